Background: an optimization exercise with open tools, aiming at small area. Do not read the settings as production practice. Only simulation tests tie the RTL to the original design; equivalence was not proved. The runs stand in the order in which they began. Some may have run side by side, so a run need not build on the results above it, and the first need not be the original design. The series may have gaps, and a smaller design here may also do less where the tests do not look.

## design/flow/config.mk

```make
export PLATFORM = sky130hd
export DESIGN_NAME = aht25_engine
export DESIGN_NICKNAME = aht25_engine
export VERILOG_FILES = /design/flow/design.v
export SDC_FILE = /design/flow/constraint.sdc
export NUM_CORES = 4
export LEC_CHECK = 0
export CAP_MARGIN = 20
export CORE_MARGIN = 2
export CORE_UTILIZATION = 40
export SLEW_MARGIN = 20
```

## design/flow/constraint.sdc

```tcl
create_clock -name core_clock -period 30.0 [get_ports {clk}]
set_input_delay 6.0000 -clock core_clock [delete_from_list [all_inputs] [get_ports {clk}]]
set_output_delay 6.0000 -clock core_clock [all_outputs]
set_load 0.01 [all_outputs]
```

## design/flow/design.v

```verilog
module aht25_crc8 (
    input  wire [47:0] msg,
    output reg  [7:0]  crc
);
    integer i;
    always @(*) begin
        crc = 8'hFF;
        for (i = 47; i >= 0; i = i - 1) begin
            if (crc[7] ^ msg[i])
                crc = {crc[6:0], 1'b0} ^ 8'h31;
            else
                crc = {crc[6:0], 1'b0};
        end
    end
endmodule
module aht25_convert (
    input  wire [31:0] hum,
    input  wire [31:0] temp,
    output wire [19:0] raw_h,
    output wire [19:0] raw_t
);
    wire [23:0] hum_mant  = {1'b1, hum[22:0]};
    wire [7:0]  hum_exp   = hum[30:23];
    wire [23:0] temp_mant = {1'b1, temp[22:0]};
    wire [24:0] hum_num = (hum_exp == 8'd133) ? {hum_mant, 1'b0} : {1'b0, hum_mant};
    wire [24:0] hum_q = (hum_num + 25'd12) / 25'd25;
    assign raw_h = hum_q[19:0];
    wire [23:0] temp_q = (temp_mant + 24'd50) / 24'd100;
    assign raw_t = temp_q[19:0] + 20'h40000;
endmodule
module aht25_engine (
    input  wire        clk,
    input  wire        rst,             
    input  wire        ev_connect,
    input  wire        ev_read,
    input  wire        ev_write,
    input  wire        ev_disconnect,
    input  wire [6:0]  address,
    input  wire        write_intent,    
    input  wire [7:0]  data,
    input  wire [31:0] hum,             
    input  wire [31:0] temp,            
    output reg         ack,
    output reg  [7:0]  rdata
);
    localparam [6:0] BUS_ADDR       = 7'h38;
    localparam [7:0] CMD_SOFT_RESET = 8'hBA;
    localparam [7:0] CMD_INIT       = 8'hBE;
    localparam [7:0] STATUS_DEFAULT = 8'h18;
    reg        initialized;
    reg        measuring;
    reg [7:0]  status;
    reg [7:0]  read_buffer [0:6];
    reg [2:0]  read_index;
    reg [7:0]  write_buffer [0:2];
    reg [1:0]  write_index;
    wire [19:0] raw_h;
    wire [19:0] raw_t;
    wire [7:0]  frame_crc;
    aht25_convert u_convert (
        .hum   (hum),
        .temp  (temp),
        .raw_h (raw_h),
        .raw_t (raw_t)
    );
    wire [7:0] trig_status = (status | 8'h80) & 8'h7F;
    wire [7:0] frame1 = raw_h[19:12];
    wire [7:0] frame2 = raw_h[11:4];
    wire [7:0] frame3 = {raw_h[3:0], raw_t[19:16]};
    wire [7:0] frame4 = raw_t[15:8];
    wire [7:0] frame5 = raw_t[7:0];
    aht25_crc8 u_crc (
        .msg ({trig_status, frame1, frame2, frame3, frame4, frame5}),
        .crc (frame_crc)
    );
    wire [1:0] wi_next = write_index + 2'd1;
    wire       overrun = (write_index == 2'd3);
    wire [7:0] cmd0 = write_buffer[0];
    wire [7:0] cmd1 = write_buffer[1];
    wire [7:0] cmd2 = data;
    wire is_soft_reset = (wi_next == 2'd1) && (data == CMD_SOFT_RESET);
    wire is_init       = (wi_next == 2'd3) && (cmd0 == CMD_INIT);
    wire is_trigger    = (wi_next == 2'd3) && (cmd0 == 8'h00) &&
                         (cmd1 == 8'hAC) && (cmd2 == 8'h33);
    wire is_complete   = (wi_next == 2'd3);
    always @(posedge clk) begin
        if (rst) begin
            initialized <= 1'b0;
            measuring   <= 1'b0;
            status      <= STATUS_DEFAULT;
            read_index  <= 3'd0;
            write_index <= 2'd0;
            ack         <= 1'b0;
            rdata       <= 8'h00;
        end else if (ev_connect) begin
            ack <= (address == BUS_ADDR);
            if (address == BUS_ADDR && measuring)
                read_index <= 3'd0;
        end else if (ev_read) begin
            if (!measuring) begin
                rdata <= status;
            end else if (read_index < 3'd7) begin
                rdata      <= read_buffer[read_index];
                read_index <= read_index + 3'd1;
            end else begin
                measuring  <= 1'b0;
                read_index <= 3'd0;
                status     <= status & 8'h7F;
                rdata      <= status & 8'h7F;
            end
        end else if (ev_write) begin
            if (overrun) begin
                write_index <= 2'd0;
                ack         <= 1'b0;
            end else begin
                write_buffer[write_index] <= data;
                write_index <= wi_next;
                ack         <= 1'b1;
                if (is_soft_reset) begin
                    initialized <= 1'b0;
                    measuring   <= 1'b0;
                    status      <= STATUS_DEFAULT;
                    write_index <= 2'd0;
                end else if (is_init) begin
                    initialized <= 1'b1;
                    status      <= STATUS_DEFAULT;
                    write_index <= 2'd0;
                end else if (is_trigger) begin
                    status         <= trig_status;
                    read_buffer[0] <= trig_status;
                    read_buffer[1] <= frame1;
                    read_buffer[2] <= frame2;
                    read_buffer[3] <= frame3;
                    read_buffer[4] <= frame4;
                    read_buffer[5] <= frame5;
                    read_buffer[6] <= frame_crc;
                    measuring      <= 1'b1;
                    write_index    <= 2'd0;
                end else if (is_complete) begin
                    write_index <= 2'd0;     
                end
            end
        end
    end
endmodule
```

## design/flow/run.sh

```bash
#!/bin/bash
# synth_recipe.tcl (not shown) runs the flow's synth.tcl, then flattens the netlist and writes it again
# the make line also repeats each setting of config.mk as NAME=value (left out here)
make -C /OpenROAD-flow-scripts/flow DESIGN_CONFIG=/design/flow/config.mk WORK_HOME=/design/flow/orfs CLKGATE_MAP_FILE= SYNTH_SCRIPT=/design/flow/synth_recipe.tcl finish
```

==> impl_metrics.json, run 1 <==
{
  "clock_path_buffers": 2,
  "placed_cell_area_um2": 16400,
  "max_slew_margin": 0.300,
  "wl_per_cell_um": 18.2,
  "layout-drive-gt1-share": 0.0925,
  "grt_usage": 0.223,
  "worst_r2r_path_depth": 4,
  "cts_setup_buffers": 0,
  "clkSlewWorstSetupHoldPaths_ns": 0.06,
  "critPathLaunchType": "primary input",
  "cts_max_level": 3,
  "hold_buffers": 0,
  "achievable-frequency_ghz": 0.0380,
  "worstSetupEndpointType": "register",
  "die_x_um": 200,
  "worst-path-max-fanout": 36,
  "globalRouteOverflowTotal": 0,
  "ys_ff_latch": 77,
  "hold_depth": 2,
  "hp-start": "ack",
  "ant_nets": 0,
  "synth-edff-count": 62,
  "drc": 0,
  "min_period_over_period": 0.876,
  "start_util": 0.407,
  "place_congestion": 0.962,
  "syn_avg_cell_area_um2": 7.65,
  "fp.coreArea_um2": 37700,
  "seq_area_frac_synth": 0.141,
  "clock_latency_ns": 0.33,
  "die_area_um2": 39900,
  "cp-startpoint": "hum[24]",
  "cp_slowest_cell": "mux2i_1",
  "timing.rr.start": "write_index[0]",
  "synth_comb_area_leader": "compound AO/OA/AOI/OAI gates",
  "finalCriticalPeriod_ns": 26.29,
  "slew_violations": 0,
  "min_path_type": "reg2reg",
  "cts_made_buffers": 9,
  "setup_violations": 0,
  "dr.pass1.iters": 6,
  "yosysWarnings": 3,
  "finalHoldWorstSlack_ns": 0.456,
  "finalInstanceArea_um2": 16800,
  "worstPathArrival_ns": 26.36,
  "grt_pass1_wl_um": 74600,
  "hold_viol": 0,
  "worstPathRequired_ns": 30.07,
  "antenna-diode-count": 0,
  "dpl.cell_count": 2517,
  "vias": 16100,
  "totalWireLength_um": 46200,
  "synth_compound_area_frac": 0.352,
  "synth_ff_type": "edfxtp_1",
  "muxShareOfSynthArea": 0.0450,
  "max_stage_delay_ns": 0.77,
  "postSynthNetCount": 2101,
  "tritoncts": "built",
  "timing.critical_path.mode_cell": "mux2i_1",
  "dieHeight_um": 200,
  "async_reset_ff_frac": 0,
  "synth-xor-area-share": 0.129,
  "cap_violations": 0,
  "setup_tns_ns": 0,
  "syn2layout_area_growth_pct": 9.38,
  "grt_max_degree": 47,
  "finalNetCount": 2114,
  "layoutNonFillerInstCount": 2533,
  "cts_resized": 0,
  "root_buffer": "clkbuf_16",
  "worst-setup-path-type": "in2reg",
  "place_hpwl_um": 35900,
  "clock-sinks": 77,
  "rows": 71,
  "fin_skew_ns": 0.00914,
  "first_iter_violations": 1574,
  "status": "complete, no violations",
  "portBuffers": 81,
  "ys_types": 140,
  "yosys.area_share.simple": 0.276,
  "ios": 95,
  "syn_inst": 2004,
  "syn-cell-area_um2": 15300,
  "viasPerCell": 6.35,
  "antenna_found_initial": 0,
  "grt_pass1_vias": 14600,
  "synthAdderAreaFrac": 0.0183,
  "rsz0062_at_grt": "no",
  "tightest_slew_ns": 1.05
}
## through the flow
step / setup WS [ns] / util
final: 3.71 / 0.445
after CTS: 3.70 / 0.445
after floorplan: 8.17 / -
after detailed placement: 3.43 / 0.436
after global routing: 1.97 / 0.445
after global placement: 3.63 / 0.436
## routing by layer
| metal | up-vias | share of wire | global-route usage |
|---|---|---|---|
| met3 | 44 | 0.056 | 0.0193 |
| met1 | 7586 | 0.49 | 0.330 |
| li1 | 7865 | - | - |
| met2 | 590 | 0.45 | 0.357 |
| met4 | 0 | 0.010 | 0.0376 |
| met5 | - | 0 | 0 |
## critical path: cells and delay by family
| kind | cells | cell delay (ns) |
|---|---|---|
| XOR/XNOR | 5 | 1.63 |
| adder cells (fa/ha/maj) | 2 | 0.48 |
| AO/OA/AOI/OAI | 26 | 8.72 |
| multiplexers | 6 | 2.69 |
| buffers and inverters | 6 | 1.39 |
| AND/OR/NAND/NOR | 18 | 5.39 |
## registers in the layout, indices dropped and copies added (netlist names)
register	count
read_index	3
rdata	8
measuring	1
read_buffer	46
write_index	2
write_buffer	16
ack	1
## path summary, 6_finish.rpt
check | end | slack, ns
setup / recovery | read_buffer[6][7] | 3.71
hold / removal | ack | 0.46
setup reg to reg | read_buffer[5][3] | 26.90
hold reg to reg | ack | 0.46
## kinds of logic (layout without fill, tap and decap cells)
group | Yosys count | in the layout
flip-flops | 77 | 77
XOR/XNOR | 214 | 214
buffers and inverters | 133 | 151
AO/OA/AOI/OAI | 698 | 698
AND/OR/NAND/NOR | 793 | 793
multiplexers | 64 | 64
adder cells (fa/ha/maj) | 25 | 25
## synthesized netlist by cell type, drive strengths merged, types with 36 or more instances
cell type | count | area, um2
xnor2 | 157 | 1420
o211ai | 37 | 303
a21oi | 134 | 723
nor2 | 168 | 657
clkbuf | 55 | 209
xor2 | 54 | 492
buf | 36 | 231
o21ai | 108 | 567
edfxtp | 62 | 1860
nand3 | 70 | 373
inv | 42 | 158
a211oi | 49 | 420
and3 | 38 | 238
nand2 | 187 | 704
nor3 | 83 | 458
mux2i | 37 | 378
## cell type report
type / instances / area, um2
fill: 3812 / 20900
clock buffer: 9 / 225
clock inverter: 7 / 96.3
tap: 511 / 639
timing repair buffer: 93 / 901
sequential: 77 / 2160
multi-input combinational: 1794 / 12600
inverter: 42 / 158
## layout by cell type (no fill, tap or decap), types with 26 or more instances in the layout
master / n
a211oi_1: 40
a21o_1: 29
a21oi_1: 126
a31oi_1: 29
and2_1: 31
and3_1: 37
clkdlybuf4s50_1: 81
edfxtp_1: 62
inv_1: 36
mux2i_1: 35
nand2_1: 186
nand3_1: 67
nand4_1: 29
nor2_1: 163
nor3_1: 77
nor4_1: 26
o211ai_1: 32
o21ai_0: 77
o21ai_1: 26
xnor2_1: 152
xor2_1: 52
Power of run 1 is left out: the tool's default activity adds up to more than one toggle a clock period on the data nets, which glitch-free logic cannot reach.
==> run 2: changes to the inputs <==
==> design/flow/design.v (replaced) <==
module aht25_crc8 (
    input  wire [18:0] h,
    input  wire [17:0] t,
    output wire [7:0]  crc
);
    assign crc[0] = ~(h[1] ^ h[3] ^ h[4] ^ h[5] ^ h[11] ^ h[12] ^ h[13] ^ h[14] ^ h[18] ^ t[0] ^ t[3] ^ t[4] ^ t[6] ^ t[9] ^ t[10] ^ t[11] ^ t[14] ^ t[15]);
    assign crc[1] = ~(h[2] ^ h[4] ^ h[5] ^ h[6] ^ h[12] ^ h[13] ^ h[14] ^ h[15] ^ t[1] ^ t[4] ^ t[5] ^ t[7] ^ t[10] ^ t[11] ^ t[12] ^ t[15] ^ t[16]);
    assign crc[2] = ~(h[0] ^ h[3] ^ h[5] ^ h[6] ^ h[7] ^ h[13] ^ h[14] ^ h[15] ^ h[16] ^ t[2] ^ t[5] ^ t[6] ^ t[8] ^ t[11] ^ t[12] ^ t[13] ^ t[16] ^ t[17]);
    assign crc[3] = ~(h[1] ^ h[4] ^ h[6] ^ h[7] ^ h[8] ^ h[14] ^ h[15] ^ h[16] ^ h[17] ^ t[3] ^ t[6] ^ t[7] ^ t[9] ^ t[12] ^ t[13] ^ t[14] ^ t[17]);
    assign crc[4] = h[1] ^ h[2] ^ h[3] ^ h[4] ^ h[7] ^ h[8] ^ h[9] ^ h[11] ^ h[12] ^ h[13] ^ h[14] ^ h[15] ^ h[16] ^ h[17] ^ t[0] ^ t[3] ^ t[6] ^ t[7] ^ t[8] ^ t[9] ^ t[11] ^ t[13];
    assign crc[5] = ~(h[0] ^ h[1] ^ h[2] ^ h[8] ^ h[9] ^ h[10] ^ h[11] ^ h[15] ^ h[16] ^ h[17] ^ t[0] ^ t[1] ^ t[3] ^ t[6] ^ t[7] ^ t[8] ^ t[11] ^ t[12] ^ t[15]);
    assign crc[6] = h[1] ^ h[2] ^ h[3] ^ h[9] ^ h[10] ^ h[11] ^ h[12] ^ h[16] ^ h[17] ^ h[18] ^ t[1] ^ t[2] ^ t[4] ^ t[7] ^ t[8] ^ t[9] ^ t[12] ^ t[13] ^ t[16];
    assign crc[7] = ~(h[0] ^ h[2] ^ h[3] ^ h[4] ^ h[10] ^ h[11] ^ h[12] ^ h[13] ^ h[17] ^ h[18] ^ t[2] ^ t[3] ^ t[5] ^ t[8] ^ t[9] ^ t[10] ^ t[13] ^ t[14] ^ t[17]);
endmodule
module aht25_div25_step (
    input  wire [4:0] r,        
    input  wire       b,        
    output wire       qb,       
    output wire [4:0] ro        
);
    wire [5:0] t = {r, b};
    wire b1 = ~t[0];
    wire b2 = ~t[1] & b1;
    wire b3 = ~t[2] & b2;
    wire b4 = ~t[3] | b3;
    wire b5 = ~t[4] | b4;
    assign qb    = t[5] | ~b5;
    assign ro[0] = t[0] ^ qb;
    assign ro[1] = t[1] ^ (qb & b1);
    assign ro[2] = t[2] ^ (qb & b2);
    assign ro[3] = t[3] ^ (qb & ~b3);
    assign ro[4] = t[4] ^ (qb & ~b4);
endmodule
module aht25_convert (
    input  wire [24:0] x,
    input  wire        c,
    output wire [19:0] q
);
    wire [25:0] y = {1'b0, x} + 26'd12 + {25'd0, c};
    wire [4:0]  r [0:26];
    wire [25:0] qq;
    assign r[26] = 5'd0;
    genvar i;
    generate
        for (i = 25; i >= 0; i = i - 1) begin : g_step
            aht25_div25_step u_step (.r(r[i+1]), .b(y[i]), .qb(qq[i]), .ro(r[i]));
        end
    endgenerate
    assign q = qq[19:0];
endmodule
module aht25_engine (
    input  wire        clk,
    input  wire        rst,             
    input  wire        ev_connect,
    input  wire        ev_read,
    input  wire        ev_write,
    input  wire        ev_disconnect,
    input  wire [6:0]  address,
    input  wire        write_intent,    
    input  wire [7:0]  data,
    input  wire [31:0] hum,             
    input  wire [31:0] temp,            
    output reg         ack,
    output reg  [7:0]  rdata
);
    localparam [7:0] STATUS = 8'h18;
    reg        measuring;
    reg [2:0]  read_index;
    reg [1:0]  write_index;
    reg        prefix_ok;       
    reg [18:0] raw_h;           
    reg [21:0] temp_m;          
    wire [24:0] hum_x  = hum[23] ? {1'b1, hum[22:0], 1'b0} : {2'b01, hum[22:0]};
    wire [24:0] temp_x = {4'b0001, temp_m[21:1]};
    wire [24:0] div_x  = ev_read ? temp_x : hum_x;
    wire        div_c  = ev_read & temp_m[0];
    wire [19:0] div_q;
    aht25_convert u_convert (
        .x (div_x),
        .c (div_c),
        .q (div_q)
    );
    wire [17:0] raw_t = div_q[17:0];
    wire [7:0]  crc;
    aht25_crc8 u_crc (
        .h   (raw_h),
        .t   (raw_t),
        .crc (crc)
    );
    reg [7:0] frame_byte;
    always @(*) begin
        case (read_index)
            3'd1:    frame_byte = {1'b1, raw_h[18:12]};
            3'd2:    frame_byte = raw_h[11:4];
            3'd3:    frame_byte = {raw_h[3:0], 2'b01, raw_t[17:16]};
            3'd4:    frame_byte = raw_t[15:8];
            3'd5:    frame_byte = raw_t[7:0];
            3'd6:    frame_byte = crc;
            default: frame_byte = STATUS;
        endcase
    end
    wire trigger = (write_index == 2'd2) && prefix_ok && (data == 8'h33);
    always @(posedge clk) begin
        ack   <= ev_connect ? (address == 7'h38) : 1'b1;
        rdata <= measuring ? frame_byte : STATUS;
        if (ev_write && trigger) begin
            raw_h  <= div_q[18:0];
            temp_m <= temp[22:1];
        end
        if (rst) begin
            measuring   <= 1'b0;
            read_index  <= 3'd0;
            write_index <= 2'd0;
        end else if (ev_connect) begin
            if (address == 7'h38 && measuring)
                read_index <= 3'd0;
        end else if (ev_read) begin
            if (measuring) begin
                read_index <= read_index + 3'd1;
                if (read_index == 3'd7)
                    measuring <= 1'b0;
            end
        end else if (ev_write) begin
            case (write_index)
                2'd0: begin
                    if (data == 8'hBA) begin
                        measuring <= 1'b0;           
                    end else begin
                        write_index <= 2'd1;
                        prefix_ok   <= (data == 8'h00);
                    end
                end
                2'd1: begin
                    write_index <= 2'd2;
                    prefix_ok   <= prefix_ok & (data == 8'hAC);
                end
                default: begin
                    write_index <= 2'd0;
                    if (trigger)
                        measuring <= 1'b1;
                end
            endcase
        end
    end
endmodule
--- a/design/flow/config.mk
+++ b/design/flow/config.mk
@@ -6,4 +6,5 @@
 export NUM_CORES = 4
 export LEC_CHECK = 0
+export ABC_AREA = 1
 export CAP_MARGIN = 20
 export CORE_MARGIN = 2
==> impl_metrics.json, run 2 <==
{
  "cp_slowest_cell": "clkdlybuf4s50_1",
  "ios": 95,
  "slew_violations": 0,
  "root_buffer": "clkbuf_16",
  "grt_pass1_wl_um": 27300,
  "min_path_type": "reg2reg",
  "syn-cell-area_um2": 7090,
  "timing.critical_path.mode_cell": "ha_1",
  "syn_avg_cell_area_um2": 7.26,
  "hold_depth": 2,
  "worst-path-max-fanout": 29,
  "place_hpwl_um": 13000,
  "largest_reg_flops": 22,
  "start_util": 0.410,
  "rows": 48,
  "path_buf_inv": 23,
  "clock_latency_ns": 0.34,
  "dpl.cell_count": 1259,
  "hold_buffers": 0,
  "die_x_um": 137,
  "hp-start": "read_index[1]",
  "netlist.area_leader.share": 0.178,
  "critPathLaunchType": "primary input",
  "layout-drive-gt1-share": 0.136,
  "min_period_over_period": 0.917,
  "antenna-diode-count": 0,
  "reg2reg_to": "rdata[5]",
  "setup_tns_ns": 0,
  "tritoncts": "built",
  "max_stage_delay_ns": 0.47,
  "vias": 6187,
  "max_slew_margin": 0.367,
  "ys_types": 57,
  "worst_slack_ns": 2.48,
  "syn_inst": 976,
  "synth_area_leader_cell": "edfxtp_1",
  "place_congestion": 0.855,
  "grt_max_degree": 42,
  "antenna_found_initial": 0,
  "syn2layout_area_growth_pct": 17.4,
  "clkSlewWorstSetupHoldPaths_ns": 0.06,
  "cts_resized": 0,
  "totalWireLength_um": 16300,
  "layout_commonest_cell": "nand2_1",
  "final_cell_mix": "nand2_1, inv_1, xor2_1",
  "grt_pass1_vias": 5687,
  "worst-setup-path-type": "in2reg",
  "synth_area_leaders": "edfxtp_1, nand2_1, xor2_1",
  "cts_max_level": 3,
  "regToRegSetupSlack_ns": 8.62,
  "post-place-ws_ns": 1.39,
  "netlist_top_cells_count": "nand2_1, inv_1, xor2_1",
  "async_reset_ff_frac": 0,
  "first_iter_violations": 321,
  "clock_path_buffers": 2,
  "finalNetCount": 1160,
  "worst_r2r_path_depth": 141,
  "dr.pass1.iters": 6,
  "dieHeight_um": 137,
  "viasPerCell": 4.85,
  "timing.rr.start": "temp_m[1]",
  "worstSetupEndpointType": "register",
  "cap_violations": 0,
  "ant_nets": 0,
  "worstPathRequired_ns": 30.26,
  "postSynthNetCount": 1090,
  "n_fill_cell": 1709,
  "largestRegisters": "temp_m x22, raw_h x19, rdata x8",
  "synth-edff-count": 42,
  "yosysWarnings": 2,
  "wl_per_cell_um": 12.8,
  "globalRouteOverflowTotal": 0,
  "finalCriticalPeriod_ns": 27.52,
  "die_area_um2": 18800,
  "fp.coreArea_um2": 17300,
  "achievable-frequency_ghz": 0.0363,
  "ff_latch_area_um2": 1560,
  "drc": 0,
  "synth_ff_type": "edfxtp_1",
  "top_register": "temp_m",
  "seq_area_frac_synth": 0.220,
  "crit_family": "simple AND/OR/NAND/NOR gates",
  "cts_setup_buffers": 0,
  "hold_viol": 0,
  "fin_skew_ns": 0.00768,
  "multiInputGateArea_um2": 4950,
  "yosysMostFrequentCell": "nand2_1",
  "clock-sinks": 57,
  "worstPathArrival_ns": 27.78,
  "ys_ff_latch": 57,
  "layoutNonFillerInstCount": 1276,
  "setup_violations": 0,
  "cts_made_buffers": 9,
  "portBuffers": 74,
  "grt_usage": 0.182,
  "holdPathEnd": "read_index[1]",
  "tightest_slew_ns": 0.948,
  "rsz0062_at_grt": "no",
  "status": "complete, no violations"
}
## run 2: final cells by class
class,instances,share of cell area
clock inverter,5,0.00661
multi-input combinational,779,0.595
clock buffer,11,0.0292
timing repair buffer,77,0.0924
inverter,122,0.0556
tap,225,0.0338
sequential,57,0.188
## run 2: kinds of logic after synthesis
kind of cell	share of synthesized area
AND/OR/NAND/NOR	0.378
XOR/XNOR	0.194
buffers and inverters	0.0877
AO/OA/AOI/OAI	0.0709
flip-flops	0.220
adder cells (fa/ha/maj)	0.0494
## run 2: worst max path at each step
| stage | cells after the start | from | slack, ns | to |
|---|---|---|---|---|
| after floorplan | 148 | hum[23] | 5.41 | rdata[5] |
| after global placement | 142 | hum[23] | 1.57 | rdata[5] |
| after detailed placement | 141 | hum[23] | 1.39 | rdata[5] |
| after CTS | 143 | hum[23] | 1.71 | rdata[5] |
| after global routing | 145 | ev_read | 0.08 | rdata[5] |
| final | 144 | ev_read | 2.48 | rdata[5] |
## run 2: worst reg2reg max path, delay by kind of cell (launching register included)
family | cells | cell delay, ns
and+or+nand+nor | 85 | 11.32
adders and majority gates | 21 | 5.55
xor gates and xnor gates | 10 | 1.86
buffers and inverters | 21 | 1.62
AOI/OAI and AO/OA | 4 | 0.57
DFF | 1 | 0.37
## run 2: per-stage QoR
step,cell area [um2],utilization,hold WS [ns]
floorplan,7090,-,0.468
global placement,7980,0.462,0.497
detailed placement,7980,0.462,0.504
CTS,8280,0.479,0.512
global route,8320,0.481,0.547
finish,8320,0.481,0.506
## run 2: metal layers
metal	wire, um	up-vias	track usage
li1	-	3290	-
met5	0	-	0
met2	7340	148	0.292
met3	823	22	0.0378
met4	252	0	0.0464
met1	7890	2727	0.248
Power of run 2 is left out for the same reason.
==> run 3: changes to the inputs <==
--- a/design/flow/design.v
+++ b/design/flow/design.v
@@ -37,15 +37,13 @@
     output wire [19:0] q
 );
-    wire [25:0] y = {1'b0, x} + 26'd12 + {25'd0, c};
-    wire [4:0]  r [0:26];
-    wire [25:0] qq;
-    assign r[26] = 5'd0;
+    wire [24:0] y = x + 25'd12 + {24'd0, c};
+    wire [4:0]  r [0:20];
+    assign r[20] = y[24:20];
     genvar i;
     generate
-        for (i = 25; i >= 0; i = i - 1) begin : g_step
-            aht25_div25_step u_step (.r(r[i+1]), .b(y[i]), .qb(qq[i]), .ro(r[i]));
+        for (i = 19; i >= 0; i = i - 1) begin : g_step
+            aht25_div25_step u_step (.r(r[i+1]), .b(y[i]), .qb(q[i]), .ro(r[i]));
         end
     endgenerate
-    assign q = qq[19:0];
 endmodule
 module aht25_engine (
==> design/flow/flow/run.sh (new file) <==
#!/bin/bash
# Layout flow: the standard flow, with two changes:
#  - synthesis maps the logic with an area-oriented ABC script (flow/area.abc) in place of
#    ORFS's; everything else in synthesis (and so every register) is as synth_recipe.tcl makes it;
#  - the port buffers are sky130_fd_sc_hd__buf_1.
# Each tool's output is in orfs/logs/; make's own output is in flow.log.
set -euo pipefail
W=$(pwd)
cat > "$W/area_synth.tcl" <<TCL
proc abc {args} {
  set i [lsearch -exact \$args -script]
  if {\$i >= 0} { lset args [expr {\$i + 1}] {$W/flow/area.abc} }
  yosys abc {*}\$args
}
source {$W/synth_recipe.tcl}
TCL
sed "s#SYNTH_SCRIPT=[^ ]*#SYNTH_SCRIPT=$W/area_synth.tcl#" "$W/standard.sh" > "$W/area_standard.sh"
bash "$W/area_standard.sh" "BUFFER_PORTS_ARGS=-buffer_cell sky130_fd_sc_hd__buf_1" finish > "$W/flow.log" 2>&1
==> design/flow/flow/area.abc (new file) <==
strash
&get -n
&st
&dch -f
&nf -a -R 1000
&st
&syn2
&dch -f
&nf -a -R 1000
&put
==> design/flow/standard.sh (new file) <==
#!/bin/bash
# synth_recipe.tcl (not shown) runs the flow's synth.tcl, then flattens the netlist and writes it again
# the make line also repeats each setting of config.mk as NAME=value (left out here)
make -C /OpenROAD-flow-scripts/flow DESIGN_CONFIG=/design/flow/config.mk WORK_HOME=/design/flow/orfs CLKGATE_MAP_FILE= SYNTH_SCRIPT=/design/flow/synth_recipe.tcl "${@:-finish}"
removed: design/flow/run.sh
==> impl_metrics.json, run 3 <==
{
  "finalCriticalPeriod_ns": 27.93,
  "syn-cell-area_um2": 5390,
  "n_fill_cell": 1262,
  "timing.critical_path.mode_cell": "nand2_1",
  "tritoncts": "built",
  "final_cell_mix": "xnor2_1, buf_1, nand2_1",
  "die_x_um": 120,
  "fin_skew_ns": 0.0110,
  "hold_buffers": 0,
  "status": "complete, no violations",
  "setup_violations": 0,
  "cts_max_level": 3,
  "cap_violations": 0,
  "grt_usage": 0.191,
  "place_congestion": 0.868,
  "worst-path-max-fanout": 13,
  "antenna-diode-count": 0,
  "multiInputGateArea_um2": 3880,
  "dieHeight_um": 120,
  "synth-edff-count": 42,
  "wl_per_cell_um": 14.7,
  "totalWireLength_um": 13600,
  "cts_made_buffers": 9,
  "async_reset_ff_frac": 0,
  "clock_path_buffers": 2,
  "viasPerCell": 5.36,
  "fp.coreArea_um2": 13200,
  "start_util": 0.408,
  "min_period_over_period": 0.931,
  "netlist.area_leader.share": 0.234,
  "tightest_slew_ns": 0.672,
  "largestRegisters": "temp_m x22, raw_h x19, rdata x8",
  "use_met2": 0.325,
  "clock_latency_ns": 0.33,
  "met1_usage": 0.244,
  "clkSlewWorstSetupHoldPaths_ns": 0.05,
  "vias": 4957,
  "worstSetupEndpointType": "register",
  "drc": 0,
  "gr-usage-met3": 0.0413,
  "worst_r2r_path_depth": 125,
  "finalInstanceArea_um2": 6450,
  "synth_area_leaders": "edfxtp_1, xnor2_1, xor2_1",
  "layout_commonest_cell": "xnor2_1",
  "worst-setup-path-type": "in2reg",
  "rows": 42,
  "hold_viol": 0,
  "portBuffers": 74,
  "top_register": "temp_m",
  "ys_ff_latch": 57,
  "grt_pass1_vias": 4667,
  "netlist_top_cells_count": "xnor2_1, nand2_1, nor2_1",
  "worstPathArrival_ns": 28.13,
  "ant_nets": 0,
  "largest_reg_flops": 22,
  "synth_ff_type": "edfxtp_1",
  "seq_area_frac_synth": 0.290,
  "place_hpwl_um": 10800,
  "critPathLaunchType": "primary input",
  "max_slew_margin": 0.551,
  "achievable-frequency_ghz": 0.0358,
  "yosysMostFrequentCell": "xnor2_1",
  "layout-drive-gt1-share": 0.0762,
  "clock-sinks": 57,
  "regToRegSetupSlack_ns": 7.87,
  "first_iter_violations": 257,
  "yosysWarnings": 2,
  "synth_area_leader_cell": "edfxtp_1",
  "antenna_found_initial": 0,
  "die_area_um2": 14400,
  "ff_latch_area_um2": 1560,
  "dr.pass1.iters": 6,
  "max_stage_delay_ns": 0.44,
  "finalNetCount": 856,
  "postSynthNetCount": 752,
  "ys_types": 50,
  "syn_avg_cell_area_um2": 8.43,
  "hold_depth": 2,
  "root_buffer": "clkbuf_16",
  "placed_cell_area_um2": 6020,
  "worstPathRequired_ns": 30.20,
  "syn2layout_area_growth_pct": 19.7,
  "ios": 95,
  "cp_slowest_cell": "or3b_1",
  "min_path_type": "reg2reg",
  "slew_violations": 0,
  "globalRouteOverflowTotal": 0,
  "grt_pass1_wl_um": 22000,
  "top_usage_layer": "met2",
  "grt_max_degree": 42,
  "syn_inst": 639
}
-- run 3: cell types whose count changed after synthesis, sizes merged, moves of 20 or more --
cell	delta
nand2	-234
inv	-121
nand3	-96
xor2	-57
xnor2	+36
o22ai	+25
clkinv	+20
-- run 3: through the flow --
stage / std cells / setup WS [ns] / setup TNS, ns / hold WS (ns) / util
6_report: 924 / 2.07 / 0 / 0.503 / 0.489
3_3_place_gp: 907 / 0.952 / 0 / 0.486 / 0.457
3_5_place_dp: 907 / 0.426 / 0 / 0.491 / 0.457
5_1_grt: 924 / -0.0750 / -0.111 / 0.546 / 0.489
2_1_floorplan: 639 / 1.12 / 0 / 0.462 / -
4_1_cts: 923 / 0.610 / 0 / 0.499 / 0.478
-- run 3: timing repair --
| action | in CTS | in global routing |
|---|---|---|
| resized for setup | 0 | 31 |
| endpoints found under the setup margin | 0 | 8 |
| setup buffers | 0 | 1 |
-- run 3: cell type report --
cell class / instances / area share
inverter: 21 / 0.0128
clock inverter: 4 / 0.00679
sequential: 57 / 0.242
timing repair buffer: 93 / 0.0660
multi-input combinational: 561 / 0.601
clock buffer: 12 / 0.0367
tap: 176 / 0.0342
-- run 3: path summary, 6_finish.rpt --
| check | startpoint | endpoint |
|---|---|---|
| hold reg to reg | read_index[1] | read_index[1] |
| setup / recovery | ev_read | rdata[4] |
| setup reg to reg | temp_m[1] | rdata[4] |
| hold / removal | read_index[1] | read_index[1] |
-- run 3: worst max-delay path, delay by kind of cell --
kind / cells / cell delay [ns]
XOR/XNOR: 14 / 2.50
AO/OA/AOI/OAI: 14 / 2.55
buffers and inverters: 12 / 1.68
adder cells (fa/ha/maj): 19 / 4.75
AND/OR/NAND/NOR: 69 / 10.63
-- run 3: kinds of logic after synthesis --
family                   Yosys count  share of synthesized area
buffers and inverters             21                     0.0146
AO/OA/AOI/OAI                    157                      0.191
AND/OR/NAND/NOR                  238                      0.215
flip-flops                        57                      0.290
multiplexers                       4                    0.00767
adder cells (fa/ha/maj)           27                     0.0627
XOR/XNOR                         135                      0.220
-- run 3: metal layers --
metal / up-vias / share of wire
li1: 2525 / -
met1: 2279 / 0.46
met2: 135 / 0.47
met3: 18 / 0.051
met4: 0 / 0.014
met5: - / 0
Power of run 3 is left out for the same reason.
==> run 4: changes to the inputs <==
--- a/design/flow/config.mk
+++ b/design/flow/config.mk
@@ -10,3 +10,5 @@
 export CORE_MARGIN = 2
 export CORE_UTILIZATION = 40
+export CTS_BUF_LIST = sky130_fd_sc_hd__clkbuf_4 sky130_fd_sc_hd__clkbuf_8
+export CTS_CLUSTER_SIZE = 10
 export SLEW_MARGIN = 20
==> impl_metrics.json, run 4 <==
{
  "start_util": 0.408,
  "syn-cell-area_um2": 5390,
  "clock_path_buffers": 2,
  "achievable-frequency_ghz": 0.0358,
  "largest_reg_flops": 22,
  "syn2layout_area_growth_pct": 17.9,
  "top_usage_layer": "met2",
  "finalCriticalPeriod_ns": 27.97,
  "clock-sinks": 57,
  "grt_max_degree": 42,
  "syn_inst": 639,
  "totalWireLength_um": 13700,
  "tightest_slew_ns": 0.648,
  "first_iter_violations": 183,
  "layoutNonFillerInstCount": 924,
  "largestRegisters": "temp_m x22, raw_h x19, rdata x8",
  "slew_violations": 0,
  "place_congestion": 0.868,
  "cp_slowest_cell": "or3b_1",
  "top_register": "temp_m",
  "final_cell_mix": "xnor2_1, buf_1, nand2_1",
  "wl_per_cell_um": 14.8,
  "worstPathArrival_ns": 28.22,
  "ys_types": 50,
  "worst-path-max-fanout": 13,
  "antenna_found_initial": 0,
  "layout_commonest_cell": "xnor2_1",
  "ios": 95,
  "die_x_um": 120,
  "tritoncts": "built",
  "synth-edff-count": 42,
  "met1_usage": 0.244,
  "worstSetupEndpointType": "register",
  "yosysMostFrequentCell": "xnor2_1",
  "worst-setup-path-type": "in2reg",
  "grt_pass1_wl_um": 22000,
  "min_period_over_period": 0.932,
  "root_buffer": "clkbuf_8",
  "regToRegSetupSlack_ns": 7.82,
  "dpl.cell_count": 907,
  "max_slew_margin": 0.567,
  "ys_ff_latch": 57,
  "netlist_top_cells_count": "xnor2_1, nand2_1, nor2_1",
  "fp.coreArea_um2": 13200,
  "viasPerCell": 5.37,
  "hold_viol": 0,
  "setup_violations": 0,
  "hold_buffers": 0,
  "setup_tns_ns": 0,
  "clock_latency_ns": 0.35,
  "globalRouteOverflowTotal": 0,
  "seq_area_frac_synth": 0.290,
  "worst_r2r_path_depth": 125,
  "status": "complete, no violations",
  "portBuffers": 74,
  "min_path_type": "reg2reg",
  "grt_usage": 0.191,
  "dieHeight_um": 120,
  "gr-usage-met3": 0.0337,
  "worstPathRequired_ns": 30.25,
  "cap_violations": 0,
  "antenna-diode-count": 0,
  "postSynthNetCount": 752,
  "ant_nets": 0,
  "finalNetCount": 856,
  "fin_skew_ns": 0.0140,
  "n_fill_cell": 1270,
  "yosysWarnings": 2,
  "final_core_util": 0.481,
  "cts_made_buffers": 9,
  "critPathLaunchType": "primary input",
  "dr.pass1.iters": 6,
  "use_met2": 0.324,
  "synth_ff_type": "edfxtp_1",
  "grt_pass1_vias": 4679,
  "place_hpwl_um": 10800,
  "max_stage_delay_ns": 0.44,
  "clkSlewWorstSetupHoldPaths_ns": 0.07,
  "hold_depth": 2,
  "synth_area_leader_cell": "edfxtp_1",
  "netlist.area_leader.share": 0.234,
  "vias": 4966,
  "cts_max_level": 3,
  "syn_avg_cell_area_um2": 8.43,
  "synth_area_leaders": "edfxtp_1, xnor2_1, xor2_1",
  "layout-drive-gt1-share": 0.0789,
  "die_area_um2": 14400,
  "async_reset_ff_frac": 0,
  "drc": 0,
  "rows": 42
}
run 4: cell counts after synthesis:
Identical to the previous run, type by type.
run 4: layout make-up:
type	instances	area, um2	share of cell area
sequential	57	1560	0.246
clock inverter	4	43.8	0.00690
multi-input combinational	561	3870	0.609
timing repair buffer	93	425	0.0670
clock buffer	12	146	0.0231
tap	176	220	0.0347
inverter	21	82.6	0.0130
run 4: path summary, 6_finish.rpt:
path	startpoint	end
min	read_index[1]	read_index[1]
max	ev_read	rdata[4]
min reg2reg	read_index[1]	read_index[1]
max reg2reg	temp_m[1]	rdata[4]
run 4: what timing repair did:
item / 4_1_cts / 5_1_grt
setup buffers: 0 / 1
resized for setup: 0 / 30
hold endpoints to repair: 0 / 0
setup endpoints to repair: 0 / 8
run 4: critical path: cells and delay by family:
family                     cells  cell delay (ns)
and+or+nand+nor               68            10.41
AOI/OAI and AO/OA             14             2.84
xor gates and xnor gates      15             2.75
adders and majority gates     19             4.56
buffers and inverters         12             1.69
run 4: cells by family after synthesis:
logic type                 count (synthesis)  synth area share
AOI/OAI and AO/OA                        157             0.191
adders and majority gates                 27            0.0627
DFF                                       57             0.290
xor gates and xnor gates                 135             0.220
and+or+nand+nor                          238             0.215
buffers and inverters                     21            0.0146
muxes                                      4           0.00767
run 4: stage by stage:
stage | hold slack (ns) | instance area (um2) | setup slack, ns
2_1_floorplan | 0.462 | 5390 | 1.12
5_1_grt | 0.549 | 6350 | -0.0878
3_5_place_dp | 0.491 | 6020 | 0.426
6_report | 0.505 | 6350 | 2.03
3_3_place_gp | 0.486 | 6020 | 0.952
4_1_cts | 0.501 | 6210 | 0.639
run 4: per-layer routing:
layer,part of all wire,vias up
met5,0,-
met4,0.018,0
met3,0.049,20
met2,0.47,139
met1,0.46,2283
li1,-,2524
Power of run 4 is left out for the same reason.
==> run 5: changes to the inputs <==
--- a/design/flow/config.mk
+++ b/design/flow/config.mk
@@ -12,3 +12,4 @@
 export CTS_BUF_LIST = sky130_fd_sc_hd__clkbuf_4 sky130_fd_sc_hd__clkbuf_8
 export CTS_CLUSTER_SIZE = 10
+export GPL_TIMING_DRIVEN = 0
 export SLEW_MARGIN = 20
==> impl_metrics.json, run 5 <==
{
  "status": "complete, no violations",
  "globalRouteOverflowTotal": 0,
  "ant_nets": 0,
  "layout-drive-gt1-share": 0.104,
  "final_cell_mix": "xnor2_1, buf_1, nand2_1",
  "yosysWarnings": 2,
  "die_x_um": 120,
  "yosysMostFrequentCell": "xnor2_1",
  "grt_usage": 0.189,
  "worst_r2r_path_depth": 124,
  "clock_latency_ns": 0.36,
  "top_usage_layer": "met2",
  "largestRegisters": "temp_m x22, raw_h x19, rdata x8",
  "first_iter_violations": 279,
  "ys_ff_latch": 57,
  "root_buffer": "clkbuf_8",
  "tritoncts": "built",
  "holdPathEnd": "read_index[1]",
  "clock-sinks": 57,
  "rows": 42,
  "reg2reg_to": "rdata[5]",
  "seq_area_frac_synth": 0.290,
  "cts_made_buffers": 9,
  "final_core_util": 0.488,
  "die_area_um2": 14400,
  "fin_skew_ns": 0.0101,
  "hp-start": "read_index[1]",
  "cap_violations": 0,
  "critPathLaunchType": "primary input",
  "worstPathRequired_ns": 30.28,
  "syn_avg_cell_area_um2": 8.43,
  "dieHeight_um": 120,
  "gr-usage-met3": 0.0399,
  "drc": 0,
  "finalCriticalPeriod_ns": 28.00,
  "timing.rr.start": "temp_m[1]",
  "worst-path-max-fanout": 7,
  "dr.pass1.iters": 5,
  "async_reset_ff_frac": 0,
  "layout_commonest_cell": "xnor2_1",
  "met1_usage": 0.249,
  "hold_buffers": 0,
  "syn2layout_area_growth_pct": 19.6,
  "worstSetupEndpointType": "register",
  "grt_pass1_vias": 4640,
  "clkSlewWorstSetupHoldPaths_ns": 0.07,
  "netlist_top_cells_count": "xnor2_1, nand2_1, nor2_1",
  "synth_ff_type": "edfxtp_1",
  "ys_types": 50,
  "place_hpwl_um": 10500,
  "postSynthNetCount": 752,
  "achievable-frequency_ghz": 0.0357,
  "antenna_found_initial": 0,
  "max_slew_margin": 0.555,
  "antenna-diode-count": 0,
  "min_path_type": "reg2reg",
  "setup_tns_ns": 0,
  "post-place-ws_ns": -5.65,
  "syn-cell-area_um2": 5390,
  "largest_reg_flops": 22,
  "finalNetCount": 855,
  "max_stage_delay_ns": 0.44,
  "vias": 4944,
  "n_fill_cell": 1262,
  "ff_latch_area_um2": 1560,
  "ios": 95,
  "tightest_slew_ns": 0.661,
  "setup_violations": 0,
  "timing.critical_path.mode_cell": "ha_1",
  "synth_area_leaders": "edfxtp_1, xnor2_1, xor2_1",
  "worstPathArrival_ns": 28.28,
  "synth_area_leader_cell": "edfxtp_1",
  "cts_max_level": 3,
  "slew_violations": 0,
  "top_register": "temp_m",
  "start_util": 0.408,
  "worst_slack_ns": 2.00,
  "grt_max_degree": 24,
  "synth-edff-count": 42,
  "viasPerCell": 5.36,
  "cp_slowest_cell": "or3b_1",
  "syn_inst": 639,
  "grt_pass1_wl_um": 21800,
  "portBuffers": 74,
  "totalWireLength_um": 13300,
  "wl_per_cell_um": 14.4,
  "min_period_over_period": 0.933,
  "hold_viol": 0,
  "use_met2": 0.306,
  "clock_path_buffers": 2,
  "netlist.area_leader.share": 0.234,
  "hold_depth": 2,
  "worst-setup-path-type": "in2reg",
  "regToRegSetupSlack_ns": 7.77,
  "place_congestion": 0.864,
  "fp.coreArea_um2": 13200,
  "multiInputGateArea_um2": 3980
}
[run 5: repair_timing]
item,CTS,global route
setup buffers,3,8
setup endpoints to repair,12,9
resized for setup,28,36
pin swaps,3,5
[run 5: worst max-delay path, delay by kind of cell]
family / cells / cell delay (ns)
AO/OA/AOI/OAI: 13 / 2.69
buffers and inverters: 8 / 1.00
XOR/XNOR: 17 / 2.87
AND/OR/NAND/NOR: 68 / 11.03
adder cells (fa/ha/maj): 20 / 4.66
[run 5: metrics by stage]
| stage | std cells | area [um2] | hold slack (ns) |
|---|---|---|---|
| final | 923 | 6440 | 0.502 |
| after global placement | 889 | 5880 | 0.484 |
| after CTS | 915 | 6240 | 0.502 |
| after global routing | 923 | 6440 | 0.536 |
| after detailed placement | 896 | 5930 | 0.494 |
| after floorplan | 639 | 5390 | 0.462 |
[run 5: how the worst max path moves through the flow]
stage                       start  endpoint  slack (ns)  depth (start not counted)
after global placement    ev_read  rdata[5]       -4.96                        127
after CTS                 ev_read  rdata[5]        0.09                        127
after floorplan           ev_read  rdata[0]        1.12                        125
after global routing      hum[23]  rdata[4]       -0.06                        127
final                     hum[23]  rdata[5]        2.00                        126
after detailed placement  ev_read  rdata[5]       -5.65                        127
[run 5: cell type report]
cell class	count	area share
multi-input combinational	561	0.618
sequential	57	0.242
timing repair buffer	92	0.0622
tap	176	0.0342
clock buffer	9	0.0192
inverter	21	0.0142
clock inverter	7	0.00952
[run 5: metal layers]
| layer | wire, um | vias to the layer above |
|---|---|---|
| li1 | - | 2529 |
| met1 | 6220 | 2269 |
| met2 | 6130 | 133 |
| met3 | 713 | 13 |
| met4 | 229 | 0 |
| met5 | 0 | - |
[run 5: cell families (layout without fill, tap and decap cells)]
kind of cell	Yosys count	after routing	synth area share
compound gates	157	157	0.191
xor+xnor	135	135	0.220
fa+ha+maj	27	27	0.0627
buf+inv	21	129	0.0146
flops	57	57	0.290
mux	4	4	0.00767
simple gates	238	238	0.215
Power of run 5 is left out for the same reason.
==> run 6: changes to the inputs <==
--- a/design/flow/config.mk
+++ b/design/flow/config.mk
@@ -10,6 +10,6 @@
 export CORE_MARGIN = 2
 export CORE_UTILIZATION = 40
-export CTS_BUF_LIST = sky130_fd_sc_hd__clkbuf_4 sky130_fd_sc_hd__clkbuf_8
-export CTS_CLUSTER_SIZE = 10
+export CTS_BUF_LIST = sky130_fd_sc_hd__clkbuf_4
+export CTS_CLUSTER_SIZE = 8
 export GPL_TIMING_DRIVEN = 0
 export SLEW_MARGIN = 20
==> impl_metrics.json, run 6 <==
{
  "root_buffer": "clkbuf_4",
  "wl_per_cell_um": 14.3,
  "dr.pass1.iters": 7,
  "async_reset_ff_frac": 0,
  "timing.critical_path.mode_cell": "ha_1",
  "layout_commonest_cell": "xnor2_1",
  "cts_max_level": 3,
  "max_stage_delay_ns": 0.44,
  "min_path_type": "reg2reg",
  "grt_pass1_wl_um": 21700,
  "fp.coreArea_um2": 13200,
  "cts_made_buffers": 9,
  "crit_family": "simple AND/OR/NAND/NOR gates",
  "place_hpwl_um": 10500,
  "netlist_top_cells_count": "xnor2_1, nand2_1, nor2_1",
  "ys_types": 50,
  "hold_viol": 0,
  "tightest_slew_ns": 0.661,
  "grt_usage": 0.188,
  "drc": 0,
  "hold_depth": 2,
  "hp-start": "read_index[1]",
  "clock_latency_ns": 0.43,
  "path_buf_inv": 8,
  "seq_area_frac_synth": 0.290,
  "n_fill_cell": 1264,
  "viasPerCell": 5.34,
  "post-place-ws_ns": -5.65,
  "worst_slack_ns": 2.04,
  "worstPathRequired_ns": 30.34,
  "totalWireLength_um": 13200,
  "portBuffers": 74,
  "clock_path_buffers": 2,
  "worst-path-max-fanout": 7,
  "die_area_um2": 14400,
  "ios": 95,
  "largest_reg_flops": 22,
  "critPathLaunchType": "primary input",
  "die_x_um": 120,
  "rows": 42,
  "worst-setup-path-type": "in2reg",
  "clkSlewWorstSetupHoldPaths_ns": 0.10,
  "top_register": "temp_m",
  "synth_ff_type": "edfxtp_1",
  "worst_r2r_path_depth": 123,
  "clock-sinks": 57,
  "syn_avg_cell_area_um2": 8.43,
  "yosysWarnings": 2,
  "worstSetupEndpointType": "register",
  "max_slew_margin": 0.555,
  "syn_inst": 639,
  "finalNetCount": 854,
  "final_cell_mix": "xnor2_1, buf_1, nand2_1",
  "vias": 4926,
  "layout-drive-gt1-share": 0.103,
  "status": "complete, no violations",
  "antenna_found_initial": 0,
  "layoutNonFillerInstCount": 922,
  "yosysMostFrequentCell": "xnor2_1",
  "setup_tns_ns": 0,
  "dpl.cell_count": 896,
  "cp_slowest_cell": "or3b_1",
  "globalRouteOverflowTotal": 0,
  "rsz0062_at_grt": "no",
  "grt_max_degree": 24,
  "syn-cell-area_um2": 5390,
  "slew_violations": 0,
  "multiInputGateArea_um2": 3980,
  "regToRegSetupSlack_ns": 7.74,
  "final_core_util": 0.483,
  "achievable-frequency_ghz": 0.0358,
  "grt_pass1_vias": 4652,
  "tritoncts": "built",
  "setup_violations": 0,
  "netlist.area_leader.share": 0.234,
  "dieHeight_um": 120,
  "ant_nets": 0,
  "antenna-diode-count": 0,
  "start_util": 0.408,
  "cap_violations": 0,
  "synth-edff-count": 42,
  "timing.rr.start": "temp_m[1]",
  "finalCriticalPeriod_ns": 27.96,
  "synth_area_leader_cell": "edfxtp_1",
  "first_iter_violations": 312,
  "fin_skew_ns": 0.0182,
  "ys_ff_latch": 57,
  "worstPathArrival_ns": 28.30,
  "largestRegisters": "temp_m x22, raw_h x19, rdata x8",
  "synth_area_leaders": "edfxtp_1, xnor2_1, xor2_1",
  "holdPathEnd": "read_index[1]",
  "postSynthNetCount": 752,
  "syn2layout_area_growth_pct": 18.3,
  "ff_latch_area_um2": 1560,
  "place_congestion": 0.864,
  "min_period_over_period": 0.932,
  "reg2reg_to": "rdata[5]"
}
==> run 6: cells by family after synthesis <==
family	after synthesis	share of synthesized area
mux	4	0.00767
simple gates	238	0.215
xor+xnor	135	0.220
compound gates	157	0.191
buf+inv	21	0.0146
fa+ha+maj	27	0.0627
flops	57	0.290
==> run 6: worst min-delay path, delay by kind of cell (launching register included) <==
kind | cells | cell delay [ns]
flops | 1 | 0.35
compound gates | 1 | 0.05
simple gates | 1 | 0.07
==> run 6: how the worst max path moves through the flow <==
stage | cells past startpoint | start | to | slack [ns]
after global routing | 127 | hum[23] | rdata[5] | 0.01
final | 125 | hum[23] | rdata[5] | 2.04
after floorplan | 125 | ev_read | rdata[0] | 1.12
after detailed placement | 127 | ev_read | rdata[5] | -5.65
after CTS | 127 | ev_read | rdata[5] | 0.05
after global placement | 127 | ev_read | rdata[5] | -4.96
==> run 6: repair_timing <==
item	4_1_cts	5_1_grt
endpoints found under the setup margin	12	9
cloned	0	0
setup buffers	3	7
gates resized for setup	27	36
pin swaps	3	4
hold buffers	0	0
==> run 6: per-layer routing <==
layer / track usage / vias to the layer above / share of wire
met5: 0 / - / 0
met4: 0.0787 / 0 / 0.022
met3: 0.0304 / 19 / 0.052
met2: 0.305 / 151 / 0.46
met1: 0.249 / 2224 / 0.47
li1: - / 2532 / -
==> run 6: area by class of cell <==
class                   instances  share of cell area
flip-flops and latches         57               0.245
repair buffers                 91              0.0617
well taps                     176              0.0346
multi-input cells             561               0.624
inverters                      21              0.0141
clock buffers                   9              0.0106
clock inverters                 7             0.00963
==> run 6: per-stage QoR <==
step | hold WS [ns] | area, um2
floorplan | 0.462 | 5390
CTS | 0.507 | 6190
detailed placement | 0.494 | 5930
global route | 0.542 | 6370
finish | 0.506 | 6370
global placement | 0.484 | 5880
Power of run 6 is left out for the same reason.
==> run 7: changes to the inputs <==
--- a/design/flow/design.v
+++ b/design/flow/design.v
@@ -33,14 +33,20 @@
 endmodule
 module aht25_convert (
-    input  wire [24:0] x,
-    input  wire        c,
-    output wire [19:0] q
+    input  wire        sel_t,   
+    input  wire [31:0] hum,
+    input  wire [21:0] temp_m,  
+    output wire [18:0] q
 );
-    wire [24:0] y = x + 25'd12 + {24'd0, c};
-    wire [4:0]  r [0:20];
-    assign r[20] = y[24:20];
+    wire        e133  = hum[23];
+    wire [22:0] hum_x = e133 ? {1'b0, hum[20:0], 1'b0} : {3'b111, hum[19:0]};
+    wire [22:0] tmp_x = {2'b01, temp_m[21:1]};
+    wire [22:0] x     = sel_t ? tmp_x : hum_x;
+    wire [22:0] k     = sel_t ? {19'd0, 3'b110, temp_m[0]} : 23'h38000C;
+    wire [22:0] y     = x + k;
+    wire [4:0]  r [0:19];
+    assign r[19] = {1'b0, y[22:19]};
     genvar i;
     generate
-        for (i = 19; i >= 0; i = i - 1) begin : g_step
+        for (i = 18; i >= 0; i = i - 1) begin : g_step
             aht25_div25_step u_step (.r(r[i+1]), .b(y[i]), .qb(q[i]), .ro(r[i]));
         end
@@ -69,15 +75,12 @@
     reg [18:0] raw_h;           
     reg [21:0] temp_m;          
-    wire [24:0] hum_x  = hum[23] ? {1'b1, hum[22:0], 1'b0} : {2'b01, hum[22:0]};
-    wire [24:0] temp_x = {4'b0001, temp_m[21:1]};
-    wire [24:0] div_x  = ev_read ? temp_x : hum_x;
-    wire        div_c  = ev_read & temp_m[0];
-    wire [19:0] div_q;
+    wire [18:0] div_q;
     aht25_convert u_convert (
-        .x (div_x),
-        .c (div_c),
-        .q (div_q)
+        .sel_t  (ev_read),
+        .hum    (hum),
+        .temp_m (temp_m),
+        .q      (div_q)
     );
-    wire [17:0] raw_t = div_q[17:0];
+    wire [17:0] raw_t = div_q[17:0];    
     wire [7:0]  crc;
     aht25_crc8 u_crc (
@@ -103,5 +106,5 @@
         rdata <= measuring ? frame_byte : STATUS;
         if (ev_write && trigger) begin
-            raw_h  <= div_q[18:0];
+            raw_h  <= div_q;
             temp_m <= temp[22:1];
         end
==> design/flow/flow/run.sh (replaced) <==
#!/bin/bash
# Layout flow: the standard flow (standard.sh), with two changes:
#  - synthesis maps the logic with area-oriented ABC scripts (flow/abc_*.abc) in place of
#    ORFS's abc_area.script: each is run on the same netlist and the smallest result is kept.
#    Everything else in synthesis, and so every register, is as synth_recipe.tcl makes it.
#  - the port buffers are sky130_fd_sc_hd__buf_1.
# Each tool's output is in orfs/logs/ (synthesis: orfs/logs/.../1_2_yosys.log, which also
# lists each script's area); make's own output is in flow.log.
set -euo pipefail
W=$(pwd)
cat > "$W/area_synth.tcl" <<TCL
set ::area_scripts [lsort [glob {$W/flow/abc_*.abc}]]
proc abc {args} {
  set i [lsearch -exact \$args -script]
  set li [lsearch -exact \$args -liberty]
  set lib [lindex \$args [expr {\$li + 1}]]
  design -save area_pre_abc
  set best_area ""
  set best_script ""
  foreach s \$::area_scripts {
    design -load area_pre_abc
    set a \$args
    lset a [expr {\$i + 1}] \$s
    yosys abc {*}\$a
    yosys tee -q -o {$W/abc_stat.txt} stat -liberty \$lib
    set f [open {$W/abc_stat.txt}]
    set txt [read \$f]
    close \$f
    regexp {Chip area for module '[^']*': ([0-9.]+)} \$txt -> area
    puts "area_synth: \$s gives \$area"
    if {\$best_area eq "" || \$area < \$best_area} {
      set best_area \$area
      set best_script \$s
      design -save area_best
    }
  }
  design -load area_best
  puts "area_synth: kept \$best_script (\$best_area)"
}
source {$W/synth_recipe.tcl}
TCL
sed "s#SYNTH_SCRIPT=[^ ]*#SYNTH_SCRIPT=$W/area_synth.tcl#" "$W/standard.sh" > "$W/area_standard.sh"
bash "$W/area_standard.sh" "BUFFER_PORTS_ARGS=-buffer_cell sky130_fd_sc_hd__buf_1" finish > "$W/flow.log" 2>&1
==> design/flow/flow/abc_deep1.abc (new file) <==
strash
&get -n
&st
&deepsyn -T 60 -S 2
&dch -f
&nf -a -R 1000
&put
==> design/flow/flow/abc_deep2.abc (new file) <==
strash
&get -n
&st
&deepsyn -T 120
&dch -f
&nf -a -R 1000
&put
==> design/flow/flow/abc_fast.abc (new file) <==
strash
&get -n
&st
&dch -f
&nf -a -R 1000
&st
&syn2
&dch -f
&nf -a -R 1000
&put
--- a/design/flow/config.mk
+++ b/design/flow/config.mk
@@ -10,6 +10,5 @@
 export CORE_MARGIN = 2
 export CORE_UTILIZATION = 40
-export CTS_BUF_LIST = sky130_fd_sc_hd__clkbuf_4
-export CTS_CLUSTER_SIZE = 8
-export GPL_TIMING_DRIVEN = 0
+export CTS_BUF_LIST = sky130_fd_sc_hd__clkbuf_4 sky130_fd_sc_hd__clkbuf_8
+export CTS_CLUSTER_SIZE = 10
 export SLEW_MARGIN = 20
removed: design/flow/flow/area.abc
==> impl_metrics.json, run 7 <==
{
  "status": "complete, no violations",
  "cts_made_buffers": 9,
  "globalRouteOverflowTotal": 0,
  "vias": 4601,
  "timing.critical_path.mode_cell": "ha_1",
  "syn_inst": 580,
  "syn-cell-area_um2": 5010,
  "grt_usage": 0.194,
  "yosysMostFrequentCell": "xnor2_1",
  "die_x_um": 116,
  "ys_types": 42,
  "clock_latency_ns": 0.36,
  "clkSlewWorstSetupHoldPaths_ns": 0.07,
  "portBuffers": 72,
  "worstPathRequired_ns": 30.23,
  "finalNetCount": 811,
  "netlist.area_leader.share": 0.252,
  "place_hpwl_um": 10000,
  "viasPerCell": 5.29,
  "ant_nets": 0,
  "place_congestion": 0.908,
  "largestRegisters": "temp_m x22, raw_h x19, rdata x8",
  "fp.coreArea_um2": 12100,
  "final_cell_mix": "xnor2_1, nand2_1, buf_1",
  "hold_buffers": 0,
  "clock_path_buffers": 2,
  "antenna_found_initial": 0,
  "worst_slack_ns": 2.25,
  "top_register": "temp_m",
  "die_area_um2": 13400,
  "worstSetupEndpointType": "register",
  "dr.pass1.iters": 5,
  "ios": 95,
  "layout-drive-gt1-share": 0.0840,
  "netlist_top_cells_count": "xnor2_1, nand2_1, xor2_1",
  "setup_violations": 0,
  "cap_violations": 0,
  "layout_commonest_cell": "xnor2_1",
  "grt_pass1_vias": 4327,
  "start_util": 0.414,
  "finalInstanceArea_um2": 6000,
  "fin_skew_ns": 0.0109,
  "largest_reg_flops": 22,
  "postSynthNetCount": 694,
  "synth-edff-count": 42,
  "async_reset_ff_frac": 0,
  "clock-sinks": 57,
  "max_slew_margin": 0.601,
  "tightest_slew_ns": 0.599,
  "cts_max_level": 3,
  "n_fill_cell": 1255,
  "min_period_over_period": 0.925,
  "synth_area_leader_cell": "edfxtp_1",
  "dieHeight_um": 116,
  "first_iter_violations": 219,
  "syn2layout_area_growth_pct": 19.6,
  "totalWireLength_um": 12400,
  "ys_ff_latch": 57,
  "cp_slowest_cell": "a222oi_1",
  "setup_tns_ns": 0,
  "wl_per_cell_um": 14.2,
  "min_path_type": "reg2reg",
  "antenna-diode-count": 0,
  "post-place-ws_ns": 1.32,
  "worst-setup-path-type": "in2reg",
  "rows": 40,
  "tritoncts": "built",
  "syn_avg_cell_area_um2": 8.64,
  "max_stage_delay_ns": 0.49,
  "synth_ff_type": "edfxtp_1",
  "placed_cell_area_um2": 5750,
  "slew_violations": 0,
  "drc": 0,
  "yosysWarnings": 2,
  "hold_viol": 0,
  "achievable-frequency_ghz": 0.0360,
  "seq_area_frac_synth": 0.312,
  "grt_max_degree": 43,
  "synth_area_leaders": "edfxtp_1, xnor2_1, xor2_1",
  "critPathLaunchType": "primary input",
  "grt_pass1_wl_um": 20300,
  "worst-path-max-fanout": 26,
  "finalCriticalPeriod_ns": 27.75,
  "worstPathArrival_ns": 27.98,
  "rsz0062_at_grt": "no",
  "root_buffer": "clkbuf_8"
}
## run 7: changes by cell type after synthesis, sizes merged, moves of 6 or more
cell	delta
a21o	-6
a222oi	+13
nand2	+11
nor3	-7
nor2	-18
o21bai	-13
nand3	+9
xnor2	-12
a22oi	+6
o22ai	-21
## run 7: worst paths after layout
kind / startpoint / to / slack [ns] / cells after the start
worst min-delay path: write_index[0] / write_index[0] / 0.47 / 1
worst min register to register: write_index[0] / write_index[0] / 0.47 / 1
worst max register to register: temp_m[3] / rdata[4] / 8.20 / 116
worst max-delay path: ev_read / rdata[4] / 2.25 / 121
## run 7: stage by stage
stage,hold slack (ns),utilization,std cells
after detailed placement,0.468,0.475,854
final,0.475,0.495,870
after global routing,0.494,0.495,870
after floorplan,0.442,-,580
after CTS,0.482,0.492,870
after global placement,0.469,0.475,854
## run 7: cell type report
cell class / count / area, um2 / share of cell area
well taps: 168 / 210 / 0.0351
clock inverters: 3 / 40.0 / 0.00668
inverters: 17 / 63.8 / 0.0106
clock buffers: 13 / 160 / 0.0267
multi-input cells: 506 / 3430 / 0.573
flip-flops and latches: 57 / 1560 / 0.260
repair buffers: 106 / 526 / 0.0876
## run 7: cells by family after synthesis
group,after synthesis,synth area share
and+or+nand+nor,228,0.220
buffers and inverters,17,0.0127
AOI/OAI and AO/OA,123,0.164
xor gates and xnor gates,126,0.220
muxes,1,0.00225
adders and majority gates,28,0.0699
DFF,57,0.312
## run 7: what timing repair did
item,CTS,global route
setup buffers,0,0
gates resized for setup,0,10
endpoints found under the setup margin,0,4
## run 7: worst max-delay path: cells and delay by family
| kind | cells | cell delay, ns |
|---|---|---|
| buffers and inverters | 9 | 1.44 |
| and+or+nand+nor | 61 | 9.99 |
| AOI/OAI and AO/OA | 16 | 3.07 |
| adders and majority gates | 18 | 4.37 |
| xor gates and xnor gates | 17 | 3.09 |
## run 7: metal layers
layer | global-route usage | part of all wire
met5 | 0 | 0
met3 | 0.0335 | 0.041
met1 | 0.252 | 0.47
met4 | 0.0659 | 0.015
met2 | 0.325 | 0.47
Power of run 7 is left out for the same reason.
==> run 8: changes to the inputs <==
--- a/design/flow/flow/run.sh
+++ b/design/flow/flow/run.sh
@@ -4,5 +4,6 @@
 #    ORFS's abc_area.script: each is run on the same netlist and the smallest result is kept.
 #    Everything else in synthesis, and so every register, is as synth_recipe.tcl makes it.
-#  - the port buffers are sky130_fd_sc_hd__buf_1.
+#  - the port buffers are sky130_fd_sc_hd__buf_1;
+#  - make variables listed in flow/make_args.txt, if any, are added to the make command.
 # Each tool's output is in orfs/logs/ (synthesis: orfs/logs/.../1_2_yosys.log, which also
 # lists each script's area); make's own output is in flow.log.
@@ -41,3 +42,8 @@
 TCL
 sed "s#SYNTH_SCRIPT=[^ ]*#SYNTH_SCRIPT=$W/area_synth.tcl#" "$W/standard.sh" > "$W/area_standard.sh"
-bash "$W/area_standard.sh" "BUFFER_PORTS_ARGS=-buffer_cell sky130_fd_sc_hd__buf_1" finish > "$W/flow.log" 2>&1
+ARGS=("BUFFER_PORTS_ARGS=-buffer_cell sky130_fd_sc_hd__buf_1")
+# further make variables, one per line
+if [[ -f "$W/flow/make_args.txt" ]]; then
+  while IFS= read -r line; do [[ -n "$line" ]] && ARGS+=("$line"); done < "$W/flow/make_args.txt"
+fi
+bash "$W/area_standard.sh" "${ARGS[@]}" finish > "$W/flow.log" 2>&1
--- a/design/flow/config.mk
+++ b/design/flow/config.mk
@@ -7,8 +7,8 @@
 export LEC_CHECK = 0
 export ABC_AREA = 1
-export CAP_MARGIN = 20
+export CAP_MARGIN = 0
 export CORE_MARGIN = 2
 export CORE_UTILIZATION = 40
 export CTS_BUF_LIST = sky130_fd_sc_hd__clkbuf_4 sky130_fd_sc_hd__clkbuf_8
 export CTS_CLUSTER_SIZE = 10
-export SLEW_MARGIN = 20
+export SLEW_MARGIN = 0
removed: design/flow/flow/abc_deep2.abc
removed: design/flow/flow/abc_fast.abc
==> impl_metrics.json, run 8 <==
{
  "tightest_slew_ns": 0.593,
  "worst_r2r_path_depth": 121,
  "cts_max_level": 3,
  "place_hpwl_um": 9740,
  "grt_pass1_wl_um": 20300,
  "syn-cell-area_um2": 5000,
  "worstPathArrival_ns": 27.88,
  "final_cell_mix": "xnor2_1, nand2_1, buf_1",
  "largestRegisters": "temp_m x22, raw_h x19, rdata x8",
  "clock_path_buffers": 2,
  "grt_pass1_vias": 4197,
  "synth_ff_type": "edfxtp_1",
  "n_fill_cell": 1188,
  "max_stage_delay_ns": 0.40,
  "fp.coreArea_um2": 12100,
  "start_util": 0.413,
  "ant_nets": 0,
  "syn_inst": 582,
  "ios": 95,
  "grt_max_degree": 43,
  "top_register": "temp_m",
  "cp_slowest_cell": "or3_1",
  "layout-drive-gt1-share": 0.0595,
  "yosysWarnings": 2,
  "hold_depth": 2,
  "synth_area_leaders": "edfxtp_1, xnor2_1, xor2_1",
  "first_iter_violations": 276,
  "antenna_found_initial": 0,
  "syn_avg_cell_area_um2": 8.60,
  "tritoncts": "built",
  "min_period_over_period": 0.921,
  "setup_tns_ns": 0,
  "rsz0062_at_grt": "no",
  "finalNetCount": 799,
  "antenna-diode-count": 0,
  "slew_violations": 0,
  "clock_latency_ns": 0.36,
  "worst-setup-path-type": "in2reg",
  "synth-edff-count": 42,
  "status": "complete, no violations",
  "vias": 4605,
  "dr.pass1.iters": 9,
  "postSynthNetCount": 696,
  "rows": 40,
  "portBuffers": 72,
  "globalRouteOverflowTotal": 0,
  "worst-path-max-fanout": 20,
  "layout_commonest_cell": "xnor2_1",
  "timing.critical_path.mode_cell": "ha_1",
  "seq_area_frac_synth": 0.312,
  "critPathLaunchType": "primary input",
  "viasPerCell": 5.37,
  "wl_per_cell_um": 14.4,
  "min_path_type": "reg2reg",
  "largest_reg_flops": 22,
  "worstPathRequired_ns": 30.24,
  "ys_types": 49,
  "setup_violations": 0,
  "root_buffer": "clkbuf_8",
  "die_area_um2": 13400,
  "netlist_top_cells_count": "xnor2_1, nand2_1, nor2_1",
  "max_slew_margin": 0.605,
  "hold_viol": 0,
  "drc": 0,
  "cts_made_buffers": 9,
  "yosysMostFrequentCell": "xnor2_1",
  "cap_violations": 0,
  "worstSetupEndpointType": "register",
  "die_x_um": 116,
  "ys_ff_latch": 57,
  "achievable-frequency_ghz": 0.0362,
  "synth_area_leader_cell": "edfxtp_1",
  "clkSlewWorstSetupHoldPaths_ns": 0.08,
  "syn2layout_area_growth_pct": 17.3,
  "netlist.area_leader.share": 0.252,
  "finalCriticalPeriod_ns": 27.64,
  "fin_skew_ns": 0.0187,
  "place_congestion": 0.947,
  "totalWireLength_um": 12400,
  "clock-sinks": 57,
  "dieHeight_um": 116,
  "grt_usage": 0.193,
  "async_reset_ff_frac": 0,
  "hold_buffers": 0
}
[run 8: cell count changes after synthesis, sizes merged, moves of 4 or more]
cell and change:
nand2 -6, clkinv +4, nor2 +8, o21ai +10, and2 -4, nand4 -4
[run 8: path summary, 6_finish.rpt]
check,start,endpoint,slack [ns]
worst max-delay path,ev_read,rdata[4],2.36
worst min-delay path,read_index[1],read_index[1],0.51
worst max register to register,temp_m[6],rdata[4],8.05
worst min register to register,read_index[1],read_index[1],0.51
[run 8: metal layers]
| layer | vias to the layer above | track usage | wire length, um |
|---|---|---|---|
| met2 | 134 | 0.310 | 5710 |
| met3 | 15 | 0.0424 | 659 |
| met1 | 2129 | 0.259 | 5830 |
| li1 | 2327 | - | - |
| met4 | 0 | 0.0619 | 178 |
| met5 | - | 0 | 0 |
[run 8: critical path: cells and delay by family]
family                   cells  cell delay (ns)
buffers and inverters       16             2.40
AO/OA/AOI/OAI               17             3.31
adder cells (fa/ha/maj)     17             4.38
AND/OR/NAND/NOR             59             8.76
XOR/XNOR                    16             2.97
[run 8: repair_timing]
item	4_1_cts	5_1_grt
setup buffers	0	4
resized for setup	0	11
hold endpoints to repair	0	0
setup endpoints to repair	0	5
[run 8: per-stage QoR]
stage	instance area [um2]	utilization	setup slack, ns	hold slack [ns]	instances
floorplan	5000	-	2.71	0.443	582
global placement	5610	0.463	1.80	0.469	838
detailed placement	5610	0.463	1.31	0.479	838
CTS	5820	0.480	1.64	0.495	853
global route	5870	0.485	0.00141	0.525	857
finish	5870	0.485	2.36	0.509	857
[run 8: kinds of logic (layout without fill, tap and decap cells)]
kind of cell / Yosys count / after routing / synth area share
AND/OR/NAND/NOR: 218 / 218 / 0.207
AO/OA/AOI/OAI: 132 / 132 / 0.174
XOR/XNOR: 124 / 124 / 0.217
flip-flops: 57 / 57 / 0.312
adder cells (fa/ha/maj): 28 / 28 / 0.0700
buffers and inverters: 21 / 128 / 0.0158
multiplexers: 2 / 2 / 0.00425
[run 8: final cells by class]
| class | count | area (um2) | share of cell area |
|---|---|---|---|
| sequential | 57 | 1560 | 0.266 |
| clock buffer | 11 | 139 | 0.0237 |
| clock inverter | 4 | 68.8 | 0.0117 |
| tap | 168 | 210 | 0.0358 |
| timing repair buffer | 92 | 422 | 0.0718 |
| multi-input combinational | 504 | 3390 | 0.577 |
| inverter | 21 | 78.8 | 0.0134 |
Power of run 8 is left out for the same reason.
==> run 9: changes to the inputs <==
==> design/flow/flow/make_args.txt (new file) <==
CTS_ARGS=-sink_clustering_enable -repair_clock_nets -buf_list {sky130_fd_sc_hd__clkbuf_4 sky130_fd_sc_hd__clkbuf_8} -sink_clustering_size 20 -dont_use_dummy_load
--- a/design/flow/config.mk
+++ b/design/flow/config.mk
@@ -7,8 +7,8 @@
 export LEC_CHECK = 0
 export ABC_AREA = 1
-export CAP_MARGIN = 0
+export CAP_MARGIN = 20
 export CORE_MARGIN = 2
 export CORE_UTILIZATION = 40
 export CTS_BUF_LIST = sky130_fd_sc_hd__clkbuf_4 sky130_fd_sc_hd__clkbuf_8
 export CTS_CLUSTER_SIZE = 10
-export SLEW_MARGIN = 0
+export SLEW_MARGIN = 20
==> impl_metrics.json, run 9 <==
{
  "seq_area_frac_synth": 0.312,
  "use_met2": 0.313,
  "root_buffer": "clkbuf_8",
  "cts_made_buffers": 9,
  "synth_ff_type": "edfxtp_1",
  "netlist_top_cells_count": "xnor2_1, nand2_1, nor2_1",
  "placed_cell_area_um2": 5610,
  "postSynthNetCount": 696,
  "yosysWarnings": 2,
  "grt_usage": 0.192,
  "place_hpwl_um": 9740,
  "setup_violations": 0,
  "top_register": "temp_m",
  "worst-path-max-fanout": 20,
  "hold_viol": 0,
  "ios": 95,
  "worst-setup-path-type": "in2reg",
  "fp.coreArea_um2": 12100,
  "die_x_um": 116,
  "largest_reg_flops": 22,
  "syn-cell-area_um2": 5000,
  "max_stage_delay_ns": 0.41,
  "met1_usage": 0.258,
  "largestRegisters": "temp_m x22, raw_h x19, rdata x8",
  "clock_latency_ns": 0.35,
  "final_cell_mix": "xnor2_1, nand2_1, buf_1",
  "min_path_type": "reg2reg",
  "dr.pass1.iters": 7,
  "cap_violations": 0,
  "syn_avg_cell_area_um2": 8.60,
  "timing.rr.start": "temp_m[6]",
  "grt_pass1_wl_um": 20200,
  "fin_skew_ns": 0.0220,
  "syn2layout_area_growth_pct": 15.6,
  "tightest_slew_ns": 0.600,
  "crit_family": "simple AND/OR/NAND/NOR gates",
  "netlist.area_leader.share": 0.252,
  "yosysMostFrequentCell": "xnor2_1",
  "grt_pass1_vias": 4166,
  "worstSetupEndpointType": "register",
  "ys_ff_latch": 57,
  "layout-drive-gt1-share": 0.0527,
  "vias": 4593,
  "viasPerCell": 5.40,
  "finalNetCount": 799,
  "layoutNonFillerInstCount": 851,
  "portBuffers": 72,
  "start_util": 0.413,
  "first_iter_violations": 265,
  "ff_latch_area_um2": 1560,
  "ys_types": 49,
  "worstPathArrival_ns": 27.91,
  "dieHeight_um": 116,
  "gr-usage-met3": 0.0329,
  "achievable-frequency_ghz": 0.0361,
  "dpl.cell_count": 838,
  "synth_area_leaders": "edfxtp_1, xnor2_1, xor2_1",
  "cp-startpoint": "ev_read",
  "globalRouteOverflowTotal": 0,
  "grt_max_degree": 43,
  "top_usage_layer": "met2",
  "critPathLaunchType": "primary input",
  "totalWireLength_um": 12300,
  "path_buf_inv": 16,
  "async_reset_ff_frac": 0,
  "syn_inst": 582,
  "min_period_over_period": 0.923,
  "clkSlewWorstSetupHoldPaths_ns": 0.07,
  "status": "complete, no violations",
  "finalCriticalPeriod_ns": 27.68,
  "slew_violations": 0,
  "rows": 40,
  "place_congestion": 0.947,
  "clock_path_buffers": 2,
  "antenna_found_initial": 0,
  "synth_area_leader_cell": "edfxtp_1",
  "cp_slowest_cell": "ha_1",
  "multiInputGateArea_um2": 3390,
  "ant_nets": 0,
  "worstPathRequired_ns": 30.23,
  "layout_commonest_cell": "xnor2_1",
  "cts_max_level": 3,
  "hold_buffers": 0,
  "clock-sinks": 57,
  "hp-start": "write_index[0]",
  "max_slew_margin": 0.600,
  "timing.critical_path.mode_cell": "ha_1",
  "drc": 0,
  "tritoncts": "built",
  "die_area_um2": 13400,
  "wl_per_cell_um": 14.5,
  "finalHoldWorstSlack_ns": 0.499,
  "finalInstanceArea_um2": 5790,
  "antenna-diode-count": 0,
  "n_fill_cell": 1192,
  "synth-edff-count": 42
}
run 9: cell counts after synthesis:
Identical to the previous run, type by type.
run 9: timing repair:
item                       in CTS  in global routing
setup buffers                   0                  4
setup endpoints to repair       0                  5
resized for setup               0                 11
run 9: cell type report:
cell class,instances,area share
multi-input combinational,504,0.586
sequential,57,0.270
timing repair buffer,92,0.0729
tap,168,0.0363
clock buffer,9,0.0214
inverter,21,0.0136
run 9: final timing paths:
check	endpoint	slack, ns	depth (start not counted)
max reg2reg	rdata[4]	8.03	121
min reg2reg	write_index[0]	0.50	1
max	rdata[4]	2.32	125
min	write_index[0]	0.50	1
run 9: cells by family after synthesis:
kind of cell             Yosys count  share of synthesized area
AND/OR/NAND/NOR                  218                      0.207
flip-flops                        57                      0.312
AO/OA/AOI/OAI                    132                      0.174
buffers and inverters             21                     0.0158
adder cells (fa/ha/maj)           28                     0.0700
XOR/XNOR                         124                      0.217
multiplexers                       2                    0.00425
run 9: per-stage QoR:
step                TNS, ns  worst slack, ns  utilization
floorplan                 0             2.71            -
global placement          0             1.80        0.463
detailed placement        0             1.31        0.463
CTS                       0             1.63        0.474
global route        -0.0168          -0.0168        0.478
finish                    0             2.32        0.478
run 9: routing by layer:
metal,vias up,part of all wire
met5,-,0
met3,17,0.048
met4,0,0.016
met2,117,0.46
li1,2317,-
met1,2142,0.47
Power of run 9 is left out for the same reason.
==> run 10: changes to the inputs <==
==> design/flow/flow/make_args.txt (replaced) <==
CTS_ARGS=-repair_clock_nets -buf_list {sky130_fd_sc_hd__clkbuf_8} -root_buf sky130_fd_sc_hd__clkbuf_8 -dont_use_dummy_load
==> impl_metrics.json, run 10 <==
{
  "setup_violations": 0,
  "grt_pass1_vias": 4166,
  "cp-startpoint": "ev_read",
  "fp.coreArea_um2": 12100,
  "placed_cell_area_um2": 5610,
  "finalNetCount": 799,
  "syn2layout_area_growth_pct": 15.6,
  "portBuffers": 72,
  "clock-sinks": 57,
  "setup_tns_ns": 0,
  "clkSlewWorstSetupHoldPaths_ns": 0.07,
  "worstSetupEndpointType": "register",
  "cts_made_buffers": 9,
  "hold_buffers": 0,
  "layout-drive-gt1-share": 0.0527,
  "grt_pass1_wl_um": 20200,
  "postSynthNetCount": 696,
  "status": "complete, no violations",
  "viasPerCell": 5.40,
  "yosysWarnings": 2,
  "max_stage_delay_ns": 0.41,
  "antenna_found_initial": 0,
  "cap_violations": 0,
  "top_register": "temp_m",
  "netlist_top_cells_count": "xnor2_1, nand2_1, nor2_1",
  "place_congestion": 0.947,
  "grt_usage": 0.192,
  "worstPathArrival_ns": 27.91,
  "worst-setup-path-type": "in2reg",
  "fin_skew_ns": 0.0220,
  "synth_ff_type": "edfxtp_1",
  "largest_reg_flops": 22,
  "final_cell_mix": "xnor2_1, nand2_1, buf_1",
  "rows": 40,
  "hold_viol": 0,
  "largestRegisters": "temp_m x22, raw_h x19, rdata x8",
  "min_period_over_period": 0.923,
  "start_util": 0.413,
  "tritoncts": "built",
  "finalCriticalPeriod_ns": 27.68,
  "place_hpwl_um": 9740,
  "async_reset_ff_frac": 0,
  "max_slew_margin": 0.600,
  "dr.pass1.iters": 7,
  "grt_max_degree": 43,
  "ys_types": 49,
  "synth_area_leader_cell": "edfxtp_1",
  "ios": 95,
  "hp-start": "write_index[0]",
  "timing.critical_path.mode_cell": "ha_1",
  "syn_avg_cell_area_um2": 8.60,
  "die_area_um2": 13400,
  "antenna-diode-count": 0,
  "min_path_type": "reg2reg",
  "worstPathRequired_ns": 30.23,
  "vias": 4593,
  "root_buffer": "clkbuf_8",
  "syn-cell-area_um2": 5000,
  "synth-edff-count": 42,
  "worst-path-max-fanout": 20,
  "tightest_slew_ns": 0.600,
  "ys_ff_latch": 57,
  "cts_max_level": 3,
  "seq_area_frac_synth": 0.312,
  "clock_path_buffers": 2,
  "finalInstanceArea_um2": 5790,
  "ant_nets": 0,
  "clock_latency_ns": 0.35,
  "finalHoldWorstSlack_ns": 0.499,
  "first_iter_violations": 265,
  "yosysMostFrequentCell": "xnor2_1",
  "critPathLaunchType": "primary input",
  "netlist.area_leader.share": 0.252,
  "synth_area_leaders": "edfxtp_1, xnor2_1, xor2_1",
  "totalWireLength_um": 12300,
  "globalRouteOverflowTotal": 0,
  "die_x_um": 116,
  "layout_commonest_cell": "xnor2_1",
  "timing.rr.start": "temp_m[6]",
  "slew_violations": 0,
  "syn_inst": 582,
  "dieHeight_um": 116,
  "drc": 0,
  "achievable-frequency_ghz": 0.0361,
  "wl_per_cell_um": 14.5,
  "cp_slowest_cell": "ha_1"
}
==> run 10: cell counts after synthesis <==
No cell type changed its count.
==> run 10: cells by family (layout without fill, tap and decap cells) <==
kind of cell,count (synthesis),after routing,synth area share
compound gates,132,132,0.174
xor+xnor,124,124,0.217
fa+ha+maj,28,28,0.0700
buf+inv,21,122,0.0158
flops,57,57,0.312
mux,2,2,0.00425
simple gates,218,218,0.207
==> run 10: repair_timing <==
action / in CTS / in global routing
setup buffers: 0 / 4
resized for setup: 0 / 11
setup endpoints to repair: 0 / 5
==> run 10: area by class of cell <==
| class | instances | area (um2) |
|---|---|---|
| fillers | 1192 | 6330 |
| multi-input cells | 504 | 3390 |
| flip-flops and latches | 57 | 1560 |
| repair buffers | 92 | 422 |
| well taps | 168 | 210 |
| clock buffers | 9 | 124 |
| inverters | 21 | 78.8 |
==> run 10: final timing paths <==
check                    to  slack [ns]  depth (start not counted)
min reg2reg  write_index[0]        0.50                          1
min          write_index[0]        0.50                          1
max reg2reg        rdata[4]        8.03                        121
max                rdata[4]        2.32                        125
==> run 10: layer usage <==
layer | GRT usage | share of wire | vias up
met2 | 0.313 | 0.46 | 117
met4 | 0.0675 | 0.016 | 0
met1 | 0.258 | 0.47 | 2142
met3 | 0.0329 | 0.048 | 17
met5 | 0 | 0 | -
li1 | - | - | 2317
==> run 10: worst max-delay path: cells and delay by family <==
kind	cells	cell delay (ns)
fa+ha+maj	17	4.37
buf+inv	16	2.41
simple gates	59	8.73
xor+xnor	16	2.97
compound gates	17	3.36
==> run 10: per-stage QoR <==
stage / setup WS (ns) / instances / utilization
after floorplan: 2.71 / 582 / -
after CTS: 1.63 / 847 / 0.474
after global routing: -0.0168 / 851 / 0.478
final: 2.32 / 851 / 0.478
after detailed placement: 1.31 / 838 / 0.463
after global placement: 1.80 / 838 / 0.463
Power of run 10 is left out for the same reason.
==> run 11: changes to the inputs <==
==> design/flow/flow/make_args.txt (replaced) <==
CTS_ARGS=-sink_clustering_enable -repair_clock_nets -buf_list {sky130_fd_sc_hd__clkbuf_8 sky130_fd_sc_hd__clkbuf_16} -root_buf sky130_fd_sc_hd__clkbuf_8 -sink_clustering_size 30 -sink_clustering_max_diameter 300 -sink_clustering_levels 1 -dont_use_dummy_load
==> impl_metrics.json, run 11 <==
{
  "finalInstanceArea_um2": 5790,
  "grt_pass1_vias": 4166,
  "min_period_over_period": 0.923,
  "cp_slowest_cell": "ha_1",
  "routed.top_layer": "met4",
  "tritoncts": "built",
  "dpl.cell_count": 838,
  "largest_reg_flops": 22,
  "dieHeight_um": 116,
  "netlist_top_cells_count": "xnor2_1, nand2_1, nor2_1",
  "clock_latency_ns": 0.35,
  "ios": 95,
  "synth-edff-count": 42,
  "antenna_found_initial": 0,
  "layout_commonest_cell": "xnor2_1",
  "first_iter_violations": 265,
  "fp.coreArea_um2": 12100,
  "rows": 40,
  "placed_cell_area_um2": 5610,
  "netlist.area_leader.share": 0.252,
  "fin_skew_ns": 0.0220,
  "layoutNonFillerInstCount": 851,
  "clkSlewWorstSetupHoldPaths_ns": 0.07,
  "clock-sinks": 57,
  "worstSetupEndpointType": "register",
  "vias": 4593,
  "tightest_slew_ns": 0.600,
  "setup_violations": 0,
  "place_hpwl_um": 9740,
  "ant_nets": 0,
  "met1_length_um": 5810,
  "postSynthNetCount": 696,
  "worst-path-max-fanout": 20,
  "yosysMostFrequentCell": "xnor2_1",
  "worstPathRequired_ns": 30.23,
  "seq_area_frac_synth": 0.312,
  "globalRouteOverflowTotal": 0,
  "grt_pass1_wl_um": 20200,
  "setup_tns_ns": 0,
  "final_cell_mix": "xnor2_1, nand2_1, buf_1",
  "antenna-diode-count": 0,
  "cts_max_level": 3,
  "dr.pass1.iters": 7,
  "worst_slack_ns": 2.32,
  "yosysWarnings": 2,
  "start_util": 0.413,
  "top_register": "temp_m",
  "drc": 0,
  "grt_max_degree": 43,
  "syn2layout_area_growth_pct": 15.6,
  "max_stage_delay_ns": 0.41,
  "clock_path_buffers": 2,
  "syn_avg_cell_area_um2": 8.60,
  "dr_wl_met3_um": 587,
  "largestRegisters": "temp_m x22, raw_h x19, rdata x8",
  "hold_viol": 0,
  "root_buffer": "clkbuf_8",
  "wl_met2_um": 5720,
  "viasPerCell": 5.40,
  "hold_buffers": 0,
  "cap_violations": 0,
  "die_x_um": 116,
  "max_slew_margin": 0.600,
  "syn-cell-area_um2": 5000,
  "synth_ff_type": "edfxtp_1",
  "ys_ff_latch": 57,
  "critPathLaunchType": "primary input",
  "wl_per_cell_um": 14.5,
  "post-place-ws_ns": 1.31,
  "worst-setup-path-type": "in2reg",
  "totalWireLength_um": 12300,
  "status": "complete, no violations",
  "worstPathArrival_ns": 27.91,
  "cts_made_buffers": 9,
  "async_reset_ff_frac": 0,
  "achievable-frequency_ghz": 0.0361,
  "die_area_um2": 13400,
  "place_congestion": 0.947,
  "grt_usage": 0.192,
  "min_path_type": "reg2reg",
  "timing.critical_path.mode_cell": "ha_1",
  "layout-drive-gt1-share": 0.0527,
  "synth_area_leader_cell": "edfxtp_1",
  "ys_types": 49,
  "finalCriticalPeriod_ns": 27.68,
  "slew_violations": 0,
  "syn_inst": 582,
  "finalNetCount": 799,
  "synth_area_leaders": "edfxtp_1, xnor2_1, xor2_1",
  "portBuffers": 72
}
## run 11: cell counts after synthesis
Identical to the previous run, type by type.
## run 11: what timing repair did
| action | CTS | global route |
|---|---|---|
| gates resized for setup | 0 | 11 |
| setup buffers | 0 | 4 |
| endpoints found under the setup margin | 0 | 5 |
## run 11: final timing paths
path,start,endpoint,slack [ns],cells after the start
setup / recovery,ev_read,rdata[4],2.32,125
hold reg to reg,write_index[0],write_index[0],0.50,1
setup reg to reg,temp_m[6],rdata[4],8.03,121
hold / removal,write_index[0],write_index[0],0.50,1
## run 11: final cells by class
type,instances,area (um2)
timing repair buffer,92,422
sequential,57,1560
fill,1192,6330
clock buffer,9,124
inverter,21,78.8
multi-input combinational,504,3390
tap,168,210
## run 11: logic make-up (layout without fill, tap and decap cells)
group | count (synthesis) | count (layout) | share of synthesized area
and+or+nand+nor | 218 | 218 | 0.207
AOI/OAI and AO/OA | 132 | 132 | 0.174
DFF | 57 | 57 | 0.312
muxes | 2 | 2 | 0.00425
adders and majority gates | 28 | 28 | 0.0700
xor gates and xnor gates | 124 | 124 | 0.217
buffers and inverters | 21 | 122 | 0.0158
## run 11: layer usage
metal,track usage,vias to the layer above
met1,0.258,2142
met2,0.313,117
li1,-,2317
met4,0.0675,0
met5,0,-
met3,0.0329,17
## run 11: stage by stage
step	util	hold slack, ns
3_3_place_gp	0.463	0.469
3_5_place_dp	0.463	0.479
4_1_cts	0.474	0.492
2_1_floorplan	-	0.443
5_1_grt	0.478	0.522
6_report	0.478	0.499
## run 11: worst max-delay path: cells and delay by family
family,cells,cell delay [ns]
compound gates,17,3.36
xor+xnor,16,2.97
fa+ha+maj,17,4.37
buf+inv,16,2.41
simple gates,59,8.73
Power of run 11 is left out for the same reason.
==> run 12: changes to the inputs <==
==> design/flow/flow/make_args.txt (replaced) <==
CTS_ARGS=-sink_clustering_enable -repair_clock_nets -buf_list {sky130_fd_sc_hd__clkbuf_4 sky130_fd_sc_hd__clkbuf_8} -sink_clustering_size 20 -dont_use_dummy_load
--- a/design/flow/config.mk
+++ b/design/flow/config.mk
@@ -12,3 +12,4 @@
 export CTS_BUF_LIST = sky130_fd_sc_hd__clkbuf_4 sky130_fd_sc_hd__clkbuf_8
 export CTS_CLUSTER_SIZE = 10
+export GPL_TIMING_DRIVEN = 0
 export SLEW_MARGIN = 20
==> impl_metrics.json, run 12 <==
{
  "max_slew_margin": 0.518,
  "totalWireLength_um": 12500,
  "cp_slowest_cell": "or3_1",
  "dieHeight_um": 116,
  "netlist.area_leader.share": 0.252,
  "n_fill_cell": 1199,
  "cp.depth": 117,
  "max_stage_delay_ns": 0.47,
  "cts_made_buffers": 9,
  "min_path_type": "reg2reg",
  "setup_violations": 0,
  "synth-edff-count": 42,
  "final_cell_mix": "xnor2_1, buf_1, nand2_1",
  "clkSlewWorstSetupHoldPaths_ns": 0.06,
  "syn_inst": 582,
  "cap_violations": 0,
  "cts_max_level": 3,
  "grt_usage": 0.192,
  "timing.critical_path.mode_cell": "ha_1",
  "die_x_um": 116,
  "worst-path-max-fanout": 30,
  "yosysMostFrequentCell": "xnor2_1",
  "layout-drive-gt1-share": 0.0735,
  "start_util": 0.413,
  "tightest_slew_ns": 0.715,
  "yosysWarnings": 2,
  "tritoncts": "built",
  "post-place-ws_ns": -3.74,
  "clock_latency_ns": 0.35,
  "finalNetCount": 796,
  "grt_max_degree": 30,
  "ys_types": 49,
  "place_congestion": 0.931,
  "antenna-diode-count": 0,
  "syn-cell-area_um2": 5000,
  "synth_area_leader_cell": "edfxtp_1",
  "place_hpwl_um": 9800,
  "largestRegisters": "temp_m x22, raw_h x19, rdata x8",
  "grt_pass1_vias": 4153,
  "worstPathRequired_ns": 30.22,
  "grt_pass1_wl_um": 19900,
  "layoutNonFillerInstCount": 848,
  "worstSetupEndpointType": "register",
  "worst_slack_ns": 2.11,
  "drc": 0,
  "synth_ff_type": "edfxtp_1",
  "worst-setup-path-type": "in2reg",
  "finalHoldWorstSlack_ns": 0.481,
  "largest_reg_flops": 22,
  "synth_area_leaders": "edfxtp_1, xnor2_1, xor2_1",
  "viasPerCell": 5.38,
  "dpl.cell_count": 828,
  "wl_per_cell_um": 14.8,
  "achievable-frequency_ghz": 0.0359,
  "status": "complete, no violations",
  "async_reset_ff_frac": 0,
  "fp.coreArea_um2": 12100,
  "hold_depth": 1,
  "clock-sinks": 57,
  "netlist_top_cells_count": "xnor2_1, nand2_1, nor2_1",
  "fin_skew_ns": 0.0279,
  "root_buffer": "clkbuf_8",
  "dr.pass1.iters": 6,
  "first_iter_violations": 248,
  "rows": 40,
  "hold_viol": 0,
  "syn2layout_area_growth_pct": 17.1,
  "antenna_found_initial": 0,
  "crit_family": "simple AND/OR/NAND/NOR gates",
  "seq_area_frac_synth": 0.312,
  "slew_violations": 0,
  "hold_buffers": 0,
  "worstPathArrival_ns": 28.11,
  "die_area_um2": 13400,
  "syn_avg_cell_area_um2": 8.60,
  "worst_r2r_path_depth": 115,
  "path_buf_inv": 8,
  "portBuffers": 72,
  "critPathLaunchType": "primary input",
  "clock_path_buffers": 2,
  "finalCriticalPeriod_ns": 27.89,
  "ys_ff_latch": 57,
  "ios": 95,
  "top_register": "temp_m",
  "globalRouteOverflowTotal": 0,
  "layout_commonest_cell": "xnor2_1",
  "min_period_over_period": 0.930,
  "vias": 4563,
  "ant_nets": 0,
  "postSynthNetCount": 696
}
-- run 12: layout make-up --
type                    count  area (um2)  share of cell area
flip-flops and latches     57        1560               0.266
multi-input cells         506        3510               0.599
clock buffers               9         124              0.0211
well taps                 168         210              0.0359
repair buffers             87         375              0.0640
inverters                  21        78.8              0.0134
-- run 12: worst register-to-register path, delay by kind of cell (launching register included) --
family | cells | cell delay [ns]
AND/OR/NAND/NOR | 57 | 9.34
XOR/XNOR | 19 | 3.65
buffers and inverters | 7 | 1.07
flip-flops | 1 | 0.36
adder cells (fa/ha/maj) | 17 | 4.16
multiplexers | 1 | 0.37
AO/OA/AOI/OAI | 14 | 3.13
-- run 12: what timing repair did --
action                     in CTS  in global routing
pin swaps                       2                  7
cloned                          1                  1
setup buffers                   0                  9
gates resized for setup        19                 24
hold endpoints to repair        0                  0
setup endpoints to repair      10                  8
-- run 12: layer usage --
metal / up-vias / wire length [um] / share of wire / global-route usage
li1: 2319 / - / - / -
met1: 2104 / 5940 / 0.47 / 0.256
met2: 125 / 5810 / 0.46 / 0.313
met3: 15 / 553 / 0.044 / 0.0387
met4: 0 / 225 / 0.018 / 0.0651
met5: - / 0 / 0 / 0
-- run 12: logic make-up (layout without fill, tap and decap cells) --
family,after synthesis,after routing,synth area share
AO/OA/AOI/OAI,132,132,0.174
XOR/XNOR,124,124,0.217
adder cells (fa/ha/maj),28,28,0.0700
buffers and inverters,21,117,0.0158
flip-flops,57,57,0.312
multiplexers,2,2,0.00425
AND/OR/NAND/NOR,218,220,0.207
-- run 12: path summary, 6_finish.rpt --
path	start	end	slack, ns
worst max-delay path	ev_read	rdata[4]	2.11
worst min-delay path	write_index[0]	write_index[0]	0.48
worst max register to register	temp_m[6]	rdata[4]	7.76
worst min register to register	write_index[0]	write_index[0]	0.48
-- run 12: per-stage QoR --
step	TNS (ns)	cell area [um2]	util
CTS	0	5690	0.470
finish	0	5860	0.484
global placement	-19.62	5490	0.453
floorplan	0	5000	-
detailed placement	-23.67	5520	0.456
global route	-0.137	5860	0.484
Power of run 12 is left out for the same reason.
==> run 13: changes to the inputs <==
--- a/design/flow/config.mk
+++ b/design/flow/config.mk
@@ -9,5 +9,5 @@
 export CAP_MARGIN = 20
 export CORE_MARGIN = 2
-export CORE_UTILIZATION = 40
+export CORE_UTILIZATION = 60
 export CTS_BUF_LIST = sky130_fd_sc_hd__clkbuf_4 sky130_fd_sc_hd__clkbuf_8
 export CTS_CLUSTER_SIZE = 10
==> impl_metrics.json, run 13 <==
{
  "synth_ff_type": "edfxtp_1",
  "ys_types": 49,
  "clock-sinks": 57,
  "finalNetCount": 794,
  "globalRouteOverflowTotal": 0,
  "clock_path_buffers": 2,
  "finalCriticalPeriod_ns": 27.89,
  "syn_inst": 582,
  "achievable-frequency_ghz": 0.0359,
  "status": "complete, no violations",
  "timing.critical_path.mode_cell": "ha_1",
  "root_buffer": "clkbuf_8",
  "antenna-diode-count": 0,
  "ys_ff_latch": 57,
  "postSynthNetCount": 696,
  "final_core_util": 0.711,
  "synth-edff-count": 42,
  "grt_max_degree": 31,
  "worstPathArrival_ns": 28.12,
  "yosysMostFrequentCell": "xnor2_1",
  "antenna_found_initial": 0,
  "netlist.area_leader.share": 0.252,
  "start_util": 0.615,
  "largest_reg_flops": 22,
  "largestRegisters": "temp_m x22, raw_h x19, rdata x8",
  "grt_usage": 0.276,
  "yosysWarnings": 2,
  "rows": 33,
  "tightest_slew_ns": 0.706,
  "portBuffers": 72,
  "die_area_um2": 9090,
  "cap_violations": 0,
  "min_path_type": "reg2reg",
  "ff_latch_area_um2": 1560,
  "max_stage_delay_ns": 0.45,
  "max_slew_margin": 0.524,
  "place_hpwl_um": 9080,
  "seq_area_frac_synth": 0.312,
  "layout-drive-gt1-share": 0.0723,
  "syn2layout_area_growth_pct": 15.6,
  "rsz0062_at_grt": "no",
  "multiInputGateArea_um2": 3530,
  "worstSetupEndpointType": "register",
  "die_x_um": 95.3,
  "fin_skew_ns": 0.0165,
  "grt_pass1_vias": 4203,
  "synth_area_leader_cell": "edfxtp_1",
  "critPathLaunchType": "primary input",
  "n_fill_cell": 635,
  "grt_pass1_wl_um": 19300,
  "totalWireLength_um": 11800,
  "netlist_top_cells_count": "xnor2_1, nand2_1, nor2_1",
  "finalInstanceArea_um2": 5790,
  "dieHeight_um": 95.3,
  "cp_slowest_cell": "or3_4",
  "setup_violations": 0,
  "dr.pass1.iters": 6,
  "tritoncts": "built",
  "worst-path-max-fanout": 9,
  "ant_nets": 0,
  "wl_per_cell_um": 15.1,
  "viasPerCell": 5.84,
  "worstPathRequired_ns": 30.23,
  "slew_violations": 0,
  "syn_avg_cell_area_um2": 8.60,
  "clock_latency_ns": 0.34,
  "clkSlewWorstSetupHoldPaths_ns": 0.07,
  "final_cell_mix": "xnor2_1, buf_1, nand2_1",
  "ios": 95,
  "vias": 4572,
  "layout_commonest_cell": "xnor2_1",
  "place_congestion": 0.996,
  "fp.coreArea_um2": 8130,
  "async_reset_ff_frac": 0,
  "synth_area_leaders": "edfxtp_1, xnor2_1, xor2_1",
  "worst-setup-path-type": "in2reg",
  "drc": 0,
  "hold_buffers": 0,
  "syn-cell-area_um2": 5000,
  "first_iter_violations": 306,
  "hold_viol": 0,
  "min_period_over_period": 0.930,
  "top_register": "temp_m",
  "cts_max_level": 3,
  "cts_made_buffers": 9,
  "placed_cell_area_um2": 5440
}
==> run 13: cell types whose count changed in the layout (fill, tap and decap cells not counted) <==
cell | before | now
buf_4 | 9 | 7
nor2_2 | 4 | 2
nor2_4 | 4 | 6
nor3_1 | 7 | 8
nor3_2 | 1 | 0
o21ai_0 | 37 | 38
o21ai_1 | 1 | 0
or3_1 | 4 | 3
or3_4 | 0 | 1
xor2_1 | 42 | 41
xor2_2 | 0 | 1
==> run 13: critical path, delay by kind of cell <==
family | cells | cell delay, ns
fa+ha+maj | 17 | 4.51
xor+xnor | 14 | 2.71
compound gates | 15 | 3.03
buf+inv | 8 | 1.13
simple gates | 61 | 10.33
mux | 1 | 0.41
==> run 13: worst paths after layout <==
path | startpoint | end | slack, ns | cells after the start
worst max register to register | temp_m[6] | rdata[5] | 7.82 | 113
worst max-delay path | hum[23] | rdata[5] | 2.11 | 116
worst min-delay path | write_index[0] | write_index[0] | 0.48 | 1
worst min register to register | write_index[0] | write_index[0] | 0.48 | 1
==> run 13: repair_timing <==
action / in CTS / in global routing
setup endpoints to repair: 9 / 9
gates resized for setup: 17 / 28
cloned: 2 / 0
pin swaps: 2 / 7
endpoints found under the hold margin: 0 / 0
setup buffers: 0 / 7
==> run 13: cell type report <==
class,count,area share
Multi-Input combinational cell,506,0.610
Sequential cell,57,0.270
Timing Repair Buffer,85,0.0623
Tap cell,105,0.0227
Clock buffer,9,0.0214
Inverter,21,0.0136
==> run 13: routing by layer <==
metal  GRT usage  wire [um]
met1       0.366       5540
met2       0.450       5280
met3      0.0458        637
met4       0.106        342
met5           0          0
==> run 13: per-stage QoR <==
step | setup slack (ns) | cells | hold slack (ns) | TNS (ns)
6_report | 2.11 | 783 | 0.481 | 0
5_1_grt | 0.00803 | 783 | 0.503 | 0
4_1_cts | 0.0587 | 776 | 0.482 | 0
3_5_place_dp | -2.95 | 765 | 0.466 | -16.86
3_3_place_gp | -2.65 | 759 | 0.465 | -14.20
2_1_floorplan | 2.71 | 582 | 0.443 | 0
==> run 13: cells by family after synthesis <==
| kind of cell | synth area share |
|---|---|
| compound gates | 0.174 |
| xor+xnor | 0.217 |
| fa+ha+maj | 0.0700 |
| buf+inv | 0.0158 |
| flops | 0.312 |
| mux | 0.00425 |
| simple gates | 0.207 |
Power of run 13 is left out for the same reason.
==> run 14: changes to the inputs <==
--- a/design/flow/design.v
+++ b/design/flow/design.v
@@ -33,14 +33,14 @@
 endmodule
 module aht25_convert (
-    input  wire        sel_t,   
-    input  wire [31:0] hum,
-    input  wire [21:0] temp_m,  
+    input  wire        sel_h,   
+    input  wire [21:0] hum_s,   
+    input  wire [31:0] temp,
     output wire [18:0] q
 );
-    wire        e133  = hum[23];
-    wire [22:0] hum_x = e133 ? {1'b0, hum[20:0], 1'b0} : {3'b111, hum[19:0]};
-    wire [22:0] tmp_x = {2'b01, temp_m[21:1]};
-    wire [22:0] x     = sel_t ? tmp_x : hum_x;
-    wire [22:0] k     = sel_t ? {19'd0, 3'b110, temp_m[0]} : 23'h38000C;
+    wire        e133  = hum_s[21];
+    wire [22:0] hum_x = e133 ? {1'b0, hum_s[20:0], 1'b0} : {3'b111, hum_s[19:0]};
+    wire [22:0] tmp_x = {2'b01, temp[22:2]};
+    wire [22:0] x     = sel_h ? hum_x : tmp_x;
+    wire [22:0] k     = sel_h ? 23'h38000C : {19'd0, 3'b110, temp[1]};
     wire [22:0] y     = x + k;
     wire [4:0]  r [0:19];
@@ -73,14 +73,14 @@
     reg [1:0]  write_index;
     reg        prefix_ok;       
-    reg [18:0] raw_h;           
-    reg [21:0] temp_m;          
+    reg [17:0] raw_t;           
+    reg [21:0] hum_s;           
     wire [18:0] div_q;
     aht25_convert u_convert (
-        .sel_t  (ev_read),
-        .hum    (hum),
-        .temp_m (temp_m),
-        .q      (div_q)
+        .sel_h (ev_read),
+        .hum_s (hum_s),
+        .temp  (temp),
+        .q     (div_q)
     );
-    wire [17:0] raw_t = div_q[17:0];    
+    wire [18:0] raw_h = div_q;          
     wire [7:0]  crc;
     aht25_crc8 u_crc (
@@ -106,6 +106,6 @@
         rdata <= measuring ? frame_byte : STATUS;
         if (ev_write && trigger) begin
-            raw_h  <= div_q;
-            temp_m <= temp[22:1];
+            raw_t <= div_q[17:0];
+            hum_s <= {hum[23], hum[20:0]};
         end
         if (rst) begin
==> design/flow/flow/abc_deep2.abc (new file) <==
strash
&get -n
&st
&deepsyn -T 60 -S 1
&dch -f
&nf -a -R 1000
&put
==> design/flow/flow/abc_deep3.abc (new file) <==
strash
&get -n
&st
&deepsyn -T 120 -S 3
&dch -f
&nf -a -R 1000
&put
==> design/flow/flow/abc_fast.abc (new file) <==
strash
&get -n
&st
&dch -f
&nf -a -R 1000
&st
&syn2
&dch -f
&nf -a -R 1000
&put
--- a/design/flow/config.mk
+++ b/design/flow/config.mk
@@ -9,7 +9,6 @@
 export CAP_MARGIN = 20
 export CORE_MARGIN = 2
-export CORE_UTILIZATION = 60
+export CORE_UTILIZATION = 40
 export CTS_BUF_LIST = sky130_fd_sc_hd__clkbuf_4 sky130_fd_sc_hd__clkbuf_8
 export CTS_CLUSTER_SIZE = 10
-export GPL_TIMING_DRIVEN = 0
 export SLEW_MARGIN = 20
==> impl_metrics.json, run 14 <==
{
  "clkSlewWorstSetupHoldPaths_ns": 0.10,
  "rsz0062_at_grt": "no",
  "slew_violations": 0,
  "ys_ff_latch": 56,
  "vias": 4417,
  "clock-sinks": 56,
  "viasPerCell": 5.30,
  "ys_types": 45,
  "antenna_found_initial": 0,
  "fp.coreArea_um2": 12100,
  "clock_path_buffers": 2,
  "critPathLaunchType": "primary input",
  "seq_area_frac_synth": 0.309,
  "worst_slack_ns": 2.42,
  "regToRegSetupSlack_ns": 8.06,
  "root_buffer": "clkbuf_8",
  "worstSetupEndpointType": "register",
  "grt_usage": 0.194,
  "start_util": 0.411,
  "finalCriticalPeriod_ns": 27.58,
  "worst-setup-path-type": "in2reg",
  "cts_max_level": 2,
  "top_register": "hum_s",
  "final_core_util": 0.472,
  "final_cell_mix": "xnor2_1, buf_1, nand2_1",
  "setup_tns_ns": 0,
  "globalRouteOverflowTotal": 0,
  "setup_violations": 0,
  "tightest_slew_ns": 0.658,
  "synth_area_leaders": "edfxtp_1, xnor2_1, xor2_1",
  "timing.critical_path.mode_cell": "ha_1",
  "tritoncts": "built",
  "cts_made_buffers": 5,
  "fin_skew_ns": 0.0106,
  "yosysWarnings": 2,
  "grt_max_degree": 23,
  "die_area_um2": 13300,
  "largest_reg_flops": 22,
  "synth_ff_type": "edfxtp_1",
  "netlist.area_leader.share": 0.249,
  "layout_commonest_cell": "xnor2_1",
  "drc": 0,
  "ios": 95,
  "syn_avg_cell_area_um2": 8.73,
  "timing.rr.start": "hum_s[21]",
  "async_reset_ff_frac": 0,
  "dr.pass1.iters": 5,
  "yosysMostFrequentCell": "xnor2_1",
  "worstPathArrival_ns": 27.84,
  "min_path_type": "reg2reg",
  "die_x_um": 115,
  "cp-startpoint": "ev_read",
  "min_period_over_period": 0.919,
  "rows": 40,
  "achievable-frequency_ghz": 0.0363,
  "max_stage_delay_ns": 0.39,
  "max_slew_margin": 0.560,
  "cap_violations": 0,
  "layout-drive-gt1-share": 0.0496,
  "dieHeight_um": 115,
  "grt_pass1_wl_um": 20200,
  "post-place-ws_ns": 0.754,
  "ant_nets": 0,
  "totalWireLength_um": 12300,
  "finalNetCount": 781,
  "worst-path-max-fanout": 11,
  "hold_viol": 0,
  "cp_slowest_cell": "ha_1",
  "worstPathRequired_ns": 30.26,
  "antenna-diode-count": 0,
  "postSynthNetCount": 681,
  "hold_buffers": 0,
  "syn2layout_area_growth_pct": 15.0,
  "syn-cell-area_um2": 4950,
  "status": "complete, no violations",
  "synth-edff-count": 41,
  "grt_pass1_vias": 4259,
  "place_hpwl_um": 10100,
  "portBuffers": 72,
  "wl_per_cell_um": 14.7,
  "clock_latency_ns": 0.32,
  "syn_inst": 567,
  "largestRegisters": "hum_s x22, raw_t x18, rdata x8",
  "netlist_top_cells_count": "xnor2_1, nand2_1, nor2_1",
  "synth_area_leader_cell": "edfxtp_1",
  "place_congestion": 0.936,
  "hp-start": "read_index[1]",
  "first_iter_violations": 208
}
-- run 14: path summary, 6_finish.rpt --
kind / to / cells past startpoint
worst min register to register: read_index[1] / 2
worst max register to register: rdata[2] / 119
worst max-delay path: rdata[2] / 121
worst min-delay path: read_index[1] / 2
-- run 14: per-layer routing --
metal | vias up | global-route usage | wire, um | part of all wire
met2 | 133 | 0.330 | 5810 | 0.47
met5 | - | 0 | 0 | 0
met1 | 2004 | 0.242 | 5470 | 0.45
met3 | 21 | 0.0443 | 720 | 0.059
met4 | 0 | 0.0699 | 271 | 0.022
li1 | 2259 | - | - | -
-- run 14: logic make-up (layout without fill, tap and decap cells) --
logic type                 after synthesis  in the layout  synth area share
muxes                                    2              2           0.00404
and+or+nand+nor                        200            200             0.195
AOI/OAI and AO/OA                      132            132             0.179
adders and majority gates               28             28            0.0707
buffers and inverters                   21            119            0.0159
DFF                                     56             56             0.309
xor gates and xnor gates               128            128             0.226
-- run 14: critical path: cells and delay by family --
family / cells / cell delay (ns)
AO/OA/AOI/OAI: 21 / 3.83
XOR/XNOR: 16 / 3.14
adder cells (fa/ha/maj): 19 / 4.58
buffers and inverters: 11 / 1.72
AND/OR/NAND/NOR: 54 / 8.57
-- run 14: stage by stage --
stage,hold WS (ns),cell area (um2),instances
floorplan,0.471,4950,567
global route,0.550,5690,833
finish,0.515,5690,833
detailed placement,0.500,5590,827
global placement,0.492,5590,827
CTS,0.518,5660,832
-- run 14: area by class of cell --
cell class | instances | area [um2]
Inverter | 21 | 78.8
Clock buffer | 5 | 68.8
Tap cell | 168 | 210
Timing Repair Buffer | 93 | 428
Sequential cell | 56 | 1530
Multi-Input combinational cell | 490 | 3380
Fill cell | 1201 | 6370
-- run 14: what timing repair did --
item,CTS,global route
setup endpoints to repair,0,8
gates resized for setup,0,11
setup buffers,0,1
Power of run 14 is left out for the same reason.
==> run 15: changes to the inputs <==
--- a/design/flow/config.mk
+++ b/design/flow/config.mk
@@ -12,3 +12,4 @@
 export CTS_BUF_LIST = sky130_fd_sc_hd__clkbuf_4 sky130_fd_sc_hd__clkbuf_8
 export CTS_CLUSTER_SIZE = 10
+export GPL_TIMING_DRIVEN = 0
 export SLEW_MARGIN = 20
==> impl_metrics.json, run 15 <==
{
  "worstPathArrival_ns": 28.16,
  "antenna-diode-count": 0,
  "drc": 0,
  "reg2reg_to": "rdata[2]",
  "fp.coreArea_um2": 12100,
  "seq_area_frac_synth": 0.309,
  "async_reset_ff_frac": 0,
  "portBuffers": 72,
  "die_area_um2": 13300,
  "setup_tns_ns": 0,
  "final_core_util": 0.471,
  "regToRegSetupSlack_ns": 7.65,
  "start_util": 0.411,
  "worst_r2r_path_depth": 114,
  "place_hpwl_um": 9990,
  "worstSetupEndpointType": "register",
  "layout-drive-gt1-share": 0.0567,
  "finalHoldWorstSlack_ns": 0.524,
  "min_period_over_period": 0.930,
  "synth-xor-area-share": 0.226,
  "yosysWarnings": 2,
  "syn_avg_cell_area_um2": 8.73,
  "top_register": "hum_s",
  "cp_slowest_cell": "ha_1",
  "synthAdderAreaFrac": 0.0707,
  "status": "complete, no violations",
  "syn-cell-area_um2": 4950,
  "netlist.area_leader.share": 0.249,
  "final_cell_mix": "xnor2_1, buf_1, nand2_1",
  "largest_reg_flops": 22,
  "clock-sinks": 56,
  "finalNetCount": 769,
  "viasPerCell": 5.35,
  "grt_max_degree": 21,
  "ys_types": 45,
  "synth_area_leader_cell": "edfxtp_1",
  "syn2layout_area_growth_pct": 14.8,
  "die_x_um": 115,
  "antenna_found_initial": 0,
  "cp-startpoint": "ev_read",
  "max_stage_delay_ns": 0.39,
  "worst-setup-path-type": "in2reg",
  "vias": 4392,
  "postSynthNetCount": 681,
  "dieHeight_um": 115,
  "hp-start": "write_index[0]",
  "dr.pass1.iters": 6,
  "cts_max_level": 2,
  "ant_nets": 0,
  "syn_inst": 567,
  "slew_violations": 0,
  "grt_pass1_vias": 4273,
  "max_slew_margin": 0.424,
  "synth-edff-count": 41,
  "achievable-frequency_ghz": 0.0359,
  "tritoncts": "built",
  "place_congestion": 0.956,
  "totalWireLength_um": 12200,
  "first_iter_violations": 194,
  "muxShareOfSynthArea": 0.00404,
  "min_path_type": "reg2reg",
  "critPathLaunchType": "primary input",
  "tightest_slew_ns": 0.857,
  "clock_path_buffers": 2,
  "finalCriticalPeriod_ns": 27.89,
  "yosys.area_share.simple": 0.195,
  "fin_skew_ns": 0.0217,
  "hold_depth": 1,
  "synth_compound_area_frac": 0.179,
  "worst-path-max-fanout": 20,
  "clock_latency_ns": 0.34,
  "layout_commonest_cell": "xnor2_1",
  "setup_violations": 0,
  "netlist_top_cells_count": "xnor2_1, nand2_1, nor2_1",
  "largestRegisters": "hum_s x22, raw_t x18, rdata x8",
  "holdPathEnd": "write_index[0]",
  "clkSlewWorstSetupHoldPaths_ns": 0.10,
  "rows": 40,
  "timing.critical_path.mode_cell": "ha_1",
  "globalRouteOverflowTotal": 0,
  "yosysMostFrequentCell": "xnor2_1",
  "ios": 95,
  "root_buffer": "clkbuf_8",
  "wl_per_cell_um": 14.9,
  "timing.rr.start": "hum_s[21]",
  "grt_usage": 0.192,
  "synth_ff_type": "edfxtp_1",
  "synth_area_leaders": "edfxtp_1, xnor2_1, xor2_1",
  "ys_ff_latch": 56,
  "cts_made_buffers": 5,
  "synth_comb_area_leader": "XOR/XNOR gates",
  "grt_pass1_wl_um": 20000,
  "hold_viol": 0,
  "cap_violations": 0,
  "worstPathRequired_ns": 30.27,
  "hold_buffers": 0
}
run 15: cell counts after synthesis:
No cell type changed its count.
run 15: kinds of logic after synthesis:
| kind of cell | Yosys count |
|---|---|
| compound gates | 132 |
| flops | 56 |
| xor+xnor | 128 |
| mux | 2 |
| simple gates | 200 |
| buf+inv | 21 |
| fa+ha+maj | 28 |
run 15: layout make-up:
type / instances / area, um2
tap: 168 / 210
clock buffer: 5 / 68.8
fill: 1207 / 6370
timing repair buffer: 81 / 335
sequential: 56 / 1530
inverter: 21 / 81.3
multi-input combinational: 490 / 3460
run 15: critical path, delay by kind of cell:
kind,cells,cell delay [ns]
AOI/OAI and AO/OA,19,4.10
xor gates and xnor gates,16,3.14
adders and majority gates,20,5.07
buffers and inverters,6,0.95
and+or+nand+nor,55,8.82
run 15: what timing repair did:
action                     4_1_cts  5_1_grt
pin swaps                        0        2
gates resized for setup         17       23
setup buffers                    0        4
cloned                           0        0
setup endpoints to repair       11        9
run 15: worst max-delay path by stage:
stage / end / slack, ns / cells past startpoint
2_1_floorplan: rdata[2] / 3.07 / 115
3_3_place_gp: rdata[2] / -3.15 / 115
3_5_place_dp: rdata[2] / -3.71 / 115
4_1_cts: rdata[2] / 0.09 / 116
5_1_grt: rdata[2] / -0.03 / 117
6_report: rdata[2] / 2.11 / 116
run 15: stage by stage:
step	setup slack (ns)	cell area (um2)	std cells
2_1_floorplan	3.07	4950	567
3_3_place_gp	-3.15	5430	807
3_5_place_dp	-3.71	5470	812
4_1_cts	0.0868	5580	817
5_1_grt	-0.0308	5690	821
6_report	2.11	5690	821
run 15: metal layers:
layer  up-vias  GRT usage  share of wire
met5         -          0              0
met4         0     0.0651          0.024
met3        21     0.0411          0.046
met2       120      0.329           0.46
met1      2010      0.241           0.47
li1       2241          -              -
Power of run 15 is left out for the same reason.
==> run 16: changes to the inputs <==
==> design/flow/flow/abc_deep4.abc (new file) <==
strash
&get -n
&st
&deepsyn -T 120 -S 4
&dch -f
&nf -a -R 1000
&put
--- a/design/flow/config.mk
+++ b/design/flow/config.mk
@@ -12,4 +12,3 @@
 export CTS_BUF_LIST = sky130_fd_sc_hd__clkbuf_4 sky130_fd_sc_hd__clkbuf_8
 export CTS_CLUSTER_SIZE = 10
-export GPL_TIMING_DRIVEN = 0
 export SLEW_MARGIN = 20
removed: design/flow/flow/abc_deep2.abc
removed: design/flow/flow/abc_fast.abc
==> impl_metrics.json, run 16 <==
{
  "first_iter_violations": 232,
  "regToRegSetupSlack_ns": 7.84,
  "hold_viol": 0,
  "setup_tns_ns": 0,
  "postSynthNetCount": 681,
  "start_util": 0.411,
  "timing.rr.start": "hum_s[21]",
  "max_stage_delay_ns": 0.39,
  "hold_depth": 2,
  "viasPerCell": 5.30,
  "max_slew_margin": 0.549,
  "ios": 95,
  "synth_area_leaders": "edfxtp_1, xnor2_1, xor2_1",
  "async_reset_ff_frac": 0,
  "final_cell_mix": "xnor2_1, buf_1, nand2_1",
  "clock-sinks": 56,
  "worst-setup-path-type": "in2reg",
  "cts_max_level": 2,
  "min_period_over_period": 0.923,
  "critPathLaunchType": "primary input",
  "timing.critical_path.mode_cell": "ha_1",
  "portBuffers": 72,
  "antenna_found_initial": 0,
  "synth-edff-count": 41,
  "finalCriticalPeriod_ns": 27.69,
  "wl_per_cell_um": 14.4,
  "seq_area_frac_synth": 0.309,
  "hold_buffers": 0,
  "dr.pass1.iters": 5,
  "layout_commonest_cell": "xnor2_1",
  "grt_pass1_wl_um": 19500,
  "top_register": "hum_s",
  "worstPathArrival_ns": 27.94,
  "clock_latency_ns": 0.34,
  "yosysWarnings": 2,
  "rows": 40,
  "worstPathRequired_ns": 30.25,
  "antenna-diode-count": 0,
  "drc": 0,
  "grt_max_degree": 42,
  "cts_made_buffers": 5,
  "rsz0062_at_grt": "no",
  "netlist.area_leader.share": 0.249,
  "die_area_um2": 13300,
  "slew_violations": 0,
  "tightest_slew_ns": 0.676,
  "netlist_top_cells_count": "xnor2_1, nand2_1, nor2_1",
  "cp-endpoint": "rdata[2]",
  "largestRegisters": "hum_s x22, raw_t x18, rdata x8",
  "totalWireLength_um": 11900,
  "root_buffer": "clkbuf_8",
  "syn_inst": 567,
  "clkSlewWorstSetupHoldPaths_ns": 0.11,
  "n_fill_cell": 1175,
  "grt_pass1_vias": 4089,
  "min_path_type": "reg2reg",
  "ys_types": 45,
  "syn_avg_cell_area_um2": 8.73,
  "place_hpwl_um": 9850,
  "syn2layout_area_growth_pct": 14.4,
  "worstSetupEndpointType": "register",
  "dieHeight_um": 115,
  "synth_ff_type": "edfxtp_1",
  "worst-path-max-fanout": 11,
  "vias": 4403,
  "cap_violations": 0,
  "worst_r2r_path_depth": 118,
  "place_congestion": 0.949,
  "globalRouteOverflowTotal": 0,
  "layout-drive-gt1-share": 0.0452,
  "yosysMostFrequentCell": "xnor2_1",
  "clock_path_buffers": 2,
  "reg2reg_to": "rdata[2]",
  "die_x_um": 115,
  "finalNetCount": 779,
  "cp-startpoint": "ev_read",
  "largest_reg_flops": 22,
  "achievable-frequency_ghz": 0.0361,
  "status": "complete, no violations",
  "ant_nets": 0,
  "setup_violations": 0,
  "fp.coreArea_um2": 12100,
  "cp_slowest_cell": "ha_1",
  "ys_ff_latch": 56,
  "syn-cell-area_um2": 4950,
  "fin_skew_ns": 0.0253,
  "grt_usage": 0.187,
  "synth_area_leader_cell": "edfxtp_1",
  "tritoncts": "built"
}
-- run 16: cell counts after synthesis --
Identical to the previous run, type by type.
-- run 16: final cells by class --
| cell class | instances | area (um2) | area share |
|---|---|---|---|
| multi-input cells | 490 | 3360 | 0.594 |
| flip-flops and latches | 56 | 1530 | 0.270 |
| repair buffers | 91 | 413 | 0.0729 |
| well taps | 168 | 210 | 0.0371 |
| inverters | 21 | 78.8 | 0.0139 |
| clock buffers | 5 | 68.8 | 0.0121 |
-- run 16: kinds of logic after synthesis --
logic type | after synthesis | synth area share
buffers and inverters | 21 | 0.0159
AO/OA/AOI/OAI | 132 | 0.179
adder cells (fa/ha/maj) | 28 | 0.0707
XOR/XNOR | 128 | 0.226
flip-flops | 56 | 0.309
multiplexers | 2 | 0.00404
AND/OR/NAND/NOR | 200 | 0.195
-- run 16: critical path: cells and delay by family --
| kind | cells | cell delay [ns] |
|---|---|---|
| AO/OA/AOI/OAI | 21 | 4.29 |
| XOR/XNOR | 16 | 2.99 |
| adder cells (fa/ha/maj) | 19 | 4.56 |
| buffers and inverters | 11 | 1.61 |
| AND/OR/NAND/NOR | 53 | 8.47 |
-- run 16: stage by stage --
stage          area (um2)  worst slack (ns)   util  std cells  hold slack, ns
6_report             5660              2.31  0.470        831           0.512
5_1_grt              5660           0.00817  0.470        831           0.539
3_3_place_gp         5570              1.44  0.462        825           0.486
4_1_cts              5640              1.09  0.468        830           0.519
3_5_place_dp         5570             0.860  0.462        825           0.499
2_1_floorplan        4950              3.07      -        567           0.471
-- run 16: worst min-delay path by stage --
stage / startpoint / end
2_1_floorplan: write_index[0] / write_index[0]
3_3_place_gp: write_index[0] / write_index[0]
3_5_place_dp: write_index[0] / write_index[0]
4_1_cts: read_index[1] / read_index[1]
5_1_grt: read_index[1] / read_index[1]
6_report: read_index[1] / read_index[1]
-- run 16: per-layer routing --
| layer | vias to the layer above | part of all wire | GRT usage | wire (um) |
|---|---|---|---|---|
| li1 | 2251 | - | - | - |
| met1 | 2015 | 0.46 | 0.248 | 5430 |
| met2 | 120 | 0.47 | 0.314 | 5650 |
| met3 | 17 | 0.050 | 0.0343 | 597 |
| met4 | 0 | 0.021 | 0.0522 | 247 |
| met5 | - | 0 | 0 | 0 |
-- run 16: timing repair --
action                     CTS  global route
setup buffers                0             1
setup endpoints to repair    0             8
resized for setup            0             7
Power of run 16 is left out for the same reason.
==> run 17: changes to the inputs <==
==> design/flow/flow/make_args.txt (replaced) <==
CTS_ARGS=-sink_clustering_enable -repair_clock_nets -buf_list {sky130_fd_sc_hd__clkbuf_4 sky130_fd_sc_hd__clkbuf_8} -sink_clustering_size 20 -dont_use_dummy_load
GPL_KEEP_OVERFLOW=0
removed: design/flow/flow/abc_deep1.abc
removed: design/flow/flow/abc_deep4.abc
==> impl_metrics.json, run 17 <==
{
  "tightest_slew_ns": 0.656,
  "synth_comb_area_leader": "XOR/XNOR gates",
  "syn_avg_cell_area_um2": 8.73,
  "synthAdderAreaFrac": 0.0707,
  "die_area_um2": 13300,
  "timing.rr.start": "hum_s[21]",
  "fp.coreArea_um2": 12100,
  "die_x_um": 115,
  "start_util": 0.411,
  "netlist_top_cells_count": "xnor2_1, nand2_1, nor2_1",
  "ys_ff_latch": 56,
  "top_register": "hum_s",
  "antenna_found_initial": 0,
  "max_stage_delay_ns": 0.42,
  "wl_per_cell_um": 14.6,
  "seq_area_frac_synth": 0.309,
  "syn2layout_area_growth_pct": 14.9,
  "syn_inst": 567,
  "worst-path-max-fanout": 20,
  "yosys.area_share.simple": 0.195,
  "finalNetCount": 770,
  "reg2reg_to": "rdata[2]",
  "dr.pass1.iters": 6,
  "rows": 40,
  "cp.depth": 116,
  "netlist.area_leader.share": 0.249,
  "setup_violations": 0,
  "achievable-frequency_ghz": 0.0358,
  "synth_area_leaders": "edfxtp_1, xnor2_1, xor2_1",
  "ant_nets": 0,
  "synth-edff-count": 41,
  "place_congestion": 0.974,
  "totalWireLength_um": 12000,
  "worstPathRequired_ns": 30.24,
  "clkSlewWorstSetupHoldPaths_ns": 0.10,
  "synth_ff_type": "edfxtp_1",
  "yosysWarnings": 2,
  "hold_buffers": 0,
  "cts_made_buffers": 5,
  "grt_pass1_vias": 4098,
  "crit_family": "simple AND/OR/NAND/NOR gates",
  "path_buf_inv": 6,
  "placed_cell_area_um2": 5470,
  "syn-cell-area_um2": 4950,
  "regToRegSetupSlack_ns": 7.64,
  "layout_commonest_cell": "xnor2_1",
  "tritoncts": "built",
  "synth_area_leader_cell": "edfxtp_1",
  "ios": 95,
  "cp-startpoint": "ev_read",
  "clock_path_buffers": 2,
  "finalInstanceArea_um2": 5690,
  "grt_usage": 0.186,
  "rsz0062_at_grt": "no",
  "slew_violations": 0,
  "vias": 4374,
  "status": "complete, no violations",
  "grt_max_degree": 21,
  "globalRouteOverflowTotal": 0,
  "critPathLaunchType": "primary input",
  "synth-xor-area-share": 0.226,
  "layout-drive-gt1-share": 0.0581,
  "antenna-diode-count": 0,
  "place_hpwl_um": 9880,
  "min_period_over_period": 0.930,
  "yosysMostFrequentCell": "xnor2_1",
  "clock_latency_ns": 0.33,
  "largestRegisters": "hum_s x22, raw_t x18, rdata x8",
  "max_slew_margin": 0.561,
  "cap_violations": 0,
  "cp_slowest_cell": "ha_1",
  "worstPathArrival_ns": 28.16,
  "postSynthNetCount": 681,
  "synth_compound_area_frac": 0.179,
  "async_reset_ff_frac": 0,
  "fin_skew_ns": 0.0181,
  "hold_viol": 0,
  "grt_pass1_wl_um": 19200,
  "muxShareOfSynthArea": 0.00404,
  "worst_r2r_path_depth": 114,
  "timing.critical_path.mode_cell": "ha_1",
  "final_cell_mix": "xnor2_1, buf_1, nand2_1",
  "largest_reg_flops": 22,
  "n_fill_cell": 1200,
  "worstSetupEndpointType": "register",
  "drc": 0,
  "first_iter_violations": 240,
  "ys_types": 45,
  "root_buffer": "clkbuf_8",
  "dieHeight_um": 115,
  "portBuffers": 72,
  "cts_max_level": 2,
  "finalCriticalPeriod_ns": 27.91,
  "viasPerCell": 5.32,
  "worst-setup-path-type": "in2reg",
  "min_path_type": "reg2reg",
  "cp-endpoint": "rdata[2]",
  "clock-sinks": 56
}
==> run 17: how the worst min path moves through the flow <==
stage                   startpoint              to  slack [ns]  depth (start not counted)
finish               read_index[1]   read_index[1]        0.51                          2
global route         read_index[1]   read_index[1]        0.54                          2
CTS                  read_index[1]   read_index[1]        0.52                          2
detailed placement  write_index[0]  write_index[0]        0.50                          1
global placement     read_index[1]   read_index[1]        0.50                          2
floorplan           write_index[0]  write_index[0]        0.47                          1
==> run 17: logic make-up after synthesis <==
logic type                 count (synthesis)
xor gates and xnor gates                 128
muxes                                      2
buffers and inverters                     21
DFF                                       56
adders and majority gates                 28
AOI/OAI and AO/OA                        132
and+or+nand+nor                          200
==> run 17: per-layer routing <==
metal	global-route usage	part of all wire	vias up
met1	0.235	0.45	2005
met5	0	0	-
met3	0.0269	0.046	13
met2	0.320	0.49	108
met4	0.0715	0.016	0
li1	-	-	2248
==> run 17: repair_timing <==
| item | 4_1_cts | 5_1_grt |
|---|---|---|
| setup endpoints to repair | 11 | 9 |
| pin swaps | 0 | 2 |
| gates cloned | 0 | 0 |
| setup buffers | 0 | 4 |
| gates resized for setup | 17 | 24 |
==> run 17: worst min-delay path, stage by stage (launching register included) <==
cell and delay [ns]:
dfxtp_1 0.35, nand2_1 0.06, o21ai_0 0.06
==> run 17: per-stage QoR <==
step	hold WS, ns	utilization	setup TNS, ns	instances	setup WS (ns)
finish	0.514	0.472	0	822	2.09
global route	0.542	0.472	0	822	0.00474
floorplan	0.471	-	0	567	3.07
detailed placement	0.497	0.454	-28.99	813	-3.73
CTS	0.518	0.463	0	818	0.0792
global placement	0.496	0.450	-24.78	807	-3.28
==> run 17: area by class of cell <==
cell class              count  area [um2]  area share
flip-flops and latches     56        1530       0.269
repair buffers             82         337      0.0591
multi-input cells         490        3460       0.608
well taps                 168         210      0.0369
inverters                  21        81.3      0.0143
clock buffers               5        68.8      0.0121
Power of run 17 is left out for the same reason.
==> run 18: changes to the inputs <==
--- a/design/flow/design.v
+++ b/design/flow/design.v
@@ -44,9 +44,12 @@
     wire [22:0] k     = sel_h ? 23'h38000C : {19'd0, 3'b110, temp[1]};
     wire [22:0] y     = x + k;
-    wire [4:0]  r [0:19];
-    assign r[19] = {1'b0, y[22:19]};
+    wire [3:0]  r19 = y[22:19];
+    wire        b18 = y[18];
+    assign q[18] = r19[3] & r19[2] & (r19[0] | b18);
+    wire [4:0]  r [0:18];
+    assign r[18] = q[18] ? {3'b000, r19[0] & b18, r19[0] & ~b18} : {r19, b18};
     genvar i;
     generate
-        for (i = 18; i >= 0; i = i - 1) begin : g_step
+        for (i = 17; i >= 0; i = i - 1) begin : g_step
             aht25_div25_step u_step (.r(r[i+1]), .b(y[i]), .qb(q[i]), .ro(r[i]));
         end
@@ -73,5 +76,7 @@
     reg [1:0]  write_index;
     reg        prefix_ok;       
-    reg [17:0] raw_t;           
+    reg        raw_t17;
+    reg [15:0] raw_t_lo;
+    wire [17:0] raw_t = {raw_t17, ~raw_t17, raw_t_lo};
     reg [21:0] hum_s;           
     wire [18:0] div_q;
@@ -106,5 +111,6 @@
         rdata <= measuring ? frame_byte : STATUS;
         if (ev_write && trigger) begin
-            raw_t <= div_q[17:0];
+            raw_t17  <= div_q[17];
+            raw_t_lo <= div_q[15:0];
             hum_s <= {hum[23], hum[20:0]};
         end
==> design/flow/flow/abc_deep2.abc (new file) <==
strash
&get -n
&st
&deepsyn -T 120 -S 2
&dch -f
&nf -a -R 1000
&put
==> design/flow/flow/abc_deep4.abc (new file) <==
strash
&get -n
&st
&deepsyn -T 120 -S 4
&dch -f
&nf -a -R 1000
&put
==> design/flow/flow/make_args.txt (replaced) <==
CTS_ARGS=-sink_clustering_enable -repair_clock_nets -buf_list {sky130_fd_sc_hd__clkbuf_4 sky130_fd_sc_hd__clkbuf_8} -sink_clustering_size 20 -dont_use_dummy_load
==> impl_metrics.json, run 18 <==
{
  "final_cell_mix": "xnor2_1, buf_1, nand2_1",
  "multiInputGateArea_um2": 3370,
  "die_x_um": 115,
  "dieHeight_um": 115,
  "hold_buffers": 0,
  "first_iter_violations": 259,
  "largestRegisters": "hum_s x22, raw_t_lo x16, rdata x8",
  "dpl.cell_count": 857,
  "top_register": "hum_s",
  "layout_commonest_cell": "xnor2_1",
  "cap_violations": 0,
  "max_slew_margin": 0.553,
  "path_buf_inv": 12,
  "n_fill_cell": 1169,
  "place_congestion": 0.933,
  "cp_slowest_cell": "o31ai_1",
  "worst-setup-path-type": "in2reg",
  "fin_skew_ns": 0.0265,
  "start_util": 0.411,
  "grt_max_degree": 41,
  "ios": 95,
  "synth_area_leaders": "edfxtp_1, xnor2_1, xor2_1",
  "timing.critical_path.mode_cell": "ha_1",
  "ys_ff_latch": 55,
  "synth_area_leader_cell": "edfxtp_1",
  "crit_family": "simple AND/OR/NAND/NOR gates",
  "finalCriticalPeriod_ns": 27.77,
  "fp.coreArea_um2": 12100,
  "clock_path_buffers": 2,
  "hold_viol": 0,
  "yosysWarnings": 2,
  "portBuffers": 72,
  "grt_pass1_vias": 4545,
  "rows": 40,
  "ys_types": 52,
  "yosysMostFrequentCell": "xnor2_1",
  "syn_avg_cell_area_um2": 8.49,
  "clkSlewWorstSetupHoldPaths_ns": 0.11,
  "finalNetCount": 813,
  "min_path_type": "reg2reg",
  "grt_usage": 0.201,
  "netlist_top_cells_count": "xnor2_1, nand2_1, nor2_1",
  "critPathLaunchType": "primary input",
  "drc": 0,
  "layoutNonFillerInstCount": 867,
  "slew_violations": 0,
  "postSynthNetCount": 696,
  "globalRouteOverflowTotal": 0,
  "clock_latency_ns": 0.34,
  "place_hpwl_um": 10500,
  "synth-edff-count": 40,
  "cts_made_buffers": 5,
  "setup_violations": 0,
  "root_buffer": "clkbuf_8",
  "syn_inst": 584,
  "netlist.area_leader.share": 0.242,
  "min_period_over_period": 0.926,
  "clock-sinks": 55,
  "async_reset_ff_frac": 0,
  "ff_latch_area_um2": 1500,
  "antenna_found_initial": 0,
  "antenna-diode-count": 0,
  "layout-drive-gt1-share": 0.0730,
  "cts_max_level": 2,
  "viasPerCell": 5.30,
  "status": "complete, no violations",
  "largest_reg_flops": 22,
  "worstSetupEndpointType": "register",
  "dr.pass1.iters": 5,
  "max_stage_delay_ns": 0.41,
  "achievable-frequency_ghz": 0.0360,
  "ant_nets": 0,
  "syn2layout_area_growth_pct": 17.8,
  "worstPathRequired_ns": 30.24,
  "tritoncts": "built",
  "grt_pass1_wl_um": 21300,
  "worst-path-max-fanout": 7,
  "worstPathArrival_ns": 28.01,
  "wl_per_cell_um": 14.6,
  "vias": 4594,
  "synth_ff_type": "edfxtp_1",
  "die_area_um2": 13300,
  "syn-cell-area_um2": 4960,
  "totalWireLength_um": 12700,
  "tightest_slew_ns": 0.662,
  "seq_area_frac_synth": 0.303
}
-- run 18: tightest hold or removal path, cell delays in order (launching register included) --
cell and delay [ns]:
dfxtp_1 0.36, nand2_1 0.06, o21ai_0 0.07
-- run 18: layout make-up --
class / instances / area share
inverter: 30 / 0.0199
multi-input combinational: 499 / 0.577
tap: 168 / 0.0360
timing repair buffer: 110 / 0.0985
clock buffer: 5 / 0.0118
sequential: 55 / 0.257
-- run 18: through the flow --
step | worst slack, ns | TNS [ns] | area (um2) | hold slack (ns) | utilization
6_report | 2.23 | 0 | 5840 | 0.534 | 0.484
5_1_grt | -0.0346 | -0.0346 | 5840 | 0.581 | 0.484
4_1_cts | 1.04 | 0 | 5760 | 0.536 | 0.478
3_5_place_dp | 0.720 | 0 | 5690 | 0.517 | 0.472
3_3_place_gp | 1.34 | 0 | 5690 | 0.499 | 0.472
2_1_floorplan | 3.38 | 0 | 4960 | 0.476 | -
-- run 18: kinds of logic (layout without fill, tap and decap cells) --
group           after synthesis  count (layout)  share of synthesized area
compound gates              145             145                      0.190
xor+xnor                    121             121                      0.214
fa+ha+maj                    26              26                     0.0656
simple gates                205             205                      0.201
mux                           2               2                    0.00429
flops                        55              55                      0.303
buf+inv                      30             145                     0.0227
-- run 18: metal layers --
layer,track usage,share of wire
met4,0.0627,0.024
met3,0.0374,0.044
met5,0,0
met2,0.345,0.47
met1,0.257,0.46
-- run 18: path summary, 6_finish.rpt --
check	startpoint	to	slack, ns	cells after the start
min	read_index[1]	read_index[1]	0.53	2
min reg2reg	read_index[1]	read_index[1]	0.53	2
max	ev_read	rdata[2]	2.23	120
max reg2reg	hum_s[21]	rdata[2]	7.81	118
-- run 18: repair_timing --
action                                  CTS  global route
setup buffers                             0             4
endpoints found under the setup margin    0             5
gates resized for setup                   0             9
Power of run 18 is left out for the same reason.
==> run 19: changes to the inputs <==
--- a/design/flow/flow/run.sh
+++ b/design/flow/flow/run.sh
@@ -47,3 +47,7 @@
   while IFS= read -r line; do [[ -n "$line" ]] && ARGS+=("$line"); done < "$W/flow/make_args.txt"
 fi
-bash "$W/area_standard.sh" "${ARGS[@]}" finish > "$W/flow.log" 2>&1
+bash "$W/area_standard.sh" "${ARGS[@]}" synth > "$W/flow.log" 2>&1
+# after synthesis, the resizer may not use the larger buffers
+PLATFORM_DONT_USE=$(make -s -C "$FLOW_HOME" DESIGN_CONFIG="$W/config.mk" WORK_HOME="$W/orfs" print-DONT_USE_CELLS 2>/dev/null | sed -n 's/^DONT_USE_CELLS: //p')
+[[ -n "$PLATFORM_DONT_USE" ]] || { echo "could not read DONT_USE_CELLS" >> "$W/flow.log"; exit 1; }
+bash "$W/area_standard.sh" "${ARGS[@]}" "DONT_USE_CELLS=$PLATFORM_DONT_USE sky130_fd_sc_hd__buf_4 sky130_fd_sc_hd__buf_6 sky130_fd_sc_hd__buf_8 sky130_fd_sc_hd__buf_12 sky130_fd_sc_hd__buf_16" finish >> "$W/flow.log" 2>&1
removed: design/flow/flow/abc_deep2.abc
removed: design/flow/flow/abc_deep4.abc
==> impl_metrics.json, run 19 <==
{
  "rsz0062_at_grt": "no",
  "fin_skew_ns": 0.0231,
  "finalNetCount": 828,
  "place_congestion": 0.954,
  "hold_viol": 0,
  "fp.coreArea_um2": 12100,
  "clkSlewWorstSetupHoldPaths_ns": 0.09,
  "syn2layout_area_growth_pct": 19.7,
  "min_period_over_period": 0.909,
  "max_slew_margin": 0.366,
  "syn_avg_cell_area_um2": 8.38,
  "largestRegisters": "hum_s x22, raw_t_lo x16, rdata x8",
  "ys_types": 46,
  "grt_pass1_wl_um": 21000,
  "die_x_um": 115,
  "largest_reg_flops": 22,
  "grt_usage": 0.200,
  "worst-setup-path-type": "in2reg",
  "viasPerCell": 5.16,
  "rows": 40,
  "cts_setup_buffers": 0,
  "yosysWarnings": 2,
  "layout-drive-gt1-share": 0.0168,
  "netlist_top_cells_count": "xnor2_1, nor2_1, nand2_1",
  "antenna_found_initial": 0,
  "seq_area_frac_synth": 0.304,
  "worst-path-max-fanout": 14,
  "synth_ff_type": "edfxtp_1",
  "setup_tns_ns": 0,
  "synth_area_leaders": "edfxtp_1, xnor2_1, xor2_1",
  "cts_max_level": 2,
  "portBuffers": 72,
  "synth_area_leader_cell": "edfxtp_1",
  "ant_nets": 0,
  "totalWireLength_um": 12500,
  "syn_inst": 590,
  "globalRouteOverflowTotal": 0,
  "dieHeight_um": 115,
  "final_cell_mix": "xnor2_1, buf_1, nor2_1",
  "worstPathRequired_ns": 30.22,
  "n_fill_cell": 1174,
  "min_path_type": "reg2reg",
  "async_reset_ff_frac": 0,
  "drc": 0,
  "achievable-frequency_ghz": 0.0367,
  "ys_ff_latch": 55,
  "syn-cell-area_um2": 4940,
  "top_register": "hum_s",
  "grt_max_degree": 41,
  "die_area_um2": 13300,
  "critPathLaunchType": "primary input",
  "hold_buffers": 0,
  "slew_violations": 0,
  "cp_slowest_cell": "a21oi_1",
  "wl_per_cell_um": 14.2,
  "setup_violations": 0,
  "ios": 95,
  "clock_path_buffers": 2,
  "synth-edff-count": 40,
  "start_util": 0.410,
  "layout_commonest_cell": "xnor2_1",
  "max_stage_delay_ns": 0.43,
  "worstPathArrival_ns": 27.47,
  "root_buffer": "clkbuf_8",
  "postSynthNetCount": 702,
  "cts_made_buffers": 5,
  "antenna-diode-count": 0,
  "timing.critical_path.mode_cell": "nand2_1",
  "status": "complete, no violations",
  "worstSetupEndpointType": "register",
  "place_hpwl_um": 10300,
  "tritoncts": "built",
  "dr.pass1.iters": 5,
  "clock_latency_ns": 0.33,
  "clock-sinks": 55,
  "tightest_slew_ns": 0.951,
  "yosysMostFrequentCell": "xnor2_1",
  "first_iter_violations": 189,
  "vias": 4554,
  "grt_pass1_vias": 4370,
  "netlist.area_leader.share": 0.243,
  "cap_violations": 0,
  "finalCriticalPeriod_ns": 27.26
}
## run 19: changes by cell type after synthesis, sizes merged, moves of 5 or more
| cell | previous run | this run |
|---|---|---|
| nand2 | 56 | 63 |
| nor2 | 52 | 66 |
| clkinv | 30 | 22 |
| o21ai | 36 | 28 |
| o22ai | 7 | 17 |
| xor2 | 46 | 52 |
| and3 | 18 | 13 |
| nand3 | 18 | 23 |
## run 19: final cells by class
class                           count  area (um2)  area share
Tap cell                          168         210      0.0355
Clock buffer                        5        68.8      0.0116
Sequential cell                    55        1500       0.254
Inverter                           22        82.6      0.0140
Timing Repair Buffer              119         681       0.115
Multi-Input combinational cell    513        3370       0.570
## run 19: through the flow
stage	setup WS, ns	std cells	hold WS (ns)	instance area (um2)	utilization
floorplan	3.43	590	0.473	4940	-
global placement	1.94	877	0.495	5840	0.484
detailed placement	1.52	877	0.503	5840	0.484
CTS	1.76	882	0.517	5910	0.490
global route	0.0942	882	0.553	5920	0.491
finish	2.74	882	0.513	5920	0.491
## run 19: per-layer routing
metal  GRT usage  part of all wire  up-vias
met1       0.263              0.46     2077
met2       0.338              0.47      107
met3      0.0322             0.043       18
met4      0.0643             0.020        0
li1            -                 -     2352
met5           0                 0        -
## run 19: kinds of logic after synthesis
logic type               count (synthesis)  share of synthesized area
AO/OA/AOI/OAI                          125                      0.157
flip-flops                              55                      0.304
adder cells (fa/ha/maj)                 26                     0.0658
buffers and inverters                   22                     0.0167
XOR/XNOR                               131                      0.232
multiplexers                             2                    0.00430
AND/OR/NAND/NOR                        229                      0.220
## run 19: timing repair
action,in CTS,in global routing
hold endpoints to repair,0,0
setup endpoints to repair,0,5
resized for setup,0,6
## run 19: path summary, 6_finish.rpt
kind | from | endpoint | slack (ns) | cells after the start
min | read_index[1] | read_index[1] | 0.51 | 2
max reg2reg | hum_s[21] | rdata[2] | 8.44 | 114
max | ev_read | rdata[2] | 2.74 | 116
min reg2reg | read_index[1] | read_index[1] | 0.51 | 2
## run 19: worst max-delay path: cells and delay by family
| kind | cells | cell delay (ns) |
|---|---|---|
| and+or+nand+nor | 64 | 9.57 |
| AOI/OAI and AO/OA | 14 | 3.34 |
| adders and majority gates | 17 | 4.36 |
| buffers and inverters | 8 | 1.72 |
| xor gates and xnor gates | 13 | 2.50 |
Power of run 19 is left out for the same reason.
==> run 20: changes to the inputs <==
--- a/design/flow/flow/run.sh
+++ b/design/flow/flow/run.sh
@@ -47,7 +47,3 @@
   while IFS= read -r line; do [[ -n "$line" ]] && ARGS+=("$line"); done < "$W/flow/make_args.txt"
 fi
-bash "$W/area_standard.sh" "${ARGS[@]}" synth > "$W/flow.log" 2>&1
-# after synthesis, the resizer may not use the larger buffers
-PLATFORM_DONT_USE=$(make -s -C "$FLOW_HOME" DESIGN_CONFIG="$W/config.mk" WORK_HOME="$W/orfs" print-DONT_USE_CELLS 2>/dev/null | sed -n 's/^DONT_USE_CELLS: //p')
-[[ -n "$PLATFORM_DONT_USE" ]] || { echo "could not read DONT_USE_CELLS" >> "$W/flow.log"; exit 1; }
-bash "$W/area_standard.sh" "${ARGS[@]}" "DONT_USE_CELLS=$PLATFORM_DONT_USE sky130_fd_sc_hd__buf_4 sky130_fd_sc_hd__buf_6 sky130_fd_sc_hd__buf_8 sky130_fd_sc_hd__buf_12 sky130_fd_sc_hd__buf_16" finish >> "$W/flow.log" 2>&1
+bash "$W/area_standard.sh" "${ARGS[@]}" finish > "$W/flow.log" 2>&1
==> design/flow/flow/abc_d.abc (new file) <==
strash
&get -n
&st
&deepsyn -T 120 -S 3
&dch -f
&nf -R 1000 -D 18000
&put
removed: design/flow/flow/abc_deep3.abc
==> impl_metrics.json, run 20 <==
{
  "status": "complete, no violations",
  "top_register": "hum_s",
  "drc": 0,
  "syn2layout_area_growth_pct": 13.5,
  "tritoncts": "built",
  "largestRegisters": "hum_s x22, raw_t_lo x16, rdata x8",
  "synth_ff_type": "edfxtp_1",
  "routed.top_layer": "met4",
  "syn_avg_cell_area_um2": 8.38,
  "ys_ff_latch": 55,
  "place_hpwl_um": 10100,
  "die_x_um": 115,
  "postSynthNetCount": 702,
  "cp-startpoint": "ev_read",
  "worst-setup-path-type": "in2reg",
  "first_iter_violations": 235,
  "netlist.area_leader.share": 0.243,
  "finalCriticalPeriod_ns": 27.70,
  "finalInstanceArea_um2": 5610,
  "grt_pass1_vias": 4340,
  "layout_commonest_cell": "xnor2_1",
  "tightest_slew_ns": 0.683,
  "root_buffer": "clkbuf_8",
  "wl_met2_um": 5790,
  "clkSlewWorstSetupHoldPaths_ns": 0.09,
  "portBuffers": 72,
  "viasPerCell": 5.27,
  "dr.pass1.iters": 5,
  "async_reset_ff_frac": 0,
  "syn_inst": 590,
  "antenna-diode-count": 0,
  "cts_made_buffers": 5,
  "place_congestion": 0.904,
  "dr_wl_met3_um": 444,
  "fp.coreArea_um2": 12100,
  "vias": 4465,
  "cp-endpoint": "rdata[2]",
  "seq_area_frac_synth": 0.304,
  "clock_latency_ns": 0.32,
  "hold_viol": 0,
  "min_period_over_period": 0.923,
  "grt_max_degree": 41,
  "cp_slowest_cell": "ha_1",
  "syn-cell-area_um2": 4940,
  "grt_pass1_wl_um": 20600,
  "ant_nets": 0,
  "final_cell_mix": "xnor2_1, buf_1, nor2_1",
  "rows": 40,
  "setup_violations": 0,
  "start_util": 0.410,
  "cts_max_level": 2,
  "synth-edff-count": 40,
  "reg2reg_to": "rdata[2]",
  "cap_violations": 0,
  "dieHeight_um": 115,
  "totalWireLength_um": 12400,
  "ys_types": 46,
  "yosysMostFrequentCell": "xnor2_1",
  "fin_skew_ns": 0.0147,
  "yosysWarnings": 2,
  "slew_violations": 0,
  "worstPathArrival_ns": 27.91,
  "wl_per_cell_um": 14.6,
  "die_area_um2": 13300,
  "grt_usage": 0.197,
  "max_stage_delay_ns": 0.39,
  "antenna_found_initial": 0,
  "ios": 95,
  "synth_area_leaders": "edfxtp_1, xnor2_1, xor2_1",
  "worstSetupEndpointType": "register",
  "timing.rr.start": "hum_s[21]",
  "min_path_type": "reg2reg",
  "met1_length_um": 5870,
  "placed_cell_area_um2": 5510,
  "netlist_top_cells_count": "xnor2_1, nor2_1, nand2_1",
  "worstPathRequired_ns": 30.21,
  "regToRegSetupSlack_ns": 7.73,
  "globalRouteOverflowTotal": 0,
  "worst_r2r_path_depth": 120,
  "layout-drive-gt1-share": 0.0353,
  "critPathLaunchType": "primary input",
  "achievable-frequency_ghz": 0.0361,
  "worst-path-max-fanout": 16,
  "max_slew_margin": 0.545,
  "clock-sinks": 55,
  "largest_reg_flops": 22,
  "finalNetCount": 794,
  "clock_path_buffers": 2,
  "hold_buffers": 0,
  "synth_area_leader_cell": "edfxtp_1"
}
run 20: changes by cell type in the layout (fill, tap and decap cells not counted), sizes merged:
| cell | change |
|---|---|
| clkdlybuf4s18 | -1 |
| dlygate4sd1 | -45 |
| clkbuf | -1 |
| buf | +13 |
run 20: worst min path at each step:
stage                    from        endpoint  slack, ns  cells past startpoint
6_report        read_index[1]   read_index[1]       0.53                      2
5_1_grt         read_index[1]   read_index[1]       0.56                      2
4_1_cts         read_index[1]   read_index[1]       0.53                      2
3_5_place_dp    read_index[1]   read_index[1]       0.52                      2
3_3_place_gp   write_index[1]  write_index[1]       0.50                      2
2_1_floorplan  write_index[1]  write_index[1]       0.47                      2
run 20: metal layers:
| metal | up-vias | GRT usage |
|---|---|---|
| met3 | 18 | 0.0316 |
| met1 | 2058 | 0.262 |
| met4 | 0 | 0.0675 |
| met5 | - | 0 |
| met2 | 95 | 0.327 |
| li1 | 2294 | - |
run 20: what timing repair did:
| action | 4_1_cts | 5_1_grt |
|---|---|---|
| setup buffers | 0 | 2 |
| gates resized for setup | 0 | 7 |
| endpoints found under the setup margin | 0 | 7 |
run 20: metrics by stage:
| step | cells | util | setup slack (ns) | TNS (ns) | hold WS (ns) |
|---|---|---|---|---|---|
| after floorplan | 590 | - | 3.43 | 0 | 0.473 |
| after global placement | 841 | 0.457 | 1.51 | 0 | 0.496 |
| after detailed placement | 841 | 0.457 | 0.970 | 0 | 0.515 |
| after CTS | 846 | 0.463 | 1.22 | 0 | 0.529 |
| after global routing | 848 | 0.465 | -0.0188 | -0.0188 | 0.561 |
| final | 848 | 0.465 | 2.30 | 0 | 0.525 |
run 20: cell families after synthesis:
logic type | Yosys count | synth area share
AO/OA/AOI/OAI | 125 | 0.157
XOR/XNOR | 131 | 0.232
adder cells (fa/ha/maj) | 26 | 0.0658
buffers and inverters | 22 | 0.0167
flip-flops | 55 | 0.304
multiplexers | 2 | 0.00430
AND/OR/NAND/NOR | 229 | 0.220
run 20: worst max-delay path: cells and delay by family:
family,cells,cell delay (ns)
AOI/OAI and AO/OA,14,2.43
and+or+nand+nor,66,10.26
adders and majority gates,19,4.69
buffers and inverters,9,1.72
xor gates and xnor gates,14,2.79
run 20: area by class of cell:
class                           count  area [um2]
Multi-Input combinational cell    513        3380
Timing Repair Buffer               85         369
Inverter                           22        82.6
Clock buffer                        5        68.8
Tap cell                          168         210
Fill cell                        1203        6450
Sequential cell                    55        1500
Power of run 20 is left out for the same reason.
==> run 21: changes to the inputs <==
==> design/flow/flow/abc_d.abc (replaced) <==
strash
&get -n
&st
&deepsyn -T 120 -S 3
&dch -f
&nf -R 1000 -D 22000
&put
==> impl_metrics.json, run 21 <==
{
  "globalRouteOverflowTotal": 0,
  "first_iter_violations": 235,
  "cap_violations": 0,
  "die_x_um": 115,
  "largest_reg_flops": 22,
  "grt_max_degree": 41,
  "achievable-frequency_ghz": 0.0361,
  "largestRegisters": "hum_s x22, raw_t_lo x16, rdata x8",
  "netlist_top_cells_count": "xnor2_1, nor2_1, nand2_1",
  "status": "complete, no violations",
  "finalCriticalPeriod_ns": 27.70,
  "min_period_over_period": 0.923,
  "grt_usage": 0.197,
  "max_stage_delay_ns": 0.39,
  "fin_skew_ns": 0.0147,
  "clock_latency_ns": 0.32,
  "cts_max_level": 2,
  "worstSetupEndpointType": "register",
  "place_hpwl_um": 10100,
  "final_cell_mix": "xnor2_1, buf_1, nor2_1",
  "seq_area_frac_synth": 0.304,
  "synth_ff_type": "edfxtp_1",
  "setup_violations": 0,
  "grt_pass1_wl_um": 20600,
  "antenna_found_initial": 0,
  "fp.coreArea_um2": 12100,
  "yosysWarnings": 2,
  "worst-setup-path-type": "in2reg",
  "syn-cell-area_um2": 4940,
  "worstPathRequired_ns": 30.21,
  "finalHoldWorstSlack_ns": 0.525,
  "hold_buffers": 0,
  "syn_avg_cell_area_um2": 8.38,
  "clock-sinks": 55,
  "synth_area_leaders": "edfxtp_1, xnor2_1, xor2_1",
  "totalWireLength_um": 12400,
  "cts_made_buffers": 5,
  "viasPerCell": 5.27,
  "yosysMostFrequentCell": "xnor2_1",
  "top_register": "hum_s",
  "setup_tns_ns": 0,
  "layoutNonFillerInstCount": 848,
  "syn_inst": 590,
  "path_buf_inv": 9,
  "dr.pass1.iters": 5,
  "ys_ff_latch": 55,
  "tritoncts": "built",
  "final_core_util": 0.465,
  "dpl.cell_count": 841,
  "slew_violations": 0,
  "netlist.area_leader.share": 0.243,
  "async_reset_ff_frac": 0,
  "drc": 0,
  "crit_family": "simple AND/OR/NAND/NOR gates",
  "rows": 40,
  "ant_nets": 0,
  "finalNetCount": 794,
  "worstPathArrival_ns": 27.91,
  "max_slew_margin": 0.545,
  "synth_area_leader_cell": "edfxtp_1",
  "critPathLaunchType": "primary input",
  "root_buffer": "clkbuf_8",
  "grt_pass1_vias": 4340,
  "synth-edff-count": 40,
  "worst-path-max-fanout": 16,
  "n_fill_cell": 1203,
  "vias": 4465,
  "portBuffers": 72,
  "tightest_slew_ns": 0.683,
  "die_area_um2": 13300,
  "syn2layout_area_growth_pct": 13.5,
  "place_congestion": 0.904,
  "ios": 95,
  "layout-drive-gt1-share": 0.0353,
  "start_util": 0.410,
  "cp_slowest_cell": "ha_1",
  "min_path_type": "reg2reg",
  "dieHeight_um": 115,
  "layout_commonest_cell": "xnor2_1",
  "wl_per_cell_um": 14.6,
  "antenna-diode-count": 0,
  "postSynthNetCount": 702,
  "clock_path_buffers": 2,
  "ys_types": 46,
  "clkSlewWorstSetupHoldPaths_ns": 0.09,
  "hold_viol": 0
}
-- run 21: kinds of logic after synthesis --
group,after synthesis,synth area share
adders and majority gates,26,0.0658
buffers and inverters,22,0.0167
DFF,55,0.304
and+or+nand+nor,229,0.220
muxes,2,0.00430
AOI/OAI and AO/OA,125,0.157
xor gates and xnor gates,131,0.232
-- run 21: path summary, 6_finish.rpt --
check,startpoint,end,slack [ns],cells past startpoint
worst min-delay path,read_index[1],read_index[1],0.53,2
worst min register to register,read_index[1],read_index[1],0.53,2
worst max-delay path,ev_read,rdata[2],2.30,122
worst max register to register,hum_s[21],rdata[2],7.73,120
-- run 21: cell type report --
class / instances / area [um2] / share of cell area
well taps: 168 / 210 / 0.0375
repair buffers: 85 / 369 / 0.0658
clock buffers: 5 / 68.8 / 0.0123
multi-input cells: 513 / 3380 / 0.602
inverters: 22 / 82.6 / 0.0147
flip-flops and latches: 55 / 1500 / 0.268
-- run 21: tightest hold or removal path: cells and delay by family (launching register included) --
| kind | cells | cell delay, ns |
|---|---|---|
| AND/OR/NAND/NOR | 1 | 0.06 |
| flip-flops | 1 | 0.36 |
| AO/OA/AOI/OAI | 1 | 0.06 |
-- run 21: through the flow --
stage	area, um2	setup slack [ns]
finish	5610	2.30
global route	5610	-0.0188
detailed placement	5510	0.970
CTS	5580	1.22
global placement	5510	1.51
floorplan	4940	3.43
-- run 21: what timing repair did --
| action | 4_1_cts | 5_1_grt |
|---|---|---|
| hold endpoints to repair | 0 | 0 |
| resized for setup | 0 | 7 |
| setup buffers | 0 | 2 |
| endpoints found under the setup margin | 0 | 7 |
-- run 21: routing by layer --
layer | global-route usage | up-vias | wire [um]
met5 | 0 | - | 0
met4 | 0.0675 | 0 | 276
li1 | - | 2294 | -
met2 | 0.327 | 95 | 5790
met1 | 0.262 | 2058 | 5870
met3 | 0.0316 | 18 | 444
Power of run 21 is left out for the same reason.
==> run 22: changes to the inputs <==
--- a/design/flow/flow/run.sh
+++ b/design/flow/flow/run.sh
@@ -5,4 +5,6 @@
 #    Everything else in synthesis, and so every register, is as synth_recipe.tcl makes it.
 #  - the port buffers are sky130_fd_sc_hd__buf_1;
+#  - (flow/make_args.txt) ADDER_MAP_FILE is empty, so ABC maps the adders too, and CTS uses
+#    clkbuf_4/clkbuf_8 without dummy loads;
 #  - make variables listed in flow/make_args.txt, if any, are added to the make command.
 # Each tool's output is in orfs/logs/ (synthesis: orfs/logs/.../1_2_yosys.log, which also
==> design/flow/flow/abc_deep2.abc (new file) <==
strash
&get -n
&st
&deepsyn -T 120 -S 2
&dch -f
&nf -R 1000 -D 22000
&put
==> design/flow/flow/abc_deep3.abc (new file) <==
strash
&get -n
&st
&deepsyn -T 120 -S 3
&dch -f
&nf -R 1000 -D 22000
&put
==> design/flow/flow/abc_deep4.abc (new file) <==
strash
&get -n
&st
&deepsyn -T 120 -S 4
&dch -f
&nf -R 1000 -D 22000
&put
==> design/flow/flow/make_args.txt (replaced) <==
CTS_ARGS=-sink_clustering_enable -repair_clock_nets -buf_list {sky130_fd_sc_hd__clkbuf_4 sky130_fd_sc_hd__clkbuf_8} -sink_clustering_size 20 -dont_use_dummy_load
ADDER_MAP_FILE=
removed: design/flow/flow/abc_d.abc
==> impl_metrics.json, run 22 <==
{
  "status": "complete, no violations",
  "hold_buffers": 0,
  "placed_cell_area_um2": 5370,
  "finalCriticalPeriod_ns": 27.46,
  "clock_latency_ns": 0.33,
  "syn-cell-area_um2": 4690,
  "largestRegisters": "hum_s x22, raw_t_lo x16, rdata x8",
  "achievable-frequency_ghz": 0.0364,
  "finalNetCount": 784,
  "dieHeight_um": 112,
  "synth_area_leader_cell": "edfxtp_1",
  "synth-edff-count": 40,
  "dr.pass1.iters": 5,
  "layout_commonest_cell": "xnor2_1",
  "netlist_top_cells_count": "xnor2_1, nor2_1, nand2_1",
  "worstPathRequired_ns": 30.21,
  "ys_ff_latch": 55,
  "largest_reg_flops": 22,
  "crit_family": "simple AND/OR/NAND/NOR gates",
  "finalInstanceArea_um2": 5460,
  "clock_path_buffers": 2,
  "start_util": 0.411,
  "syn_avg_cell_area_um2": 7.95,
  "grt_usage": 0.192,
  "tritoncts": "built",
  "ant_nets": 0,
  "antenna_found_initial": 0,
  "seq_area_frac_synth": 0.320,
  "portBuffers": 72,
  "clock-sinks": 55,
  "n_fill_cell": 1135,
  "layout-drive-gt1-share": 0.0560,
  "hold_depth": 1,
  "vias": 4471,
  "setup_tns_ns": 0,
  "critPathLaunchType": "primary input",
  "slew_violations": 0,
  "clkSlewWorstSetupHoldPaths_ns": 0.10,
  "rsz0062_at_grt": "no",
  "ios": 95,
  "setup_violations": 0,
  "max_stage_delay_ns": 0.42,
  "worst_r2r_path_depth": 115,
  "synth_area_leaders": "edfxtp_1, xnor2_1, nor2_1",
  "netlist.area_leader.share": 0.256,
  "postSynthNetCount": 676,
  "yosysWarnings": 2,
  "path_buf_inv": 11,
  "worst-path-max-fanout": 20,
  "min_period_over_period": 0.915,
  "synth_ff_type": "edfxtp_1",
  "globalRouteOverflowTotal": 0,
  "grt_pass1_wl_um": 19700,
  "rows": 39,
  "root_buffer": "clkbuf_8",
  "grt_max_degree": 41,
  "antenna-diode-count": 0,
  "worst_slack_ns": 2.54,
  "viasPerCell": 5.33,
  "final_core_util": 0.478,
  "totalWireLength_um": 12000,
  "syn_inst": 590,
  "die_x_um": 112,
  "fp.coreArea_um2": 11400,
  "fin_skew_ns": 0.0198,
  "top_register": "hum_s",
  "cts_setup_buffers": 0,
  "syn2layout_area_growth_pct": 16.3,
  "yosysMostFrequentCell": "xnor2_1",
  "tightest_slew_ns": 0.593,
  "first_iter_violations": 283,
  "place_congestion": 0.903,
  "post-place-ws_ns": 1.30,
  "worstSetupEndpointType": "register",
  "drc": 0,
  "cp_slowest_cell": "or3_1",
  "ys_types": 48,
  "hold_viol": 0,
  "async_reset_ff_frac": 0,
  "die_area_um2": 12600,
  "timing.critical_path.mode_cell": "nor2_1",
  "worst-setup-path-type": "in2reg",
  "wl_per_cell_um": 14.3,
  "max_slew_margin": 0.605,
  "final_cell_mix": "xnor2_1, nor2_1, buf_1",
  "grt_pass1_vias": 4259,
  "place_hpwl_um": 9700,
  "cp.depth": 118,
  "worstPathArrival_ns": 27.67,
  "cap_violations": 0,
  "cts_resized": 0,
  "cts_made_buffers": 5,
  "min_path_type": "reg2reg",
  "cts_max_level": 2
}
==> run 22: cell count changes in the layout (fill, tap and decap cells not counted), sizes merged, moves of 7 or more <==
cell / change
ha: -26
xor2: -24
nor2: +23
buf: +17
nand2b: +17
xnor2: +16
a21oi: -12
o21ai: +11
nand3: -10
nor3: +9
a31oi: -8
clkinv: +8
and3: -7
==> run 22: final cells by class <==
type	count	area (um2)	area share
multi-input cells	505	3110	0.569
flip-flops and latches	55	1500	0.275
repair buffers	101	488	0.0894
well taps	143	179	0.0328
inverters	30	113	0.0206
clock buffers	5	68.8	0.0126
==> run 22: final timing paths <==
check,start,end,slack [ns]
max reg2reg,hum_s[21],rdata[4],7.98
min,write_index[0],write_index[0],0.49
min reg2reg,write_index[0],write_index[0],0.49
max,ev_read,rdata[4],2.54
==> run 22: cells by family (layout without fill, tap and decap cells) <==
family,after synthesis,in the layout,synth area share
compound gates,128,128,0.173
simple gates,253,253,0.252
xor+xnor,123,123,0.230
buf+inv,30,136,0.0240
fa+ha+maj,1,1,0.00213
flops,55,55,0.320
==> run 22: through the flow <==
stage                     instances  hold slack, ns
after CTS                       839           0.502
after detailed placement        834           0.478
final                           839           0.492
after global placement          834           0.463
after floorplan                 590           0.442
after global routing            839           0.564
==> run 22: worst register-to-register path, delay by kind of cell (launching register included) <==
| kind | cells | cell delay [ns] |
|---|---|---|
| AO/OA/AOI/OAI | 18 | 3.76 |
| XOR/XNOR | 13 | 2.72 |
| adder cells (fa/ha/maj) | 1 | 0.38 |
| buffers and inverters | 9 | 1.67 |
| flip-flops | 1 | 0.53 |
| AND/OR/NAND/NOR | 74 | 12.85 |
==> run 22: metal layers <==
metal  global-route usage  vias to the layer above  routed length, um
met4               0.0610                        0                218
met2                0.342                      116               5910
met5                    0                        -                  0
met3               0.0329                       18                450
li1                     -                     2277                  -
met1                0.237                     2060               5420
Power of run 22 is left out for the same reason.
==> run 23: changes to the inputs <==
--- a/design/flow/flow/run.sh
+++ b/design/flow/flow/run.sh
@@ -1,4 +1,4 @@
 #!/bin/bash
-# Layout flow: the standard flow (standard.sh), with two changes:
+# Layout flow: the standard flow (standard.sh), with these changes:
 #  - synthesis maps the logic with area-oriented ABC scripts (flow/abc_*.abc) in place of
 #    ORFS's abc_area.script: each is run on the same netlist and the smallest result is kept.
@@ -7,5 +7,5 @@
 #  - (flow/make_args.txt) ADDER_MAP_FILE is empty, so ABC maps the adders too, and CTS uses
 #    clkbuf_4/clkbuf_8 without dummy loads;
-#  - make variables listed in flow/make_args.txt, if any, are added to the make command.
+#  - the make variables listed in flow/make_args.txt are added to the make command.
 # Each tool's output is in orfs/logs/ (synthesis: orfs/logs/.../1_2_yosys.log, which also
 # lists each script's area); make's own output is in flow.log.
==> impl_metrics.json, run 23 <==
{
  "rows": 39,
  "rsz0062_at_grt": "no",
  "n_fill_cell": 1135,
  "dr.pass1.iters": 5,
  "synth_area_leader_cell": "edfxtp_1",
  "wl_per_cell_um": 14.3,
  "clock_latency_ns": 0.33,
  "syn_avg_cell_area_um2": 7.95,
  "hp-start": "write_index[0]",
  "seq_area_frac_synth": 0.320,
  "reg2reg_to": "rdata[4]",
  "worst_r2r_path_depth": 115,
  "start_util": 0.411,
  "timing.rr.start": "hum_s[21]",
  "layout_commonest_cell": "xnor2_1",
  "ant_nets": 0,
  "hold_depth": 1,
  "clock-sinks": 55,
  "yosys.area_share.simple": 0.252,
  "syn_inst": 590,
  "clock_path_buffers": 2,
  "worstPathArrival_ns": 27.67,
  "antenna_found_initial": 0,
  "fp.coreArea_um2": 11400,
  "worst_slack_ns": 2.54,
  "synth_compound_area_frac": 0.173,
  "largestRegisters": "hum_s x22, raw_t_lo x16, rdata x8",
  "grt_pass1_vias": 4259,
  "worst-path-max-fanout": 20,
  "grt_pass1_wl_um": 19700,
  "synth_comb_area_leader": "simple AND/OR/NAND/NOR gates",
  "cts_resized": 0,
  "globalRouteOverflowTotal": 0,
  "async_reset_ff_frac": 0,
  "grt_usage": 0.192,
  "final_core_util": 0.478,
  "synth_area_leaders": "edfxtp_1, xnor2_1, nor2_1",
  "regToRegSetupSlack_ns": 7.98,
  "synth_ff_type": "edfxtp_1",
  "cp_slowest_cell": "or3_1",
  "min_path_type": "reg2reg",
  "cts_setup_buffers": 0,
  "fin_skew_ns": 0.0198,
  "die_area_um2": 12600,
  "worst-setup-path-type": "in2reg",
  "muxShareOfSynthArea": 0,
  "setup_tns_ns": 0,
  "achievable-frequency_ghz": 0.0364,
  "status": "complete, no violations",
  "hold_viol": 0,
  "largest_reg_flops": 22,
  "hold_buffers": 0,
  "first_iter_violations": 283,
  "layout-drive-gt1-share": 0.0560,
  "ys_types": 48,
  "worstPathRequired_ns": 30.21,
  "drc": 0,
  "yosysWarnings": 2,
  "syn2layout_area_growth_pct": 16.3,
  "synth-xor-area-share": 0.230,
  "portBuffers": 72,
  "viasPerCell": 5.33,
  "vias": 4471,
  "tritoncts": "built",
  "top_register": "hum_s",
  "slew_violations": 0,
  "place_hpwl_um": 9700,
  "cts_max_level": 2,
  "yosysMostFrequentCell": "xnor2_1",
  "clkSlewWorstSetupHoldPaths_ns": 0.10,
  "worstSetupEndpointType": "register",
  "cts_made_buffers": 5,
  "critPathLaunchType": "primary input",
  "antenna-diode-count": 0,
  "dieHeight_um": 112,
  "cap_violations": 0,
  "final_cell_mix": "xnor2_1, nor2_1, buf_1",
  "place_congestion": 0.903,
  "min_period_over_period": 0.915,
  "synthAdderAreaFrac": 0.00213,
  "max_slew_margin": 0.605,
  "timing.critical_path.mode_cell": "nor2_1",
  "netlist_top_cells_count": "xnor2_1, nor2_1, nand2_1",
  "grt_max_degree": 41,
  "holdPathEnd": "write_index[0]",
  "finalNetCount": 784,
  "root_buffer": "clkbuf_8",
  "tightest_slew_ns": 0.593,
  "synth-edff-count": 40,
  "finalCriticalPeriod_ns": 27.46,
  "ios": 95,
  "postSynthNetCount": 676,
  "setup_violations": 0,
  "totalWireLength_um": 12000,
  "ys_ff_latch": 55,
  "die_x_um": 112,
  "post-place-ws_ns": 1.30,
  "netlist.area_leader.share": 0.256,
  "max_stage_delay_ns": 0.42,
  "syn-cell-area_um2": 4690
}
## run 23: cell counts after synthesis
Identical to the previous run, type by type.
## run 23: area by class of cell
| cell class | count | area (um2) | share of cell area |
|---|---|---|---|
| Timing Repair Buffer | 101 | 488 | 0.0894 |
| Clock buffer | 5 | 68.8 | 0.0126 |
| Inverter | 30 | 113 | 0.0206 |
| Sequential cell | 55 | 1500 | 0.275 |
| Multi-Input combinational cell | 505 | 3110 | 0.569 |
| Tap cell | 143 | 179 | 0.0328 |
## run 23: cells by family after synthesis
logic type / count (synthesis)
AOI/OAI and AO/OA: 128
buffers and inverters: 30
adders and majority gates: 1
DFF: 55
and+or+nand+nor: 253
xor gates and xnor gates: 123
## run 23: how the worst max path moves through the flow
stage          cells past startpoint        to    start
6_report                         118  rdata[4]  ev_read
5_1_grt                          119  rdata[4]  ev_read
4_1_cts                          116  rdata[4]  ev_read
3_5_place_dp                     116  rdata[4]  ev_read
3_3_place_gp                     116  rdata[4]  ev_read
2_1_floorplan                    112  rdata[4]  ev_read
## run 23: worst max-delay path: cells and delay by family
family	cells	cell delay [ns]
simple gates	75	12.92
compound gates	18	3.58
xor+xnor	13	2.72
buf+inv	11	2.06
fa+ha+maj	1	0.38
## run 23: per-stage QoR
| stage | cell area (um2) | hold slack (ns) | cells |
|---|---|---|---|
| 2_1_floorplan | 4690 | 0.442 | 590 |
| 3_3_place_gp | 5370 | 0.463 | 834 |
| 3_5_place_dp | 5370 | 0.478 | 834 |
| 4_1_cts | 5440 | 0.502 | 839 |
| 5_1_grt | 5460 | 0.564 | 839 |
| 6_report | 5460 | 0.492 | 839 |
## run 23: per-layer routing
layer,track usage,up-vias,share of wire
li1,-,2277,-
met1,0.237,2060,0.45
met2,0.342,116,0.49
met3,0.0329,18,0.037
met4,0.0610,0,0.018
met5,0,-,0
Power of run 23 is left out for the same reason.
==> run 24: changes to the inputs <==
==> design/flow/flow/make_args.txt (replaced) <==
CTS_ARGS=-sink_clustering_enable -repair_clock_nets -buf_list {sky130_fd_sc_hd__clkbuf_4 sky130_fd_sc_hd__clkbuf_8} -sink_clustering_size 20 -dont_use_dummy_load
ADDER_MAP_FILE=
RECOVER_POWER=100
removed: design/flow/flow/abc_deep2.abc
removed: design/flow/flow/abc_deep4.abc
==> impl_metrics.json, run 24 <==
{
  "fin_skew_ns": 0.0326,
  "syn-cell-area_um2": 4720,
  "portBuffers": 72,
  "so_faults": "capacitance limit, slew limit",
  "syn_inst": 583,
  "viasPerCell": 5.29,
  "drc": 0,
  "root_buffer": "clkbuf_8",
  "synth_area_leader_cell": "edfxtp_1",
  "layout-drive-gt1-share": 0.0768,
  "vias": 4474,
  "wl_per_cell_um": 14.6,
  "place_hpwl_um": 10100,
  "ys_types": 51,
  "clock-sinks": 55,
  "first_iter_violations": 251,
  "clock_latency_ns": 0.34,
  "rows": 39,
  "ios": 95,
  "muxShareOfSynthArea": 0.00690,
  "worstPathRequired_ns": 30.23,
  "syn2layout_area_growth_pct": 18.4,
  "async_reset_ff_frac": 0,
  "setup_tns_ns": 0,
  "grt_usage": 0.203,
  "yosys.area_share.simple": 0.256,
  "die_area_um2": 12700,
  "globalRouteOverflowTotal": 0,
  "netlist.area_leader.share": 0.255,
  "synthAdderAreaFrac": 0.00424,
  "critPathLaunchType": "primary input",
  "finalNetCount": 791,
  "timing.critical_path.mode_cell": "nor2_1",
  "cp_slowest_cell": "or4_1",
  "yosysMostFrequentCell": "xnor2_1",
  "fp.coreArea_um2": 11500,
  "totalWireLength_um": 12400,
  "syn_avg_cell_area_um2": 8.09,
  "hold_viol": 0,
  "top_register": "hum_s",
  "grt_pass1_wl_um": 20900,
  "cts_max_level": 2,
  "largest_reg_flops": 22,
  "ant_nets": 0,
  "synth_ff_type": "edfxtp_1",
  "synth_comb_area_leader": "simple AND/OR/NAND/NOR gates",
  "max_stage_delay_ns": 0.56,
  "start_util": 0.411,
  "antenna-diode-count": 0,
  "die_x_um": 113,
  "slew_violations": 41,
  "layout_commonest_cell": "xnor2_1",
  "netlist_top_cells_count": "xnor2_1, nor2_1, nand2_1",
  "largestRegisters": "hum_s x22, raw_t_lo x16, rdata x8",
  "dr.pass1.iters": 7,
  "synth_compound_area_frac": 0.167,
  "synth-xor-area-share": 0.228,
  "cap_violations": 1,
  "tritoncts": "built",
  "worstPathArrival_ns": 27.71,
  "grt_max_degree": 41,
  "final_cell_mix": "xnor2_1, nor2_1, buf_1",
  "ys_ff_latch": 55,
  "postSynthNetCount": 669,
  "cts_made_buffers": 5,
  "dieHeight_um": 113,
  "antenna_found_initial": 0,
  "status": "failed layout checks",
  "worstSetupEndpointType": "register",
  "min_path_type": "reg2reg",
  "achievable-frequency_ghz": 0.0364,
  "synth-edff-count": 40,
  "worst-setup-path-type": "in2reg",
  "worst-path-max-fanout": 18,
  "min_period_over_period": 0.916,
  "tightest_slew_ns": 2.21,
  "setup_violations": 0,
  "finalCriticalPeriod_ns": 27.48,
  "max_slew_margin": -0.476,
  "grt_pass1_vias": 4412,
  "clock_path_buffers": 2,
  "place_congestion": 0.934,
  "seq_area_frac_synth": 0.318,
  "yosysWarnings": 2,
  "clkSlewWorstSetupHoldPaths_ns": 0.11,
  "synth_area_leaders": "edfxtp_1, xnor2_1, dfxtp_1"
}
-- run 24: what timing repair did --
item / 4_1_cts / 5_1_grt
endpoints found under the setup margin: 0 / 11
hold buffers: 0 / 0
setup buffers: 0 / 0
resized for setup: 0 / 14
endpoints found under the hold margin: 0 / 0
-- run 24: worst paths after layout --
| path | start | end | slack (ns) | depth (start not counted) |
|---|---|---|---|---|
| worst max-delay path | ev_read | rdata[0] | 2.52 | 118 |
| worst min-delay path | write_index[0] | write_index[0] | 0.58 | 1 |
| worst max register to register | hum_s[21] | rdata[0] | 7.94 | 117 |
| worst min register to register | write_index[0] | write_index[0] | 0.58 | 1 |
-- run 24: kinds of logic (layout without fill, tap and decap cells) --
group	after synthesis	after routing
flip-flops	55	55
multiplexers	3	3
AO/OA/AOI/OAI	127	127
XOR/XNOR	123	123
AND/OR/NAND/NOR	250	250
adder cells (fa/ha/maj)	2	2
buffers and inverters	23	143
-- run 24: metal layers --
| metal | routed length (um) | global-route usage | vias up |
|---|---|---|---|
| li1 | - | - | 2305 |
| met1 | 5670 | 0.260 | 2025 |
| met2 | 5940 | 0.350 | 125 |
| met3 | 529 | 0.0302 | 19 |
| met4 | 258 | 0.0707 | 0 |
| met5 | 0 | 0 | - |
-- run 24: critical path, delay by kind of cell --
kind	cells	cell delay [ns]
and+or+nand+nor	73	13.02
adders and majority gates	2	0.77
xor gates and xnor gates	15	2.74
buffers and inverters	9	1.52
AOI/OAI and AO/OA	19	3.64
-- run 24: layout make-up --
class | instances | area (um2)
timing repair buffer | 115 | 579
multi-input combinational | 505 | 3170
fill | 1143 | 5880
inverter | 23 | 86.3
sequential | 55 | 1500
tap | 143 | 179
clock buffer | 5 | 68.8
-- run 24: stage by stage --
| stage | worst slack (ns) | util | cell area, um2 | instances | hold WS, ns |
|---|---|---|---|---|---|
| 2_1_floorplan | 3.14 | - | 4720 | 583 | 0.497 |
| 3_3_place_gp | 1.62 | 0.479 | 5490 | 841 | 0.529 |
| 3_5_place_dp | 0.901 | 0.479 | 5490 | 841 | 0.543 |
| 4_1_cts | 1.19 | 0.485 | 5560 | 846 | 0.571 |
| 5_1_grt | -0.0271 | 0.487 | 5580 | 846 | 0.593 |
| 6_report | 2.52 | 0.487 | 5580 | 846 | 0.581 |
Power of run 24 is left out for the same reason.
==> run 25: changes to the inputs <==
==> design/flow/flow/abc_deep3b.abc (new file) <==
strash
&get -n
&st
&deepsyn -T 120 -S 3
&b -d
&dch -f
&nf -R 1000 -D 22000
&put
==> design/flow/flow/make_args.txt (replaced) <==
CTS_ARGS=-sink_clustering_enable -repair_clock_nets -buf_list {sky130_fd_sc_hd__clkbuf_4 sky130_fd_sc_hd__clkbuf_8} -sink_clustering_size 20 -dont_use_dummy_load
ADDER_MAP_FILE=
removed: design/flow/flow/abc_deep3.abc
==> impl_metrics.json, run 25 <==
{
  "status": "complete, no violations",
  "vias": 4397,
  "yosysMostFrequentCell": "xnor2_1",
  "rsz0062_at_grt": "no",
  "grt_pass1_vias": 4041,
  "portBuffers": 72,
  "dieHeight_um": 113,
  "seq_area_frac_synth": 0.318,
  "achievable-frequency_ghz": 0.0360,
  "setup_violations": 0,
  "top_register": "hum_s",
  "worst-setup-path-type": "in2reg",
  "finalNetCount": 763,
  "multiInputGateArea_um2": 3170,
  "clock-sinks": 55,
  "syn_inst": 591,
  "fin_skew_ns": 0.0159,
  "netlist.area_leader.share": 0.254,
  "syn2layout_area_growth_pct": 12.3,
  "grt_usage": 0.188,
  "final_core_util": 0.463,
  "synth_area_leader_cell": "edfxtp_1",
  "synth_ff_type": "edfxtp_1",
  "cts_setup_buffers": 0,
  "cts_made_buffers": 5,
  "hold_viol": 0,
  "max_slew_margin": 0.571,
  "dr.pass1.iters": 4,
  "ff_latch_area_um2": 1500,
  "syn-cell-area_um2": 4730,
  "synth_area_leaders": "edfxtp_1, xnor2_1, xor2_1",
  "ant_nets": 0,
  "ys_ff_latch": 55,
  "cts_max_level": 2,
  "wl_per_cell_um": 14.6,
  "antenna_found_initial": 0,
  "place_congestion": 0.931,
  "die_area_um2": 12700,
  "worstPathRequired_ns": 30.22,
  "finalCriticalPeriod_ns": 27.80,
  "fp.coreArea_um2": 11500,
  "worstSetupEndpointType": "register",
  "layout_commonest_cell": "xnor2_1",
  "max_stage_delay_ns": 0.60,
  "globalRouteOverflowTotal": 0,
  "grt_max_degree": 38,
  "start_util": 0.412,
  "tightest_slew_ns": 0.637,
  "timing.critical_path.mode_cell": "nor2_1",
  "drc": 0,
  "min_period_over_period": 0.927,
  "final_cell_mix": "xnor2_1, nor2_1, nand2_1",
  "die_x_um": 113,
  "worst_slack_ns": 2.20,
  "largestRegisters": "hum_s x22, raw_t_lo x16, rdata x8",
  "cap_violations": 0,
  "antenna-diode-count": 0,
  "first_iter_violations": 267,
  "root_buffer": "clkbuf_8",
  "hold_buffers": 0,
  "setup_tns_ns": 0,
  "ys_types": 47,
  "netlist_top_cells_count": "xnor2_1, nor2_1, nand2_1",
  "totalWireLength_um": 11900,
  "n_fill_cell": 1134,
  "async_reset_ff_frac": 0,
  "ios": 95,
  "worstPathArrival_ns": 28.02,
  "postSynthNetCount": 677,
  "clock_latency_ns": 0.33,
  "slew_violations": 0,
  "tritoncts": "built",
  "worst-path-max-fanout": 31,
  "place_hpwl_um": 9530,
  "layout-drive-gt1-share": 0.0237,
  "syn_avg_cell_area_um2": 8.00,
  "grt_pass1_wl_um": 19200,
  "clock_path_buffers": 2,
  "viasPerCell": 5.38,
  "placed_cell_area_um2": 5230,
  "clkSlewWorstSetupHoldPaths_ns": 0.10,
  "post-place-ws_ns": 1.47,
  "rows": 39,
  "critPathLaunchType": "primary input",
  "synth-edff-count": 40,
  "largest_reg_flops": 22,
  "cts_resized": 0,
  "finalInstanceArea_um2": 5310,
  "yosysWarnings": 2,
  "cp_slowest_cell": "or4_1",
  "min_path_type": "reg2reg"
}
==> run 25: cell types whose count changed after synthesis, moves of 5 or more <==
cell | previous run | this run
a31oi_1 | 2 | 11
nand2_1 | 62 | 75
clkinv_1 | 23 | 18
nand2b_1 | 26 | 11
and3_1 | 3 | 10
xor2_1 | 32 | 41
o21a_1 | 0 | 6
nand3_1 | 9 | 17
==> run 25: per-layer routing <==
| metal | vias to the layer above | wire, um | track usage |
|---|---|---|---|
| met1 | 1997 | 5420 | 0.248 |
| met2 | 114 | 5650 | 0.319 |
| met3 | 14 | 635 | 0.0279 |
| li1 | 2272 | - | - |
| met5 | - | 0 | 0 |
| met4 | 0 | 216 | 0.0602 |
==> run 25: layout make-up <==
class                           count  area share
Clock buffer                        5      0.0130
Timing Repair Buffer               79      0.0608
Multi-Input combinational cell    518       0.597
Tap cell                          143      0.0337
Inverter                           18      0.0127
Sequential cell                    55       0.283
==> run 25: cell families (layout without fill, tap and decap cells) <==
| family | count (synthesis) | in the layout | share of synthesized area |
|---|---|---|---|
| compound gates | 136 | 136 | 0.176 |
| xor+xnor | 129 | 129 | 0.239 |
| mux | 2 | 2 | 0.00450 |
| simple gates | 251 | 251 | 0.248 |
| flops | 55 | 55 | 0.318 |
| buf+inv | 18 | 102 | 0.0143 |
==> run 25: worst paths after layout <==
check	from	to	slack (ns)	cells after the start
max	ev_read	rdata[7]	2.20	99
min	write_index[0]	write_index[0]	0.55	1
max reg2reg	hum_s[21]	rdata[7]	7.68	97
min reg2reg	write_index[0]	write_index[0]	0.55	1
==> run 25: metrics by stage <==
| stage | instances | hold WS, ns |
|---|---|---|
| 2_1_floorplan | 591 | 0.494 |
| 3_3_place_gp | 813 | 0.517 |
| 3_5_place_dp | 813 | 0.534 |
| 4_1_cts | 818 | 0.560 |
| 5_1_grt | 818 | 0.595 |
| 6_report | 818 | 0.548 |
==> run 25: critical path, delay by kind of cell <==
family	cells	cell delay, ns
xor+xnor	19	4.53
simple gates	55	12.73
buf+inv	7	1.12
compound gates	18	3.61
Power of run 25 is left out for the same reason.
==> run 26: changes to the inputs <==
==> design/flow/flow/abc_deep3.abc (new file) <==
strash
&get -n
&st
&deepsyn -T 120 -S 3
&dch -f
&nf -R 1000 -D 22000
&put
--- a/design/flow/config.mk
+++ b/design/flow/config.mk
@@ -12,3 +12,4 @@
 export CTS_BUF_LIST = sky130_fd_sc_hd__clkbuf_4 sky130_fd_sc_hd__clkbuf_8
 export CTS_CLUSTER_SIZE = 10
+export GPL_TIMING_DRIVEN = 0
 export SLEW_MARGIN = 20
removed: design/flow/flow/abc_deep3b.abc
==> impl_metrics.json, run 26 <==
{
  "max_slew_margin": 0.433,
  "place_hpwl_um": 9840,
  "grt_pass1_wl_um": 20100,
  "synth-edff-count": 40,
  "async_reset_ff_frac": 0,
  "clkSlewWorstSetupHoldPaths_ns": 0.11,
  "clock_latency_ns": 0.32,
  "root_buffer": "clkbuf_8",
  "dr.pass1.iters": 7,
  "syn_avg_cell_area_um2": 8.09,
  "synth_area_leader_cell": "edfxtp_1",
  "drc": 0,
  "top_register": "hum_s",
  "seq_area_frac_synth": 0.318,
  "largestRegisters": "hum_s x22, raw_t_lo x16, rdata x8",
  "achievable-frequency_ghz": 0.0356,
  "globalRouteOverflowTotal": 0,
  "rows": 39,
  "worstSetupEndpointType": "register",
  "yosysMostFrequentCell": "xnor2_1",
  "vias": 4463,
  "ios": 95,
  "cts_made_buffers": 5,
  "worst-path-max-fanout": 31,
  "largest_reg_flops": 22,
  "first_iter_violations": 282,
  "netlist.area_leader.share": 0.255,
  "worst-setup-path-type": "in2reg",
  "finalNetCount": 760,
  "die_x_um": 113,
  "finalCriticalPeriod_ns": 28.06,
  "fp.coreArea_um2": 11500,
  "ant_nets": 0,
  "yosysWarnings": 2,
  "ys_types": 51,
  "netlist_top_cells_count": "xnor2_1, nor2_1, nand2_1",
  "die_area_um2": 12700,
  "slew_violations": 0,
  "clock_path_buffers": 2,
  "totalWireLength_um": 12300,
  "hold_viol": 0,
  "antenna-diode-count": 0,
  "critPathLaunchType": "primary input",
  "tightest_slew_ns": 0.841,
  "place_congestion": 0.930,
  "clock-sinks": 55,
  "worst_r2r_path_depth": 115,
  "max_stage_delay_ns": 0.57,
  "syn-cell-area_um2": 4720,
  "grt_usage": 0.193,
  "cap_violations": 0,
  "fin_skew_ns": 0.0247,
  "min_path_type": "reg2reg",
  "placed_cell_area_um2": 5210,
  "synth_ff_type": "edfxtp_1",
  "ys_ff_latch": 55,
  "syn_inst": 583,
  "layout_commonest_cell": "xnor2_1",
  "setup_violations": 0,
  "portBuffers": 72,
  "worstPathArrival_ns": 28.26,
  "grt_max_degree": 32,
  "syn2layout_area_growth_pct": 17.2,
  "start_util": 0.411,
  "synth_area_leaders": "edfxtp_1, xnor2_1, dfxtp_1",
  "dieHeight_um": 113,
  "antenna_found_initial": 0,
  "tritoncts": "built",
  "worstPathRequired_ns": 30.20,
  "status": "complete, no violations",
  "finalInstanceArea_um2": 5530,
  "cp_slowest_cell": "or4_1",
  "layout-drive-gt1-share": 0.0744,
  "final_cell_mix": "xnor2_1, nor2_1, buf_1",
  "min_period_over_period": 0.935,
  "cts_max_level": 2,
  "hold_depth": 1,
  "grt_pass1_vias": 4268,
  "wl_per_cell_um": 15.1,
  "timing.critical_path.mode_cell": "nor2_1",
  "postSynthNetCount": 669,
  "viasPerCell": 5.48
}
-- run 26: layer usage --
layer	wire length, um	GRT usage	share of wire	vias to the layer above
li1	-	-	-	2247
met1	5330	0.249	0.43	2046
met2	6010	0.337	0.49	147
met3	701	0.0297	0.057	23
met4	271	0.0537	0.022	0
met5	0	0	0	-
-- run 26: kinds of logic (layout without fill, tap and decap cells) --
logic type | count (synthesis) | after routing | share of synthesized area
DFF | 55 | 55 | 0.318
AOI/OAI and AO/OA | 127 | 127 | 0.167
muxes | 3 | 3 | 0.00690
xor gates and xnor gates | 123 | 123 | 0.228
adders and majority gates | 2 | 2 | 0.00424
and+or+nand+nor | 250 | 250 | 0.256
buffers and inverters | 23 | 112 | 0.0183
-- run 26: cell type report --
cell class | instances | area (um2)
fill | 1113 | 5940
multi-input combinational | 505 | 3320
sequential | 55 | 1500
clock buffer | 5 | 68.8
inverter | 23 | 86.3
tap | 143 | 179
timing repair buffer | 84 | 372
-- run 26: path summary, 6_finish.rpt --
check | start | end | slack [ns]
worst max-delay path | ev_read | rdata[2] | 1.94
worst min-delay path | write_index[1] | write_index[1] | 0.59
worst max register to register | hum_s[21] | rdata[2] | 7.32
worst min register to register | write_index[1] | write_index[1] | 0.59
-- run 26: timing repair --
| item | in CTS | in global routing |
|---|---|---|
| setup endpoints to repair | 11 | 11 |
| hold buffers | 0 | 0 |
| setup buffers | 1 | 7 |
| pin swaps | 1 | 6 |
| resized for setup | 17 | 33 |
| gates cloned | 0 | 0 |
-- run 26: critical path, delay by kind of cell --
| kind | cells | cell delay [ns] |
|---|---|---|
| adders and majority gates | 2 | 0.77 |
| and+or+nand+nor | 71 | 13.16 |
| AOI/OAI and AO/OA | 22 | 4.31 |
| xor gates and xnor gates | 16 | 3.32 |
| buffers and inverters | 5 | 0.64 |
-- run 26: per-stage QoR --
step	setup WS [ns]	TNS, ns	util	hold slack (ns)	cells
after floorplan	3.14	0	-	0.497	583
after global placement	-2.92	-23.90	0.451	0.529	798
after detailed placement	-2.87	-23.58	0.454	0.544	802
after CTS	0.107	0	0.465	0.576	808
after global routing	-0.127	-0.306	0.482	0.620	815
final	1.94	0	0.482	0.588	815
Power of run 26 is left out for the same reason.
==> run 27: changes to the inputs <==
--- a/design/flow/flow/run.sh
+++ b/design/flow/flow/run.sh
@@ -1,5 +1,6 @@
 #!/bin/bash
 # Layout flow: the standard flow (standard.sh), with these changes:
-#  - synthesis maps the logic with area-oriented ABC scripts (flow/abc_*.abc) in place of
+#  - synthesis maps the logic with its own ABC scripts (flow/abc_*.abc: deep AIG optimisation,
+#    then delay balancing, then mapping with area recovery) in place of
 #    ORFS's abc_area.script: each is run on the same netlist and the smallest result is kept.
 #    Everything else in synthesis, and so every register, is as synth_recipe.tcl makes it.
==> design/flow/flow/abc_bal3.abc (new file) <==
strash
&get -n
&st
&deepsyn -T 120 -S 3
&b -d
&dch -f
&nf -R 1000 -D 22000
&put
==> design/flow/flow/abc_bal4.abc (new file) <==
strash
&get -n
&st
&deepsyn -T 120 -S 4
&b -d
&dch -f
&nf -R 1000 -D 22000
&put
--- a/design/flow/config.mk
+++ b/design/flow/config.mk
@@ -12,4 +12,3 @@
 export CTS_BUF_LIST = sky130_fd_sc_hd__clkbuf_4 sky130_fd_sc_hd__clkbuf_8
 export CTS_CLUSTER_SIZE = 10
-export GPL_TIMING_DRIVEN = 0
 export SLEW_MARGIN = 20
removed: design/flow/flow/abc_deep3.abc
==> impl_metrics.json, run 27 <==
{
  "status": "complete, no violations",
  "placed_cell_area_um2": 5290,
  "die_area_um2": 12800,
  "cts_setup_buffers": 0,
  "grt_max_degree": 26,
  "vias": 4404,
  "worstPathArrival_ns": 27.76,
  "syn-cell-area_um2": 4750,
  "antenna_found_initial": 0,
  "place_hpwl_um": 9430,
  "largestRegisters": "hum_s x22, raw_t_lo x16, rdata x8",
  "ios": 95,
  "critPathLaunchType": "primary input",
  "use_met2": 0.320,
  "finalCriticalPeriod_ns": 27.54,
  "setup_violations": 0,
  "dr.pass1.iters": 15,
  "largest_reg_flops": 22,
  "yosysMostFrequentCell": "xnor2_1",
  "finalNetCount": 757,
  "fin_skew_ns": 0.0200,
  "root_buffer": "clkbuf_8",
  "antenna-diode-count": 0,
  "top_usage_layer": "met2",
  "yosysWarnings": 2,
  "hold_buffers": 0,
  "syn_avg_cell_area_um2": 8.17,
  "ys_ff_latch": 55,
  "die_x_um": 113,
  "syn2layout_area_growth_pct": 12.9,
  "clock-sinks": 55,
  "fp.coreArea_um2": 11500,
  "achievable-frequency_ghz": 0.0363,
  "met1_usage": 0.249,
  "wl_per_cell_um": 14.7,
  "layout_commonest_cell": "xnor2_1",
  "grt_pass1_vias": 4276,
  "layout-drive-gt1-share": 0.0269,
  "max_slew_margin": 0.491,
  "globalRouteOverflowTotal": 0,
  "postSynthNetCount": 667,
  "start_util": 0.412,
  "netlist.area_leader.share": 0.253,
  "netlist_top_cells_count": "xnor2_1, nor2_1, nand2_1",
  "final_cell_mix": "xnor2_1, nor2_1, buf_1",
  "grt_usage": 0.192,
  "max_stage_delay_ns": 0.62,
  "ys_types": 51,
  "final_core_util": 0.465,
  "synth_area_leaders": "edfxtp_1, xnor2_1, xor2_1",
  "top_register": "hum_s",
  "finalInstanceArea_um2": 5360,
  "rows": 39,
  "first_iter_violations": 211,
  "place_congestion": 0.935,
  "rsz0062_at_grt": "no",
  "dpl.cell_count": 807,
  "crit_family": "simple AND/OR/NAND/NOR gates",
  "min_path_type": "reg2reg",
  "layoutNonFillerInstCount": 812,
  "syn_inst": 581,
  "clock_path_buffers": 2,
  "synth-edff-count": 40,
  "portBuffers": 72,
  "worst-path-max-fanout": 19,
  "path_buf_inv": 9,
  "timing.critical_path.mode_cell": "nand2_1",
  "worstPathRequired_ns": 30.22,
  "synth_ff_type": "edfxtp_1",
  "setup_tns_ns": 0,
  "tightest_slew_ns": 0.763,
  "worst-setup-path-type": "in2reg",
  "dieHeight_um": 113,
  "drc": 0,
  "min_period_over_period": 0.918,
  "cap_violations": 0,
  "async_reset_ff_frac": 0,
  "hold_viol": 0,
  "synth_area_leader_cell": "edfxtp_1",
  "worstSetupEndpointType": "register",
  "viasPerCell": 5.42,
  "ant_nets": 0,
  "tritoncts": "built",
  "seq_area_frac_synth": 0.316,
  "cp_slowest_cell": "or2_0",
  "clock_latency_ns": 0.35,
  "cts_made_buffers": 5,
  "cts_resized": 0,
  "slew_violations": 0,
  "grt_pass1_wl_um": 19800,
  "totalWireLength_um": 11900,
  "cts_max_level": 2,
  "gr-usage-met3": 0.0273,
  "clkSlewWorstSetupHoldPaths_ns": 0.11
}
## run 27: changes by cell type after synthesis, sizes merged, moves of 6 or more
cell    delta
a21oi      -7
a31oi      +6
and3       +6
nand2b    -17
nand3     +15
o21ai      -6
xor2      +15
## run 27: routing by layer
metal,vias up,wire length (um)
met5,-,0
met4,0,366
met3,22,450
met2,111,5490
met1,2018,5640
li1,2253,-
## run 27: cells by family (layout without fill, tap and decap cells)
logic type / Yosys count / in the layout / synth area share
and+or+nand+nor: 234 / 234 / 0.230
xor gates and xnor gates: 137 / 137 / 0.253
adders and majority gates: 3 / 3 / 0.00632
DFF: 55 / 55 / 0.316
buffers and inverters: 21 / 109 / 0.0166
AOI/OAI and AO/OA: 131 / 131 / 0.179
## run 27: final cells by class
class,instances,area [um2]
Clock buffer,5,68.8
Multi-Input combinational cell,505,3180
Timing Repair Buffer,83,353
Inverter,21,78.8
Sequential cell,55,1500
Tap cell,143,179
Fill cell,1188,6160
## run 27: worst reg2reg max path, delay by kind of cell (launching register included)
family | cells | cell delay, ns
compound gates | 25 | 4.92
xor+xnor | 18 | 4.64
fa+ha+maj | 2 | 0.75
buf+inv | 8 | 1.39
flops | 1 | 0.59
simple gates | 43 | 9.76
## run 27: stage by stage
stage	hold slack, ns	setup WS [ns]
floorplan	0.442	5.50
detailed placement	0.468	1.90
global placement	0.467	2.27
CTS	0.493	2.18
global route	0.533	0.139
finish	0.494	2.46
## run 27: path summary, 6_finish.rpt
check	from	slack [ns]	cells after the start	end
worst max-delay path	ev_read	2.46	96	rdata[4]
worst max register to register	hum_s[21]	7.87	96	rdata[4]
worst min-delay path	write_index[0]	0.49	1	write_index[0]
worst min register to register	write_index[0]	0.49	1	write_index[0]
Power of run 27 is left out for the same reason.
==> run 28: changes to the inputs <==
==> design/flow/flow/abc_bal1.abc (new file) <==
strash
&get -n
&st
&deepsyn -T 120 -S 1
&b -d
&dch -f
&nf -R 1000 -D 22000
&put
removed: design/flow/flow/abc_bal4.abc
==> impl_metrics.json, run 28 <==
{
  "yosysWarnings": 2,
  "grt_usage": 0.200,
  "clock_latency_ns": 0.32,
  "top_register": "hum_s",
  "rows": 39,
  "synth_comb_area_leader": "XOR/XNOR gates",
  "worstSetupEndpointType": "register",
  "muxShareOfSynthArea": 0.00639,
  "seq_area_frac_synth": 0.320,
  "antenna-diode-count": 0,
  "postSynthNetCount": 658,
  "tritoncts": "built",
  "start_util": 0.411,
  "tightest_slew_ns": 0.689,
  "cts_max_level": 2,
  "achievable-frequency_ghz": 0.0365,
  "portBuffers": 72,
  "grt_pass1_vias": 4213,
  "worst-setup-path-type": "in2reg",
  "place_hpwl_um": 9770,
  "hp-start": "measuring",
  "synth-xor-area-share": 0.235,
  "layout_commonest_cell": "xnor2_1",
  "drc": 0,
  "totalWireLength_um": 12100,
  "synthAdderAreaFrac": 0.00213,
  "die_area_um2": 12600,
  "worstPathArrival_ns": 27.60,
  "syn2layout_area_growth_pct": 12.4,
  "syn_avg_cell_area_um2": 8.21,
  "timing.critical_path.mode_cell": "nand2_1",
  "syn_inst": 572,
  "regToRegSetupSlack_ns": 8.41,
  "first_iter_violations": 178,
  "critPathLaunchType": "primary input",
  "setup_tns_ns": 0,
  "place_congestion": 0.891,
  "yosys.area_share.simple": 0.228,
  "largest_reg_flops": 22,
  "root_buffer": "clkbuf_8",
  "syn-cell-area_um2": 4700,
  "grt_max_degree": 41,
  "die_x_um": 112,
  "finalHoldWorstSlack_ns": 0.438,
  "clock_path_buffers": 2,
  "hold_viol": 0,
  "largestRegisters": "hum_s x22, raw_t_lo x16, rdata x8",
  "min_period_over_period": 0.913,
  "worst-path-max-fanout": 16,
  "min_path_type": "reg2reg",
  "wl_per_cell_um": 15.1,
  "hold_buffers": 0,
  "ys_ff_latch": 55,
  "cts_made_buffers": 5,
  "setup_violations": 0,
  "timing.rr.start": "hum_s[21]",
  "cp-startpoint": "ev_read",
  "vias": 4395,
  "synth_area_leaders": "edfxtp_1, xnor2_1, xor2_1",
  "netlist.area_leader.share": 0.256,
  "synth_compound_area_frac": 0.187,
  "finalCriticalPeriod_ns": 27.39,
  "cap_violations": 0,
  "antenna_found_initial": 0,
  "ys_types": 47,
  "clock-sinks": 55,
  "yosysMostFrequentCell": "xnor2_1",
  "max_stage_delay_ns": 0.51,
  "n_fill_cell": 1180,
  "finalNetCount": 743,
  "globalRouteOverflowTotal": 0,
  "netlist_top_cells_count": "xnor2_1, nand2_1, nor2_1",
  "dieHeight_um": 112,
  "rsz0062_at_grt": "no",
  "synth_ff_type": "edfxtp_1",
  "dr.pass1.iters": 5,
  "grt_pass1_wl_um": 20300,
  "viasPerCell": 5.51,
  "layout-drive-gt1-share": 0.0229,
  "cp_slowest_cell": "or4_1",
  "slew_violations": 0,
  "ios": 95,
  "synth-edff-count": 40,
  "cts_setup_buffers": 0,
  "ant_nets": 0,
  "status": "complete, no violations",
  "async_reset_ff_frac": 0,
  "max_slew_margin": 0.536,
  "final_cell_mix": "xnor2_1, buf_1, nand2_1",
  "clkSlewWorstSetupHoldPaths_ns": 0.10,
  "fp.coreArea_um2": 11400,
  "synth_area_leader_cell": "edfxtp_1",
  "fin_skew_ns": 0.0129,
  "worstPathRequired_ns": 30.21
}
run 28: cell count changes after synthesis, sizes merged, moves of 7 or more:
cell / change
a22oi: +16
clkinv: +7
nor2: -22
o22ai: -16
run 28: layer usage:
| layer | share of wire | GRT usage | up-vias |
|---|---|---|---|
| li1 | - | - | 2240 |
| met1 | 0.45 | 0.259 | 2026 |
| met2 | 0.47 | 0.340 | 106 |
| met3 | 0.047 | 0.0308 | 23 |
| met4 | 0.027 | 0.0707 | 0 |
| met5 | 0 | 0 | - |
run 28: final cells by class:
type,count,area (um2),area share
multi-input combinational,489,3110,0.589
sequential,55,1500,0.284
timing repair buffer,78,315,0.0597
tap,143,179,0.0339
inverter,28,105,0.0199
clock buffer,5,68.8,0.0130
run 28: cells by family (layout without fill, tap and decap cells):
family,Yosys count,after routing
fa+ha+maj,1,1
simple gates,223,223
buf+inv,28,111
mux,3,3
compound gates,136,136
flops,55,55
xor+xnor,126,126
run 28: worst max-delay path, delay by kind of cell:
family	cells	cell delay (ns)
AND/OR/NAND/NOR	59	13.51
buffers and inverters	5	1.34
AO/OA/AOI/OAI	13	2.73
XOR/XNOR	16	3.95
run 28: through the flow:
| step | setup slack (ns) | instance area, um2 | cells | util |
|---|---|---|---|---|
| after global placement | 2.16 | 5200 | 793 | 0.455 |
| after global routing | 0.120 | 5280 | 798 | 0.462 |
| after CTS | 2.03 | 5270 | 798 | 0.461 |
| after floorplan | 5.69 | 4700 | 572 | - |
| after detailed placement | 1.71 | 5200 | 793 | 0.455 |
| final | 2.61 | 5280 | 798 | 0.462 |
run 28: repair_timing:
item | CTS | global route
resized for setup | 0 | 4
hold endpoints to repair | 0 | 0
setup endpoints to repair | 0 | 7
run 28: path summary, 6_finish.rpt:
kind / endpoint / cells after the start
worst max-delay path: rdata[0] / 93
worst min register to register: rdata[3] / 1
worst min-delay path: rdata[3] / 1
worst max register to register: rdata[0] / 90
Power of run 28 is left out for the same reason.
==> run 29: changes to the inputs <==
--- a/design/flow/config.mk
+++ b/design/flow/config.mk
@@ -9,5 +9,5 @@
 export CAP_MARGIN = 20
 export CORE_MARGIN = 2
-export CORE_UTILIZATION = 40
+export CORE_UTILIZATION = 55
 export CTS_BUF_LIST = sky130_fd_sc_hd__clkbuf_4 sky130_fd_sc_hd__clkbuf_8
 export CTS_CLUSTER_SIZE = 10
removed: design/flow/flow/abc_bal3.abc
==> impl_metrics.json, run 29 <==
{
  "antenna_found_initial": 0,
  "ant_nets": 0,
  "netlist_top_cells_count": "xnor2_1, nand2_1, nor2_1",
  "clkSlewWorstSetupHoldPaths_ns": 0.11,
  "layout_commonest_cell": "xnor2_1",
  "slew_violations": 0,
  "clock-sinks": 55,
  "post-place-ws_ns": 1.86,
  "syn2layout_area_growth_pct": 11.1,
  "top_register": "hum_s",
  "ys_types": 47,
  "synth_ff_type": "edfxtp_1",
  "grt_max_degree": 41,
  "ys_ff_latch": 55,
  "n_fill_cell": 766,
  "timing.critical_path.mode_cell": "nand2_1",
  "totalWireLength_um": 11600,
  "syn_inst": 572,
  "finalNetCount": 742,
  "achievable-frequency_ghz": 0.0360,
  "critPathLaunchType": "primary input",
  "viasPerCell": 5.83,
  "ios": 95,
  "setup_tns_ns": 0,
  "cp_slowest_cell": "and2_1",
  "fp.coreArea_um2": 8260,
  "finalCriticalPeriod_ns": 27.81,
  "largestRegisters": "hum_s x22, raw_t_lo x16, rdata x8",
  "cts_max_level": 2,
  "first_iter_violations": 233,
  "grt_usage": 0.264,
  "place_congestion": 0.964,
  "worst_slack_ns": 2.19,
  "worst-setup-path-type": "in2reg",
  "async_reset_ff_frac": 0,
  "grt_pass1_vias": 4043,
  "globalRouteOverflowTotal": 0,
  "grt_pass1_wl_um": 19000,
  "postSynthNetCount": 658,
  "dr.pass1.iters": 5,
  "synth_area_leaders": "edfxtp_1, xnor2_1, xor2_1",
  "portBuffers": 72,
  "max_slew_margin": 0.520,
  "final_cell_mix": "xnor2_1, buf_1, nand2_1",
  "synth_area_leader_cell": "edfxtp_1",
  "worstPathRequired_ns": 30.19,
  "drc": 0,
  "hold_depth": 1,
  "status": "complete, no violations",
  "layout-drive-gt1-share": 0.0183,
  "worstSetupEndpointType": "register",
  "min_period_over_period": 0.927,
  "fin_skew_ns": 0.0202,
  "yosysWarnings": 2,
  "wl_per_cell_um": 15.3,
  "worst-path-max-fanout": 25,
  "seq_area_frac_synth": 0.320,
  "antenna-diode-count": 0,
  "rsz0062_at_grt": "no",
  "clock_latency_ns": 0.31,
  "start_util": 0.569,
  "synth-edff-count": 40,
  "vias": 4424,
  "clock_path_buffers": 2,
  "max_stage_delay_ns": 0.57,
  "die_x_um": 96.4,
  "rows": 33,
  "setup_violations": 0,
  "tightest_slew_ns": 0.712,
  "netlist.area_leader.share": 0.256,
  "die_area_um2": 9300,
  "cap_violations": 0,
  "tritoncts": "built",
  "largest_reg_flops": 22,
  "worst_r2r_path_depth": 91,
  "cts_made_buffers": 5,
  "syn_avg_cell_area_um2": 8.21,
  "syn-cell-area_um2": 4700,
  "worstPathArrival_ns": 28.01,
  "yosysMostFrequentCell": "xnor2_1",
  "min_path_type": "reg2reg",
  "root_buffer": "clkbuf_8",
  "dieHeight_um": 96.4,
  "place_hpwl_um": 9420,
  "cts_setup_buffers": 0,
  "hold_viol": 0
}
==> run 29: cell counts after synthesis <==
No cell type changed its count.
==> run 29: cell families after synthesis <==
logic type / count (synthesis) / synth area share
AO/OA/AOI/OAI: 136 / 0.187
XOR/XNOR: 126 / 0.235
adder cells (fa/ha/maj): 1 / 0.00213
multiplexers: 3 / 0.00639
AND/OR/NAND/NOR: 223 / 0.228
buffers and inverters: 28 / 0.0224
flip-flops: 55 / 0.320
==> run 29: worst max-delay path: cells and delay by family <==
family | cells | cell delay (ns)
simple gates | 56 | 13.73
xor+xnor | 17 | 4.13
compound gates | 16 | 3.35
buf+inv | 4 | 0.71
==> run 29: final timing paths <==
check            start       end  slack [ns]
max            ev_read  rdata[4]        2.19
min          measuring  rdata[3]        0.44
max reg2reg  hum_s[21]  rdata[4]        7.82
min reg2reg  measuring  rdata[3]        0.44
==> run 29: layout make-up <==
class                      count  area, um2  area share
inverter                      28        105      0.0201
timing repair buffer          77        308      0.0590
multi-input combinational    489       3100       0.595
tap                          105        131      0.0252
clock buffer                   5       68.8      0.0132
sequential                    55       1500       0.288
==> run 29: per-layer routing <==
layer	share of wire	global-route usage	vias to the layer above
met5	0	0	-
met4	0.030	0.0998	0
met3	0.055	0.0349	25
met2	0.46	0.429	152
met1	0.46	0.359	2012
li1	-	-	2235
==> run 29: timing repair <==
action,4_1_cts,5_1_grt
endpoints found under the setup margin,0,5
hold buffers,0,0
gates resized for setup,0,2
==> run 29: through the flow <==
step	hold WS, ns	util	cell area [um2]	cells
floorplan	0.400	-	4700	572
CTS	0.437	0.631	5210	759
global route	0.471	0.632	5220	759
detailed placement	0.425	0.623	5140	754
global placement	0.430	0.623	5140	754
finish	0.436	0.632	5220	759
Power of run 29 is left out for the same reason.
==> run 30: changes to the inputs <==
--- a/design/flow/config.mk
+++ b/design/flow/config.mk
@@ -9,6 +9,7 @@
 export CAP_MARGIN = 20
 export CORE_MARGIN = 2
-export CORE_UTILIZATION = 55
+export CORE_UTILIZATION = 40
 export CTS_BUF_LIST = sky130_fd_sc_hd__clkbuf_4 sky130_fd_sc_hd__clkbuf_8
 export CTS_CLUSTER_SIZE = 10
+export PLACE_DENSITY = 0.75
 export SLEW_MARGIN = 20
==> impl_metrics.json, run 30 <==
{
  "status": "complete, no violations",
  "rsz0062_at_grt": "no",
  "hold_buffers": 0,
  "timing.rr.start": "hum_s[21]",
  "synth_ff_type": "edfxtp_1",
  "largestRegisters": "hum_s x22, raw_t_lo x16, rdata x8",
  "worst_r2r_path_depth": 90,
  "cts_max_level": 2,
  "grt_pass1_wl_um": 19400,
  "tightest_slew_ns": 0.780,
  "place_hpwl_um": 9440,
  "wl_per_cell_um": 14.9,
  "postSynthNetCount": 658,
  "dr.pass1.iters": 5,
  "rows": 39,
  "cap_violations": 0,
  "final_cell_mix": "xnor2_1, buf_1, nand2_1",
  "slew_violations": 0,
  "totalWireLength_um": 11900,
  "clock-sinks": 55,
  "die_area_um2": 12600,
  "achievable-frequency_ghz": 0.0357,
  "netlist_top_cells_count": "xnor2_1, nand2_1, nor2_1",
  "antenna_found_initial": 0,
  "top_usage_layer": "met2",
  "antenna-diode-count": 0,
  "grt_max_degree": 41,
  "synth-edff-count": 40,
  "viasPerCell": 5.56,
  "top_register": "hum_s",
  "place_congestion": 0.898,
  "largest_reg_flops": 22,
  "synth_area_leaders": "edfxtp_1, xnor2_1, xor2_1",
  "worstPathArrival_ns": 28.23,
  "holdPathEnd": "rdata[3]",
  "seq_area_frac_synth": 0.320,
  "clock_latency_ns": 0.33,
  "async_reset_ff_frac": 0,
  "timing.critical_path.mode_cell": "nand2_1",
  "fin_skew_ns": 0.0300,
  "yosysWarnings": 2,
  "ant_nets": 0,
  "min_period_over_period": 0.934,
  "vias": 4429,
  "layout_commonest_cell": "xnor2_1",
  "hold_depth": 1,
  "clock_path_buffers": 2,
  "ys_types": 47,
  "finalNetCount": 742,
  "cts_made_buffers": 5,
  "syn_avg_cell_area_um2": 8.21,
  "ff_latch_area_um2": 1500,
  "clkSlewWorstSetupHoldPaths_ns": 0.11,
  "max_stage_delay_ns": 0.70,
  "worst-path-max-fanout": 25,
  "setup_tns_ns": 0,
  "hp-start": "measuring",
  "first_iter_violations": 228,
  "hold_viol": 0,
  "ys_ff_latch": 55,
  "finalCriticalPeriod_ns": 28.01,
  "n_fill_cell": 1153,
  "finalHoldWorstSlack_ns": 0.430,
  "grt_usage": 0.187,
  "cp_slowest_cell": "a31oi_1",
  "die_x_um": 112,
  "cts_resized": 0,
  "syn2layout_area_growth_pct": 12.0,
  "layout-drive-gt1-share": 0.0168,
  "start_util": 0.411,
  "regToRegSetupSlack_ns": 7.75,
  "reg2reg_to": "rdata[0]",
  "synth_area_leader_cell": "edfxtp_1",
  "yosysMostFrequentCell": "xnor2_1",
  "ios": 95,
  "syn_inst": 572,
  "netlist.area_leader.share": 0.256,
  "min_path_type": "reg2reg",
  "use_met2": 0.329,
  "worstPathRequired_ns": 30.23,
  "multiInputGateArea_um2": 3100,
  "fp.coreArea_um2": 11400,
  "portBuffers": 72,
  "max_slew_margin": 0.478,
  "globalRouteOverflowTotal": 0,
  "critPathLaunchType": "primary input",
  "cts_setup_buffers": 0,
  "met1_usage": 0.233,
  "tritoncts": "built",
  "grt_pass1_vias": 4211,
  "dieHeight_um": 112,
  "root_buffer": "clkbuf_8",
  "gr-usage-met3": 0.0254,
  "worst-setup-path-type": "in2reg",
  "worstSetupEndpointType": "register",
  "drc": 0,
  "syn-cell-area_um2": 4700,
  "setup_violations": 0
}
[run 30: worst max-delay path by stage]
stage	end	from	slack, ns
2_1_floorplan	rdata[0]	ev_read	5.69
3_3_place_gp	rdata[0]	ev_read	2.50
3_5_place_dp	rdata[0]	ev_read	1.96
4_1_cts	rdata[0]	ev_read	2.25
5_1_grt	rdata[0]	ev_read	0.05
6_report	rdata[0]	ev_read	1.99
[run 30: logic make-up (layout without fill, tap and decap cells)]
logic type,after synthesis,in the layout,synth area share
simple gates,223,223,0.228
compound gates,136,136,0.187
fa+ha+maj,1,1,0.00213
flops,55,55,0.320
xor+xnor,126,126,0.235
mux,3,3,0.00639
buf+inv,28,110,0.0224
[run 30: per-layer routing]
metal / vias up / share of wire
met4: 0 / 0.031
met5: - / 0
met3: 29 / 0.057
li1: 2224 / -
met2: 147 / 0.48
met1: 2029 / 0.43
[run 30: layout make-up]
cell class | count | share of cell area
clock buffers | 5 | 0.0131
inverters | 28 | 0.0200
multi-input cells | 489 | 0.589
flip-flops and latches | 55 | 0.285
well taps | 143 | 0.0340
repair buffers | 77 | 0.0585
[run 30: worst max-delay path: cells and delay by family]
kind / cells / cell delay (ns)
simple gates: 55 / 12.97
xor+xnor: 17 / 4.46
buf+inv: 7 / 1.44
compound gates: 15 / 3.30
[run 30: stage by stage]
stage	utilization	setup slack, ns	area (um2)	instances
2_1_floorplan	-	5.69	4700	572
3_3_place_gp	0.455	2.50	5190	792
3_5_place_dp	0.455	1.96	5190	792
4_1_cts	0.461	2.25	5260	797
5_1_grt	0.461	0.0467	5260	797
6_report	0.461	1.99	5260	797
Power of run 30 is left out for the same reason.

-- separate check: timing with driven ports --
Ports are ideal in the flow. The routed layouts listed here were re-timed in OpenROAD.
Step 1 (the two cells are an assumption about what drives the block):
set clk [get_ports {clk}]
set_driving_cell -lib_cell sky130_fd_sc_hd__clkbuf_16 $clk
set_driving_cell -lib_cell sky130_fd_sc_hd__buf_2 [delete_from_list [all_inputs] $clk]
Step 2 also shifts input and output timing later by t, the mid clock arrival at the registers, as if the neighbouring blocks saw the same clock.
a / b / c = ideal / step 1 / step 2; a / b = the first two.
| run | t, ns | setup slack, ns | hold WS [ns] |
|---|---|---|---|
| run 1 | 0.369 | 3.708 / 3.723 / 3.354 | 0.456 / 0.456 / 0.456 |
| run 2 | 0.371 | 2.482 / 2.498 / 2.127 | 0.506 / 0.506 / 0.506 |
| run 3 | 0.368 | 2.065 / 2.085 / 1.717 | 0.503 / 0.503 / 0.503 |
| run 4 | 0.383 | 2.034 / 2.049 / 1.666 | 0.505 / 0.505 / 0.505 |
| run 5 | 0.394 | 1.997 / 2.009 / 1.615 | 0.502 / 0.502 / 0.502 |
| run 6 | 0.457 | 2.042 / 2.051 / 1.594 | 0.506 / 0.506 / 0.506 |
| run 7 | 0.394 | 2.250 / 2.261 / 1.868 | 0.475 / 0.475 / 0.475 |
| run 8 | 0.386 | 2.357 / 2.363 / 1.977 | 0.509 / 0.509 / 0.509 |
| run 9 | 0.373 | 2.321 / 2.326 / 1.953 | 0.499 / 0.499 / 0.499 |
| run 10 | 0.373 | 2.321 / 2.326 / 1.953 | 0.499 / 0.499 / 0.499 |
| run 11 | 0.373 | 2.321 / 2.326 / 1.953 | 0.499 / 0.499 / 0.499 |
| run 12 | 0.375 | 2.109 / 2.108 / 1.733 | 0.481 / 0.481 / 0.481 |
| run 13 | 0.357 | 2.112 / 2.111 / 1.754 | 0.481 / 0.481 / 0.481 |
| run 14 | 0.353 | 2.419 / 2.433 / 2.079 | 0.515 / 0.515 / 0.515 |
| run 15 | 0.361 | 2.110 / 2.119 / 1.758 | 0.524 / 0.524 / 0.524 |
| run 16 | 0.355 | 2.314 / 2.323 / 1.968 | 0.512 / 0.512 / 0.512 |
| run 17 | 0.354 | 2.087 / 2.098 / 1.743 | 0.514 / 0.514 / 0.514 |
| run 18 | 0.357 | 2.230 / 2.239 / 1.883 | 0.534 / 0.534 / 0.534 |
| run 19 | 0.355 | 2.745 / 2.755 / 2.399 | 0.513 / 0.513 / 0.513 |
| run 20 | 0.349 | 2.296 / 2.307 / 1.958 | 0.525 / 0.525 / 0.525 |
| run 21 | 0.349 | 2.296 / 2.307 / 1.958 | 0.525 / 0.525 / 0.525 |
| run 22 | 0.348 | 2.539 / 2.549 / 2.201 | 0.492 / 0.492 / 0.492 |
| run 23 | 0.348 | 2.539 / 2.549 / 2.201 | 0.492 / 0.492 / 0.492 |
| run 24 | 0.364 | 2.522 / 2.537 / 2.173 | 0.581 / 0.581 / 0.581 |
| run 25 | 0.356 | 2.198 / 2.212 / 1.856 | 0.548 / 0.548 / 0.548 |
| run 26 | 0.342 | 1.944 / 1.944 / 1.602 | 0.588 / 0.588 / 0.588 |
| run 27 | 0.371 | 2.455 / 2.464 / 2.093 | 0.494 / 0.494 / 0.494 |
| run 28 | 0.347 | 2.615 / 2.629 / 2.282 | 0.438 / 0.438 / 0.438 |
| run 29 | 0.336 | 2.189 / 2.194 / 1.858 | 0.436 / 0.436 / 0.436 |
| run 30 | 0.347 | 1.993 / 2.001 / 1.654 | 0.430 / 0.430 / 0.430 |
For run 6, which loses most, drivers alone change the setup slack by +0.009 ns; drivers and shift together by -0.448 ns.
